Source: an optimization exercise on an open RTL-to-GDS flow (aim: small area, a short achievable clock period and few clock cycles per item). Production flows keep margins and buffers that such runs may drop. Function was checked by simulation only, so behaviour that the tests miss may differ from the original. Runs are listed by start time; runs that overlapped did not see each other's results, and the first one shown may already differ from the original design. Not every run is shown, and edits may drop behaviour that the tests do not exercise. No activity file was given, so power comes from the tool's default toggle rates.

==> flow/design.v <==
module pite_xform (
    input  wire        clk,
    input  wire        rst_n,         
    input  wire [2:0]  cfg_op,        
    input  wire        cfg_perch,     
    input  wire        cfg_chen,      
    input  wire [1:0]  cfg_chsel,
    input  wire [31:0] cfg_opnd0,
    input  wire [31:0] cfg_opnd1,
    input  wire [31:0] cfg_opnd2,
    input  wire [7:0]  cfg_outmin,    
    input  wire [7:0]  cfg_outmax,
    input  wire [7:0]  cfg_rmin,      
    input  wire [7:0]  cfg_rmax,
    input  wire        in_valid,
    output wire        in_ready,
    input  wire [7:0]  in_data,
    input  wire [2:0]  in_tag,        
    output wire        out_valid,
    input  wire        out_ready,
    output wire [7:0]  out_data
);
    localparam OP_SADD   = 3'd1;
    localparam OP_SSUB   = 3'd2;
    localparam OP_SMUL   = 3'd3;
    localparam OP_SDIV   = 3'd4;
    localparam OP_CSTR   = 3'd6;
    localparam OP_BPLANE = 3'd7;
    localparam S_IDLE = 2'd0;
    localparam S_CALC = 2'd1;
    localparam S_DIV  = 2'd2;
    localparam S_OUT  = 2'd3;
    localparam DW = 34;               
    localparam VW = 33;               
    reg  [1:0]  state;
    reg  [7:0]  v;                    
    reg  [2:0]  tag;                  
    reg  [7:0]  result;
    reg  [DW-1:0] div_q;              
    reg  [VW:0]   div_r;              
    reg  [VW-1:0] div_d;              
    reg  [5:0]    div_cnt;
    wire [1:0]  k       = tag[1:0];
    wire        sel     = !cfg_chen || (k == cfg_chsel);
    wire [31:0] opnd    = !cfg_perch ? cfg_opnd0 :
                          (k == 2'd1) ? cfg_opnd1 :
                          (k == 2'd2) ? cfg_opnd2 : cfg_opnd0;
    wire [32:0] add_sum = {25'd0, v} + {1'b0, opnd};
    wire [7:0]  add_res = (add_sum > 33'd255) ? 8'd255 : add_sum[7:0];
    wire [7:0]  sub_res = ({24'd0, v} > opnd) ? (v - opnd[7:0]) : 8'd0;
    wire [39:0] mul_p   = v * opnd;
    wire [40:0] mul_r   = {mul_p, 1'b0} + 41'd65536;
    wire [23:0] mul_q   = mul_r[40:17];
    wire [7:0]  mul_res = (mul_q > 24'd255) ? 8'd255 : mul_q[7:0];
    wire [7:0]  bp_res  = v[tag] ? 8'd255 : 8'd0;
    wire signed [9:0]  cs_dout = $signed({2'b00, cfg_outmax}) - $signed({2'b00, cfg_outmin});
    wire signed [9:0]  cs_dr   = $signed({2'b00, v}) - $signed({2'b00, cfg_rmin});
    wire signed [9:0]  cs_den0 = $signed({2'b00, cfg_rmax}) - $signed({2'b00, cfg_rmin});
    wire signed [19:0] cs_num0 = cs_dout * cs_dr;
    wire               cs_neg  = cs_den0[9];
    wire signed [9:0]  cs_den  = cs_neg ? -cs_den0 : cs_den0;
    wire signed [19:0] cs_num  = cs_neg ? -cs_num0 : cs_num0;
    wire signed [20:0] cs_t    = cs_num + $signed({13'd0, cfg_outmin}) * cs_den;
    wire               cs_tneg = cs_t[20];
    wire [21:0]        cs_dvd  = {cs_t, 1'b0} + {12'd0, cs_den};
    wire               cs_degen = (cfg_rmin == cfg_rmax);
    wire [DW-1:0] sd_dvd = {v, 17'd0} + {2'b00, opnd};
    wire [VW-1:0] sd_dvs = {opnd, 1'b0};
    wire [VW:0]   div_sh  = {div_r[VW-1:0], div_q[DW-1]};
    wire [VW+1:0] div_sub = {1'b0, div_sh} - {2'b00, div_d};
    wire          div_ge  = !div_sub[VW+1];
    wire [DW-1:0] div_quo = {div_q[DW-2:0], div_ge};
    always @(posedge clk) begin
        if (!rst_n) begin
            state  <= S_IDLE;
            result <= 8'd0;
        end else begin
            case (state)
            S_IDLE: begin
                if (in_valid) begin
                    v     <= in_data;
                    tag   <= in_tag;
                    state <= S_CALC;
                end
            end
            S_CALC: begin
                state <= S_OUT;
                case (cfg_op)
                OP_SADD:   result <= sel ? add_res : v;
                OP_SSUB:   result <= sel ? sub_res : v;
                OP_SMUL:   result <= sel ? mul_res : v;
                OP_SDIV: begin
                    if (sel) begin
                        div_q   <= sd_dvd;
                        div_d   <= sd_dvs;
                        div_r   <= {(VW+1){1'b0}};
                        div_cnt <= DW[5:0];
                        state   <= S_DIV;
                    end else begin
                        result  <= v;
                    end
                end
                OP_CSTR: begin
                    if (cs_degen) begin
                        result <= cfg_outmin;
                    end else if (cs_tneg) begin
                        result <= 8'd0;
                    end else begin
                        div_q   <= {{(DW-22){1'b0}}, cs_dvd};
                        div_d   <= {{(VW-10){1'b0}}, cs_den[8:0], 1'b0};
                        div_r   <= {(VW+1){1'b0}};
                        div_cnt <= DW[5:0];
                        state   <= S_DIV;
                    end
                end
                OP_BPLANE: result <= bp_res;
                default:   result <= v;
                endcase
            end
            S_DIV: begin
                div_q   <= div_quo;
                div_r   <= div_ge ? div_sub[VW:0] : div_sh;
                div_cnt <= div_cnt - 6'd1;
                if (div_cnt == 6'd1) begin
                    result <= (div_quo > {{(DW-8){1'b0}}, 8'd255}) ? 8'd255 : div_quo[7:0];
                    state  <= S_OUT;
                end
            end
            S_OUT: begin
                if (out_ready)
                    state <= S_IDLE;
            end
            endcase
        end
    end
    assign in_ready  = (state == S_IDLE);
    assign out_valid = (state == S_OUT);
    assign out_data  = result;
endmodule
==> flow/run.sh <==
#!/bin/bash
# synth_recipe.tcl (not shown) runs the flow's synth.tcl, then flattens the netlist and writes it again
# the make line also repeats each setting of config.mk as NAME=value (left out here)
make -C /OpenROAD-flow-scripts/flow DESIGN_CONFIG=/design/flow/config.mk WORK_HOME=/design/flow/orfs CLKGATE_MAP_FILE= SYNTH_SCRIPT=/design/flow/synth_recipe.tcl finish
==> flow/config.mk <==
export PLATFORM = sky130hd
export DESIGN_NAME = pite_xform
export DESIGN_NICKNAME = pite_xform
export VERILOG_FILES = /design/flow/design.v
export SDC_FILE = /design/flow/constraint.sdc
export NUM_CORES = 4
export LEC_CHECK = 0
export CAP_MARGIN = 20
export CORE_MARGIN = 2
export CORE_UTILIZATION = 40
export SLEW_MARGIN = 20
==> flow/constraint.sdc <==
create_clock -name core_clock -period 12.5 [get_ports {clk}]
set_input_delay 2.5000 -clock core_clock [delete_from_list [all_inputs] [get_ports {clk}]]
set_output_delay 2.5000 -clock core_clock [all_outputs]
set_load 0.01 [all_outputs]
==> results of run 1 <==
[final cells by class]
| class | count | area, um^2 |
|---|---|---|
| inverter | 516 | 1937 |
| fill | 6988 | 37740 |
| clock inverter | 15 | 224.0 |
| tap | 940 | 1176 |
| clock buffer | 17 | 425.4 |
| multi-input combinational | 2616 | 22190 |
| timing repair buffer | 272 | 2535 |
| sequential | 126 | 3684 |
[routing by layer]
layer	track usage, %	vias to the layer above	share of wire, %
met3	4.257	86	7.5
met5	0	-	0.015
met1	33.47	11880	45
met4	5.102	2	2.1
li1	-	11640	-
met2	36.92	826	45
[through the flow]
stage	hold slack [ns]	util (%)
after global routing	0.5582	46.01
after CTS	0.5278	45.81
final	0.5253	46.01
after global placement	0.5075	44.88
after floorplan	0.5026	-
after detailed placement	0.5119	44.88
[timing repair]
item,4_1_cts,5_1_grt
resized for setup,0,6
endpoints found under the hold margin,0,0
setup buffers,0,1
setup endpoints to repair,0,105
[worst min-delay path by stage]
stage / from / to / slack [ns] / cells after the start
floorplan: div_q[33] / div_r[0] / 0.50 / 1
global placement: div_q[33] / div_r[0] / 0.51 / 1
detailed placement: div_q[33] / div_r[0] / 0.51 / 1
CTS: div_q[33] / div_r[0] / 0.53 / 1
global route: div_q[33] / div_r[0] / 0.56 / 1
finish: div_q[33] / div_r[0] / 0.53 / 1
[cells in the final DEF, fill, tap and decap left out, types with 26 or more instances in the layout]
cell type / instances
o21ai_0: 139
xor2_1: 59
nand2_1: 327
mux2i_1: 46
a211oi_1: 26
fa_1: 343
buf_4: 105
nand3_1: 42
nor3_1: 49
ha_1: 237
a21o_1: 67
and2_1: 157
o21a_1: 26
nor2_1: 280
o21bai_1: 29
nor2b_1: 39
a21oi_1: 160
edfxtp_1: 116
clkdlybuf4s50_1: 158
nand2b_1: 65
inv_1: 515
o311ai_0: 30
xnor2_1: 113
nor4_1: 28
nand4_1: 27
[sequential cells by signal, summed over array words and instances (netlist names)]
register and count:
div_q 34, div_cnt 6, state 2, result 8
v 8, tag 3, div_d 32, div_r 33
[cell families after synthesis]
kind of cell    after synthesis
compound gates              678
mux                          56
flops                       126
simple gates               1107
fa+ha+maj                   583
buf+inv                     669
other cells                   2
xor+xnor                    174
[critical path, delay by kind of cell]
| family | cells | cell delay [ns] |
|---|---|---|
| fa+ha+maj | 9 | 3.76 |
| compound gates | 14 | 2.85 |
| simple gates | 8 | 1.48 |
| buf+inv | 6 | 0.95 |
| xor+xnor | 2 | 0.29 |
| mux | 1 | 0.16 |
==> notes.md, run 1 <==
outcome=timing/DRC/antenna clean; FF-to-FF Start=v[0]; Starting Density=between 40% and 50%; ANT cells=0; post-synth top area share=24.36%; Post-Syn Area=28190 um^2; placed inst area=31380 um^2; nature of the critical path endpoint=flop; hold buffers post-CTS=0; initial drt markers=around 1800; setup TNS=0 ns; Reg-to-Reg End=div_d[27]; Total Wirelength=84400 um; post-synthesis adder-cell area fraction=35.01%; ANT nets after route=0; Site Rows=97; RSZ-0062 raised after global routing=false; Syn-to-layout area delta=14.12%; CP required=12.63 ns; Max stage delay on crit path=0.55 ns; DRT Pass-1 Iters=6; Crit Path Class=input pin to flop; Die Y=269.5 um; Critical Path AT=about 12 ns; XOR/XNOR Fraction of Synth Area=under 10%; hpwl dp=between 60000 and 70000 um; placed cells=~4500; post-synthesis area per instance=roughly 8.3 um^2; die area=72610 um^2; # nets final=between 4000 and 5000; total track usage=about a quarter; Max-Cap Viols=0; Setup crit end=div_d[27]; pin count of the biggest net entering global routing=65; Max Root-Sink Buffers=2; Reg clk slew, reported paths=approximately 0.060 ns; Slew headroom=between 20% and 30%; synth cell count leaders=inv_1, fa_1, nand2_1; Fmax=between 80 and 90 MHz; largest family of logic cells by synthesized area=adder cells; final slew viol count=0; I/O pin count=160; fraction of registers with async set/reset=0%; R2R cell count=40; r2r setup slk=between 2 and 2.5 ns; top cells by area, synth=fa_1, edfxtp_1, ha_1; non-filler instance count after layout=around 4500; Layout Skew=roughly 0.014 ns; TritonCTS clock tree=built; ys flop type=edfxtp_1; # clock sinks=126; slowest CP cell=fa_1; CP Max Fanout=32; Hold Crit Class=flop to flop; Yosys top cell by area=fa_1; antenna violations before repair=1; Inserted Clock Buffers=17; Final Setup Violations=0; Worst-Margin Slew=around 1.1 ns; layout cell share with drive strength beyond 1=under 10%; htree depth=4; post-synthesis mux area share=2.113%; top-count cell post-synth=inv_1; FF+latch count, synth=approximately 130; Setup crit start=cfg_rmin[1]; Final Cycle Share=between 90% and 100%; Cell variety after synth=93; post-route minimum period=approximately 12 ns; core area=approximately 70000 um^2; final worst slack=approximately 0.6 ns; simple-gate share of the synthesized area=between 15 and 20%; number of synthesis warnings=1; dpl ws=just under 0.07 ns; Compound-Gate Fraction of Synth Area=16.18%; final instance area=~32000 um^2; critical path launch point type=input pin; DRC=0; vias in the first global route=24140; Seq/Total Area, Yosys=13.07%; Post-Synthesis Cells=3395; Overflow after GRT=0; most used cell, CP=fa_1; IO buf count=159; routed via count=24430; Clk Latency, worst-skew pair=approximately 0.44 ns; via/cell ratio=approximately 5.4; clk root buf=clkbuf_16; first-pass GRT wire length=around 130000 um; EDFF count, synth=116; post-DR wirelength/cell=around 19 um; Die X=~270 um; Final Hold Vio Count=0; Final GP Congestion=about 0.9
Testbench counts, summed over its fixed seeds: cycles 122,286, items 14,056.
Power of run 1 is not shown: default switching activity piles up to over one toggle a cycle in this logic, so the estimate is an artifact.
==> inputs of run 2 (changes only) <==
==> flow/design.v (replaced) <==
module pite_xform (
    input  wire        clk,
    input  wire        rst_n,         
    input  wire [2:0]  cfg_op,        
    input  wire        cfg_perch,
    input  wire        cfg_chen,
    input  wire [1:0]  cfg_chsel,
    input  wire [31:0] cfg_opnd0,
    input  wire [31:0] cfg_opnd1,
    input  wire [31:0] cfg_opnd2,
    input  wire [7:0]  cfg_outmin,
    input  wire [7:0]  cfg_outmax,
    input  wire [7:0]  cfg_rmin,
    input  wire [7:0]  cfg_rmax,
    input  wire        in_valid,
    output wire        in_ready,
    input  wire [7:0]  in_data,
    input  wire [2:0]  in_tag,
    output wire        out_valid,
    input  wire        out_ready,
    output wire [7:0]  out_data
);
    localparam [8:0] CUT = 9'b0_0100_1000;
    localparam integer NCUT = CUT[0]+CUT[1]+CUT[2]+CUT[3]+CUT[4]+CUT[5]+CUT[6]+CUT[7]+CUT[8];
    localparam integer LAT = NCUT + 3;
    localparam integer CAP = LAT + 2;
    localparam OP_SADD   = 3'd1;
    localparam OP_SSUB   = 3'd2;
    localparam OP_SMUL   = 3'd3;
    localparam OP_SDIV   = 3'd4;
    localparam OP_CSTR   = 3'd6;
    localparam OP_BPLANE = 3'd7;
    wire acc = in_valid & in_ready;
    reg  [7:0] v;
    reg  [2:0] tag;
    reg        val0;
    always @(posedge clk) begin
        v    <= in_data;
        tag  <= in_tag;
        val0 <= rst_n & acc;
    end
    wire [1:0]  k    = tag[1:0];
    wire        sel  = !cfg_chen || (k == cfg_chsel);
    wire [31:0] n    = !cfg_perch ? cfg_opnd0 :
                       (k == 2'd1) ? cfg_opnd1 :
                       (k == 2'd2) ? cfg_opnd2 : cfg_opnd0;
    wire        n_hi8  = |n[31:8];
    wire        n_hi24 = |n[31:24];
    wire        n_hi25 = |n[31:25];
    wire        n_zero = ~|n;
    wire [8:0]  add9   = {1'b0, v} + {1'b0, n[7:0]};
    wire [7:0]  add_res = (n_hi8 | add9[8]) ? 8'd255 : add9[7:0];
    wire [8:0]  sub9   = {1'b0, v} - {1'b0, n[7:0]};
    wire [7:0]  sub_res = (n_hi8 | sub9[8]) ? 8'd0 : sub9[7:0];
    wire [7:0]  bp_res  = v[tag] ? 8'd255 : 8'd0;
    wire [8:0]  dout9  = {1'b0, cfg_outmax} - {1'b0, cfg_outmin};
    wire [7:0]  adout  = dout9[8] ? (cfg_outmin - cfg_outmax) : dout9[7:0];
    wire [8:0]  den9   = {1'b0, cfg_rmax} - {1'b0, cfg_rmin};
    wire [7:0]  den    = den9[8] ? (cfg_rmin - cfg_rmax) : den9[7:0];
    wire        degen  = (cfg_rmax == cfg_rmin);
    wire [8:0]  u9     = {1'b0, v} - {1'b0, cfg_rmin};
    wire [7:0]  au     = u9[8] ? (cfg_rmin - v) : u9[7:0];
    wire        cs_s   = dout9[8] ^ u9[8] ^ den9[8];
    wire [15:0] cs_p   = adout * au;
    wire [17:0] cs_n   = {1'b0, cs_p, 1'b0} + {10'd0, den} - {17'd0, cs_s};
    reg  [25:0] a_f;      
    reg  [24:0] b_f;      
    reg  [7:0]  m_f;      
    reg         d_f;      
    reg         f_f;      
    always @(*) begin
        a_f = 26'd0;
        b_f = 25'd0;
        m_f = 8'd0;
        d_f = 1'b0;
        f_f = 1'b0;
        case (cfg_op)
        OP_SADD:   a_f[24:17] = sel ? add_res : v;
        OP_SSUB:   a_f[24:17] = sel ? sub_res : v;
        OP_BPLANE: a_f[24:17] = bp_res;
        OP_SMUL: begin
            if (sel) begin
                a_f = 26'h001_0000;
                b_f = {1'b0, n[23:0]};
                m_f = v;
                f_f = n_hi24 & (|v);
            end else begin
                a_f[24:17] = v;
            end
        end
        OP_SDIV: begin
            if (!sel)
                a_f[24:17] = v;
            else if (n_zero)
                f_f = 1'b1;
            else if (!n_hi25) begin
                a_f = {1'b0, v, 17'd0} + {1'b0, n[24:0]};
                b_f = n[24:0];
                d_f = 1'b1;
            end
        end
        OP_CSTR: begin
            if (degen)
                a_f[24:17] = cfg_outmin;
            else begin
                a_f = {8'd0, cs_n};
                b_f = {17'd0, den};
                d_f = 1'b1;
            end
        end
        default:   a_f[24:17] = v;
        endcase
    end
    reg  [25:0] a_r [0:9];
    reg  [24:0] b_r [0:9];
    reg  [7:0]  m_r [0:9];
    reg         d_r [0:9];
    reg         f_r [0:9];
    reg         s_r [0:9];
    reg         val_r [0:9];
    always @(posedge clk) begin
        a_r[9] <= a_f;  b_r[9] <= b_f;  m_r[9] <= m_f;
        d_r[9] <= d_f;  f_r[9] <= f_f;  s_r[9] <= cs_s;
        val_r[9] <= rst_n & val0;
    end
    wire [25:0] a_o [0:8];
    wire [24:0] b_o [0:8];
    wire [7:0]  m_o [0:8];
    wire        d_o [0:8];
    wire        f_o [0:8];
    wire        s_o [0:8];
    wire        val_o [0:8];
    genvar j;
    generate
        for (j = 8; j >= 0; j = j - 1) begin : step
            localparam integer W = 25 - j;         
            wire [25:0] a_i = a_r[j+1];
            wire [24:0] b_i = b_r[j+1];
            wire [7:0]  m_i = m_r[j+1];
            wire        d_i = d_r[j+1];
            wire        f_i = f_r[j+1];
            wire        hz;
            if (j == 0) begin : nohi
                assign hz = 1'b1;
            end else begin : hi
                assign hz = ~|b_i[24:25-j];
            end
            wire [W-1:0] x   = d_i ? ~b_i[W-1:0] : b_i[W-1:0];
            wire [W:0]   sum = {1'b0, a_i[25:j+1]} + {1'b0, x} + {{W{1'b0}}, d_i};
            wire         co  = sum[W];
            wire         qb  = co & hz;                        
            wire         mb  = (j < 8) ? m_i[j] : 1'b0;        
            wire         ov  = co | sum[W-1] | ~hz;            
            wire         upd = d_i ? qb : mb;
            wire [25:0]  a_n;
            assign a_n[25:j+1] = upd ? sum[W-1:0] : a_i[25:j+1];
            if (j > 0) begin : lo
                assign a_n[j:0] = a_i[j:0];
            end else begin : lo0
                assign a_n[0] = a_i[0];
            end
            wire [7:0] m_n;
            if (j < 8) begin : mq
                for (genvar t = 0; t < 8; t = t + 1) begin : mm
                    if (t == j) assign m_n[t] = d_i ? qb : m_i[t];
                    else        assign m_n[t] = m_i[t];
                end
            end else begin : mq8
                assign m_n = m_i;
            end
            wire f_n = f_i | (d_i ? ((j == 8) & qb) : (mb & ov));
            assign a_o[j] = a_n;
            assign b_o[j] = b_i;
            assign m_o[j] = m_n;
            assign d_o[j] = d_i;
            assign f_o[j] = f_n;
            assign s_o[j] = s_r[j+1];
            assign val_o[j] = val_r[j+1];
            if (CUT[j] || j == 0) begin : rg
                always @(posedge clk) begin
                    a_r[j] <= a_n; b_r[j] <= b_i; m_r[j] <= m_n;
                    d_r[j] <= d_i; f_r[j] <= f_n; s_r[j] <= s_r[j+1];
                    val_r[j] <= rst_n & val_r[j+1];
                end
            end else begin : wr
                always @(*) begin
                    a_r[j] = a_n; b_r[j] = b_i; m_r[j] = m_n;
                    d_r[j] = d_i; f_r[j] = f_n; s_r[j] = s_r[j+1];
                    val_r[j] = val_r[j+1];
                end
            end
        end
    endgenerate
    wire [25:0] a_e = a_r[0];
    wire [7:0]  q_e = m_r[0];
    wire        d_e = d_r[0];
    wire        f_e = f_r[0];
    wire        s_e = s_r[0];
    wire        cstr = (cfg_op == OP_CSTR);
    wire [8:0]  cs_up = {1'b0, cfg_outmin} + {1'b0, q_e};
    wire [8:0]  cs_dn = {1'b0, cfg_outmin} - {1'b0, q_e};
    reg  [7:0]  res;
    always @(*) begin
        if (!d_e)
            res = f_e ? 8'd255 : a_e[24:17];
        else if (!cstr)
            res = f_e ? 8'd255 : q_e;
        else if (!s_e)
            res = (f_e | cs_up[8]) ? 8'd255 : cs_up[7:0];
        else
            res = (f_e | cs_dn[8]) ? 8'd0 : cs_dn[7:0];
    end
    reg  [7:0] r_data;
    reg        r_val;
    always @(posedge clk) begin
        r_data <= res;
        r_val  <= rst_n & val_r[0];
    end
    localparam integer FD = CAP;
    reg  [7:0] fifo [0:FD-1];
    reg  [3:0] wp, rp, fcnt;
    reg  [3:0] inflight;
    reg        rdy;
    wire fempty = (fcnt == 4'd0);
    assign out_valid = r_val | !fempty;
    assign out_data  = fempty ? r_data : fifo[rp];
    wire del   = out_valid & out_ready;
    wire push  = r_val & !(fempty & out_ready);
    wire pop   = !fempty & out_ready;
    wire [3:0] inflight_n = inflight + {3'd0, acc} - {3'd0, del};
    always @(posedge clk) begin
        if (push) fifo[wp] <= r_data;
        if (!rst_n) begin
            wp <= 4'd0; rp <= 4'd0; fcnt <= 4'd0;
            inflight <= 4'd0; rdy <= 1'b0;
        end else begin
            if (push) wp <= (wp == FD-1) ? 4'd0 : wp + 4'd1;
            if (pop)  rp <= (rp == FD-1) ? 4'd0 : rp + 4'd1;
            fcnt <= fcnt + {3'd0, push} - {3'd0, pop};
            inflight <= inflight_n;
            rdy <= (inflight_n < CAP);
        end
    end
    assign in_ready = rdy;
endmodule
==> run 2 against run 1 <==
- fmax is 7.3% higher
- clock skew increased by 0.0090 ns
- non-clock buffer count decreased by 82
- sequential share of layout area rose by 9.8 points
- setup slack better by 0.81 ns
- sequential cell count rose by 177
- global-route usage fell by 2.2 points
- cell area decreased by 2.8%
- synthesized cell count shrank 6.3%
- critical path type unchanged
- highest routed layer is now met4
==> notes.md, run 2 <==
Seq/Total Area, Yosys=24.15% (+11 points); top cells by area, synth=dfxtp_1, ha_1, edfxtp_1; die area=70710 um^2 (-2.6%); simple-gate share of the synthesized area=14.27% (-4.9 points); post-cts resize count=0 (unchanged); vias in the first global route=22260 (-7.8%); layout cell share with drive strength beyond 1=8.144% (+2.0 points); Crit Path Class=input pin to flop; Starting Density=40.22% (-0.10 points); Die X=265.9 um (-1.3%); first-pass GRT wire length=120300 um (-11%); Final GP Congestion=0.9028 (-1.0%); ys flop type=dfxtp_1; ANT nets after route=0 (unchanged); # nets final=3853 (-10%); hpwl dp=61490 um (-8.1%); final design utilization=45.83% (-0.18 points); XOR/XNOR Fraction of Synth Area=9.033% (+3.6 points); Final Cycle Share=88.72% (-6.5 points); post-synth top area share=18.02% (-6.3 points); Worst-Margin Slew=1.073 ns (-0.05780 ns); post-synthesis mux area share=7.182% (+5.1 points); Largest regs=a_r (75), b_r (75), fifo (56); I/O pin count=160 (unchanged); nature of the critical path endpoint=flop; DRC=0 (unchanged); most frequent cells in the layout=ha_1, nor2_1, inv_1; Slew headroom=28.43% (+3.9 points); hold buffers post-CTS=0 (unchanged); Post-Synthesis Cells=3181 (-6.3%); Site Rows=96 (-1.0%); total track usage=21.24% (-2.2 points); routed via count=22920 (-6.2%); htree depth=2 (-2); Max stage delay on crit path=0.61 ns (+0.06 ns); antenna violations before repair=1 (unchanged); Compound-Gate Fraction of Synth Area=20.48% (+4.3 points); largest family of logic cells by synthesized area=compound AO/OA/AOI/OAI gates; post-DR wirelength/cell=18.01 um (-3.9%); synth cell count leaders=ha_1, nor2_1, inv_1; Overflow after GRT=0 (unchanged); Fmax=90.17 MHz (+7.3%); initial drt markers=1325 (-26%); core area=68230 um^2 (-2.4%); CP Max Fanout=13 (-59%); FF+latch count, synth=303 (+140%); post-synthesis area per instance=8.626 um^2 (+3.9%); fraction of registers with async set/reset=0% (unchanged); Final Hold Vio Count=0 (unchanged); Reg clk slew, reported paths=0.06 ns (about the same); final slew viol count=0 (unchanged); # clock sinks=303 (+140%); DRT Pass-1 Iters=6 (unchanged); clk root buf=clkbuf_16; Yosys top cell by area=dfxtp_1; setup TNS=0 ns (unchanged); Cell variety after synth=97 (+4.3%); setup bufs post-CTS=0 (unchanged); IO buf count=159 (unchanged); EDFF count, synth=56 (-52%); CP required=12.91 ns (+0.28 ns); Max Root-Sink Buffers=3 (+1); Max-Cap Viols=0 (unchanged); Syn-to-layout area delta=13.95%; via/cell ratio=5.426 (about the same); Die Y=265.9 um (-1.3%); number of synthesis warnings=8 (+7); TritonCTS clock tree=built; post-synthesis adder-cell area fraction=19.42% (-16 points); Final Setup Violations=0 (unchanged); pin count of the biggest net entering global routing=71 (+9.2%); Layout Skew=0.02256 ns (+0.009026 ns); Critical Path AT=11.50 ns (-0.53 ns); dpl ws=0.8917 ns (+0.8239 ns); critical path launch point type=input pin; Clk Latency, worst-skew pair=0.58 ns (+0.14 ns); commonest non-fill, non-tap cell in the layout=ha_1; Hold Crit Class=flop to flop; final worst slack=1.410 ns (+0.8093 ns); slowest CP cell=clkdlybuf4s50_1; Total Wirelength=76040 um (-9.9%); outcome=timing/DRC/antenna clean; post-route minimum period=11.09 ns (-0.8093 ns); Post-Syn Area=27440 um^2 (-2.7%); RSZ-0062 raised after global routing=false; Inserted Clock Buffers=37 (+20); top-count cell post-synth=ha_1
[run 2: area by class of cell]
| cell class | instances | area [um^2] |
|---|---|---|
| fillers | 6652 | 36960 |
| clock inverters | 20 | 280.3 |
| flip-flops and latches | 303 | 6633 |
| multi-input cells | 2504 | 19340 |
| well taps | 882 | 1104 |
| repair buffers | 190 | 1823 |
| inverters | 276 | 1036 |
| diodes | 1 | 2.502 |
| clock buffers | 47 | 1045 |
[run 2: worst max-delay path: cells and delay by family]
| kind | cells | cell delay [ns] |
|---|---|---|
| multiplexers | 1 | 0.39 |
| AND/OR/NAND/NOR | 4 | 0.83 |
| buffers and inverters | 6 | 1.00 |
| adder cells (fa/ha/maj) | 7 | 3.20 |
| XOR/XNOR | 3 | 0.95 |
| AO/OA/AOI/OAI | 15 | 2.61 |
[run 2: path summary, 6_finish.rpt]
path / from / end / slack (ns) / cells after the start
min: m_r[9][5] / m_r[6][5] / 0.32 / 0
max reg2reg: d_r[3] / a_e[17] / 2.65 / 34
min reg2reg: m_r[9][5] / m_r[6][5] / 0.32 / 0
max: cfg_rmin[1] / a_r[9][17] / 1.41 / 36
[run 2: metal layers]
layer / up-vias / wire length [um] / track usage, %
met2: 439 / 35580 / 35.76
met5: - / 0 / 0
met4: 0 / 2117 / 6.499
met3: 96 / 2878 / 2.126
met1: 10750 / 35470 / 28.67
li1: 11630 / - / -
[run 2: logic make-up (layout without fill, tap and decap cells)]
| family | after synthesis | after routing |
|---|---|---|
| AOI/OAI and AO/OA | 861 | 861 |
| and+or+nand+nor | 800 | 800 |
| adders and majority gates | 391 | 391 |
| buffers and inverters | 374 | 533 |
| DFF | 303 | 303 |
| xor gates and xnor gates | 283 | 283 |
| muxes | 169 | 169 |
| other | 0 | 1 |
[run 2: per-stage QoR]
step                      hold slack [ns]  instance area [um^2]  cells
final                              0.3240                 31270   4223
after global routing               0.3299                 31270   4222
after CTS                          0.3252                 31250   4221
after detailed placement           0.3121                 29930   4154
after global placement             0.3119                 29930   4154
after floorplan                    0.3096                 27440   3181
Testbench counts for the RTL of run 2, summed over its fixed seeds: cycles 16,296, items 14,056.
Power of run 2 is not shown: the default activity estimate is doubtful for this run.
==> inputs of run 3 (changes only) <==
==> flow/design.v (replaced) <==
module pite_xform (
    input  wire        clk,
    input  wire        rst_n,         
    input  wire [2:0]  cfg_op,        
    input  wire        cfg_perch,
    input  wire        cfg_chen,
    input  wire [1:0]  cfg_chsel,
    input  wire [31:0] cfg_opnd0,
    input  wire [31:0] cfg_opnd1,
    input  wire [31:0] cfg_opnd2,
    input  wire [7:0]  cfg_outmin,
    input  wire [7:0]  cfg_outmax,
    input  wire [7:0]  cfg_rmin,
    input  wire [7:0]  cfg_rmax,
    input  wire        in_valid,
    output wire        in_ready,
    input  wire [7:0]  in_data,
    input  wire [2:0]  in_tag,
    output wire        out_valid,
    input  wire        out_ready,
    output wire [7:0]  out_data
);
    parameter [8:0] CUT = 9'b0_1010_1010;
    parameter       XREG = 0;
    localparam integer NCUT = CUT[1]+CUT[2]+CUT[3]+CUT[4]+CUT[5]+CUT[6]+CUT[7]+CUT[8];
    localparam integer CAP = NCUT + XREG + 4;
    localparam OP_SADD   = 3'd1;
    localparam OP_SSUB   = 3'd2;
    localparam OP_SMUL   = 3'd3;
    localparam OP_SDIV   = 3'd4;
    localparam OP_CSTR   = 3'd6;
    localparam OP_BPLANE = 3'd7;
    wire acc = in_valid & in_ready;
    wire [8:0]  dout9  = {1'b0, cfg_outmax} - {1'b0, cfg_outmin};
    wire [8:0]  den9   = {1'b0, cfg_rmax} - {1'b0, cfg_rmin};
    reg  [7:0]  adout_r, den_r;
    reg         sgn_r, degen_r;
    always @(posedge clk) begin
        adout_r <= dout9[8] ? (cfg_outmin - cfg_outmax) : dout9[7:0];
        den_r   <= den9[8] ? (cfg_rmin - cfg_rmax) : den9[7:0];
        sgn_r   <= dout9[8] ^ den9[8];
        degen_r <= (cfg_rmax == cfg_rmin);
    end
    wire [1:0]  ik   = in_tag[1:0];
    wire [31:0] in_n = !cfg_perch ? cfg_opnd0 :
                       (ik == 2'd1) ? cfg_opnd1 :
                       (ik == 2'd2) ? cfg_opnd2 : cfg_opnd0;
    wire [8:0]  in_u = {1'b0, in_data} - {1'b0, cfg_rmin};
    reg  [7:0]  v;
    reg  [2:0]  tag;
    reg  [24:0] n;
    reg         n_hi8, n_hi24, n_hi25, n_zero;
    reg  [7:0]  au;
    reg         uneg;
    reg         val0;
    always @(posedge clk) begin
        v      <= in_data;
        tag    <= in_tag;
        n      <= in_n[24:0];
        n_hi8  <= |in_n[31:8];
        n_hi24 <= |in_n[31:24];
        n_hi25 <= |in_n[31:25];
        n_zero <= ~|in_n;
        au     <= in_u[8] ? (cfg_rmin - in_data) : in_u[7:0];
        uneg   <= in_u[8];
        val0   <= rst_n & acc;
    end
    wire        sel  = !cfg_chen || (tag[1:0] == cfg_chsel);
    wire [8:0]  add9    = {1'b0, v} + {1'b0, n[7:0]};
    wire [7:0]  add_res = (n_hi8 | add9[8]) ? 8'd255 : add9[7:0];
    wire [8:0]  sub9    = {1'b0, v} - {1'b0, n[7:0]};
    wire [7:0]  sub_res = (n_hi8 | sub9[8]) ? 8'd0 : sub9[7:0];
    wire [7:0]  bp_res  = v[tag] ? 8'd255 : 8'd0;
    wire        cs_s  = sgn_r ^ uneg;
    wire [15:0] cs_p  = adout_r * au;
    wire [17:0] cs_n  = {1'b0, cs_p, 1'b0} + {10'd0, den_r} - {17'd0, cs_s};
    wire [8:0]  sd_hi = {1'b0, n[24:17]} + {1'b0, v};
    reg  [25:0] a_f;      
    reg  [24:0] b_f;      
    reg  [7:0]  m_f;      
    reg         d_f;      
    reg         f_f;      
    always @(*) begin
        a_f = 26'd0;
        b_f = n;
        m_f = 8'd0;
        d_f = 1'b0;
        f_f = 1'b0;
        case (cfg_op)
        OP_SADD:   a_f[24:17] = sel ? add_res : v;
        OP_SSUB:   a_f[24:17] = sel ? sub_res : v;
        OP_BPLANE: a_f[24:17] = bp_res;
        OP_SMUL: begin
            if (sel) begin
                a_f = 26'h001_0000;
                m_f = v;
                f_f = n_hi24 & (|v);
            end else begin
                a_f[24:17] = v;
            end
        end
        OP_SDIV: begin
            if (!sel)
                a_f[24:17] = v;
            else if (n_zero)
                f_f = 1'b1;
            else if (!n_hi25) begin
                a_f = {sd_hi, n[16:0]};
                d_f = 1'b1;
            end
        end
        OP_CSTR: begin
            b_f = {17'd0, den_r};
            if (degen_r)
                a_f[24:17] = cfg_outmin;
            else begin
                a_f = {8'd0, cs_n};
                d_f = 1'b1;
            end
        end
        default:   a_f[24:17] = v;
        endcase
    end
    reg  [25:0] a_r [0:9];
    reg  [24:0] b_r [0:9];
    reg  [7:0]  m_r [0:9];
    reg         d_r [0:9];
    reg         f_r [0:9];
    reg         s_r [0:9];
    reg         val_r [0:9];
    always @(posedge clk) begin
        a_r[9] <= a_f;  b_r[9] <= b_f;  m_r[9] <= m_f;
        d_r[9] <= d_f;  f_r[9] <= f_f;  s_r[9] <= cs_s;
        val_r[9] <= rst_n & val0;
    end
    genvar j, t;
    generate
        for (j = 8; j >= 0; j = j - 1) begin : step
            localparam integer W = 25 - j;         
            wire [25:0] a_i = a_r[j+1];
            wire [24:0] b_i = b_r[j+1];
            wire [7:0]  m_i = m_r[j+1];
            wire        d_i = d_r[j+1];
            wire        f_i = f_r[j+1];
            wire        hz;
            if (j == 0) begin : nohi
                assign hz = 1'b1;
            end else begin : hi
                assign hz = ~|b_i[24:25-j];
            end
            wire [W-1:0] x = d_i ? ~b_i[W-1:0] : b_i[W-1:0];
            wire [W-1:0] sum;
            wire         co;
            if (j == 8) begin : cmp
                assign co  = {1'b0, a_i[25:9]} >= {1'b0, b_i[16:0]};
                assign sum = a_i[25:9];
            end else begin : addsub
                assign {co, sum} = {1'b0, a_i[25:j+1]} + {1'b0, x} + {{W{1'b0}}, d_i};
            end
            wire         qb  = co & hz;                        
            wire         mb;
            if (j < 8) begin : mbit
                assign mb = m_i[j];
            end else begin : nombit
                assign mb = 1'b0;
            end
            wire         ov  = co | sum[W-1] | ~hz;            
            wire         upd = (j == 8) ? 1'b0 : (d_i ? qb : mb);
            wire [25:0]  a_n;
            assign a_n[25:j+1] = upd ? sum : a_i[25:j+1];
            assign a_n[j:0] = a_i[j:0];
            wire [7:0] m_n;
            for (t = 0; t < 8; t = t + 1) begin : mm
                if (t == j) begin : q
                    assign m_n[t] = d_i ? qb : m_i[t];
                end else begin : p
                    assign m_n[t] = m_i[t];
                end
            end
            wire f_n = f_i | (d_i ? ((j == 8) & qb) : (mb & ov));
            if (CUT[j] || (j == 0 && XREG)) begin : rg
                always @(posedge clk) begin
                    a_r[j] <= a_n; b_r[j] <= b_i; m_r[j] <= m_n;
                    d_r[j] <= d_i; f_r[j] <= f_n; s_r[j] <= s_r[j+1];
                    val_r[j] <= rst_n & val_r[j+1];
                end
            end else begin : wr
                always @(*) begin
                    a_r[j] = a_n; b_r[j] = b_i; m_r[j] = m_n;
                    d_r[j] = d_i; f_r[j] = f_n; s_r[j] = s_r[j+1];
                    val_r[j] = val_r[j+1];
                end
            end
        end
    endgenerate
    wire [25:0] a_e = a_r[0];
    wire [7:0]  q_e = m_r[0];
    wire        d_e = d_r[0];
    wire        f_e = f_r[0];
    wire        s_e = s_r[0];
    wire        cstr = (cfg_op == OP_CSTR);
    wire [8:0]  cs_up = {1'b0, cfg_outmin} + {1'b0, q_e};
    wire [8:0]  cs_dn = {1'b0, cfg_outmin} - {1'b0, q_e};
    reg  [7:0]  res;
    always @(*) begin
        if (!d_e)
            res = f_e ? 8'd255 : a_e[24:17];
        else if (!cstr)
            res = f_e ? 8'd255 : q_e;
        else if (!s_e)
            res = (f_e | cs_up[8]) ? 8'd255 : cs_up[7:0];
        else
            res = (f_e | cs_dn[8]) ? 8'd0 : cs_dn[7:0];
    end
    wire       r_val = val_r[0];
    localparam integer FD = CAP;
    reg  [7:0] fifo [0:FD-1];
    reg  [3:0] wp, rp;
    reg  [3:0] inflight;
    reg  [3:0] cnt;
    reg        rdy, nonempty;
    assign out_valid = nonempty;
    assign out_data  = fifo[rp];
    wire del   = nonempty & out_ready;
    wire [3:0] inflight_n = inflight + {3'd0, acc} - {3'd0, del};
    wire [3:0] cnt_n = cnt + {3'd0, r_val} - {3'd0, del};
    wire [3:0] rp_n = del ? ((rp == FD-1) ? 4'd0 : rp + 4'd1) : rp;
    wire [3:0] wp_n = r_val ? ((wp == FD-1) ? 4'd0 : wp + 4'd1) : wp;
    always @(posedge clk) begin
        if (r_val) fifo[wp] <= res;
        if (!rst_n) begin
            wp <= 4'd0; rp <= 4'd0; nonempty <= 1'b0; cnt <= 4'd0;
            inflight <= 4'd0; rdy <= 1'b0;
        end else begin
            wp <= wp_n;
            rp <= rp_n;
            cnt <= cnt_n;
            nonempty <= (cnt_n != 4'd0);
            inflight <= inflight_n;
            rdy <= (inflight_n < CAP);
        end
    end
    assign in_ready = rdy;
endmodule
==> run 3 against run 2 <==
- critical path depth is 15 lower
- setup slack improved by 4.6 ns
- routed wire length increased by 5.5%
- critical endpoint is now fifo[3][4]
- sequential share of layout area increased by 6.4 points
- area after synthesis grew 15%
- still clean
- utilization is 0.30 points higher
- clock-buffer cell count rose by 21
==> notes.md, run 3 <==
outcome=timing/DRC/antenna clean; non-filler instance count after layout=4613 (+9.2%); setup TNS=0 ns (unchanged); hold path startpoint=a_r[5][3]; final instance area=35850 um^2 (+15%); hold buffers post-CTS=0 (unchanged); r2r setup slk=6.06 ns (+3.41 ns); Hold EP=a_r[3][3]; initial drt markers=1489 (+12%); nature of the critical path endpoint=flop; Hold Crit Class=flop to flop; Die X=284.7 um (+7.1%); Worst-Margin Slew=1.049 ns (-0.02399 ns); pin count of the biggest net entering global routing=83 (+17%); Final Hold Vio Count=0 (unchanged); post-synth top area share=25.34% (+7.3 points); number of synthesis warnings=8 (unchanged); placed cells=4519 (+8.8%); setup bufs post-CTS=0 (unchanged); RSZ-0062 raised after global routing=false; post-DR wirelength/cell=17.39 um (-3.4%); Reg clk slew, reported paths=0.06 ns (about the same); most frequent cells in the layout=dfxtp_1, ha_1, inv_1; die area=81060 um^2 (+15%); Inserted Clock Buffers=50 (+35%); TritonCTS clock tree=built; Reg-to-Reg End=fifo[3][4]; Cell variety after synth=102 (+5.2%); critical path launch point type=flop; Max Root-Sink Buffers=3 (unchanged); Overflow after GRT=0 (unchanged); fraction of registers with async set/reset=0% (unchanged); layout cell share with drive strength beyond 1=8.345% (+0.20 points); Largest regs=a_r (125), b_r (125), fifo (64); Syn-to-layout area delta=13.75%; total track usage=19.52% (-1.7 points); EDFF count, synth=64 (+14%); I/O pin count=160 (unchanged); # clock sinks=463 (+53%); Max-Cap Viols=0 (unchanged); post-cts resize count=0 (unchanged); commonest non-fill, non-tap cell in the layout=dfxtp_1; post-synthesis area per instance=9.281 um^2 (+7.6%); Final Setup Violations=0 (unchanged); first-pass GRT wire length=128600 um (+6.9%); Fmax=155.2 MHz (+72%); Starting Density=40.55% (+0.33 points); ys flop type=dfxtp_1; core area=77720 um^2 (+14%); final slew viol count=0 (unchanged); Total Wirelength=80210 um (+5.5%); Site Rows=102 (+6.3%); Yosys top cell by area=dfxtp_1; DRC=0 (unchanged); Seq/Total Area, Yosys=31.44% (+7.3 points); clk root buf=clkbuf_16; Layout Skew=0.03774 ns (+0.01518 ns); hpwl dp=63980 um (+4.0%); vias in the first global route=23620 (+6.1%); IO buf count=159 (unchanged); Clk Latency, worst-skew pair=0.62 ns (+0.04 ns); Die Y=284.7 um (+7.1%); Final Cycle Share=51.54% (-37 points); synth cell count leaders=dfxtp_1, ha_1, inv_1; via/cell ratio=5.269 (-2.9%); R2R cell count=21 (-38%); DRT Pass-1 Iters=7 (+1); ANT nets after route=0 (unchanged); CP Max Fanout=41 (+28); antenna violations before repair=0 (-1); top-count cell post-synth=dfxtp_1; Crit Path Class=flop to flop; post-route minimum period=6.443 ns (-4.647 ns); Post-Synthesis Cells=3396 (+6.8%); # nets final=4074 (+5.7%); Critical Path AT=6.70 ns (-4.80 ns); top cells by area, synth=dfxtp_1, ha_1, edfxtp_1; Slew headroom=29.77% (+1.3 points); CP required=12.76 ns (-0.15 ns); Final GP Congestion=0.9063 (+0.39%); FF-to-FF Start=d_r[1]; placed inst area=34140 um^2 (+14%); hold path depth=0 (unchanged); Post-Syn Area=31520 um^2 (+15%); routed via count=24310 (+6.1%); FF+latch count, synth=463 (+53%); htree depth=2 (unchanged); final design utilization=46.13% (+0.30 points)
[run 3: cell count changes in the layout (fill, tap and decap cells not counted), sizes merged, moves of 27 or more]
cell	change
xnor2	-27
dfxtp	+152
nor2	-74
o21ai	-68
xor2	+41
and2	+65
[run 3: worst max-delay path by stage]
stage | startpoint | end | slack [ns] | cells after the start
6_report | d_r[1] | fifo[3][4] | 6.06 | 21
5_1_grt | d_r[1] | fifo[4][7] | 5.54 | 21
4_1_cts | d_r[7] | a_r[5][11] | 5.99 | 22
3_5_place_dp | cfg_outmin[1] | fifo[3][4] | 5.94 | 12
3_3_place_gp | cfg_outmin[1] | fifo[0][4] | 6.02 | 12
2_1_floorplan | d_r[7] | a_r[5][10] | 6.67 | 25
[run 3: cells by family after synthesis]
kind of cell / synth area share [%]
AOI/OAI and AO/OA: 17.82
DFF: 31.44
and+or+nand+nor: 12.92
muxes: 7.694
xor gates and xnor gates: 8.253
adders and majority gates: 16.92
buffers and inverters: 4.950
[run 3: worst max-delay path, stage by stage, from the launching register on]
cell,delay (ns)
dfxtp_2,1.02
xor2_1,0.16
ha_1,0.24
or4_1,0.53
a21o_1,0.20
a21o_1,0.17
a211oi_1,0.45
nor2b_1,0.09
o21ai_0,0.19
nand2_1,0.17
ha_1,0.22
inv_1,0.08
fa_1,0.20
a21o_1,0.12
a21oi_1,0.09
o21bai_1,0.15
a21o_1,0.16
a211oi_1,0.07
nor3_1,0.33
nor2b_1,0.43
a211oi_1,0.17
a311oi_1,0.84
[run 3: area by class of cell]
| class | instances | area (um^2) |
|---|---|---|
| fill | 7424 | 41870 |
| multi-input combinational | 2541 | 20090 |
| sequential | 463 | 9912 |
| timing repair buffer | 178 | 1723 |
| clock buffer | 68 | 1414 |
| tap | 1040 | 1301 |
| inverter | 298 | 1129 |
| clock inverter | 23 | 279.0 |
| antenna | 2 | 5.005 |
[run 3: through the flow]
| stage | worst slack, ns | hold WS [ns] |
|---|---|---|
| 2_1_floorplan | 6.672 | 0.3096 |
| 3_3_place_gp | 6.016 | 0.3101 |
| 3_5_place_dp | 5.944 | 0.3121 |
| 4_1_cts | 5.986 | 0.3244 |
| 5_1_grt | 5.536 | 0.3292 |
| 6_report | 6.057 | 0.3151 |
[run 3: routing by layer]
metal	wire, um	vias to the layer above	GRT usage, %
met1	38880	11320	27.35
met4	2245	0	5.816
met2	35580	514	31.38
met3	3500	105	2.368
li1	-	12370	-
met5	0	-	0
Testbench counts for the RTL of run 3, summed over its fixed seeds: cycles 16,616, items 14,056.
Power of run 3 is not shown: the default activity estimate is doubtful for this run.
==> inputs of run 4 (changes only) <==
==> flow/design.v (replaced) <==
module pite_xform (
    input  wire        clk,
    input  wire        rst_n,         
    input  wire [2:0]  cfg_op,        
    input  wire        cfg_perch,
    input  wire        cfg_chen,
    input  wire [1:0]  cfg_chsel,
    input  wire [31:0] cfg_opnd0,
    input  wire [31:0] cfg_opnd1,
    input  wire [31:0] cfg_opnd2,
    input  wire [7:0]  cfg_outmin,
    input  wire [7:0]  cfg_outmax,
    input  wire [7:0]  cfg_rmin,
    input  wire [7:0]  cfg_rmax,
    input  wire        in_valid,
    output wire        in_ready,
    input  wire [7:0]  in_data,
    input  wire [2:0]  in_tag,
    output wire        out_valid,
    input  wire        out_ready,
    output wire [7:0]  out_data
);
    parameter [8:0] CUT = 9'b0_1010_1010;
    parameter       ATYPE = 1;
    localparam integer NCUT = CUT[1]+CUT[2]+CUT[3]+CUT[4]+CUT[5]+CUT[6]+CUT[7]+CUT[8];
    localparam integer CAP = NCUT + 4;
    localparam OP_SADD   = 3'd1;
    localparam OP_SSUB   = 3'd2;
    localparam OP_SMUL   = 3'd3;
    localparam OP_SDIV   = 3'd4;
    localparam OP_CSTR   = 3'd6;
    localparam OP_BPLANE = 3'd7;
    wire acc   = in_valid & in_ready;
    wire cstr  = (cfg_op == OP_CSTR);
    wire short = (cfg_op == OP_SADD) | (cfg_op == OP_SSUB) | (cfg_op == OP_BPLANE);
    wire [1:0]  k    = in_tag[1:0];
    wire        sel  = !cfg_chen || (k == cfg_chsel);
    wire [31:0] n    = !cfg_perch ? cfg_opnd0 :
                       (k == 2'd1) ? cfg_opnd1 :
                       (k == 2'd2) ? cfg_opnd2 : cfg_opnd0;
    wire        n_hi8  = |n[31:8];
    wire        n_hi24 = |n[31:24];
    wire        n_hi25 = |n[31:25];
    wire        n_zero = ~|n;
    wire [7:0]  v      = in_data;
    wire [8:0]  add9    = {1'b0, v} + {1'b0, n[7:0]};
    wire [7:0]  add_res = (n_hi8 | add9[8]) ? 8'd255 : add9[7:0];
    wire [8:0]  sub9    = {1'b0, v} - {1'b0, n[7:0]};
    wire [7:0]  sub_res = (n_hi8 | sub9[8]) ? 8'd0 : sub9[7:0];
    wire [7:0]  bp_res  = v[in_tag] ? 8'd255 : 8'd0;
    reg  [7:0]  sh_res;
    always @(*) begin
        case (cfg_op)
        OP_SADD: sh_res = sel ? add_res : v;
        OP_SSUB: sh_res = sel ? sub_res : v;
        default: sh_res = bp_res;
        endcase
    end
    wire [8:0]  sd_hi = {1'b0, n[24:17]} + {1'b0, v};
    reg  [25:0] a_i;      
    reg  [7:0]  m_i;      
    reg         d_i;      
    reg         f_i;      
    always @(*) begin
        a_i = {1'b0, v, 17'd0};
        m_i = 8'd0;
        d_i = 1'b0;
        f_i = 1'b0;
        if (sel) begin
            if (cfg_op == OP_SMUL) begin
                a_i = 26'h001_0000;
                m_i = v;
                f_i = n_hi24 & (|v);
            end else if (n_zero) begin
                f_i = 1'b1;
            end else if (n_hi25) begin
                a_i = 26'd0;
            end else begin
                a_i = {sd_hi, n[16:0]};
                d_i = 1'b1;
            end
        end
    end
    wire [8:0]  dout9  = {1'b0, cfg_outmax} - {1'b0, cfg_outmin};
    wire [8:0]  den9   = {1'b0, cfg_rmax} - {1'b0, cfg_rmin};
    wire [8:0]  in_u   = {1'b0, v} - {1'b0, cfg_rmin};
    reg  [7:0]  adout_r, den_r, au;
    reg         sgn_r, degen_r, uneg, val_c;
    always @(posedge clk) begin
        adout_r <= dout9[8] ? (cfg_outmin - cfg_outmax) : dout9[7:0];
        den_r   <= den9[8] ? (cfg_rmin - cfg_rmax) : den9[7:0];
        sgn_r   <= dout9[8] ^ den9[8];
        degen_r <= (cfg_rmax == cfg_rmin);
        au      <= in_u[8] ? (cfg_rmin - v) : in_u[7:0];
        uneg    <= in_u[8];
        val_c   <= rst_n & acc & cstr;
    end
    wire        cs_s  = sgn_r ^ uneg;
    wire [15:0] cs_p  = adout_r * au;
    wire [17:0] cs_n  = {1'b0, cs_p, 1'b0} + {10'd0, den_r} - {17'd0, cs_s};
    reg  [25:0] a_r [0:9];
    reg  [24:0] b_r [0:9];
    reg  [7:0]  m_r [0:9];
    reg         d_r [0:9];
    reg         f_r [0:9];
    reg         s_r [0:9];
    reg         val_r [0:9];
    always @(posedge clk) begin
        if (cstr) begin
            a_r[9] <= degen_r ? {1'b0, cfg_outmin, 17'd0} : {8'd0, cs_n};
            b_r[9] <= {17'd0, den_r};
            m_r[9] <= 8'd0;
            d_r[9] <= !degen_r;
            f_r[9] <= 1'b0;
        end else begin
            a_r[9] <= a_i;
            b_r[9] <= n[24:0];
            m_r[9] <= m_i;
            d_r[9] <= d_i;
            f_r[9] <= f_i;
        end
        s_r[9]   <= cs_s;
        val_r[9] <= rst_n & (cstr ? val_c : (acc & !short));
    end
    genvar j, t;
    generate
        for (j = 8; j >= 0; j = j - 1) begin : step
            localparam integer W = 25 - j;         
            wire [25:0] a_s = a_r[j+1];
            wire [24:0] b_s = b_r[j+1];
            wire [7:0]  m_s = m_r[j+1];
            wire        d_s = d_r[j+1];
            wire        f_s = f_r[j+1];
            wire        hz;
            if (j == 0) begin : nohi
                assign hz = 1'b1;
            end else begin : hi
                assign hz = ~|b_s[24:25-j];
            end
            wire [W-1:0] x = d_s ? ~b_s[W-1:0] : b_s[W-1:0];
            wire [W-1:0] sum;
            wire         co;
            if (j == 8) begin : cmp
                assign co  = {1'b0, a_s[25:9]} >= {1'b0, b_s[16:0]};
                assign sum = a_s[25:9];
            end else begin : addsub
                pite_add #(.W(W), .TYPE(ATYPE)) add (.a(a_s[25:j+1]), .b(x), .ci(d_s), .s(sum), .co(co));
            end
            wire         qb  = co & hz;                        
            wire         mb;
            if (j < 8) begin : mbit
                assign mb = m_s[j];
            end else begin : nombit
                assign mb = 1'b0;
            end
            wire         ov  = co | sum[W-1] | ~hz;            
            wire         upd = (j == 8) ? 1'b0 : (d_s ? qb : mb);
            wire [25:0]  a_n;
            assign a_n[25:j+1] = upd ? sum : a_s[25:j+1];
            assign a_n[j:0] = a_s[j:0];
            wire [7:0] m_n;
            for (t = 0; t < 8; t = t + 1) begin : mm
                if (t == j) begin : q
                    assign m_n[t] = d_s ? qb : m_s[t];
                end else begin : p
                    assign m_n[t] = m_s[t];
                end
            end
            wire f_n = f_s | (d_s ? ((j == 8) & qb) : (mb & ov));
            if (CUT[j] && j > 0) begin : rg
                always @(posedge clk) begin
                    a_r[j] <= a_n; b_r[j] <= b_s; m_r[j] <= m_n;
                    d_r[j] <= d_s; f_r[j] <= f_n; s_r[j] <= s_r[j+1];
                    val_r[j] <= rst_n & val_r[j+1];
                end
            end else begin : wr
                always @(*) begin
                    a_r[j] = a_n; b_r[j] = b_s; m_r[j] = m_n;
                    d_r[j] = d_s; f_r[j] = f_n; s_r[j] = s_r[j+1];
                    val_r[j] = val_r[j+1];
                end
            end
        end
    endgenerate
    wire [25:0] a_e = a_r[0];
    wire [7:0]  q_e = m_r[0];
    wire        d_e = d_r[0];
    wire        f_e = f_r[0];
    wire        s_e = s_r[0];
    wire [8:0]  cs_up = {1'b0, cfg_outmin} + {1'b0, q_e};
    wire [8:0]  cs_dn = {1'b0, cfg_outmin} - {1'b0, q_e};
    reg  [7:0]  res;
    always @(*) begin
        if (short)
            res = sh_res;
        else if (!d_e)
            res = f_e ? 8'd255 : a_e[24:17];
        else if (!cstr)
            res = f_e ? 8'd255 : q_e;
        else if (!s_e)
            res = (f_e | cs_up[8]) ? 8'd255 : cs_up[7:0];
        else
            res = (f_e | cs_dn[8]) ? 8'd0 : cs_dn[7:0];
    end
    wire r_val = short ? acc : val_r[0];
    localparam integer FD = CAP;
    reg  [7:0] fifo [0:FD-1];
    reg  [3:0] wp, rp, cnt;
    reg  [3:0] inflight;
    reg        rdy, nonempty;
    assign out_valid = nonempty;
    assign out_data  = fifo[rp];
    wire del   = nonempty & out_ready;
    wire [3:0] inflight_n = inflight + {3'd0, acc} - {3'd0, del};
    wire [3:0] cnt_n = cnt + {3'd0, r_val} - {3'd0, del};
    always @(posedge clk) begin
        if (r_val) fifo[wp] <= res;
        if (!rst_n) begin
            wp <= 4'd0; rp <= 4'd0; cnt <= 4'd0; nonempty <= 1'b0;
            inflight <= 4'd0; rdy <= 1'b0;
        end else begin
            if (r_val) wp <= (wp == FD-1) ? 4'd0 : wp + 4'd1;
            if (del)   rp <= (rp == FD-1) ? 4'd0 : rp + 4'd1;
            cnt <= cnt_n;
            nonempty <= (cnt_n != 4'd0);
            inflight <= inflight_n;
            rdy <= (inflight_n < CAP);
        end
    end
    assign in_ready = rdy;
endmodule
module pite_add #(parameter W = 8, parameter TYPE = 1) (
    input  wire [W-1:0] a,
    input  wire [W-1:0] b,
    input  wire         ci,
    output wire [W-1:0] s,
    output wire         co
);
    generate
        if (TYPE == 1 || TYPE == 2 || TYPE == 3) begin : pfx
            reg [W:0] g, p;
            integer i, l, m;
            always @(*) begin
                g = {a & b, ci};
                p = {a ^ b, 1'b0};
                if (TYPE == 1) begin
                    for (l = 1; l <= W; l = l * 2)
                        for (i = W; i >= 0; i = i - 1)
                            if ((i / l) % 2 == 1) begin
                                m = (i / l) * l - 1;
                                g[i] = g[i] | (p[i] & g[m]);
                                p[i] = p[i] & p[m];
                            end
                end else if (TYPE == 2) begin
                    for (l = 1; l <= W; l = l * 2)
                        for (i = W; i >= 0; i = i - 1)
                            if ((i + 1) % (2 * l) == 0) begin
                                g[i] = g[i] | (p[i] & g[i - l]);
                                p[i] = p[i] & p[i - l];
                            end
                    for (l = l / 2; l >= 1; l = l / 2)
                        for (i = W; i >= 0; i = i - 1)
                            if ((i + 1) % (2 * l) == l && i >= 2 * l) begin
                                g[i] = g[i] | (p[i] & g[i - l]);
                                p[i] = p[i] & p[i - l];
                            end
                end else begin
                    for (i = 1; i <= W; i = i + 1)
                        g[i] = g[i] | (p[i] & g[i - 1]);
                end
            end
            assign s  = (a ^ b) ^ g[W-1:0];
            assign co = g[W];
        end else begin : plus
            assign {co, s} = {1'b0, a} + {1'b0, b} + {{W{1'b0}}, ci};
        end
    endgenerate
endmodule
--- a/flow/config.mk
+++ b/flow/config.mk
@@ -6,6 +6,7 @@
 export NUM_CORES = 4
 export LEC_CHECK = 0
+export ABC_AREA = 1
 export CAP_MARGIN = 20
 export CORE_MARGIN = 2
-export CORE_UTILIZATION = 40
+export CORE_UTILIZATION = 60
 export SLEW_MARGIN = 20
==> run 4 against run 3 <==
- still clean on timing, DRC and antenna
- via count is 6.4% higher
- cell area is 4.6% lower
- worst hold slack better by 0.0043 ns
- utilization is 22 points higher
- critical path type is now input pin to flop
- largest cell class unchanged
==> notes.md, run 4 <==
Slew headroom=22.90% (-6.9 points); antenna violations before repair=2 (+2); Overflow after GRT=0 (unchanged); routed via count=25850 (+6.4%); Max-Cap Viols=0 (unchanged); TritonCTS clock tree=built; Fmax=149.3 MHz (-3.8%); clk root buf=clkbuf_16; initial drt markers=1929 (+30%); final instance area=34200 um^2 (-4.6%); post-DR wirelength/cell=16.56 um (-4.8%); critical path launch point type=input pin; top-count cell post-synth=nand2_1; DRT Pass-1 Iters=5 (-2); Total Wirelength=80750 um (+0.67%); Critical Path AT=7.02 ns (+0.32 ns); Layout Skew=0.02835 ns (-0.009395 ns); Post-Syn Area=30540 um^2 (-3.1%); r2r setup slk=5.90 ns (-0.16 ns); final design utilization=68.17% (+22 points); CP required=12.82 ns (+0.06 ns); Seq/Total Area, Yosys=29.83% (-1.6 points); htree depth=2 (unchanged); Reg clk slew, reported paths=0.06 ns (about the same); Final Hold Vio Count=0 (unchanged); Final Setup Violations=0 (unchanged); Starting Density=60.87% (+20 points); ys flop type=dfxtp_1; Crit Path Class=input pin to flop; # clock sinks=423 (-8.6%); Final GP Congestion=0.9626 (+6.2%); Yosys top cell by area=dfxtp_1; post-route minimum period=6.700 ns (+0.2573 ns); RSZ-0062 raised after global routing=false; Largest regs=a_r (125), b_r (125), fifo (64); Die Y=229.6 um (-19%); Inserted Clock Buffers=47 (-6.0%); hpwl dp=64100 um (+0.19%); IO buf count=159 (unchanged); Site Rows=82 (-20%); EDFF count, synth=64 (unchanged); Die X=229.6 um (-19%); layout cell share with drive strength beyond 1=3.735% (-4.6 points); DRC=0 (unchanged); setup bufs post-CTS=0 (unchanged); placed inst area=32520 um^2 (-4.7%); Clk Latency, worst-skew pair=0.59 ns (-0.03 ns); top cells by area, synth=dfxtp_1, ha_1, nand2_1; most frequent cells in the layout=nand2_1, inv_1, dfxtp_1; final worst slack=5.800 ns (-0.2573 ns); # nets final=4729 (+16%); first-pass GRT wire length=129600 um (+0.72%); pin count of the biggest net entering global routing=34 (-59%); number of synthesis warnings=16 (+8); outcome=timing/DRC/antenna clean; dpl ws=5.159 ns (-0.7854 ns); final slew viol count=0 (unchanged); Cell variety after synth=62 (-39%); CP Max Fanout=24 (-41%); hold buffers post-CTS=0 (unchanged); Final Cycle Share=53.60% (+2.1 points); core area=50170 um^2 (-35%); FF+latch count, synth=423 (-8.6%); ANT nets after route=0 (unchanged); post-synthesis area per instance=7.535 um^2 (-19%); I/O pin count=160 (unchanged); Worst-Margin Slew=1.154 ns (+0.1047 ns); vias in the first global route=24600 (+4.1%); fraction of registers with async set/reset=0% (unchanged); commonest non-fill, non-tap cell in the layout=nand2_1; Hold Crit Class=flop to flop; post-synth top area share=23.53% (-1.8 points); total track usage=30.70% (+11 points); nature of the critical path endpoint=flop; Post-Synthesis Cells=4053 (+19%); setup TNS=0 ns (unchanged); die area=52720 um^2 (-35%); via/cell ratio=5.301 (+0.60%); Syn-to-layout area delta=11.99%; Max Root-Sink Buffers=3 (unchanged); post-cts resize count=0 (unchanged); synth cell count leaders=nand2_1, inv_1, dfxtp_1
-- run 4: cell count changes after synthesis, moves of 61 or more --
| cell | before | now |
|---|---|---|
| nand3b_1 | 4 | 74 |
| mux2_2 | 102 | 3 |
| nand2b_1 | 62 | 0 |
| nand3_1 | 57 | 226 |
| inv_1 | 295 | 563 |
| nand2_1 | 148 | 990 |
| a21o_1 | 81 | 20 |
| xnor2_1 | 131 | 70 |
-- run 4: layout make-up --
class | count | area, um^2
flip-flops and latches | 423 | 9109
clock buffers | 60 | 1328
fillers | 4354 | 15970
repair buffers | 174 | 1712
clock inverters | 27 | 325.3
well taps | 672 | 840.8
inverters | 574 | 2157
multi-input cells | 2946 | 18730
diodes | 1 | 2.502
-- run 4: cell families (layout without fill, tap and decap cells) --
group                    Yosys count  in the layout  synth area share (%)
buffers and inverters            684            835                 8.874
multiplexers                      13             13                0.4384
AND/OR/NAND/NOR                 1709           1709                 24.24
XOR/XNOR                         269            269                 7.715
AO/OA/AOI/OAI                    542            542                 10.07
adder cells (fa/ha/maj)          413            413                 18.84
flip-flops                       423            423                 29.83
other                              0              1                     0
-- run 4: routing by layer --
layer | track usage [%] | up-vias | part of all wire (%) | wire [um]
met3 | 4.246 | 123 | 5.5 | 4406
met1 | 44.10 | 11710 | 48 | 39020
met2 | 48.09 | 733 | 44 | 35130
met5 | 0 | - | 0.016 | 13
li1 | - | 13290 | - | -
met4 | 8.847 | 2 | 2.7 | 2170
-- run 4: path summary, 6_finish.rpt --
path / startpoint / end / cells past startpoint
worst max-delay path: in_tag[0] / fifo[1][1] / 21
worst min-delay path: m_r[9][3] / m_r[7][3] / 0
worst max register to register: au[2] / a_r[9][17] / 29
worst min register to register: m_r[9][3] / m_r[7][3] / 0
-- run 4: metrics by stage --
step	std cells	hold WS (ns)
global placement	4788	0.3100
floorplan	4053	0.3096
finish	4877	0.3194
detailed placement	4788	0.3121
CTS	4875	0.3188
global route	4876	0.3294
-- run 4: critical path: stages --
cell and delay [ns]:
clkdlybuf4s50_1 0.74, inv_2 0.14, nand2_1 0.17, nand2_2 0.09, nand2_4 0.20, inv_2 0.12, o21ai_0 0.49, inv_1 0.16
ha_1 0.48, nand2_1 0.08, inv_1 0.07, nand4_1 0.08, nand3_1 0.14, a21oi_1 0.08, o21bai_1 0.52, nand4_1 0.19
nand2_1 0.10, nand3_1 0.09, nand2_1 0.08, nor2_1 0.08, a21oi_1 0.39
Testbench counts for the RTL of run 4, summed over its fixed seeds: cycles 15,470, items 14,056.
Power of run 4 is not shown: the default activity estimate is doubtful for this run.
==> inputs of run 5 (changes only) <==
--- a/flow/config.mk
+++ b/flow/config.mk
@@ -9,4 +9,4 @@
 export CAP_MARGIN = 20
 export CORE_MARGIN = 2
-export CORE_UTILIZATION = 60
+export CORE_UTILIZATION = 40
 export SLEW_MARGIN = 20
==> run 5 against run 4 <==
- non-clock buffer count up 2
- sequential share of layout area shrank 0.35 points
- global-route usage is 9.4 points lower
- clock-buffer cell count increased by 3
- critical path type unchanged
- still clean
- die area rose by 49%
==> notes.md, run 5 <==
outcome=timing/DRC/antenna clean; Cell variety after synth=62 (unchanged); most used cell, CP=nand2_1; final slew viol count=0 (unchanged); Top Metal Used=met5; post-synthesis area per instance=7.535 um^2 (unchanged); post-synthesis mux area share=0.4384% (unchanged); Yosys top cell by area=dfxtp_1; initial drt markers=1674 (-13%); top-count cell post-synth=nand2_1; setup bufs post-CTS=0 (unchanged); Crit Path Class=input pin to flop; crit-path cells=clkdlybuf4s50_1 > inv_2 > nand2_1 > nand2_2 > nand2_4 > inv_2 > o21ai_0 > inv_1 > ha_1 > nand2_1 > inv_1 > nand4_1 > nand3_1 > a21oi_1 > o21bai_1 > nand4_1 > nand2_1 > nand3_1 > nand2_1 > nor2_1 > a21oi_1; ys flop type=dfxtp_1; filler instances=7557 (+74%); # clock sinks=423 (unchanged); pin count of the biggest net entering global routing=34 (unchanged); clk root buf=clkbuf_16; first-pass GRT wire length=133100 um (+2.8%); Final Hold Vio Count=0 (unchanged); Crit path max-delay family=compound AO/OA/AOI/OAI gates; IO buf count=159 (unchanged); Max-Cap Viols=0 (unchanged); post-synth top area share=23.53% (unchanged); met3 wire len=4053 um (-8.0%); Bufs and invs on worst path=5 (unchanged); layout cell share with drive strength beyond 1=3.708% (-0.026 points); Syn-to-layout area delta=13.48%; nature of the critical path endpoint=flop; Setup crit start=in_tag[0]; XOR/XNOR Fraction of Synth Area=7.715% (unchanged); via/cell ratio=4.910 (-7.4%); non-filler instance count after layout=5186 (+6.3%); FF-to-FF Start=d_r[3]; Max Root-Sink Buffers=3 (unchanged); DRT Pass-1 Iters=6 (+1); Compound-Gate Fraction of Synth Area=10.07% (unchanged); Starting Density=40.28% (-21 points); Die X=280.3 um (+22%); synth cell count leaders=nand2_1, inv_1, dfxtp_1; CP Max Fanout=24 (unchanged); EDFF count, synth=64 (unchanged); Post-Syn Area=30540 um^2 (unchanged); Max stage delay on crit path=0.75 ns (about the same); hold path startpoint=m_r[7][3]; post-synthesis adder-cell area fraction=18.84% (unchanged); simple-gate share of the synthesized area=24.24% (unchanged); Total Wirelength=83260 um (+3.1%); # nets final=4731 (+0.042%); routed wl met2=35980 um (+2.4%); most frequent cells in the layout=nand2_1, inv_1, dfxtp_1; TritonCTS clock tree=built; DRC=0 (unchanged); core area=75820 um^2 (+51%); vias in the first global route=24000 (-2.4%); Reg clk slew, reported paths=0.06 ns (about the same); Seq/Total Area, Yosys=29.83% (unchanged); post-route minimum period=6.683 ns (-0.01650 ns); Final Setup Violations=0 (unchanged); FF+latch count, synth=423 (unchanged); Die Y=280.3 um (+22%); die area=78570 um^2 (+49%); Layout Skew=0.03546 ns (+0.007109 ns); largest family of logic cells by synthesized area=simple AND/OR/NAND/NOR gates; ANT nets after route=0 (unchanged); routed via count=25470 (-1.5%); total track usage=21.31% (-9.4 points); top cells by area, synth=dfxtp_1, ha_1, nand2_1; antenna violations before repair=2 (unchanged); hold buffers post-CTS=0 (unchanged); Clk Latency, worst-skew pair=0.61 ns (+0.02 ns); setup TNS=0 ns (unchanged); commonest non-fill, non-tap cell in the layout=nand2_1; post-DR wirelength/cell=16.05 um (-3.0%); I/O pin count=160 (unchanged); Largest regs=a_r (125), b_r (125), fifo (64); Fmax=149.6 MHz (+0.25%); hpwl dp=67360 um (+5.1%); fraction of registers with async set/reset=0% (unchanged); Hold Crit Class=flop to flop; RSZ-0062 raised after global routing=false; Final Cycle Share=53.47% (-0.13 points); Worst-Margin Slew=1.103 ns (-0.05164 ns); Post-Synthesis Cells=4053 (unchanged); post-cts resize count=0 (unchanged); critical path launch point type=input pin; slowest CP cell=clkdlybuf4s50_1; CP required=12.84 ns (+0.02 ns); Final GP Congestion=0.8942 (-7.1%); Site Rows=101 (+23%); htree depth=2 (unchanged); Inserted Clock Buffers=47 (unchanged); met1 wire length=41380 um (+6.0%); Critical Path AT=7.02 ns (about the same); Overflow after GRT=0 (unchanged); Slew headroom=26.35% (+3.5 points); number of synthesis warnings=16 (unchanged); placed cells=5097 (+6.5%)
[run 5: cell counts after synthesis]
Identical to the previous run, type by type.
[run 5: per-stage QoR]
stage | setup WS [ns] | area, um^2 | hold WS (ns) | utilization (%)
after floorplan | 6.962 | 30540 | 0.3096 | -
after global placement | 5.027 | 32930 | 0.3098 | 43.43
after detailed placement | 5.039 | 32930 | 0.3121 | 43.43
after CTS | 5.658 | 34650 | 0.3029 | 45.70
after global routing | 5.338 | 34650 | 0.3149 | 45.70
final | 5.817 | 34660 | 0.3024 | 45.71
[run 5: cell families (layout without fill, tap and decap cells)]
family                   Yosys count  count (layout)
AO/OA/AOI/OAI                    542             542
buffers and inverters            684             838
multiplexers                      13              13
other                              0               1
AND/OR/NAND/NOR                 1709            1709
flip-flops                       423             423
XOR/XNOR                         269             269
adder cells (fa/ha/maj)          413             413
[run 5: cell type report]
type	count	area, um^2	share of cell area, %
antenna	1	2.502	0.007220
clock buffer	63	1318	3.802
clock inverter	25	401.6	1.159
inverter	574	2157	6.224
multi-input combinational	2946	18730	54.03
sequential	423	9110	26.29
tap	978	1224	3.531
timing repair buffer	176	1719	4.960
[run 5: routing by layer]
layer | track usage, % | up-vias
met2 | 33.69 | 603
met5 | 0 | -
met4 | 5.306 | 2
li1 | - | 13280
met1 | 30.80 | 11480
met3 | 2.456 | 98
[run 5: final timing paths]
path / slack, ns / depth (start not counted) / to
worst max register to register: 6.09 / 27 / a_r[1][2]
worst max-delay path: 5.82 / 21 / fifo[2][1]
worst min-delay path: 0.30 / 0 / m_r[5][3]
worst min register to register: 0.30 / 0 / m_r[5][3]
Power of run 5 is not shown: the default activity estimate is doubtful for this run.
==> inputs of run 6 (changes only) <==
--- a/flow/design.v
+++ b/flow/design.v
@@ -32,28 +32,53 @@
     localparam OP_BPLANE = 3'd7;
     wire acc   = in_valid & in_ready;
-    wire cstr  = (cfg_op == OP_CSTR);
-    wire short = (cfg_op == OP_SADD) | (cfg_op == OP_SSUB) | (cfg_op == OP_BPLANE);
-    wire [1:0]  k    = in_tag[1:0];
-    wire        sel  = !cfg_chen || (k == cfg_chsel);
-    wire [31:0] n    = !cfg_perch ? cfg_opnd0 :
-                       (k == 2'd1) ? cfg_opnd1 :
-                       (k == 2'd2) ? cfg_opnd2 : cfg_opnd0;
-    wire        n_hi8  = |n[31:8];
-    wire        n_hi24 = |n[31:24];
-    wire        n_hi25 = |n[31:25];
-    wire        n_zero = ~|n;
-    wire [7:0]  v      = in_data;
-    wire [8:0]  add9    = {1'b0, v} + {1'b0, n[7:0]};
-    wire [7:0]  add_res = (n_hi8 | add9[8]) ? 8'd255 : add9[7:0];
-    wire [8:0]  sub9    = {1'b0, v} - {1'b0, n[7:0]};
-    wire [7:0]  sub_res = (n_hi8 | sub9[8]) ? 8'd0 : sub9[7:0];
-    wire [7:0]  bp_res  = v[in_tag] ? 8'd255 : 8'd0;
+    reg  op_smul, op_sdiv, op_cstr, op_bp, op_ssub, op_short;
+    always @(posedge clk) begin
+        op_smul  <= (cfg_op == OP_SMUL);
+        op_sdiv  <= (cfg_op == OP_SDIV);
+        op_cstr  <= (cfg_op == OP_CSTR);
+        op_bp    <= (cfg_op == OP_BPLANE);
+        op_ssub  <= (cfg_op == OP_SSUB);
+        op_short <= (cfg_op == OP_SADD) | (cfg_op == OP_SSUB) | (cfg_op == OP_BPLANE);
+    end
+    wire cstr  = op_cstr;
+    wire short = op_short;
+    wire [1:0]  ik   = in_tag[1:0];
+    wire [31:0] in_n = !cfg_perch ? cfg_opnd0 :
+                       (ik == 2'd1) ? cfg_opnd1 :
+                       (ik == 2'd2) ? cfg_opnd2 : cfg_opnd0;
+    wire [8:0]  in_u = {1'b0, in_data} - {1'b0, cfg_rmin};
+    reg  [7:0]  v;
+    reg  [2:0]  tag;
+    reg         sel;
+    reg  [24:0] n;
+    reg         n_hi8, n_hi24, n_hi25, n_zero;
+    reg  [7:0]  au;
+    reg         uneg;
+    reg         val0;
+    always @(posedge clk) begin
+        v      <= in_data;
+        tag    <= in_tag;
+        sel    <= !cfg_chen || (ik == cfg_chsel);
+        n      <= in_n[24:0];
+        n_hi8  <= |in_n[31:8];
+        n_hi24 <= |in_n[31:24];
+        n_hi25 <= |in_n[31:25];
+        n_zero <= ~|in_n;
+        au     <= in_u[8] ? (cfg_rmin - in_data) : in_u[7:0];
+        uneg   <= in_u[8];
+        val0   <= rst_n & acc;
+    end
+    wire        sub     = op_ssub;
+    wire [8:0]  as9     = {1'b0, v} + {1'b0, sub ? ~n[7:0] : n[7:0]} + {8'd0, sub};
     reg  [7:0]  sh_res;
     always @(*) begin
-        case (cfg_op)
-        OP_SADD: sh_res = sel ? add_res : v;
-        OP_SSUB: sh_res = sel ? sub_res : v;
-        default: sh_res = bp_res;
-        endcase
+        if (op_bp)
+            sh_res = v[tag] ? 8'd255 : 8'd0;
+        else if (!sel)
+            sh_res = v;
+        else if (sub)
+            sh_res = (n_hi8 | !as9[8]) ? 8'd0 : as9[7:0];
+        else
+            sh_res = (n_hi8 | as9[8]) ? 8'd255 : as9[7:0];
     end
     wire [8:0]  sd_hi = {1'b0, n[24:17]} + {1'b0, v};
@@ -68,5 +93,5 @@
         f_i = 1'b0;
         if (sel) begin
-            if (cfg_op == OP_SMUL) begin
+            if (op_smul) begin
                 a_i = 26'h001_0000;
                 m_i = v;
@@ -82,23 +107,45 @@
         end
     end
-    wire [8:0]  dout9  = {1'b0, cfg_outmax} - {1'b0, cfg_outmin};
-    wire [8:0]  den9   = {1'b0, cfg_rmax} - {1'b0, cfg_rmin};
-    wire [8:0]  in_u   = {1'b0, v} - {1'b0, cfg_rmin};
-    reg  [7:0]  adout_r, den_r, au;
-    reg         sgn_r, degen_r, uneg, val_c;
+    reg  [8:0]  dout9, den9;
+    reg  [7:0]  adout_r, den_r, denm_r, outmin_r;
+    reg         sgn_r, degen_r;
     always @(posedge clk) begin
-        adout_r <= dout9[8] ? (cfg_outmin - cfg_outmax) : dout9[7:0];
-        den_r   <= den9[8] ? (cfg_rmin - cfg_rmax) : den9[7:0];
-        sgn_r   <= dout9[8] ^ den9[8];
-        degen_r <= (cfg_rmax == cfg_rmin);
-        au      <= in_u[8] ? (cfg_rmin - v) : in_u[7:0];
-        uneg    <= in_u[8];
-        val_c   <= rst_n & acc & cstr;
+        dout9    <= {1'b0, cfg_outmax} - {1'b0, cfg_outmin};
+        den9     <= {1'b0, cfg_rmax} - {1'b0, cfg_rmin};
+        outmin_r <= cfg_outmin;
+        adout_r  <= dout9[8] ? -dout9[7:0] : dout9[7:0];
+        den_r    <= den9[8] ? -den9[7:0] : den9[7:0];
+        denm_r   <= den9[8] ? ~den9[7:0] : den9[7:0] - 8'd1;
+        sgn_r    <= dout9[8] ^ den9[8];
+        degen_r  <= (den9 == 9'd0);
     end
     wire        cs_s  = sgn_r ^ uneg;
-    wire [15:0] cs_p  = adout_r * au;
-    wire [17:0] cs_n  = {1'b0, cs_p, 1'b0} + {10'd0, den_r} - {17'd0, cs_s};
+    wire [7:0]  cs_t  = cs_s ? denm_r : den_r;             
+    wire [15:0] pp [0:8];
+    genvar r;
+    generate
+        for (r = 0; r < 8; r = r + 1) begin : ppg
+            assign pp[r] = au[r] ? ({8'd0, adout_r} << r) : 16'd0;
+        end
+    endgenerate
+    assign pp[8] = {9'd0, cs_t[7:1]};
+    wire [15:0] l1s0 = pp[0] ^ pp[1] ^ pp[2];
+    wire [15:0] l1c0 = ((pp[0] & pp[1]) | (pp[0] & pp[2]) | (pp[1] & pp[2])) << 1;
+    wire [15:0] l1s1 = pp[3] ^ pp[4] ^ pp[5];
+    wire [15:0] l1c1 = ((pp[3] & pp[4]) | (pp[3] & pp[5]) | (pp[4] & pp[5])) << 1;
+    wire [15:0] l1s2 = pp[6] ^ pp[7] ^ pp[8];
+    wire [15:0] l1c2 = ((pp[6] & pp[7]) | (pp[6] & pp[8]) | (pp[7] & pp[8])) << 1;
+    wire [15:0] l2s0 = l1s0 ^ l1c0 ^ l1s1;
+    wire [15:0] l2c0 = ((l1s0 & l1c0) | (l1s0 & l1s1) | (l1c0 & l1s1)) << 1;
+    wire [15:0] l2s1 = l1c1 ^ l1s2 ^ l1c2;
+    wire [15:0] l2c1 = ((l1c1 & l1s2) | (l1c1 & l1c2) | (l1s2 & l1c2)) << 1;
+    wire [15:0] l3s  = l2s0 ^ l2c0 ^ l2s1;
+    wire [15:0] l3c  = ((l2s0 & l2c0) | (l2s0 & l2s1) | (l2c0 & l2s1)) << 1;
+    wire [15:0] l4s  = l3s ^ l3c ^ l2c1;
+    wire [15:0] l4c  = ((l3s & l3c) | (l3s & l2c1) | (l3c & l2c1)) << 1;
+    wire [15:0] cs_h = l4s + l4c;
+    wire [16:0] cs_n = {cs_h, cs_t[0]};
     reg  [25:0] a_r [0:9];
-    reg  [24:0] b_r [0:9];
+    reg  [24:0] b_r [0:9];    
     reg  [7:0]  m_r [0:9];
     reg         d_r [0:9];
@@ -108,6 +155,6 @@
     always @(posedge clk) begin
         if (cstr) begin
-            a_r[9] <= degen_r ? {1'b0, cfg_outmin, 17'd0} : {8'd0, cs_n};
-            b_r[9] <= {17'd0, den_r};
+            a_r[9] <= degen_r ? {1'b0, outmin_r, 17'd0} : {cs_n, 9'd0};
+            b_r[9] <= ~{8'd0, den_r, 9'd0};
             m_r[9] <= 8'd0;
             d_r[9] <= !degen_r;
@@ -115,5 +162,5 @@
         end else begin
             a_r[9] <= a_i;
-            b_r[9] <= n[24:0];
+            b_r[9] <= op_sdiv ? ~n[24:0] : n[24:0];
             m_r[9] <= m_i;
             d_r[9] <= d_i;
@@ -121,5 +168,5 @@
         end
         s_r[9]   <= cs_s;
-        val_r[9] <= rst_n & (cstr ? val_c : (acc & !short));
+        val_r[9] <= rst_n & val0 & !short;
     end
     genvar j, t;
@@ -127,8 +174,8 @@
         for (j = 8; j >= 0; j = j - 1) begin : step
             localparam integer W = 25 - j;         
-            wire [25:0] a_s = a_r[j+1];
             wire [24:0] b_s = b_r[j+1];
             wire [7:0]  m_s = m_r[j+1];
             wire        d_s = d_r[j+1];
+            wire [25:0] a_s = {a_r[j+1][25:j+1], ~b_s[j:0] & {(j+1){d_s}}};
             wire        f_s = f_r[j+1];
             wire        hz;
@@ -136,11 +183,11 @@
                 assign hz = 1'b1;
             end else begin : hi
-                assign hz = ~|b_s[24:25-j];
+                assign hz = d_s ? &b_s[24:25-j] : ~|b_s[24:25-j];
             end
-            wire [W-1:0] x = d_s ? ~b_s[W-1:0] : b_s[W-1:0];
+            wire [W-1:0] x = b_s[W-1:0];
             wire [W-1:0] sum;
             wire         co;
             if (j == 8) begin : cmp
-                assign co  = {1'b0, a_s[25:9]} >= {1'b0, b_s[16:0]};
+                assign co  = {1'b0, a_s[25:9]} >= {1'b0, ~b_s[16:0]};
                 assign sum = a_s[25:9];
             end else begin : addsub
@@ -188,6 +235,6 @@
     wire        f_e = f_r[0];
     wire        s_e = s_r[0];
-    wire [8:0]  cs_up = {1'b0, cfg_outmin} + {1'b0, q_e};
-    wire [8:0]  cs_dn = {1'b0, cfg_outmin} - {1'b0, q_e};
+    wire [8:0]  cs_up = {1'b0, outmin_r} + {1'b0, q_e};
+    wire [8:0]  cs_dn = {1'b0, outmin_r} - {1'b0, q_e};
     reg  [7:0]  res;
     always @(*) begin
@@ -203,5 +250,5 @@
             res = (f_e | cs_dn[8]) ? 8'd0 : cs_dn[7:0];
     end
-    wire r_val = short ? acc : val_r[0];
+    wire r_val = short ? val0 : val_r[0];
     localparam integer FD = CAP;
     reg  [7:0] fifo [0:FD-1];
@@ -223,5 +270,5 @@
             if (del)   rp <= (rp == FD-1) ? 4'd0 : rp + 4'd1;
             cnt <= cnt_n;
-            nonempty <= (cnt_n != 4'd0);
+            nonempty <= r_val | (cnt > 4'd1) | ((cnt == 4'd1) & !out_ready);
             inflight <= inflight_n;
             rdy <= (inflight_n < CAP);
==> run 6 against run 5 <==
- sequential cell count up 61
- area after synthesis down 3.2%
- first-iteration DRC count down 18%
- via count down 7.1%
- sequential share of layout area up 4.3 points
- largest cell class unchanged
- routed wire length down 10%
- final cell count down 6.6%
- setup slack better by 1.1 ns
- global-route usage down 1.7 points
- still clean
- non-clock buffer count down 5
==> notes.md, run 6 <==
outcome=timing/DRC/antenna clean; Layout Skew=0.03345 ns (-0.002012 ns); maximum VDD drop=0.2193 mV; Post-Syn Area=29550 um^2 (-3.2%); Max stage delay on crit path=0.69 ns (-0.06 ns); Slew headroom=33.51% (+7.2 points); synth cell count leaders=nand2_1, inv_1, dfxtp_1; DRT Pass-1 Iters=6 (unchanged); die area=76060 um^2 (-3.2%); Biggest register=b_r; IO buf count=159 (unchanged); Die X=275.8 um (-1.6%); Total Wirelength=74590 um (-10%); hold buffers post-CTS=0 (unchanged); hold path startpoint=s_r[7]; Fmax=179.2 MHz (+20%); met1 wire length=33970 um (-18%); nature of the critical path endpoint=output pin; Top Metal Used=met5; post-synthesis mux area share=0.1016% (-0.34 points); Largest regs=b_r (125), a_r (105), fifo (64); Critical Path AT=3.08 ns (-3.94 ns); non-filler instance count after layout=4844 (-6.6%); Cell variety after synth=64 (+3.2%); post-synth top area share=28.46% (+4.9 points); ANT nets after route=0 (unchanged); Starting Density=40.43% (+0.15 points); FF-to-FF Start=uneg; Max-Cap Viols=0 (unchanged); RSZ-0062 raised after global routing=false; Final GP Congestion=0.9152 (+2.3%); most frequent cells in the layout=nand2_1, inv_1, dfxtp_1; Crit Path Class=flop to output pin; power per cell area=215.8 nW/um^2; fraction of registers with async set/reset=0% (unchanged); Post-Synthesis Cells=3712 (-8.4%); antenna violations before repair=3 (+1); Inserted Clock Buffers=52 (+11%); setup TNS=0 ns (unchanged); htree depth=2 (unchanged); critical path launch point type=flop; hold path depth=0 (unchanged); Final Cycle Share=44.63% (-8.8 points); top cells by area, synth=dfxtp_1, ha_1, nand2_1; CP Max Fanout=33 (+38%); pin count of the biggest net entering global routing=43 (+26%); initial drt markers=1371 (-18%); commonest non-fill, non-tap cell in the layout=nand2_1; post-synthesis area per instance=7.960 um^2 (+5.6%); largest family of logic cells by synthesized area=simple AND/OR/NAND/NOR gates; simple-gate share of the synthesized area=21.90% (-2.3 points); layout cell share with drive strength beyond 1=4.659% (+0.95 points); routed via count=23660 (-7.1%); Clk Latency, worst-skew pair=0.61 ns (about the same); Reg-to-Reg End=a_r[9][21]; core area=73080 um^2 (-3.6%); clock share of power=22.0%; EDFF count, synth=64 (unchanged); post-route minimum period=5.579 ns (-1.104 ns); final hold slack=0.3241 ns (+0.02174 ns); TritonCTS clock tree=built; first-pass GRT wire length=118400 um (-11%); Seq/Total Area, Yosys=34.96% (+5.1 points); ANT cells=0 (-1); via/cell ratio=4.885 (-0.51%); setup bufs post-CTS=0 (unchanged); clk root buf=clkbuf_16; Final Setup Violations=0 (unchanged); Yosys top cell by area=dfxtp_1; met3 wire len=4351 um (+7.4%); FF+latch count, synth=484 (+14%); top-count cell post-synth=nand2_1; post-cts resize count=0 (unchanged); hpwl dp=60680 um (-9.9%); DRC=0 (unchanged); Power Internal=about 4.3 mW; post-DR wirelength/cell=15.40 um (-4.1%); Crit path max-delay family=buffers and inverters; Syn-to-layout area delta=14.27%; Worst-Margin Slew=0.9963 ns (-0.1062 ns); number of synthesis warnings=16 (unchanged); # clock sinks=484 (+14%); Final Hold Vio Count=0 (unchanged); Sw Share=between 40% and 50%; placed cells=4748 (-6.8%); Psw=between 3 and 4 mW; # nets final=4378 (-7.5%); combinational share of power=approximately half; Die Y=275.8 um (-1.6%); I/O pin count=160 (unchanged); final slew viol count=0 (unchanged); Max Root-Sink Buffers=3 (unchanged); Seq pwr share=roughly 28%; Reg clk slew, reported paths=0.06 ns (about the same); total track usage=19.61% (-1.7 points); Hold Crit Class=flop to flop; XOR/XNOR Fraction of Synth Area=4.387% (-3.3 points); slowest CP cell=inv_1; number of flip-flops in the largest register=125; R2R cell count=19 (-30%); Overflow after GRT=0 (unchanged); ys flop type=dfxtp_1; Compound-Gate Fraction of Synth Area=11.51% (+1.4 points); Site Rows=99 (-2.0%); vias in the first global route=22540 (-6.1%); post-synthesis adder-cell area fraction=18.54% (-0.30 points); crit-path cells=buf_4 > inv_1 > o21ai_0 > o22ai_1 > nor2_1 > a31oi_1 > clkdlybuf4s50_1; leak pwr=16.40 nW; Hold EP=s_r[5]; routed wl met2=33950 um (-5.7%); r2r setup slk=7.48 ns (+1.39 ns); CP required=10.00 ns (-2.84 ns); Bufs and invs on worst path=3 (-2)
## run 6: cell count changes after synthesis, moves of 8 or more
cell,previous run,this run
nand2_1,990,756
xor2_1,199,103
dfxtp_1,359,420
o22ai_1,14,64
ha_1,335,297
inv_1,563,528
o21ai_0,151,178
xnor2_1,70,45
nor2_1,259,236
nand3_1,226,209
a21o_1,20,10
fa_1,78,88
or2_2,10,20
buf_2,22,14
## run 6: routing by layer
| metal | GRT usage [%] | vias to the layer above |
|---|---|---|
| li1 | - | 12380 |
| met1 | 26.11 | 10600 |
| met2 | 32.22 | 552 |
| met3 | 3.471 | 127 |
| met4 | 6.310 | 2 |
| met5 | 0 | - |
## run 6: layout make-up
type | count | area, um^2
multi-input cells | 2592 | 16700
inverters | 542 | 2037
well taps | 959 | 1200
repair buffers | 171 | 1682
flip-flops and latches | 484 | 10330
fillers | 7195 | 39320
clock buffers | 68 | 1515
clock inverters | 28 | 300.3
## run 6: cells by family after synthesis
group	count (synthesis)
XOR/XNOR	148
AND/OR/NAND/NOR	1453
flip-flops	484
buffers and inverters	636
adder cells (fa/ha/maj)	385
multiplexers	3
AO/OA/AOI/OAI	603
## run 6: power by group through the flow
stage / Clock, mW / Sequential, mW / Combinational, mW
final: 1.60 / 2.07 / 3.61
after global routing: 1.70 / 2.10 / 4.20
after floorplan: 0 / 1.97 / 2.89
after global placement: 0 / 2.11 / 3.57
after CTS: 1.64 / 2.08 / 3.62
after detailed placement: 0 / 2.11 / 3.61
## run 6: worst max path at each step
stage | start | end | slack [ns] | cells past startpoint
final | flop | out_data[6] | 6.92 | 7
after detailed placement | cfg_perch | n_zero | 7.02 | 8
after floorplan | in_data[0] | au[7] | 8.19 | 12
after global routing | flop | out_data[2] | 6.65 | 7
after CTS | flop | out_data[6] | 6.89 | 7
after global placement | cfg_perch | n_zero | 7.25 | 8
## run 6: stage by stage
stage	worst slack [ns]	utilization, %	instance area, um^2	total power, mW
floorplan	8.195	-	29550	4.852
global placement	7.246	43.69	31930	5.683
detailed placement	7.021	43.69	31930	5.715
CTS	6.889	46.17	33740	7.336
global route	6.647	46.20	33760	8.000
finish	6.921	46.20	33760	7.287
Testbench counts for the RTL of run 6, summed over its fixed seeds: cycles 15,741, items 14,056.
==> inputs of run 7 (changes only) <==
==> flow/flow/run.sh (new file) <==
#!/bin/bash
# Layout flow: the standard flow, with its timing repair aiming at a
# setup slack of SETUP_MARGIN ns instead of 0, so that the resizer also works
# on paths that would already meet the clock period. Each tool's output is
# kept in the ORFS logs under orfs/logs; make's output goes to standard.log.
set -e
SETUP_MARGIN=7
bash standard.sh SETUP_SLACK_MARGIN=$SETUP_MARGIN finish > standard.log 2>&1
==> flow/standard.sh (new file) <==
#!/bin/bash
# synth_recipe.tcl (not shown) runs the flow's synth.tcl, then flattens the netlist and writes it again
# the make line also repeats each setting of config.mk as NAME=value (left out here)
make -C /OpenROAD-flow-scripts/flow DESIGN_CONFIG=/design/flow/config.mk WORK_HOME=/design/flow/orfs CLKGATE_MAP_FILE= SYNTH_SCRIPT=/design/flow/synth_recipe.tcl "${@:-finish}"
removed: flow/run.sh
==> run 7 against run 6 <==
- global-route usage unchanged
- setup slack better by 0.28 ns
- cell area hardly changed
- sequential cell count unchanged
- largest power group unchanged
- worst hold slack about the same
- largest cell class unchanged
- combinational power barely moved
- sequential power hardly changed
==> notes.md, run 7 <==
outcome=timing/DRC/antenna clean; die area=76060 um^2 (unchanged); hpwl dp=60680 um (unchanged); Critical Path AT=2.80 ns (-0.28 ns); Site Rows=99 (unchanged); power per cell area=215.7 nW/um^2 (about the same); Inserted Clock Buffers=52 (unchanged); clk root buf=clkbuf_16; ANT nets after route=0 (unchanged); post-DR wirelength/cell=15.39 um (about the same); maximum VDD drop=0.2195 mV (+0.12%); Final Cycle Share=42.37% (-2.3 points); Max-Cap Viols=0 (unchanged); number of flip-flops in the largest register=125 (unchanged); top-count cell post-synth=nand2_1; Die X=275.8 um (unchanged); layout cell share with drive strength beyond 1=4.837% (+0.18 points); leak pwr=16.39 nW (about the same); antenna violations before repair=3 (unchanged); total power=7.291 mW (about the same); nature of the critical path endpoint=output pin; number of synthesis warnings=16 (unchanged); htree depth=2 (unchanged); post-synth top area share=28.46% (unchanged); Crit Path Class=flop to output pin; Starting Density=40.43% (unchanged); ys flop type=dfxtp_1; Yosys top cell by area=dfxtp_1; TritonCTS clock tree=built; # nets final=4380 (+0.046%); Worst-Margin Slew=0.9884 ns (-0.007937 ns); Max Root-Sink Buffers=3 (unchanged); synth cell count leaders=nand2_1, inv_1, dfxtp_1; FF+latch count, synth=484 (unchanged); Largest regs=b_r (125), a_r (105), fifo (64); Final Setup Violations=0 (unchanged); setup TNS=0 ns (unchanged); Syn-to-layout area delta=14.38% (about the same); Slew headroom=34.04% (+0.53 points); fraction of registers with async set/reset=0% (unchanged); Total Wirelength=74600 um (about the same); hold buffers post-CTS=0 (unchanged); Final GP Congestion=0.9152 (unchanged); initial drt markers=1449 (+5.7%); ANT cells=0 (unchanged); post-synthesis area per instance=7.960 um^2 (unchanged); post-route minimum period=5.296 ns (-0.2829 ns); EDFF count, synth=64 (unchanged); core area=73080 um^2 (unchanged); Layout Skew=0.03188 ns (-0.001565 ns); most frequent cells in the layout=nand2_1, inv_1, dfxtp_1; Overflow after GRT=0 (unchanged); DRT Pass-1 Iters=5 (-1); IO buf count=159 (unchanged); CP Max Fanout=34 (+3.0%); Post-Syn Area=29550 um^2 (unchanged); setup bufs post-CTS=0 (unchanged); routed via count=23650 (-0.046%); final hold slack=0.3241 ns (-0.00008300 ns); CP required=10.00 ns (about the same); total track usage=19.61% (unchanged); Biggest register=b_r; commonest non-fill, non-tap cell in the layout=nand2_1; via/cell ratio=4.881 (about the same); Clk Latency, worst-skew pair=0.61 ns (about the same); Die Y=275.8 um (unchanged); final slew viol count=0 (unchanged); RSZ-0062 raised after global routing=false; I/O pin count=160 (unchanged); DRC=0 (unchanged); Seq/Total Area, Yosys=34.96% (unchanged); Cell variety after synth=64 (unchanged); first-pass GRT wire length=118400 um (about the same); Final Hold Vio Count=0 (unchanged); Reg clk slew, reported paths=0.06 ns (about the same); top cells by area, synth=dfxtp_1, ha_1, nand2_1; # clock sinks=484 (unchanged); Post-Synthesis Cells=3712 (unchanged); pin count of the biggest net entering global routing=43 (unchanged); critical path launch point type=flop; Fmax=188.8 MHz (+5.3%); vias in the first global route=22550 (+0.044%); Hold Crit Class=flop to flop
[run 7: kinds of logic (layout without fill, tap and decap cells)]
group / after synthesis / in the layout / share of synthesized area [%]
flops: 484 / 484 / 34.96
fa+ha+maj: 385 / 385 / 18.54
mux: 3 / 3 / 0.1016
compound gates: 603 / 603 / 11.51
buf+inv: 636 / 811 / 8.596
xor+xnor: 148 / 148 / 4.387
simple gates: 1453 / 1453 / 21.90
[run 7: worst max-delay path: stages, from the launching register on]
cell and delay (ns):
dfxtp_1 0.31, buf_4 0.33, clkinvlp_2 0.56, o21ai_0 0.32
a31oi_1 0.14, clkdlybuf4s50_1 0.54
[run 7: final cells by class]
class	instances	area, um^2
tap	959	1200
timing repair inverter	2	12.51
multi-input combinational	2592	16710
sequential	484	10330
clock buffer	68	1515
clock inverter	28	300.3
timing repair buffer	171	1682
fill	7197	39290
inverter	542	2048
[run 7: what timing repair did]
item                                    4_1_cts  5_1_grt
resized for setup                             1        6
cloned                                        0        2
endpoints found under the setup margin        7       16
pin swaps                                     0        0
[run 7: per-layer routing]
metal | wire length, um | track usage (%) | up-vias
met3 | 4151 | 3.471 | 130
li1 | - | - | 12390
met5 | 13 | 0 | -
met1 | 34110 | 26.10 | 10610
met2 | 33940 | 32.22 | 525
met4 | 2382 | 6.353 | 2
[run 7: where the power goes]
part           leakage, nW  total, mW  internal (mW)  switching [mW]
Sequential            4.07       2.08           1.83           0.244
Clock                0.883       1.60          0.944           0.657
Combinational         11.4       3.61           1.48            2.13
Total                 16.4       7.29           4.26            3.03
[run 7: path summary, 6_finish.rpt]
check                            start           to  slack (ns)  cells past startpoint
worst max-delay path              flop  out_data[4]        7.20                      5
worst min-delay path            s_r[7]       s_r[5]        0.32                      0
worst max register to register    uneg   a_r[9][21]        7.46                     19
worst min register to register  s_r[7]       s_r[5]        0.32                      0
[run 7: per-stage QoR]
| step | cells | area [um^2] | setup WS (ns) | utilization (%) |
|---|---|---|---|---|
| after floorplan | 3712 | 29550 | 8.195 | - |
| after detailed placement | 4748 | 31930 | 7.021 | 43.69 |
| final | 4846 | 33800 | 7.204 | 46.25 |
| after CTS | 4844 | 33750 | 7.022 | 46.18 |
| after global placement | 4748 | 31930 | 7.246 | 43.69 |
| after global routing | 4846 | 33800 | 6.978 | 46.25 |
==> inputs of run 8 (changes only) <==
--- a/flow/design.v
+++ b/flow/design.v
@@ -251,24 +251,30 @@
     end
     wire r_val = short ? val0 : val_r[0];
-    localparam integer FD = CAP;
+    localparam integer FD = CAP - 1;
+    reg  [7:0] head;
+    reg        hval;
     reg  [7:0] fifo [0:FD-1];
     reg  [3:0] wp, rp, cnt;
     reg  [3:0] inflight;
-    reg        rdy, nonempty;
-    assign out_valid = nonempty;
-    assign out_data  = fifo[rp];
-    wire del   = nonempty & out_ready;
+    reg        rdy;
+    assign out_valid = hval;
+    assign out_data  = head;
+    wire del   = hval & out_ready;
+    wire hfree = !hval | out_ready;             
+    wire fne   = (cnt != 4'd0);
+    wire pop   = hfree & fne;
+    wire push  = r_val & (fne | !hfree);
     wire [3:0] inflight_n = inflight + {3'd0, acc} - {3'd0, del};
-    wire [3:0] cnt_n = cnt + {3'd0, r_val} - {3'd0, del};
     always @(posedge clk) begin
-        if (r_val) fifo[wp] <= res;
+        if (push) fifo[wp] <= res;
+        if (hfree) head <= fne ? fifo[rp] : res;
         if (!rst_n) begin
-            wp <= 4'd0; rp <= 4'd0; cnt <= 4'd0; nonempty <= 1'b0;
+            wp <= 4'd0; rp <= 4'd0; cnt <= 4'd0; hval <= 1'b0;
             inflight <= 4'd0; rdy <= 1'b0;
         end else begin
-            if (r_val) wp <= (wp == FD-1) ? 4'd0 : wp + 4'd1;
-            if (del)   rp <= (rp == FD-1) ? 4'd0 : rp + 4'd1;
-            cnt <= cnt_n;
-            nonempty <= r_val | (cnt > 4'd1) | ((cnt == 4'd1) & !out_ready);
+            if (push) wp <= (wp == FD-1) ? 4'd0 : wp + 4'd1;
+            if (pop)  rp <= (rp == FD-1) ? 4'd0 : rp + 4'd1;
+            cnt  <= cnt + {3'd0, push} - {3'd0, pop};
+            hval <= hfree ? (fne | r_val) : 1'b1;
             inflight <= inflight_n;
             rdy <= (inflight_n < CAP);
==> flow/flow/run.sh (replaced) <==
#!/bin/bash
# Layout flow: the standard flow (standard.sh, ORFS make targets) with
# two changes to how the layout is made:
#  - timing repair aims at a setup slack of SETUP_MARGIN ns rather than 0,
#    so the resizer also speeds up paths that already meet the clock;
#  - the port buffers that every input and output gets are buf_1 cells.
# The clock period and constraints are the standard flow's. ORFS keeps each step's full
# tool output in orfs/logs/; make's own output goes to standard.log here.
set -e
SETUP_MARGIN=8
bash standard.sh SETUP_SLACK_MARGIN=$SETUP_MARGIN \
    "BUFFER_PORTS_ARGS=-buffer_cell sky130_fd_sc_hd__buf_1" finish > standard.log 2>&1
==> run 8 against run 7 <==
- register-to-register slack improved by 0.63 ns
- combinational power increased by 17%
- clock-buffer cell count increased by 11
- routed wire length increased by 6.6%
- sequential cell count unchanged
- critical endpoint is now a_r[3][22]
==> notes.md, run 8 <==
outcome=timing/DRC/antenna clean; most used cell, CP=nand2_2; most frequent cells in the layout=nand2_1, inv_1, dfxtp_1; Seq. cell area=10400 um^2 (+0.68%); maximum VDD drop=0.3063 mV (+40%); Largest regs=b_r (125), a_r (105), fifo (56); RSZ-0062 raised after global routing=true; via/cell ratio=4.982 (+2.1%); power per cell area=229.0 nW/um^2 (+6.1%); vias in the first global route=23190 (+2.9%); Setup crit start=b_r[5][0]; I/O pin count=160 (unchanged); Layout Skew=0.02397 ns (-0.007907 ns); # nets final=4476 (+2.2%); ANT nets after route=0 (unchanged); total track usage=20.31% (+0.71 points); final hold slack=0.3215 ns (-0.002603 ns); Seq/Total Area, Yosys=35.13% (+0.17 points); Inserted Clock Buffers=53 (+1.9%); simple-gate share of the synthesized area=21.65% (-0.25 points); final worst slack=8.092 ns (+0.8881 ns); Overflow after GRT=0 (unchanged); setup TNS=0 ns (unchanged); hold path depth=0 (unchanged); critical path launch point type=flop; Global Route met3 Usage=2.208% (-1.3 points); TritonCTS clock tree=built; top-count cell post-synth=nand2_1; FF+latch count, synth=484 (unchanged); pin count of the biggest net entering global routing=46 (+7.0%); R2R cell count=36 (+17); IO buf count=159 (unchanged); Max stage delay on crit path=0.37 ns (-0.19 ns); post-DR wirelength/cell=16.07 um (+4.4%); hpwl dp=59290 um (-2.3%); Biggest register=b_r; r2r setup slk=8.09 ns (+0.63 ns); ANT cells=0 (unchanged); CP required=12.99 ns (+2.99 ns); die area=75700 um^2 (-0.47%); Starting Density=40.37% (-0.057 points); post-synth top area share=28.59% (+0.14 points); filler instances=6944 (-3.5%); FF-to-FF Start=b_r[5][0]; GR Layer Usage met2=35.21% (+3.0 points); post-route minimum period=4.408 ns (-0.8881 ns); Max-Cap Viols=0 (unchanged); CP Max Fanout=8 (-76%); first-pass GRT wire length=122700 um (+3.6%); Die X=275.1 um (-0.24%); Total Wirelength=79510 um (+6.6%); Crit Path Class=flop to flop; layout cell share with drive strength beyond 1=12.11% (+7.3 points); top cells by area, synth=dfxtp_1, ha_1, nand2_1; dpl ws=6.798 ns (-0.2235 ns); hold path startpoint=m_r[9][3]; initial drt markers=1597 (+10%); fraction of registers with async set/reset=0% (unchanged); XOR/XNOR Fraction of Synth Area=4.706% (+0.32 points); Fmax=226.8 MHz (+20%); Slew headroom=34.54% (+0.51 points); Yosys top cell by area=dfxtp_1; number of synthesis warnings=16 (unchanged); synth cell count leaders=nand2_1, inv_1, dfxtp_1; multi-input logic area=17670 um^2 (+5.7%); routed via count=24640 (+4.2%); post-synthesis mux area share=0.2085% (+0.11 points); Clk Latency, worst-skew pair=0.61 ns (about the same); ys flop type=dfxtp_1; Post-Synthesis Cells=3697 (-0.40%); final slew viol count=0 (unchanged); Max Root-Sink Buffers=3 (unchanged); Syn-to-layout area delta=18.70%; DRC=0 (unchanged); clk root buf=clkbuf_16; largest family of logic cells by synthesized area=simple AND/OR/NAND/NOR gates; Final GP Congestion=0.9028 (-1.4%); Critical Path AT=4.90 ns (+2.10 ns); htree depth=2 (unchanged); # clock sinks=484 (unchanged); Die Y=275.1 um (-0.24%); Reg clk slew, reported paths=0.06 ns (about the same); post-synthesis area per instance=7.954 um^2 (about the same); slowest CP cell=fa_2; Final Setup Violations=0 (unchanged); Final Cycle Share=35.27% (-7.1 points); nature of the critical path endpoint=flop; final design utilization=47.92% (+1.7 points); commonest non-fill, non-tap cell in the layout=nand2_1; number of flip-flops in the largest register=125 (unchanged); Compound-Gate Fraction of Synth Area=11.24% (-0.28 points); Post-Syn Area=29410 um^2 (-0.48%); core area=72830 um^2 (-0.34%); Site Rows=99 (unchanged); met1 usage=26.70% (+0.60 points); DRT Pass-1 Iters=6 (+1); Hold Crit Class=flop to flop; GR peak layer=met2; Cell variety after synth=64 (unchanged); antenna violations before repair=1 (-2); Worst-Margin Slew=0.9758 ns (-0.01253 ns); post-synthesis adder-cell area fraction=18.50% (-0.039 points); hold buffers post-CTS=0 (unchanged); Final Hold Vio Count=0 (unchanged); leak pwr=16.86 nW (+2.9%); EDFF count, synth=64 (unchanged)
## run 8: final timing paths
kind	to
min	m_r[7][3]
max reg2reg	a_r[3][22]
min reg2reg	m_r[7][3]
max	a_r[3][22]
## run 8: critical path, delay by kind of cell, from the launching register on
kind | cells | cell delay [ns]
AOI/OAI and AO/OA | 4 | 0.52
adders and majority gates | 2 | 0.65
buffers and inverters | 4 | 0.64
DFF | 1 | 0.34
and+or+nand+nor | 26 | 2.11
## run 8: metrics by stage
step           std cells  power (mW)  cell area (um^2)
6_report            4947       7.993             34900
2_1_floorplan       3697       4.987             29410
3_3_place_gp        4735       5.885             30850
5_1_grt             4947       8.717             34900
4_1_cts             4899       7.711             33650
3_5_place_dp        4735       5.926             30850
## run 8: cells by family after synthesis
logic type | count (synthesis)
XOR/XNOR | 158
buffers and inverters | 643
flip-flops | 484
adder cells (fa/ha/maj) | 382
multiplexers | 6
AND/OR/NAND/NOR | 1449
AO/OA/AOI/OAI | 575
## run 8: layout make-up
type | instances | area share, %
inverter | 551 | 5.986
sequential | 484 | 29.80
tap | 959 | 3.438
timing repair inverter | 1 | 0.02151
timing repair buffer | 272 | 4.854
multi-input combinational | 2581 | 50.61
clock inverter | 20 | 0.7671
clock buffer | 79 | 4.520
## run 8: what timing repair did
| action | in CTS | in global routing |
|---|---|---|
| gates resized for setup | 99 | 207 |
| setup buffers | 53 | 44 |
| pin swaps | 23 | 80 |
| gates cloned | 12 | 4 |
| setup endpoints to repair | 97 | 143 |
## run 8: power breakdown
part           switching [mW]  internal [mW]
clock                   0.655          0.981
sequential              0.255           1.86
combinational            2.50           1.74
## run 8: routing by layer
layer / vias to the layer above / share of wire [%]
met3: 127 / 4.2
met1: 11310 / 45
met2: 605 / 48
met4: 0 / 2.8
li1: 12600 / -
met5: - / 0
Testbench counts for the RTL of run 8, summed over its fixed seeds: cycles 15,741, items 14,056.
==> inputs of run 9 (changes only) <==
==> flow/flow/run.sh (replaced) <==
#!/bin/bash
# Layout flow: the standard flow (standard.sh, ORFS make targets) with
# timing repair aiming at a setup slack of SETUP_MARGIN ns rather than 0, so
# the resizer also speeds up paths that already meet the clock. The clock
# period and constraints are the standard flow's. ORFS keeps each step's full tool
# output in orfs/logs/; make's own output goes to standard.log here.
set -e
SETUP_MARGIN=8
bash standard.sh SETUP_SLACK_MARGIN=$SETUP_MARGIN finish > standard.log 2>&1
==> run 9 against run 8 <==
- largest cell class unchanged
- critical endpoint is now a_r[3][7]
- register-to-register slack worse by 0.17 ns
- clock skew up 0.013 ns
- sequential cell count stayed put
- still clean on timing, DRC and antenna
- largest power group unchanged
==> notes.md, run 9 <==
Biggest register=b_r; Inserted Clock Buffers=53 (unchanged); maximum VDD drop=0.3704 mV (+21%); Post-Synthesis Cells=3697 (unchanged); ANT cells=0 (unchanged); setup TNS=0 ns (unchanged); core area=72830 um^2 (unchanged); clk root buf=clkbuf_16; placed inst area=31840 um^2 (+3.2%); Max-Cap Viols=0 (unchanged); CP required=13.07 ns (+0.08 ns); ys flop type=dfxtp_1; Overflow after GRT=0 (unchanged); Final Hold Vio Count=0 (unchanged); most used cell, CP=nand2_2; Critical Path AT=5.14 ns (+0.24 ns); post-synthesis adder-cell area fraction=18.50% (unchanged); simple-gate share of the synthesized area=21.65% (unchanged); outcome=timing/DRC/antenna clean; fraction of registers with async set/reset=0% (unchanged); Die X=275.1 um (unchanged); die area=75700 um^2 (unchanged); # clock sinks=484 (unchanged); Reg-to-Reg End=a_r[3][7]; Post-Syn Area=29410 um^2 (unchanged); XOR/XNOR Fraction of Synth Area=4.706% (unchanged); leak pwr=17.34 nW (+2.8%); most frequent cells in the layout=nand2_1, inv_1, dfxtp_1; hold buffers post-CTS=0 (unchanged); Reg clk slew, reported paths=0.06 ns (about the same); R2R cell count=31 (-14%); post-synthesis mux area share=0.2085% (unchanged); Final Cycle Share=36.60% (+1.3 points); commonest non-fill, non-tap cell in the layout=nand2_1; Hold EP=m_r[5][3]; Clk Latency, worst-skew pair=0.62 ns (about the same); Yosys top cell by area=dfxtp_1; CP Max Fanout=8 (unchanged); power per cell area=223.5 nW/um^2 (-2.4%); ANT nets after route=0 (unchanged); # nets final=4474 (-0.045%); hold path startpoint=m_r[7][3]; I/O pin count=160 (unchanged); Seq. cell area=10400 um^2 (about the same); hpwl dp=60470 um (+2.0%); total power=8.071 mW (+0.97%); via/cell ratio=4.995 (+0.27%); Final Setup Violations=0 (unchanged); Die Y=275.1 um (unchanged); DRC=0 (unchanged); Total Wirelength=81020 um (+1.9%); Cell variety after synth=64 (unchanged); routed via count=24700 (+0.23%); Fmax=218.6 MHz (-3.6%); Starting Density=40.37% (unchanged); Final GP Congestion=0.9142 (+1.3%); pin count of the biggest net entering global routing=46 (unchanged); multi-input logic area=17870 um^2 (+1.1%); synth cell count leaders=nand2_1, inv_1, dfxtp_1; TritonCTS clock tree=built; Crit Path Class=flop to flop; final instance area=36110 um^2 (+3.5%); Site Rows=99 (unchanged); EDFF count, synth=64 (unchanged); nature of the critical path endpoint=flop; post-synth top area share=28.59% (unchanged); RSZ-0062 raised after global routing=true; post-synthesis area per instance=7.954 um^2 (unchanged); Hold Crit Class=flop to flop; Max stage delay on crit path=0.37 ns (about the same); IO buf count=159 (unchanged); Syn-to-layout area delta=22.81%; Largest regs=b_r (125), a_r (105), fifo (56); critical path launch point type=flop; Worst-Margin Slew=0.9449 ns (-0.03094 ns); total track usage=20.69% (+0.38 points); initial drt markers=1380 (-14%); slowest CP cell=a211oi_2; antenna violations before repair=1 (unchanged); Compound-Gate Fraction of Synth Area=11.24% (unchanged); Max Root-Sink Buffers=3 (unchanged); vias in the first global route=23490 (+1.3%); r2r setup slk=7.92 ns (-0.17 ns); filler instances=6883 (-0.88%); Slew headroom=36.77% (+2.2 points); final design utilization=49.58% (+1.7 points); top-count cell post-synth=nand2_1; Seq/Total Area, Yosys=35.13% (unchanged); largest family of logic cells by synthesized area=simple AND/OR/NAND/NOR gates; htree depth=2 (unchanged); FF+latch count, synth=484 (unchanged); layout cell share with drive strength beyond 1=13.02% (+0.91 points); post-DR wirelength/cell=16.38 um (+1.9%); hold path depth=0 (unchanged); number of synthesis warnings=16 (unchanged); post-route minimum period=4.575 ns (+0.1668 ns); Layout Skew=0.03710 ns (+0.01312 ns); top cells by area, synth=dfxtp_1, ha_1, nand2_1; first-pass GRT wire length=124800 um (+1.7%); FF-to-FF Start=b_r[5][16]; final slew viol count=0 (unchanged); number of flip-flops in the largest register=125 (unchanged); DRT Pass-1 Iters=5 (-1)
[run 9: changes by cell type in the layout (fill, tap and decap cells not counted), sizes merged]
cell,change
buf,-166
clkdlybuf4s50,+159
clkinv,+4
clkbuf,-2
a21oi,+1
clkinvlp,+1
inv,-1
nand2,+1
o21ai,+1
[run 9: layout make-up]
cell class / instances / share of cell area, %
clock buffers: 76 / 4.362
clock inverters: 23 / 0.7900
inverters: 551 / 5.783
multi-input cells: 2584 / 49.48
flip-flops and latches: 484 / 28.79
well taps: 959 / 3.323
repair buffers: 266 / 7.435
repair inverters: 2 / 0.04158
[run 9: worst max-delay path by stage]
stage,from,cells after the start,endpoint
final,b_r[5][16],31,a_r[3][7]
after global routing,b_r[5][16],32,a_r[3][7]
after CTS,b_r[3][1],30,a_r[1][21]
after detailed placement,in_tag[0],10,n_zero
after global placement,in_tag[0],9,n_zero
after floorplan,cfg_rmin[3],13,au[5]
[run 9: critical path: cells and delay by family (launching register included)]
kind | cells | cell delay, ns
flops | 1 | 0.35
fa+ha+maj | 2 | 0.54
compound gates | 3 | 0.70
buf+inv | 4 | 0.56
simple gates | 22 | 2.36
[run 9: timing repair]
action / CTS / global route
resized for setup: 103 / 228
cloned: 15 / 7
endpoints found under the setup margin: 132 / 145
setup buffers: 29 / 59
pin swaps: 23 / 107
[run 9: metrics by stage]
stage | setup slack [ns] | std cells | hold slack (ns)
2_1_floorplan | 8.151 | 3697 | 0.3096
3_3_place_gp | 6.897 | 4735 | 0.3106
3_5_place_dp | 6.723 | 4735 | 0.3128
4_1_cts | 8.002 | 4878 | 0.3220
5_1_grt | 7.710 | 4945 | 0.3285
6_report | 7.925 | 4945 | 0.3237
[run 9: logic make-up after synthesis]
group | count (synthesis)
AOI/OAI and AO/OA | 575
adders and majority gates | 382
DFF | 484
and+or+nand+nor | 1449
xor gates and xnor gates | 158
buffers and inverters | 643
muxes | 6
[run 9: where the power goes]
part / internal [mW] / switching, mW / total (mW)
clock network: 0.981 / 0.652 / 1.63
registers: 1.86 / 0.256 / 2.12
logic: 1.80 / 2.52 / 4.32
[run 9: per-layer routing]
| layer | vias to the layer above | wire [um] | track usage (%) |
|---|---|---|---|
| met3 | 174 | 3753 | 2.732 |
| li1 | 12590 | - | - |
| met1 | 11300 | 35920 | 26.80 |
| met2 | 636 | 38300 | 35.57 |
| met4 | 2 | 3038 | 6.686 |
| met5 | - | 13 | 0 |
==> inputs of run 10 (changes only) <==
--- a/flow/design.v
+++ b/flow/design.v
@@ -21,5 +21,5 @@
     output wire [7:0]  out_data
 );
-    parameter [8:0] CUT = 9'b0_1010_1010;
+    parameter [8:0] CUT = 9'b0_0101_0100;
     parameter       ATYPE = 1;
     localparam integer NCUT = CUT[1]+CUT[2]+CUT[3]+CUT[4]+CUT[5]+CUT[6]+CUT[7]+CUT[8];
@@ -107,14 +107,13 @@
         end
     end
-    reg  [8:0]  dout9, den9;
+    wire [8:0]  dout9 = {1'b0, cfg_outmax} - {1'b0, cfg_outmin};
+    wire [8:0]  den9  = {1'b0, cfg_rmax} - {1'b0, cfg_rmin};
     reg  [7:0]  adout_r, den_r, denm_r, outmin_r;
     reg         sgn_r, degen_r;
     always @(posedge clk) begin
-        dout9    <= {1'b0, cfg_outmax} - {1'b0, cfg_outmin};
-        den9     <= {1'b0, cfg_rmax} - {1'b0, cfg_rmin};
         outmin_r <= cfg_outmin;
         adout_r  <= dout9[8] ? -dout9[7:0] : dout9[7:0];
         den_r    <= den9[8] ? -den9[7:0] : den9[7:0];
-        denm_r   <= den9[8] ? ~den9[7:0] : den9[7:0] - 8'd1;
+        denm_r   <= den_r - 8'd1;
         sgn_r    <= dout9[8] ^ den9[8];
         degen_r  <= (den9 == 9'd0);
@@ -235,6 +234,10 @@
     wire        f_e = f_r[0];
     wire        s_e = s_r[0];
-    wire [8:0]  cs_up = {1'b0, outmin_r} + {1'b0, q_e};
-    wire [8:0]  cs_dn = {1'b0, outmin_r} - {1'b0, q_e};
+    wire [8:0]  up0 = {1'b0, outmin_r} + {1'b0, q_e[7:1], 1'b0};
+    wire [8:0]  up1 = {1'b0, outmin_r} + {1'b0, q_e[7:1], 1'b1};
+    wire [8:0]  dn0 = {1'b0, outmin_r} - {1'b0, q_e[7:1], 1'b0};
+    wire [8:0]  dn1 = {1'b0, outmin_r} - {1'b0, q_e[7:1], 1'b1};
+    wire [7:0]  cs0 = s_e ? ((f_e | dn0[8]) ? 8'd0 : dn0[7:0]) : ((f_e | up0[8]) ? 8'd255 : up0[7:0]);
+    wire [7:0]  cs1 = s_e ? ((f_e | dn1[8]) ? 8'd0 : dn1[7:0]) : ((f_e | up1[8]) ? 8'd255 : up1[7:0]);
     reg  [7:0]  res;
     always @(*) begin
@@ -245,8 +248,6 @@
         else if (!cstr)
             res = f_e ? 8'd255 : q_e;
-        else if (!s_e)
-            res = (f_e | cs_up[8]) ? 8'd255 : cs_up[7:0];
         else
-            res = (f_e | cs_dn[8]) ? 8'd0 : cs_dn[7:0];
+            res = q_e[0] ? cs1 : cs0;
     end
     wire r_val = short ? val0 : val_r[0];
==> flow/flow/run.sh (replaced) <==
#!/bin/bash
# Layout flow: the standard flow (standard.sh, ORFS make targets) with
# two changes to how the layout is made:
#  - timing repair aims at a setup slack of SETUP_MARGIN ns rather than 0,
#    so the resizer also speeds up paths that already meet the clock;
#  - the port buffers that every input and output gets are buf_1 cells.
# The clock period and constraints are the standard flow's. ORFS keeps each step's full
# tool output in orfs/logs/; make's own output goes to standard.log here.
set -e
SETUP_MARGIN=8
bash standard.sh SETUP_SLACK_MARGIN=$SETUP_MARGIN \
    "BUFFER_PORTS_ARGS=-buffer_cell sky130_fd_sc_hd__buf_1" finish > standard.log 2>&1
==> run 10 against run 9 <==
- fmax fell by 0.72%
- total power fell by 2.9%
- die area is 6.4% lower
- critical path depth unchanged
==> notes.md, run 10 <==
outcome=timing/DRC/antenna clean; Site Rows=96 (-3.0%); Reg clk slew, reported paths=0.06 ns (about the same); FF-to-FF Start=b_r[2][20]; routed via count=24610 (-0.36%); clk root buf=clkbuf_16; clock share of power=17.4% (-2.8 points); Yosys top cell by area=dfxtp_1; Cell variety after synth=60 (-6.3%); EDFF count, synth=56 (-13%); Power Internal=4.380 mW (-5.7%); Fmax=217.0 MHz (-0.72%); total track usage=21.47% (+0.78 points); hold buffers post-CTS=0 (unchanged); Reg-to-Reg End=head[5]; Post-Synthesis Cells=3571 (-3.4%); Setup crit end=head[5]; Max-Cap Viols=0 (unchanged); Die X=266.1 um (-3.3%); Overflow after GRT=0 (unchanged); Hold Crit Class=flop to flop; final hold slack=0.3227 ns (-0.0009890 ns); I/O pin count=160 (unchanged); Final Cycle Share=36.87% (+0.26 points); critical path depth=31 (unchanged); total power=7.838 mW (-2.9%); Final Setup Violations=0 (unchanged); Die Y=266.1 um (-3.3%); final slew viol count=0 (unchanged); synth cell count leaders=nand2_1, inv_1, dfxtp_1; via/cell ratio=5.096 (+2.0%); top cells by area, synth=dfxtp_1, ha_1, nand2_1; R2R cell count=31 (unchanged); # clock sinks=399 (-18%); ANT cells=0 (unchanged); most used cell, CP=nand2_2; ys flop type=dfxtp_1; pin count of the biggest net entering global routing=42 (-8.7%); number of synthesis warnings=16 (unchanged); Sw Share=44.12% (+1.7 points); IO buf count=159 (unchanged); slowest CP cell=dfxtp_4; post-route minimum period=4.608 ns (+0.03300 ns); top-count cell post-synth=nand2_1; htree depth=2 (unchanged); TritonCTS clock tree=built; Crit Path Class=flop to flop; final worst slack=7.892 ns (-0.03300 ns); Starting Density=40.21% (-0.16 points); Final GP Congestion=0.9204 (+0.68%); core area=68350 um^2 (-6.2%); Psw=3.458 mW (+0.97%); number of flip-flops in the largest register=100 (-20%); Layout Skew=0.02961 ns (-0.007490 ns); Largest regs=b_r (100), a_r (83), fifo (48); Seq/Total Area, Yosys=31.10% (-4.0 points); Syn-to-layout area delta=25.92%; Post-Syn Area=27480 um^2 (-6.5%); Setup crit start=b_r[2][20]; fraction of registers with async set/reset=0% (unchanged); CP required=12.94 ns (-0.13 ns); dpl ws=6.065 ns (-0.6581 ns); Critical Path AT=5.05 ns (-0.09 ns); Slew headroom=32.21% (-4.6 points); DRT Pass-1 Iters=6 (+1); Worst-Margin Slew=1.016 ns (+0.07090 ns); vias in the first global route=23200 (-1.2%); post-synthesis area per instance=7.696 um^2 (-3.2%); maximum VDD drop=0.2624 mV (-29%); power per cell area=226.5 nW/um^2 (+1.3%); Max Root-Sink Buffers=3 (unchanged); first-pass GRT wire length=121800 um (-2.4%); RSZ-0062 raised after global routing=true; FF+latch count, synth=399 (-18%); Biggest register=b_r; nature of the critical path endpoint=flop; leak pwr=16.54 nW (-4.6%); layout cell share with drive strength beyond 1=19.61% (+6.6 points); DRC=0 (unchanged); die area=70820 um^2 (-6.4%); Total Wirelength=81220 um (+0.25%); Seq pwr share=22.9% (-3.4 points); setup TNS=0 ns (unchanged); Crit path max-delay family=simple AND/OR/NAND/NOR gates; hpwl dp=58030 um (-4.0%); antenna violations before repair=0 (-1); r2r setup slk=7.89 ns (-0.03 ns); # nets final=4447 (-0.60%); Clk Latency, worst-skew pair=0.60 ns (-0.02 ns); Max stage delay on crit path=0.36 ns (about the same); commonest non-fill, non-tap cell in the layout=nand2_1; Bufs and invs on worst path=4 (unchanged); combinational share of power=59.7% (+6.2 points); Final Hold Vio Count=0 (unchanged); filler instances=6419 (-6.7%); CP Max Fanout=6 (-2); critical path launch point type=flop; Inserted Clock Buffers=44 (-17%); ANT nets after route=0 (unchanged); post-DR wirelength/cell=16.82 um (+2.7%); most frequent cells in the layout=nand2_1, inv_1, dfxtp_1; initial drt markers=1516 (+9.9%); post-synth top area share=24.99% (-3.6 points)
## run 10: through the flow
step,cell area (um^2),util [%],std cells
2_1_floorplan,27490,-,3571
3_3_place_gp,28820,42.16,4531
3_5_place_dp,28820,42.16,4531
4_1_cts,32420,47.44,4742
5_1_grt,34610,50.64,4829
6_report,34610,50.64,4829
## run 10: worst min path at each step
stage / start / end / cells past startpoint
after floorplan: m_r[4][0] / m_r[2][0] / 0
after global placement: m_r[4][1] / m_r[2][1] / 0
after detailed placement: m_r[9][4] / m_r[6][4] / 0
after CTS: s_r[4] / s_r[2] / 0
after global routing: m_r[6][0] / m_r[4][0] / 0
final: s_r[4] / s_r[2] / 0
## run 10: worst reg2reg max path: cells and delay by family, from the launching register on
kind,cells,cell delay [ns]
adders and majority gates,2,0.53
buffers and inverters,4,0.55
and+or+nand+nor,20,2.05
DFF,1,0.36
AOI/OAI and AO/OA,5,1.00
## run 10: what timing repair did
item,CTS,global route
gates resized for setup,231,346
setup buffers,117,84
pin swaps,78,215
gates cloned,14,3
setup endpoints to repair,141,155
## run 10: cells by family (layout without fill, tap and decap cells)
group	Yosys count	in the layout	synth area share [%]
flops	399	399	31.10
xor+xnor	157	157	5.003
compound gates	608	611	12.75
buf+inv	644	1012	9.174
mux	5	5	0.1821
fa+ha+maj	384	384	19.94
simple gates	1374	1379	21.84
## run 10: area by class of cell
cell class	count	area [um^2]	area share (%)
multi-input cells	2536	18580	53.69
flip-flops and latches	399	8648	24.99
repair buffers	373	2539	7.336
inverters	554	2150	6.211
clock buffers	63	1319	3.811
well taps	882	1104	3.189
clock inverters	17	214.0	0.6182
repair inverters	5	55.05	0.1591
## run 10: power groups by stage
stage / clock network [mW] / registers [mW] / logic [mW]
final: 1.36 / 1.79 / 4.68
after global routing: 1.44 / 1.82 / 5.25
after detailed placement: 0 / 1.80 / 3.78
after global placement: 0 / 1.80 / 3.74
after floorplan: 0 / 1.67 / 2.94
after CTS: 1.38 / 1.78 / 4.06
## run 10: per-layer routing
layer,part of all wire [%],global-route usage (%),wire (um),vias up
li1,-,-,-,12320
met1,44,27.64,35520,11380
met2,47,36.94,38510,675
met3,4.6,3.041,3699,231
met4,4.3,7.030,3488,0
met5,0,0,0,-
Testbench counts for the RTL of run 10, summed over its fixed seeds: cycles 15,596, items 14,056.
==> inputs of run 11 (changes only) <==
--- a/flow/flow/run.sh
+++ b/flow/flow/run.sh
@@ -8,5 +8,5 @@
 # tool output in orfs/logs/; make's own output goes to standard.log here.
 set -e
-SETUP_MARGIN=8
+SETUP_MARGIN=9
 bash standard.sh SETUP_SLACK_MARGIN=$SETUP_MARGIN \
     "BUFFER_PORTS_ARGS=-buffer_cell sky130_fd_sc_hd__buf_1" finish > standard.log 2>&1
--- a/flow/config.mk
+++ b/flow/config.mk
@@ -10,3 +10,4 @@
 export CORE_MARGIN = 2
 export CORE_UTILIZATION = 40
+export CTS_BUF_LIST = sky130_fd_sc_hd__clkbuf_4 sky130_fd_sc_hd__clkbuf_8
 export SLEW_MARGIN = 20
==> run 11 against run 10 <==
- largest cell class unchanged
- routed wire length increased by 4.9%
- largest power group unchanged
- fmax increased by 2.5%
- first-iteration DRC count increased by 6.2%
- sequential cell count unchanged
- still clean on timing, DRC and antenna
- sequential power about the same
- sequential share of layout area decreased by 1.7 points
- final cell count increased by 2.9%
- utilization increased by 4.0 points
- setup slack improved by 0.11 ns
- cell area increased by 7.8%
==> notes.md, run 11 <==
Overflow after GRT=0 (unchanged); Biggest register=b_r; htree depth=3 (+1); Post-Synthesis Cells=3571 (unchanged); Die Y=266.1 um (unchanged); maximum VDD drop=0.3407 mV (+30%); non-filler instance count after layout=4971 (+2.9%); layout cell share with drive strength beyond 1=29.21% (+9.6 points); Slew headroom=30.67% (-1.5 points); nature of the critical path endpoint=flop; CP Max Fanout=7 (+1); post-DR wirelength/cell=17.14 um (+1.9%); Setup crit start=d_r[2]; antenna violations before repair=4 (+4); Clk Latency, worst-skew pair=0.67 ns (+0.07 ns); core area=68350 um^2 (unchanged); initial drt markers=1610 (+6.2%); clk root buf=clkbuf_8; combinational share of power=64.6% (+4.9 points); Hold Crit Class=flop to flop; Inserted Clock Buffers=70 (+59%); outcome=timing/DRC/antenna clean; top-count cell post-synth=nand2_1; hold path depth=0 (unchanged); Power Internal=4.945 mW (+13%); slowest CP cell=fa_2; FF-to-FF Start=d_r[2]; Hold EP=m_r[2][7]; number of synthesis warnings=16 (unchanged); dpl ws=6.755 ns (+0.6899 ns); I/O pin count=160 (unchanged); met1 wire length=36240 um (+2.0%); most used cell, CP=nand2_1; Site Rows=96 (unchanged); CP required=12.90 ns (-0.04 ns); die area=70820 um^2 (unchanged); hold buffers post-CTS=0 (unchanged); via/cell ratio=5.123 (+0.53%); pin count of the biggest net entering global routing=42 (unchanged); final instance area=37320 um^2 (+7.8%); Starting Density=40.21% (unchanged); FF+latch count, synth=399 (unchanged); Final Hold Vio Count=0 (unchanged); fraction of registers with async set/reset=0% (unchanged); hold path startpoint=m_r[4][7]; Largest regs=b_r (100), a_r (83), fifo (48); final slew viol count=0 (unchanged); leak pwr=17.44 nW (+5.4%); Max Root-Sink Buffers=3 (unchanged); Worst-Margin Slew=1.039 ns (+0.02299 ns); hpwl dp=59550 um (+2.6%); Cell variety after synth=60 (unchanged); final hold slack=0.3227 ns (-0.00002000 ns); Psw=3.840 mW (+11%); # nets final=4570 (+2.8%); Sw Share=43.71% (-0.41 points); number of flip-flops in the largest register=100 (unchanged); setup TNS=0 ns (unchanged); Critical Path AT=4.90 ns (-0.15 ns); Post-Syn Area=27480 um^2 (unchanged); placed inst area=30000 um^2 (+4.1%); post-synthesis area per instance=7.696 um^2 (unchanged); r2r setup slk=8.00 ns (+0.11 ns); top cells by area, synth=dfxtp_1, ha_1, nand2_1; commonest non-fill, non-tap cell in the layout=nand2_1; DRC=0 (unchanged); total track usage=22.69% (+1.2 points); vias in the first global route=24190 (+4.3%); DRT Pass-1 Iters=12 (+6); ANT nets after route=0 (unchanged); Seq pwr share=20.5% (-2.4 points); Total Wirelength=85210 um (+4.9%); critical path launch point type=flop; routed wl met2=40790 um (+5.9%); TritonCTS clock tree=built; Seq/Total Area, Yosys=31.10% (unchanged); R2R cell count=31 (unchanged); IO buf count=159 (unchanged); RSZ-0062 raised after global routing=true; Final GP Congestion=0.9119 (-0.92%); Die X=266.1 um (unchanged); Yosys top cell by area=dfxtp_1; EDFF count, synth=56 (unchanged); Final Cycle Share=35.97% (-0.89 points); Syn-to-layout area delta=35.79%; Crit Path Class=flop to flop; # clock sinks=399 (unchanged); Fmax=222.4 MHz (+2.5%); Final Setup Violations=0 (unchanged); met3 wire len=4258 um (+15%); placed cells=4529 (-0.044%); Max stage delay on crit path=0.39 ns (+0.03 ns); most frequent cells in the layout=nand2_1, inv_1, dfxtp_1; first-pass GRT wire length=127900 um (+5.0%); post-route minimum period=4.497 ns (-0.1113 ns); Layout Skew=0.04993 ns (+0.02032 ns); Top Metal Used=met5; final worst slack=8.003 ns (+0.1113 ns); synth cell count leaders=nand2_1, inv_1, dfxtp_1; Reg-to-Reg End=head[3]; post-synth top area share=24.99% (unchanged); Reg clk slew, reported paths=0.06 ns (about the same); clock share of power=14.9% (-2.5 points); power per cell area=235.4 nW/um^2 (+3.9%); ys flop type=dfxtp_1; Max-Cap Viols=0 (unchanged); routed via count=25470 (+3.5%)
run 11: cell counts after synthesis:
No cell type changed its count.
run 11: metrics by stage:
stage / util [%] / power (mW)
after detailed placement: 43.89 / 5.934
final: 54.60 / 8.785
after global placement: 43.89 / 5.916
after floorplan: - / 5.013
after CTS: 51.70 / 8.068
after global routing: 54.60 / 9.503
run 11: what timing repair did:
action                                  CTS  global route
gates cloned                             23             4
endpoints found under the setup margin  210           181
pin swaps                               212           195
setup buffers                           204            86
gates resized for setup                 433           313
run 11: power groups by stage:
stage / clock (mW) / sequential, mW / combinational (mW)
global placement: 0 / 1.82 / 4.10
CTS: 1.34 / 1.80 / 4.94
finish: 1.31 / 1.80 / 5.67
global route: 1.39 / 1.82 / 6.29
detailed placement: 0 / 1.82 / 4.12
floorplan: 0 / 1.69 / 3.33
run 11: logic make-up (layout without fill, tap and decap cells):
| group | after synthesis | count (layout) | synth area share, % |
|---|---|---|---|
| and+or+nand+nor | 1374 | 1383 | 21.84 |
| xor gates and xnor gates | 157 | 157 | 5.003 |
| DFF | 399 | 399 | 31.10 |
| buffers and inverters | 644 | 1148 | 9.174 |
| adders and majority gates | 384 | 384 | 19.94 |
| AOI/OAI and AO/OA | 608 | 612 | 12.75 |
| other | 0 | 1 | 0 |
| muxes | 5 | 5 | 0.1821 |
run 11: worst max-delay path by stage:
stage	endpoint	slack, ns
2_1_floorplan	au[5]	8.22
3_3_place_gp	a_r[2][24]	6.84
3_5_place_dp	a_r[4][16]	6.76
4_1_cts	a_r[6][10]	8.12
5_1_grt	head[2]	7.70
6_report	head[3]	8.00
run 11: worst max-delay path: cells and delay by family (launching register included):
family	cells	cell delay, ns
flip-flops	1	0.35
AND/OR/NAND/NOR	25	2.43
AO/OA/AOI/OAI	3	0.66
adder cells (fa/ha/maj)	2	0.62
buffers and inverters	1	0.16
run 11: cell type report:
cell class / instances / area (um^2)
repair buffers: 460 / 3473
clock buffers: 101 / 1265
clock inverters: 23 / 271.5
well taps: 882 / 1104
inverters: 554 / 2256
flip-flops and latches: 399 / 8695
multi-input cells: 2541 / 20130
fillers: 6038 / 31030
repair inverters: 10 / 122.6
diodes: 1 / 2.502
run 11: metal layers:
layer	vias to the layer above	track usage (%)
li1	12590	-
met1	11860	28.62
met2	774	38.80
met3	239	3.364
met4	2	9.232
met5	-	0
==> inputs of run 12 (changes only) <==
--- a/flow/design.v
+++ b/flow/design.v
@@ -83,4 +83,5 @@
     end
     wire [8:0]  sd_hi = {1'b0, n[24:17]} + {1'b0, v};
+    wire [25:0] sm_t  = {1'b0, n} + 26'd256;           
     reg  [25:0] a_i;      
     reg  [7:0]  m_i;      
@@ -88,5 +89,5 @@
     reg         f_i;      
     always @(*) begin
-        a_i = {1'b0, v, 17'd0};
+        a_i = {v, 18'd0};
         m_i = 8'd0;
         d_i = 1'b0;
@@ -94,7 +95,7 @@
         if (sel) begin
             if (op_smul) begin
-                a_i = 26'h001_0000;
-                m_i = v;
-                f_i = n_hi24 & (|v);
+                a_i = v[7] ? {sm_t[16:0], 9'd0} : 26'h002_0000;
+                m_i = {v[6:0], 1'b0};
+                f_i = (n_hi24 & (|v)) | (v[7] & (|sm_t[25:17]));
             end else if (n_zero) begin
                 f_i = 1'b1;
@@ -154,5 +155,5 @@
     always @(posedge clk) begin
         if (cstr) begin
-            a_r[9] <= degen_r ? {1'b0, outmin_r, 17'd0} : {cs_n, 9'd0};
+            a_r[9] <= degen_r ? {outmin_r, 18'd0} : {cs_n, 9'd0};
             b_r[9] <= ~{8'd0, den_r, 9'd0};
             m_r[9] <= 8'd0;
@@ -190,4 +191,7 @@
                 assign co  = {1'b0, a_s[25:9]} >= {1'b0, ~b_s[16:0]};
                 assign sum = a_s[25:9];
+            end else if (j == 0) begin : cmp0
+                assign co  = {1'b0, a_s[25:1]} >= {1'b0, ~b_s[24:0]};
+                assign sum = a_s[25:1];
             end else begin : addsub
                 pite_add #(.W(W), .TYPE(ATYPE)) add (.a(a_s[25:j+1]), .b(x), .ci(d_s), .s(sum), .co(co));
@@ -195,11 +199,11 @@
             wire         qb  = co & hz;                        
             wire         mb;
-            if (j < 8) begin : mbit
+            if (j < 8 && j > 0) begin : mbit
                 assign mb = m_s[j];
             end else begin : nombit
                 assign mb = 1'b0;
             end
-            wire         ov  = co | sum[W-1] | ~hz;            
-            wire         upd = (j == 8) ? 1'b0 : (d_s ? qb : mb);
+            wire         ov  = co | ~hz;                       
+            wire         upd = (j == 8 || j == 0) ? 1'b0 : (d_s ? qb : mb);
             wire [25:0]  a_n;
             assign a_n[25:j+1] = upd ? sum : a_s[25:j+1];
@@ -245,5 +249,5 @@
             res = sh_res;
         else if (!d_e)
-            res = f_e ? 8'd255 : a_e[24:17];
+            res = f_e ? 8'd255 : a_e[25:18];
         else if (!cstr)
             res = f_e ? 8'd255 : q_e;
--- a/flow/flow/run.sh
+++ b/flow/flow/run.sh
@@ -8,5 +8,5 @@
 # tool output in orfs/logs/; make's own output goes to standard.log here.
 set -e
-SETUP_MARGIN=9
+SETUP_MARGIN=8
 bash standard.sh SETUP_SLACK_MARGIN=$SETUP_MARGIN \
     "BUFFER_PORTS_ARGS=-buffer_cell sky130_fd_sc_hd__buf_1" finish > standard.log 2>&1
--- a/flow/config.mk
+++ b/flow/config.mk
@@ -10,4 +10,3 @@
 export CORE_MARGIN = 2
 export CORE_UTILIZATION = 40
-export CTS_BUF_LIST = sky130_fd_sc_hd__clkbuf_4 sky130_fd_sc_hd__clkbuf_8
 export SLEW_MARGIN = 20
==> run 12 against run 11 <==
- cell area decreased by 10%
- worst hold slack improved by 0.00055 ns
- synthesized cell count increased by 1.7%
- register-to-register slack gained 0.09 ns
- via count fell by 5.2%
- final cell count shrank 2.3%
- clock-buffer cell count fell by 43
- largest cell class unchanged
==> notes.md, run 12 <==
post-route minimum period=4.408 ns (-0.08880 ns); Crit Path Class=flop to flop; Seq pwr share=24.2% (+3.7 points); placed inst area=29220 um^2 (-2.6%); post-synth top area share=24.36% (-0.63 points); initial drt markers=1500 (-6.8%); final hold slack=0.3232 ns (+0.0005530 ns); Final Cycle Share=35.26% (-0.71 points); Die Y=267.9 um (+0.67%); I/O pin count=160 (unchanged); layout cell share with drive strength beyond 1=14.96% (-14 points); top-count cell post-synth=nand2_1; die area=71780 um^2 (+1.4%); # nets final=4425 (-3.2%); clock share of power=18.3% (+3.4 points); combinational share of power=57.5% (-7.1 points); htree depth=2 (-1); Reg clk slew, reported paths=0.06 ns (about the same); clk root buf=clkbuf_16; filler instances=6647 (+10%); routed via count=24140 (-5.2%); dpl ws=6.966 ns (+0.2114 ns); TritonCTS clock tree=built; leak pwr=16.18 nW (-7.2%); CP required=12.98 ns (+0.08 ns); ANT nets after route=0 (unchanged); Final Hold Vio Count=0 (unchanged); core area=68830 um^2 (+0.70%); nature of the critical path endpoint=flop; maximum VDD drop=0.3317 mV (-2.6%); critical path launch point type=flop; DRT Pass-1 Iters=5 (-7); Cell variety after synth=64 (+6.7%); power per cell area=221.8 nW/um^2 (-5.8%); Overflow after GRT=0 (unchanged); Fmax=226.9 MHz (+2.0%); Final GP Congestion=0.9310 (+2.1%); Post-Synthesis Cells=3630 (+1.7%); most used cell, CP=nand2_2; Max Root-Sink Buffers=3 (unchanged); Psw=3.307 mW (-14%); Hold Crit Class=flop to flop; via/cell ratio=4.969 (-3.0%); post-synthesis area per instance=7.675 um^2 (-0.27%); number of synthesis warnings=15 (-1); Site Rows=96 (unchanged); Layout Skew=0.01989 ns (-0.03004 ns); Critical Path AT=4.88 ns (-0.02 ns); Starting Density=40.48% (+0.27 points); CP Max Fanout=9 (+2); DRC=0 (unchanged); Sw Share=44.44% (+0.73 points); Slew headroom=35.51% (+4.8 points); FF+latch count, synth=395 (-1.0%); fraction of registers with async set/reset=0% (unchanged); vias in the first global route=22880 (-5.5%); Post-Syn Area=27860 um^2 (+1.4%); Power Internal=4.134 mW (-16%); total track usage=20.99% (-1.7 points); final instance area=33550 um^2 (-10%); # clock sinks=395 (-1.0%); total power=7.441 mW (-15%); Die X=267.9 um (+0.67%); Clk Latency, worst-skew pair=0.60 ns (-0.07 ns); outcome=timing/DRC/antenna clean; ys flop type=dfxtp_1; pin count of the biggest net entering global routing=30 (-29%); RSZ-0062 raised after global routing=true; Worst-Margin Slew=0.9660 ns (-0.07284 ns); final design utilization=48.75% (-5.9 points); IO buf count=159 (unchanged); final worst slack=8.092 ns (+0.08880 ns); final slew viol count=0 (unchanged); most frequent cells in the layout=nand2_1, inv_1, dfxtp_1; Final Setup Violations=0 (unchanged); setup TNS=0 ns (unchanged); Yosys top cell by area=dfxtp_1; number of flip-flops in the largest register=100 (unchanged); Biggest register=b_r; hold buffers post-CTS=0 (unchanged); first-pass GRT wire length=120300 um (-6.0%); Syn-to-layout area delta=20.43%; Seq/Total Area, Yosys=30.39% (-0.71 points); Max-Cap Viols=0 (unchanged); placed cells=4634 (+2.3%); post-DR wirelength/cell=16.04 um (-6.5%); hpwl dp=58240 um (-2.2%); synth cell count leaders=nand2_1, inv_1, dfxtp_1; slowest CP cell=dfxtp_4; commonest non-fill, non-tap cell in the layout=nand2_1; Largest regs=b_r (100), a_r (83), fifo (48); Total Wirelength=77900 um (-8.6%); top cells by area, synth=dfxtp_1, ha_1, nand2_1; Max stage delay on crit path=0.36 ns (-0.03 ns); non-filler instance count after layout=4858 (-2.3%); antenna violations before repair=3 (-1); Inserted Clock Buffers=44 (-37%); EDFF count, synth=56 (unchanged)
-- run 12: changes by cell type after synthesis, sizes merged, moves of 13 or more --
cell | previous run | this run
inv | 548 | 593
nand2 | 814 | 784
nand3 | 185 | 206
nand3b | 50 | 26
nand4 | 19 | 36
nor2 | 202 | 216
o22ai | 61 | 48
xor2 | 101 | 115
-- run 12: area by class of cell --
cell class	instances	area [um^2]	share of cell area, %
Timing Repair Buffer	289	1769	5.273
Tap cell	931	1165	3.472
Antenna cell	2	5.005	0.01492
Sequential cell	395	8552	25.49
Inverter	597	2291	6.828
Multi-Input combinational cell	2556	18150	54.09
Timing Repair inverter	7	76.32	0.2275
Clock inverter	23	320.3	0.9546
Clock buffer	58	1225	3.651
-- run 12: metal layers --
layer	up-vias	part of all wire [%]	track usage [%]
li1	12360	-	-
met4	2	3.2	6.402
met2	589	47	35.05
met1	11050	46	28.35
met5	-	0.015	0
met3	139	4.3	2.566
-- run 12: repair_timing --
item,CTS,global route
endpoints found under the setup margin,128,145
pin swaps,39,127
setup buffers,66,54
gates resized for setup,111,276
gates cloned,10,11
hold endpoints to repair,0,0
-- run 12: path summary, 6_finish.rpt --
check | start | endpoint | slack (ns) | cells past startpoint
hold / removal | m_r[6][3] | m_r[4][3] | 0.32 | 0
setup reg to reg | d_r[9] | a_r[6][12] | 8.09 | 35
setup / recovery | d_r[9] | a_r[6][12] | 8.09 | 35
hold reg to reg | m_r[6][3] | m_r[4][3] | 0.32 | 0
-- run 12: critical path, delay by kind of cell (launching register included) --
family / cells / cell delay, ns
flops: 1 / 0.36
compound gates: 5 / 0.85
simple gates: 22 / 1.76
buf+inv: 6 / 0.73
fa+ha+maj: 2 / 0.57
-- run 12: power groups by stage --
stage / logic [mW] / registers (mW) / clock network, mW
floorplan: 3.02 / 1.67 / 0
detailed placement: 3.79 / 1.81 / 0
global route: 4.91 / 1.83 / 1.45
global placement: 3.77 / 1.81 / 0
finish: 4.28 / 1.80 / 1.36
CTS: 3.93 / 1.78 / 1.39
-- run 12: logic make-up after synthesis --
kind of cell / Yosys count / synth area share (%)
buf+inv: 691 / 9.718
xor+xnor: 167 / 5.250
compound gates: 607 / 12.86
flops: 395 / 30.39
fa+ha+maj: 385 / 19.72
simple gates: 1382 / 21.96
mux: 3 / 0.1078
Testbench counts for the RTL of run 12, summed over its fixed seeds: cycles 15,596, items 14,056.
==> inputs of run 13 (changes only) <==
--- a/flow/config.mk
+++ b/flow/config.mk
@@ -9,4 +9,5 @@
 export CAP_MARGIN = 20
 export CORE_MARGIN = 2
-export CORE_UTILIZATION = 40
+export CORE_UTILIZATION = 60
+export PLACE_DENSITY = 0.75
 export SLEW_MARGIN = 20
==> run 13 against run 12 <==
- cell area down 0.77%
- area after synthesis unchanged
- critical path type unchanged
- critical path depth down 7
- still clean on timing, DRC and antenna
- non-clock buffer count decreased by 14
- sequential share of layout area rose by 0.14 points
- routed wire length increased by 1.2%
- critical endpoint is now a_r[6][22]
- die area fell by 33%
- utilization grew 24 points
- fmax is 7.4% lower
- synthesized cell count is the same
- register-to-register slack got worse by 0.35 ns
- clock-buffer cell count decreased by 3
==> notes.md, run 13 <==
outcome=timing/DRC/antenna clean; Reg clk slew, reported paths=0.06 ns (about the same); commonest non-fill, non-tap cell in the layout=nand2_1; final worst slack=7.737 ns (-0.3547 ns); # clock sinks=395 (unchanged); power per cell area=229.7 nW/um^2 (+3.6%); antenna violations before repair=0 (-3); Starting Density=61.13% (+21 points); post-synthesis area per instance=7.675 um^2 (unchanged); number of synthesis warnings=15 (unchanged); maximum VDD drop=0.3076 mV (-7.3%); Final Hold Vio Count=0 (unchanged); dpl ws=6.943 ns (-0.02341 ns); CP Max Fanout=8 (-1); I/O pin count=160 (unchanged); CP required=12.99 ns (about the same); final design utilization=73.06% (+24 points); post-DR wirelength/cell=17.48 um (+9.0%); number of flip-flops in the largest register=100 (unchanged); Cell variety after synth=64 (unchanged); Critical Path AT=5.25 ns (+0.37 ns); Final Setup Violations=0 (unchanged); Hold Crit Class=flop to flop; final instance area=33300 um^2 (-0.77%); Final GP Congestion=0.9683 (+4.0%); critical path launch point type=flop; Total Wirelength=78870 um (+1.2%); Die X=219.5 um (-18%); Clk Latency, worst-skew pair=0.60 ns (about the same); EDFF count, synth=56 (unchanged); htree depth=2 (unchanged); first-pass GRT wire length=114600 um (-4.7%); final hold slack=0.3027 ns (-0.02049 ns); DRC=0 (unchanged); hpwl dp=54860 um (-5.8%); fraction of registers with async set/reset=0% (unchanged); RSZ-0062 raised after global routing=true; hold buffers post-CTS=0 (unchanged); IO buf count=159 (unchanged); die area=48170 um^2 (-33%); Post-Syn Area=27860 um^2 (unchanged); Largest regs=b_r (100), a_r (83), fifo (48); Overflow after GRT=0 (unchanged); Yosys top cell by area=dfxtp_1; ANT nets after route=0 (unchanged); slowest CP cell=dfxtp_1; # nets final=4411 (-0.32%); post-route minimum period=4.763 ns (+0.3547 ns); core area=45580 um^2 (-34%); Max Root-Sink Buffers=3 (unchanged); Biggest register=b_r; Fmax=210.0 MHz (-7.4%); synth cell count leaders=nand2_1, inv_1, dfxtp_1; Syn-to-layout area delta=19.51%; top cells by area, synth=dfxtp_1, ha_1, nand2_1; ANT cells=0 (-2); top-count cell post-synth=nand2_1; Worst-Margin Slew=1.028 ns (+0.06253 ns); Crit path max-delay family=simple AND/OR/NAND/NOR gates; placed inst area=28790 um^2 (-1.4%); routed via count=25290 (+4.8%); ys flop type=dfxtp_1; pin count of the biggest net entering global routing=33 (+10%); Max stage delay on crit path=0.48 ns (+0.12 ns); leak pwr=16.19 nW (about the same); Inserted Clock Buffers=43 (-2.3%); final slew viol count=0 (unchanged); FF+latch count, synth=395 (unchanged); Slew headroom=31.27% (-4.2 points); Crit Path Class=flop to flop; TritonCTS clock tree=built; Site Rows=78 (-19%); clk root buf=clkbuf_16; Die Y=219.5 um (-18%); Max-Cap Viols=0 (unchanged); layout cell share with drive strength beyond 1=15.32% (+0.36 points); vias in the first global route=22550 (-1.4%); Bufs and invs on worst path=4 (-2); Layout Skew=0.02920 ns (+0.009306 ns); post-synth top area share=24.36% (unchanged); DRT Pass-1 Iters=7 (+2); Final Cycle Share=38.10% (+2.8 points); total track usage=29.86% (+8.9 points); initial drt markers=2362 (+57%); Seq/Total Area, Yosys=30.39% (unchanged); nature of the critical path endpoint=flop; setup TNS=0 ns (unchanged); via/cell ratio=5.605 (+13%); most frequent cells in the layout=nand2_1, inv_1, dfxtp_1; Post-Synthesis Cells=3630 (unchanged)
run 13: cell count changes in the layout (fill, tap and decap cells not counted), moves of 4 or more:
cell     previous run  this run
buf_4             102        95
buf_6              18         9
dfxtp_2            28        33
dfxtp_4            13         6
ha_1              260       256
nand2_1           692       683
nand2_2            58        68
nand3_1           182       157
nand3_2            19        36
nand3_4             5        13
nor2_1            191       195
run 13: cell families after synthesis:
logic type                 share of synthesized area, %
and+or+nand+nor                                   21.96
buffers and inverters                             9.718
AOI/OAI and AO/OA                                 12.86
DFF                                               30.39
adders and majority gates                         19.72
xor gates and xnor gates                          5.250
muxes                                            0.1078
run 13: what timing repair did:
action	in CTS	in global routing
setup endpoints to repair	127	149
gates cloned	11	10
hold endpoints to repair	0	0
pin swaps	28	152
gates resized for setup	82	323
setup buffers	43	65
run 13: power breakdown:
part | internal (mW) | switching, mW | total [mW]
logic | 1.80 | 2.63 | 4.44
clock network | 0.870 | 0.537 | 1.41
registers | 1.54 | 0.266 | 1.80
run 13: per-layer routing:
layer  vias up  track usage, %  share of wire, %
li1      12340               -                 -
met1     11560           39.18                41
met2      1080           49.94                47
met3       312           4.113               6.7
met4         0           11.49               4.9
met5         -               0                 0
run 13: path summary, 6_finish.rpt:
check | start | endpoint | slack, ns | cells after the start
max | a_r[9][17] | a_r[6][22] | 7.74 | 28
min | m_r[6][2] | m_r[4][2] | 0.30 | 0
max reg2reg | a_r[9][17] | a_r[6][22] | 7.74 | 28
min reg2reg | m_r[6][2] | m_r[4][2] | 0.30 | 0
run 13: stage by stage:
stage          power [mW]  cells
2_1_floorplan       4.683   3630
3_3_place_gp        5.548   4302
3_5_place_dp        5.573   4302
4_1_cts             7.116   4436
5_1_grt             8.265   4511
6_report            7.647   4511
run 13: cell type report:
class,instances,area (um^2)
flip-flops and latches,395,8532
multi-input cells,2557,18400
fillers,3306,12280
well taps,600,750.7
repair inverters,7,91.34
clock inverters,25,380.4
repair buffers,275,1647
clock buffers,55,1202
inverters,597,2293
==> inputs of run 14 (changes only) <==
--- a/flow/config.mk
+++ b/flow/config.mk
@@ -6,8 +6,7 @@
 export NUM_CORES = 4
 export LEC_CHECK = 0
-export ABC_AREA = 1
+export ABC_AREA = 0
 export CAP_MARGIN = 20
 export CORE_MARGIN = 2
-export CORE_UTILIZATION = 60
-export PLACE_DENSITY = 0.75
+export CORE_UTILIZATION = 40
 export SLEW_MARGIN = 20
==> run 14 against run 13 <==
- critical endpoint is now a_r[4][24]
- critical path type unchanged
- routed wire length is 3.7% lower
- via count shrank 9.9%
- worst hold slack gained 0.0061 ns
- synthesized cell count shrank 18%
==> notes.md, run 14 <==
first-pass GRT wire length=120200 um (+4.9%); power per cell area=241.2 nW/um^2 (+5.0%); outcome=timing/DRC/antenna clean; Overflow after GRT=0 (unchanged); post-DR wirelength/cell=17.99 um (+2.9%); most used cell, CP=buf_12; Final GP Congestion=0.9597 (-0.89%); Site Rows=96 (+23%); post-route minimum period=5.279 ns (+0.5162 ns); post-synth top area share=24.62% (+0.26 points); hpwl dp=55790 um (+1.7%); dpl ws=6.569 ns (-0.3739 ns); post-synthesis area per instance=9.216 um^2 (+20%); critical path launch point type=flop; pin count of the biggest net entering global routing=84 (+150%); Cell variety after synth=100 (+56%); TritonCTS clock tree=built; Clk Latency, worst-skew pair=0.60 ns (about the same); Post-Synthesis Cells=2991 (-18%); met1 wire length=33370 um (+2.7%); Crit Path Class=flop to flop; Syn-to-layout area delta=23.93%; layout cell share with drive strength beyond 1=19.58% (+4.3 points); leak pwr=14.86 nW (-8.2%); top cells by area, synth=dfxtp_1, ha_1, fa_1; met3 wire len=4364 um (-18%); Max stage delay on crit path=0.42 ns (-0.06 ns); I/O pin count=160 (unchanged); via/cell ratio=5.398 (-3.7%); Seq/Total Area, Yosys=30.72% (+0.32 points); maximum VDD drop=0.3568 mV (+16%); fraction of registers with async set/reset=0% (unchanged); Worst-Margin Slew=1.045 ns (+0.01668 ns); Hold Crit Class=flop to flop; Layout Skew=0.04011 ns (+0.01092 ns); Biggest register=b_r; Inserted Clock Buffers=43 (unchanged); commonest non-fill, non-tap cell in the layout=dfxtp_1; CP Max Fanout=8 (unchanged); final hold slack=0.3088 ns (+0.006069 ns); IO buf count=159 (unchanged); EDFF count, synth=56 (unchanged); clk root buf=clkbuf_16; final worst slack=7.221 ns (-0.5162 ns); Critical Path AT=5.77 ns (+0.52 ns); ys flop type=dfxtp_1; Starting Density=40.26% (-21 points); Slew headroom=29.90% (-1.4 points); total power=8.239 mW (+7.7%); synth cell count leaders=dfxtp_1, ha_1, inv_1; routed wl met2=35210 um (-5.4%); nature of the critical path endpoint=flop; top-count cell post-synth=dfxtp_1; filler instances=6329 (+91%); ANT nets after route=0 (unchanged); Post-Syn Area=27570 um^2 (-1.1%); Max Root-Sink Buffers=3 (unchanged); number of synthesis warnings=15 (unchanged); final slew viol count=0 (unchanged); antenna violations before repair=0 (unchanged); Final Hold Vio Count=0 (unchanged); Max-Cap Viols=0 (unchanged); crit-path cells=fa_2 > a211oi_4 > o21ai_2 > a41o_1 > o21a_1 > a221o_1 > a221oi_4 > buf_12 > buf_8 > mux2_4 > ha_4 > a21o_1 > a21o_1 > o2bb2ai_2 > o211ai_1 > a21boi_2 > a311oi_2 > o22ai_2 > buf_12 > buf_12 > mux2_4; # nets final=3840 (-13%); vias in the first global route=22410 (-0.65%); Final Cycle Share=42.23% (+4.1 points); Reg clk slew, reported paths=0.06 ns (about the same); setup TNS=0 ns (unchanged); hold buffers post-CTS=0 (unchanged); # clock sinks=395 (unchanged); total track usage=21.17% (-8.7 points); Largest regs=b_r (100), a_r (83), fifo (48); DRT Pass-1 Iters=5 (-2); Top Metal Used=met4; Fmax=189.4 MHz (-9.8%); most frequent cells in the layout=dfxtp_1, ha_1, inv_1; Yosys top cell by area=dfxtp_1; DRC=0 (unchanged); Final Setup Violations=0 (unchanged); number of flip-flops in the largest register=100 (unchanged); core area=68470 um^2 (+50%); Total Wirelength=75940 um (-3.7%); CP required=12.99 ns (about the same); slowest CP cell=fa_2; final design utilization=49.90% (-23 points); initial drt markers=1393 (-41%); Die Y=266.5 um (+21%); htree depth=2 (unchanged); RSZ-0062 raised after global routing=true; Die X=266.5 um (+21%); routed via count=22790 (-9.9%); die area=71030 um^2 (+47%); ANT cells=0 (unchanged); FF+latch count, synth=395 (unchanged)
-- run 14: kinds of logic after synthesis --
kind of cell | share of synthesized area (%)
AO/OA/AOI/OAI | 18.92
AND/OR/NAND/NOR | 13.71
flip-flops | 30.72
adder cells (fa/ha/maj) | 19.93
buffers and inverters | 4.961
XOR/XNOR | 6.323
multiplexers | 5.442
-- run 14: cell type report --
type                            instances  area (um^2)  share of cell area (%)
Multi-Input combinational cell       2249        19540                   57.21
Clock inverter                         18        211.5                  0.6189
Clock buffer                           62         1270                   3.717
Timing Repair inverter                  2        25.02                 0.07325
Tap cell                              882         1104                   3.230
Timing Repair Buffer                  356         2462                   7.207
Inverter                              258         1017                   2.977
Sequential cell                       395         8531                   24.97
-- run 14: metal layers --
layer	vias to the layer above	GRT usage [%]
met5	-	0
li1	11320	-
met1	10660	27.53
met2	646	35.26
met3	161	3.506
met4	0	7.835
-- run 14: worst paths after layout --
check / start / slack (ns) / depth (start not counted) / to
setup / recovery: b_r[6][0] / 7.22 / 21 / a_r[4][24]
setup reg to reg: b_r[6][0] / 7.22 / 21 / a_r[4][24]
hold reg to reg: m_r[9][3] / 0.31 / 0 / m_r[6][3]
hold / removal: m_r[9][3] / 0.31 / 0 / m_r[6][3]
-- run 14: repair_timing --
item,in CTS,in global routing
setup endpoints to repair,144,138
pin swaps,96,83
gates resized for setup,232,118
cloned,11,1
setup buffers,138,35
-- run 14: through the flow --
step / area [um^2] / std cells
global route: 34160 / 4222
CTS: 33290 / 4185
floorplan: 28270 / 2991
global placement: 29610 / 3956
finish: 34160 / 4222
detailed placement: 29610 / 3956
-- run 14: worst max-delay path: cells and delay by family, from the launching register on --
family / cells / cell delay [ns]
flip-flops: 1 / 0.35
AO/OA/AOI/OAI: 13 / 2.96
adder cells (fa/ha/maj): 2 / 0.66
buffers and inverters: 4 / 0.60
multiplexers: 2 / 0.61
-- run 14: power breakdown --
part | total [mW] | leakage, nW | internal (mW) | switching [mW]
clock network | 1.31 | 0.717 | 0.761 | 0.550
registers | 1.81 | 3.35 | 1.55 | 0.264
logic | 5.12 | 10.8 | 2.35 | 2.77
total | 8.24 | 14.9 | 4.66 | 3.58
==> inputs of run 15 (changes only) <==
--- a/flow/flow/run.sh
+++ b/flow/flow/run.sh
@@ -8,5 +8,5 @@
 # tool output in orfs/logs/; make's own output goes to standard.log here.
 set -e
-SETUP_MARGIN=8
+SETUP_MARGIN=8.5
 bash standard.sh SETUP_SLACK_MARGIN=$SETUP_MARGIN \
     "BUFFER_PORTS_ARGS=-buffer_cell sky130_fd_sc_hd__buf_1" finish > standard.log 2>&1
--- a/flow/config.mk
+++ b/flow/config.mk
@@ -6,5 +6,5 @@
 export NUM_CORES = 4
 export LEC_CHECK = 0
-export ABC_AREA = 0
+export ABC_AREA = 1
 export CAP_MARGIN = 20
 export CORE_MARGIN = 2
==> run 15 against run 14 <==
- largest cell class unchanged
- routed wire length increased by 11%
- clock-buffer cell count down 3
- critical path type unchanged
- utilization grew 4.1 points
- register-to-register slack better by 0.87 ns
- final cell count is 19% higher
- fmax up 20%
- area after synthesis increased by 1.1%
- combinational power up 24%
==> notes.md, run 15 <==
outcome=timing/DRC/antenna clean; Critical Path AT=4.93 ns (-0.84 ns); post-DR wirelength/cell=16.82 um (-6.5%); Max-Cap Viols=0 (unchanged); initial drt markers=1507 (+8.2%); Hold Crit Class=flop to flop; critical path launch point type=flop; TritonCTS clock tree=built; Final GP Congestion=0.9478 (-1.2%); Clk Latency, worst-skew pair=0.59 ns (about the same); Reg clk slew, reported paths=0.06 ns (about the same); I/O pin count=160 (unchanged); FF+latch count, synth=395 (unchanged); final worst slack=8.088 ns (+0.8667 ns); top cells by area, synth=dfxtp_1, ha_1, nand2_1; vias in the first global route=24650 (+10%); Post-Synthesis Cells=3630 (+21%); commonest non-fill, non-tap cell in the layout=nand2_1; Slew headroom=35.01% (+5.1 points); Biggest register=b_r; Final Cycle Share=35.30% (-6.9 points); IO buf count=159 (unchanged); Crit Path Class=flop to flop; post-route minimum period=4.412 ns (-0.8667 ns); dpl ws=6.839 ns (+0.2694 ns); DRT Pass-1 Iters=5 (unchanged); post-synthesis area per instance=7.675 um^2 (-17%); synth cell count leaders=nand2_1, inv_1, dfxtp_1; Layout Skew=0.01194 ns (-0.02817 ns); top-count cell post-synth=nand2_1; ys flop type=dfxtp_1; clk root buf=clkbuf_16; Final Setup Violations=0 (unchanged); Overflow after GRT=0 (unchanged); Seq/Total Area, Yosys=30.39% (-0.32 points); RSZ-0062 raised after global routing=true; Final Hold Vio Count=0 (unchanged); Die X=267.9 um (+0.52%); Starting Density=40.48% (+0.22 points); # clock sinks=395 (unchanged); die area=71780 um^2 (+1.0%); power per cell area=256.9 nW/um^2 (+6.5%); ANT cells=0 (unchanged); core area=68830 um^2 (+0.53%); Cell variety after synth=64 (-36%); Max stage delay on crit path=0.36 ns (-0.06 ns); final design utilization=53.96% (+4.1 points); maximum VDD drop=0.5419 mV (+52%); total power=9.542 mW (+16%); antenna violations before repair=0 (unchanged); Yosys top cell by area=dfxtp_1; ANT nets after route=0 (unchanged); number of flip-flops in the largest register=100 (unchanged); CP Max Fanout=7 (-1); total track usage=22.27% (+1.1 points); fraction of registers with async set/reset=0% (unchanged); routed via count=25410 (+11%); number of synthesis warnings=15 (unchanged); layout cell share with drive strength beyond 1=27.29% (+7.7 points); Fmax=226.6 MHz (+20%); Total Wirelength=84190 um (+11%); Die Y=267.9 um (+0.52%); via/cell ratio=5.076 (-6.0%); htree depth=2 (unchanged); Max Root-Sink Buffers=3 (unchanged); hpwl dp=57880 um (+3.7%); # nets final=4573 (+19%); CP required=13.01 ns (+0.02 ns); Worst-Margin Slew=0.9725 ns (-0.07261 ns); DRC=0 (unchanged); nature of the critical path endpoint=flop; Post-Syn Area=27860 um^2 (+1.1%); slowest CP cell=dfxtp_4; Syn-to-layout area delta=33.31%; setup TNS=0 ns (unchanged); final slew viol count=0 (unchanged); pin count of the biggest net entering global routing=33 (-61%); leak pwr=17.40 nW (+17%); placed cells=4632 (+17%); Inserted Clock Buffers=46 (+7.0%); first-pass GRT wire length=128200 um (+6.6%); Largest regs=b_r (100), a_r (83), fifo (48); post-synth top area share=24.36% (-0.26 points); most frequent cells in the layout=nand2_1, inv_1, dfxtp_1; non-filler instance count after layout=5006 (+19%); most used cell, CP=nand2_2; Site Rows=96 (unchanged); EDFF count, synth=56 (unchanged)
[run 15: cell count changes after synthesis, moves of 43 or more]
cell,delta
nor2b_1,-45
mux2_2,-54
a31oi_1,-55
inv_1,+329
nand2_1,+559
o21ai_0,+43
mux2i_1,-58
nand3_1,+161
xnor2_1,-61
a21o_1,-59
nand2b_1,-52
[run 15: layout make-up]
type	instances	area, um^2
Inverter	597	2357
Sequential cell	395	8620
Clock buffer	59	1281
Timing Repair Buffer	430	3142
Fill cell	6176	31680
Multi-Input combinational cell	2558	20130
Timing Repair inverter	10	140.1
Tap cell	931	1165
Clock inverter	26	310.3
[run 15: per-layer routing]
layer / track usage (%) / share of wire (%) / vias up / routed length, um
li1: - / - / 12660 / -
met3: 2.437 / 4.8 / 177 / 4012
met1: 29.26 / 44 / 11850 / 36890
met4: 7.519 / 3.5 / 0 / 2920
met2: 38.06 / 48 / 719 / 40370
met5: 0 / 0 / - / 0
[run 15: metrics by stage]
stage	hold slack [ns]	instance area [um^2]
finish	0.3248	37140
CTS	0.3150	34950
global placement	0.3107	29570
detailed placement	0.3121	29570
global route	0.3290	37140
floorplan	0.3096	28260
[run 15: what timing repair did]
action	in CTS	in global routing
setup endpoints to repair	152	163
pin swaps	219	249
setup buffers	186	77
gates resized for setup	492	386
hold buffers	0	0
cloned	20	6
[run 15: worst paths after layout]
check	from	end	slack, ns	cells after the start
worst min register to register	s_r[6]	s_r[4]	0.32	0
worst max register to register	b_r[4][0]	a_r[2][3]	8.09	33
worst max-delay path	b_r[4][0]	a_r[2][3]	8.09	33
worst min-delay path	s_r[6]	s_r[4]	0.32	0
[run 15: critical path: cells and delay by family, from the launching register on]
kind                       cells  cell delay (ns)
AOI/OAI and AO/OA              8             1.22
adders and majority gates      2             0.56
buffers and inverters          3             0.40
and+or+nand+nor               20             1.72
DFF                            1             0.36
[run 15: power by group]
| part | leakage, nW | internal, mW | switching, mW |
|---|---|---|---|
| clock | 0.763 | 0.834 | 0.565 |
| combinational | 13.3 | 2.88 | 3.45 |
| sequential | 3.36 | 1.55 | 0.269 |
| total | 17.4 | 5.26 | 4.28 |
[run 15: logic make-up after synthesis]
| family | count (synthesis) | synth area share [%] |
|---|---|---|
| xor gates and xnor gates | 167 | 5.250 |
| and+or+nand+nor | 1382 | 21.96 |
| muxes | 3 | 0.1078 |
| buffers and inverters | 691 | 9.718 |
| DFF | 395 | 30.39 |
| AOI/OAI and AO/OA | 607 | 12.86 |
| adders and majority gates | 385 | 19.72 |
==> inputs of run 16 (changes only) <==
--- a/flow/design.v
+++ b/flow/design.v
@@ -189,8 +189,10 @@
             wire         co;
             if (j == 8) begin : cmp
-                assign co  = {1'b0, a_s[25:9]} >= {1'b0, ~b_s[16:0]};
+                wire [17:0] c8 = {1'b0, a_s[25:9]} + {1'b0, b_s[16:0]} + 18'd1;
+                assign co  = c8[17];
                 assign sum = a_s[25:9];
             end else if (j == 0) begin : cmp0
-                assign co  = {1'b0, a_s[25:1]} >= {1'b0, ~b_s[24:0]};
+                wire [25:0] c0 = {1'b0, a_s[25:1]} + {1'b0, b_s[24:0]} + 26'd1;
+                assign co  = c0[25];
                 assign sum = a_s[25:1];
             end else begin : addsub
--- a/flow/flow/run.sh
+++ b/flow/flow/run.sh
@@ -8,5 +8,5 @@
 # tool output in orfs/logs/; make's own output goes to standard.log here.
 set -e
-SETUP_MARGIN=8.5
+SETUP_MARGIN=8
 bash standard.sh SETUP_SLACK_MARGIN=$SETUP_MARGIN \
     "BUFFER_PORTS_ARGS=-buffer_cell sky130_fd_sc_hd__buf_1" finish > standard.log 2>&1
==> run 16 against run 15 <==
- cell area is 11% lower
- still clean on timing, DRC and antenna
- largest power group unchanged
- combinational power is 32% lower
- die area is 2.0% lower
- routed wire length is 9.6% lower
- highest routed layer unchanged
==> notes.md, run 16 <==
ys flop type=dfxtp_1; XOR/XNOR Fraction of Synth Area=5.424% (+0.17 points); pin count of the biggest net entering global routing=32 (-3.0%); most used cell, CP=nand2_1; Syn-to-layout area delta=21.03%; Total Wirelength=76120 um (-9.6%); met1 wire length=33810 um (-8.3%); Final GP Congestion=0.9728 (+2.6%); Die X=265.2 um (-1.0%); filler instances=6415 (+3.9%); Overflow after GRT=0 (unchanged); ANT cells=0 (unchanged); maximum VDD drop=0.3828 mV (-29%); Clk Latency, worst-skew pair=0.61 ns (+0.02 ns); Fmax=223.9 MHz (-1.2%); post-DR wirelength/cell=16.29 um (-3.1%); slowest CP cell=dfxtp_4; Max-Cap Viols=0 (unchanged); Cell variety after synth=64 (unchanged); Critical Path AT=4.96 ns (+0.03 ns); most frequent cells in the layout=nand2_1, inv_1, dfxtp_1; Compound-Gate Fraction of Synth Area=13.29% (+0.43 points); ANT nets after route=0 (unchanged); CP required=12.99 ns (-0.02 ns); Max Root-Sink Buffers=3 (unchanged); leak pwr=15.72 nW (-9.7%); Layout Skew=0.02551 ns (+0.01357 ns); Die Y=265.2 um (-1.0%); antenna violations before repair=0 (unchanged); Final Cycle Share=35.74% (+0.44 points); post-synth top area share=24.87% (+0.51 points); IO buf count=159 (unchanged); vias in the first global route=22110 (-10%); hold path depth=0 (unchanged); total track usage=20.64% (-1.6 points); Slew headroom=37.17% (+2.2 points); Max stage delay on crit path=0.38 ns (+0.02 ns); I/O pin count=160 (unchanged); EDFF count, synth=56 (unchanged); fraction of registers with async set/reset=0% (unchanged); top-count cell post-synth=nand2_1; Largest regs=b_r (100), a_r (83), fifo (48); FF+latch count, synth=395 (unchanged); top cells by area, synth=dfxtp_1, ha_1, nand2_1; Starting Density=40.49% (about the same); Post-Syn Area=27290 um^2 (-2.1%); number of synthesis warnings=15 (unchanged); r2r setup slk=8.03 ns (-0.05 ns); largest family of logic cells by synthesized area=simple AND/OR/NAND/NOR gates; hpwl dp=56550 um (-2.3%); DRT Pass-1 Iters=6 (+1); nature of the critical path endpoint=flop; critical path launch point type=flop; routed wl met2=36550 um (-9.5%); Yosys top cell by area=dfxtp_1; initial drt markers=1377 (-8.6%); Bufs and invs on worst path=7 (+4); Worst-Margin Slew=0.9412 ns (-0.03136 ns); setup TNS=0 ns (unchanged); DRC=0 (unchanged); number of flip-flops in the largest register=100 (unchanged); Inserted Clock Buffers=44 (-4.3%); TritonCTS clock tree=built; power per cell area=222.7 nW/um^2 (-13%); RSZ-0062 raised after global routing=true; post-synthesis area per instance=7.788 um^2 (+1.5%); layout cell share with drive strength beyond 1=15.21% (-12 points); # clock sinks=395 (unchanged); first-pass GRT wire length=116500 um (-9.1%); Post-Synthesis Cells=3504 (-3.5%); Setup crit start=d_r[9]; critical path depth=35 (+6.1%); Hold Crit Class=flop to flop; hold buffers post-CTS=0 (unchanged); met3 wire len=3415 um (-15%); Crit Path Class=flop to flop; synth cell count leaders=nand2_1, inv_1, dfxtp_1; FF-to-FF Start=d_r[9]; Seq/Total Area, Yosys=31.03% (+0.64 points); core area=67400 um^2 (-2.1%); clk root buf=clkbuf_16; Reg-to-Reg End=a_r[6][18]; Reg clk slew, reported paths=0.06 ns (about the same); simple-gate share of the synthesized area=20.81% (-1.1 points); post-synthesis mux area share=0.1467% (+0.039 points); htree depth=2 (unchanged); final slew viol count=0 (unchanged); Biggest register=b_r; CP Max Fanout=8 (+1); via/cell ratio=5.019 (-1.1%); Final Hold Vio Count=0 (unchanged); post-synthesis adder-cell area fraction=20.04% (+0.32 points); Setup crit end=a_r[6][18]; Crit path max-delay family=simple AND/OR/NAND/NOR gates; Site Rows=95 (-1.0%); outcome=timing/DRC/antenna clean; commonest non-fill, non-tap cell in the layout=nand2_1; R2R cell count=35 (+6.1%); die area=70330 um^2 (-2.0%); Final Setup Violations=0 (unchanged); post-route minimum period=4.467 ns (+0.05464 ns); routed via count=23450 (-7.7%); Top Metal Used=met4; # nets final=4300 (-6.0%); final hold slack=0.3140 ns (-0.01087 ns)
run 16: timing repair:
item	4_1_cts	5_1_grt
resized for setup	123	295
hold endpoints to repair	0	0
cloned	12	8
pin swaps	34	131
endpoints found under the setup margin	132	150
setup buffers	55	64
run 16: power breakdown:
part,switching (mW),internal (mW)
combinational,2.46,1.82
clock,0.543,0.741
sequential,0.254,1.53
run 16: cell families after synthesis:
logic type,count (synthesis)
muxes,4
AOI/OAI and AO/OA,614
and+or+nand+nor,1303
adders and majority gates,383
buffers and inverters,636
xor gates and xnor gates,169
DFF,395
run 16: per-stage QoR:
stage               cell area, um^2  setup WS [ns]  instances  total power, mW  util [%]
floorplan                     27290          8.008       3504            4.460         -
global placement              28550          7.094       4455            5.314     42.37
detailed placement            28550          6.998       4455            5.326     42.37
CTS                           31210          7.989       4601            6.775     46.32
global route                  33030          7.718       4673            8.044     49.01
finish                        33030          8.033       4673            7.354     49.01
run 16: area by class of cell:
cell class                 instances  area [um^2]  area share (%)
clock buffer                      61         1239           3.750
timing repair buffer             287         1812           5.485
sequential                       395         8543           25.87
multi-input combinational       2485        18010           54.53
inverter                         549         2086           6.315
clock inverter                    18        191.4          0.5796
timing repair inverter             5        53.80          0.1629
tap                              873         1092           3.307
run 16: worst min path at each step:
| stage | startpoint | end | slack (ns) |
|---|---|---|---|
| 2_1_floorplan | m_r[4][1] | m_r[2][1] | 0.31 |
| 3_3_place_gp | m_r[4][5] | m_r[2][5] | 0.31 |
| 3_5_place_dp | m_r[4][1] | m_r[2][1] | 0.31 |
| 4_1_cts | m_r[4][7] | m_r[2][7] | 0.32 |
| 5_1_grt | m_r[4][7] | m_r[2][7] | 0.31 |
| 6_report | m_r[4][7] | m_r[2][7] | 0.31 |
run 16: metal layers:
metal	global-route usage [%]	up-vias
li1	-	11990
met1	26.86	10810
met2	35.32	544
met3	2.685	111
met4	6.887	0
met5	0	-
Testbench counts for the RTL of run 16, summed over its fixed seeds: cycles 15,596, items 14,056.
==> inputs of run 17 (changes only) <==
--- a/flow/flow/run.sh
+++ b/flow/flow/run.sh
@@ -8,5 +8,5 @@
 # tool output in orfs/logs/; make's own output goes to standard.log here.
 set -e
-SETUP_MARGIN=8
+SETUP_MARGIN=7.5
 bash standard.sh SETUP_SLACK_MARGIN=$SETUP_MARGIN \
     "BUFFER_PORTS_ARGS=-buffer_cell sky130_fd_sc_hd__buf_1" finish > standard.log 2>&1
==> run 17 against run 16 <==
- clock power about the same
- setup slack got worse by 0.29 ns
- final cell count fell by 2.0%
- routed wire length decreased by 5.4%
- still clean
- sequential share of layout area is 1.7 points higher
- global-route usage down 0.75 points
- largest cell class unchanged
- sequential power barely moved
- register-to-register slack worse by 0.29 ns
- area after synthesis did not move
- fmax is 6.2% lower
==> notes.md, run 17 <==
R2R cell count=29 (-17%); synth cell count leaders=nand2_1, inv_1, dfxtp_1; Total Wirelength=71980 um (-5.4%); CP Max Fanout=8 (unchanged); ys flop type=dfxtp_1; Die X=265.2 um (unchanged); Compound-Gate Fraction of Synth Area=13.29% (unchanged); commonest non-fill, non-tap cell in the layout=nand2_1; dpl ws=6.998 ns (unchanged); filler instances=6674 (+4.0%); nature of the critical path endpoint=flop; post-synthesis mux area share=0.1467% (unchanged); FF-to-FF Start=b_r[4][2]; Critical Path AT=5.23 ns (+0.27 ns); # clock sinks=395 (unchanged); # nets final=4205 (-2.2%); Die Y=265.2 um (unchanged); post-synth top area share=24.87% (unchanged); routed via count=22740 (-3.0%); Reg clk slew, reported paths=0.06 ns (about the same); hold path depth=0 (unchanged); Starting Density=40.49% (unchanged); initial drt markers=1439 (+4.5%); Clk Latency, worst-skew pair=0.60 ns (about the same); GR peak layer=met2; outcome=timing/DRC/antenna clean; simple-gate share of the synthesized area=20.81% (unchanged); power per cell area=216.3 nW/um^2 (-2.9%); Final GP Congestion=0.9728 (unchanged); hold buffers post-CTS=0 (unchanged); most frequent cells in the layout=nand2_1, inv_1, dfxtp_1; layout cell share with drive strength beyond 1=6.559% (-8.7 points); Site Rows=95 (unchanged); I/O pin count=160 (unchanged); hold path startpoint=m_r[4][7]; total power=6.656 mW (-9.5%); clk root buf=clkbuf_16; XOR/XNOR Fraction of Synth Area=5.424% (unchanged); Worst-Margin Slew=1.259 ns (+0.3180 ns); number of flip-flops in the largest register=100 (unchanged); largest family of logic cells by synthesized area=simple AND/OR/NAND/NOR gates; core area=67400 um^2 (unchanged); Syn-to-layout area delta=12.77%; htree depth=2 (unchanged); GR Layer Usage met2=33.45% (-1.9 points); hpwl dp=56550 um (unchanged); pin count of the biggest net entering global routing=38 (+19%); post-DR wirelength/cell=15.72 um (-3.5%); Max Root-Sink Buffers=3 (unchanged); final worst slack=7.740 ns (-0.2930 ns); CP required=12.97 ns (-0.02 ns); Overflow after GRT=0 (unchanged); post-synthesis area per instance=7.788 um^2 (unchanged); Layout Skew=0.02629 ns (+0.0007838 ns); Cell variety after synth=64 (unchanged); Hold EP=m_r[2][7]; FF+latch count, synth=395 (unchanged); Max-Cap Viols=0 (unchanged); final hold slack=0.3115 ns (-0.002475 ns); TritonCTS clock tree=built; Post-Synthesis Cells=3504 (unchanged); Final Cycle Share=38.08% (+2.3 points); antenna violations before repair=0 (unchanged); leak pwr=14.94 nW (-5.0%); Slew headroom=15.41% (-22 points); Largest regs=b_r (100), a_r (83), fifo (48); number of synthesis warnings=15 (unchanged); via/cell ratio=4.967 (-1.0%); RSZ-0062 raised after global routing=false; final slew viol count=0 (unchanged); IO buf count=159 (unchanged); Crit Path Class=flop to flop; setup TNS=0 ns (unchanged); critical path launch point type=flop; fraction of registers with async set/reset=0% (unchanged); Fmax=210.1 MHz (-6.2%); die area=70330 um^2 (unchanged); Hold Crit Class=flop to flop; ANT nets after route=0 (unchanged); Global Route met3 Usage=2.601% (-0.083 points); first-pass GRT wire length=112700 um (-3.3%); Max stage delay on crit path=0.40 ns (+0.02 ns); post-synthesis adder-cell area fraction=20.04% (unchanged); Seq. cell area=8488 um^2 (-0.64%); Final Hold Vio Count=0 (unchanged); post-route minimum period=4.760 ns (+0.2930 ns); DRC=0 (unchanged); top cells by area, synth=dfxtp_1, ha_1, nand2_1; Biggest register=b_r; DRT Pass-1 Iters=8 (+2); Inserted Clock Buffers=44 (unchanged); total track usage=19.89% (-0.75 points); met1 usage=26.49% (-0.37 points); Reg-to-Reg End=a_r[2][19]; Post-Syn Area=27290 um^2 (unchanged); EDFF count, synth=56 (unchanged); ANT cells=0 (unchanged); multi-input logic area=16670 um^2 (-7.4%); top-count cell post-synth=nand2_1; slowest CP cell=fa_1; Seq/Total Area, Yosys=31.03% (unchanged); Final Setup Violations=0 (unchanged); vias in the first global route=21450 (-3.0%); maximum VDD drop=0.3311 mV (-14%); Yosys top cell by area=dfxtp_1; r2r setup slk=7.74 ns (-0.29 ns)
[run 17: kinds of logic after synthesis]
kind of cell / after synthesis
AND/OR/NAND/NOR: 1303
buffers and inverters: 636
AO/OA/AOI/OAI: 614
flip-flops: 395
adder cells (fa/ha/maj): 383
XOR/XNOR: 169
multiplexers: 4
[run 17: worst max-delay path by stage]
stage / endpoint / start / slack, ns
after floorplan: den_r[2] / cfg_rmax[0] / 8.01
after global placement: a_r[6][15] / d_r[9] / 7.09
after detailed placement: a_r[6][17] / d_r[9] / 7.00
after CTS: a_r[4][14] / d_r[6] / 7.47
after global routing: a_r[4][13] / a_r[6][8] / 7.47
final: a_r[2][19] / b_r[4][2] / 7.74
[run 17: layout make-up]
cell class	instances	share of cell area, %
Timing Repair inverter	1	0.02033
Sequential cell	395	27.58
Clock inverter	18	0.6221
Multi-Input combinational cell	2483	54.17
Tap cell	873	3.549
Clock buffer	61	4.025
Timing Repair Buffer	198	3.273
Inverter	549	6.761
[run 17: power by group]
group          switching, mW  internal, mW
Combinational           2.14          1.46
Clock                  0.540         0.741
Sequential             0.244          1.53
Total                   2.93          3.73
[run 17: through the flow]
| stage | area, um^2 | std cells | utilization, % |
|---|---|---|---|
| 3_3_place_gp | 28550 | 4455 | 42.37 |
| 5_1_grt | 30770 | 4578 | 45.66 |
| 4_1_cts | 30110 | 4539 | 44.68 |
| 2_1_floorplan | 27290 | 3504 | - |
| 3_5_place_dp | 28550 | 4455 | 42.37 |
| 6_report | 30770 | 4578 | 45.66 |
[run 17: per-layer routing]
layer	part of all wire (%)	vias to the layer above
met4	2.8	0
met3	4.9	96
li1	-	11780
met5	0	-
met1	46	10320
met2	47	549
[run 17: timing repair]
| action | in CTS | in global routing |
|---|---|---|
| setup buffers | 2 | 29 |
| pin swaps | 4 | 20 |
| resized for setup | 15 | 62 |
| cloned | 3 | 10 |
| endpoints found under the setup margin | 97 | 128 |
[run 17: worst max-delay path, delay by kind of cell, from the launching register on]
family | cells | cell delay, ns
AND/OR/NAND/NOR | 15 | 1.50
AO/OA/AOI/OAI | 6 | 1.12
adder cells (fa/ha/maj) | 3 | 1.04
buffers and inverters | 4 | 0.45
flip-flops | 1 | 0.37
XOR/XNOR | 1 | 0.15
==> inputs of run 18 (changes only) <==
--- a/flow/design.v
+++ b/flow/design.v
@@ -82,6 +82,10 @@
             sh_res = (n_hi8 | as9[8]) ? 8'd255 : as9[7:0];
     end
-    wire [8:0]  sd_hi = {1'b0, n[24:17]} + {1'b0, v};
-    wire [25:0] sm_t  = {1'b0, n} + 26'd256;           
+    wire        i_sel   = !cfg_chen || (ik == cfg_chsel);
+    wire        i_hi24  = |in_n[31:24];
+    wire        i_hi25  = |in_n[31:25];
+    wire        i_zero  = ~|in_n;
+    wire [8:0]  sd_hi = {1'b0, in_n[24:17]} + {1'b0, in_data};
+    wire [25:0] sm_t  = {1'b0, in_n[24:0]} + 26'd256;    
     reg  [25:0] a_i;      
     reg  [7:0]  m_i;      
@@ -89,19 +93,19 @@
     reg         f_i;      
     always @(*) begin
-        a_i = {v, 18'd0};
+        a_i = {in_data, 18'd0};
         m_i = 8'd0;
         d_i = 1'b0;
         f_i = 1'b0;
-        if (sel) begin
+        if (i_sel) begin
             if (op_smul) begin
-                a_i = v[7] ? {sm_t[16:0], 9'd0} : 26'h002_0000;
-                m_i = {v[6:0], 1'b0};
-                f_i = (n_hi24 & (|v)) | (v[7] & (|sm_t[25:17]));
-            end else if (n_zero) begin
+                a_i = in_data[7] ? {sm_t[16:0], 9'd0} : 26'h002_0000;
+                m_i = {in_data[6:0], 1'b0};
+                f_i = (i_hi24 & (|in_data)) | (in_data[7] & (|sm_t[25:17]));
+            end else if (i_zero) begin
                 f_i = 1'b1;
-            end else if (n_hi25) begin
+            end else if (i_hi25) begin
                 a_i = 26'd0;
             end else begin
-                a_i = {sd_hi, n[16:0]};
+                a_i = {sd_hi, in_n[16:0]};
                 d_i = 1'b1;
             end
@@ -162,5 +166,5 @@
         end else begin
             a_r[9] <= a_i;
-            b_r[9] <= op_sdiv ? ~n[24:0] : n[24:0];
+            b_r[9] <= op_sdiv ? ~in_n[24:0] : in_n[24:0];
             m_r[9] <= m_i;
             d_r[9] <= d_i;
@@ -168,5 +172,5 @@
         end
         s_r[9]   <= cs_s;
-        val_r[9] <= rst_n & val0 & !short;
+        val_r[9] <= rst_n & (cstr ? val0 : (acc & !short));
     end
     genvar j, t;
--- a/flow/flow/run.sh
+++ b/flow/flow/run.sh
@@ -8,5 +8,5 @@
 # tool output in orfs/logs/; make's own output goes to standard.log here.
 set -e
-SETUP_MARGIN=7.5
+SETUP_MARGIN=8
 bash standard.sh SETUP_SLACK_MARGIN=$SETUP_MARGIN \
     "BUFFER_PORTS_ARGS=-buffer_cell sky130_fd_sc_hd__buf_1" finish > standard.log 2>&1
==> run 18 against run 17 <==
- global-route usage is 1.6 points higher
- synthesized cell count is 4.1% higher
- via count is 10% higher
- sequential share of layout area is 4.4 points lower
- utilization is 6.7 points higher
- combinational power is 25% higher
- worst hold slack better by 0.00079 ns
- register-to-register slack better by 0.15 ns
- clock skew is 0.0013 ns lower
- routed wire length is 15% higher
- critical endpoint is now a_r[6][22]
- largest power group unchanged
==> notes.md, run 18 <==
nature of the critical path endpoint=flop; vias in the first global route=23390 (+9.1%); pin count of the biggest net entering global routing=54 (+42%); placed cells=4599 (+3.2%); most frequent cells in the layout=nand2_1, inv_1, dfxtp_1; Clk Latency, worst-skew pair=0.60 ns (about the same); total power=7.503 mW (+13%); Crit path max-delay family=simple AND/OR/NAND/NOR gates; RSZ-0062 raised after global routing=true; critical path launch point type=flop; first-pass GRT wire length=122100 um (+8.3%); Overflow after GRT=0 (unchanged); non-filler instance count after layout=4926 (+7.6%); Final GP Congestion=0.9346 (-3.9%); final slew viol count=0 (unchanged); die area=70280 um^2 (about the same); Die X=265.1 um (about the same); post-synthesis adder-cell area fraction=20.10% (+0.060 points); post-DR wirelength/cell=16.80 um (+6.9%); top-count cell post-synth=nand2_1; EDFF count, synth=56 (unchanged); commonest non-fill, non-tap cell in the layout=nand2_1; Die Y=265.1 um (about the same); CP Max Fanout=6 (-2); slowest CP cell=dfxtp_4; largest family of logic cells by synthesized area=simple AND/OR/NAND/NOR gates; via/cell ratio=5.078 (+2.2%); Final Cycle Share=36.85% (-1.2 points); Slew headroom=32.15% (+17 points); Cell variety after synth=60 (-6.3%); most used cell, CP=nand2_2; fraction of registers with async set/reset=0% (unchanged); post-synthesis area per instance=7.479 um^2 (-4.0%); Total Wirelength=82770 um (+15%); ys flop type=dfxtp_1; Final Hold Vio Count=0 (unchanged); Post-Syn Area=27270 um^2 (about the same); TritonCTS clock tree=built; IO buf count=159 (unchanged); critical path depth=36 (+24%); leak pwr=17.04 nW (+14%); Syn-to-layout area delta=29.15%; clk root buf=clkbuf_16; Top Metal Used=met4; Fmax=217.1 MHz (+3.3%); Seq/Total Area, Yosys=29.58% (-1.4 points); FF+latch count, synth=375 (-5.1%); Hold Crit Class=flop to flop; hold path startpoint=s_r[4]; Post-Synthesis Cells=3646 (+4.1%); antenna violations before repair=0 (unchanged); Max stage delay on crit path=0.36 ns (-0.04 ns); maximum VDD drop=0.4130 mV (+25%); filler instances=6259 (-6.2%); FF-to-FF Start=d_r[9]; Bufs and invs on worst path=6 (+2); outcome=timing/DRC/antenna clean; setup TNS=0 ns (unchanged); hpwl dp=58080 um (+2.7%); post-synthesis mux area share=0.1468% (about the same); Compound-Gate Fraction of Synth Area=11.87% (-1.4 points); final worst slack=7.894 ns (+0.1537 ns); power per cell area=213.0 nW/um^2 (-1.5%); Layout Skew=0.02495 ns (-0.001343 ns); number of flip-flops in the largest register=100 (unchanged); Critical Path AT=5.13 ns (-0.10 ns); Yosys top cell by area=dfxtp_1; # clock sinks=375 (-5.1%); core area=67280 um^2 (-0.18%); met3 wire len=3733 um (+5.5%); Setup crit start=d_r[9]; Inserted Clock Buffers=45 (+2.3%); initial drt markers=1563 (+8.6%); ANT cells=0 (unchanged); total track usage=21.53% (+1.6 points); synth cell count leaders=nand2_1, inv_1, dfxtp_1; hold path depth=0 (unchanged); htree depth=2 (unchanged); dpl ws=5.953 ns (-1.045 ns); Reg clk slew, reported paths=0.06 ns (about the same); Worst-Margin Slew=1.017 ns (-0.2426 ns); Biggest register=b_r; Crit Path Class=flop to flop; simple-gate share of the synthesized area=23.69% (+2.9 points); routed via count=25010 (+10%); final design utilization=52.35% (+6.7 points); # nets final=4551 (+8.2%); number of synthesis warnings=15 (unchanged); DRT Pass-1 Iters=5 (-3); met1 wire length=35240 um (+7.4%); XOR/XNOR Fraction of Synth Area=5.331% (-0.093 points); I/O pin count=160 (unchanged); hold buffers post-CTS=0 (unchanged); CP required=13.02 ns (+0.05 ns); Largest regs=b_r (100), a_r (83), fifo (48); ANT nets after route=0 (unchanged); routed wl met2=40080 um (+19%); post-route minimum period=4.606 ns (-0.1537 ns); layout cell share with drive strength beyond 1=21.42% (+15 points); Site Rows=95 (unchanged); Max Root-Sink Buffers=3 (unchanged); Final Setup Violations=0 (unchanged); Max-Cap Viols=0 (unchanged); Starting Density=40.53% (+0.044 points); R2R cell count=36 (+24%); post-synth top area share=23.42% (-1.5 points); DRC=0 (unchanged); top cells by area, synth=dfxtp_1, ha_1, nand2_1
## run 18: changes by cell type after synthesis, moves of 19 or more
cell,delta
nand3_1,+108
dfxtp_1,-20
nor2_1,-24
nand3b_1,-25
o22ai_1,-35
a21oi_1,-19
nand2_1,+167
## run 18: per-layer routing
layer,GRT usage [%],vias to the layer above
met5,0,-
met4,7.818,0
met3,2.592,200
met2,37.46,694
met1,27.39,11550
li1,-,12570
## run 18: power breakdown
group / total, mW / internal, mW / switching [mW] / leakage, nW
logic: 4.49 / 1.95 / 2.54 / 13.1
clock network: 1.30 / 0.745 / 0.551 / 0.733
registers: 1.72 / 1.47 / 0.251 / 3.18
total: 7.50 / 4.16 / 3.34 / 17.0
## run 18: what timing repair did
item / 4_1_cts / 5_1_grt
setup buffers: 118 / 103
setup endpoints to repair: 171 / 154
cloned: 13 / 10
pin swaps: 69 / 207
resized for setup: 217 / 493
## run 18: path summary, 6_finish.rpt
check / to / slack, ns
max: a_r[6][22] / 7.89
min: s_r[2] / 0.31
max reg2reg: a_r[6][22] / 7.89
min reg2reg: s_r[2] / 0.31
## run 18: through the flow
stage	area, um^2	hold WS (ns)
floorplan	27310	0.3096
global placement	28660	0.3103
detailed placement	28660	0.3121
CTS	32070	0.3148
global route	35220	0.3288
finish	35220	0.3123
## run 18: cell type report
type / count / area (um^2) / share of cell area [%]
clock buffers: 57 / 1262 / 3.584
clock inverters: 26 / 215.2 / 0.6110
inverters: 555 / 2161 / 6.135
multi-input cells: 2627 / 19210 / 54.56
flip-flops and latches: 375 / 8168 / 23.19
well taps: 873 / 1092 / 3.101
repair buffers: 407 / 3032 / 8.608
repair inverters: 6 / 75.07 / 0.2132
## run 18: kinds of logic after synthesis
group,count (synthesis)
AO/OA/AOI/OAI,555
flip-flops,375
XOR/XNOR,166
multiplexers,4
adder cells (fa/ha/maj),384
buffers and inverters,648
AND/OR/NAND/NOR,1514
Testbench counts for the RTL of run 18, summed over its fixed seeds: cycles 15,500, items 14,056.
==> inputs of run 19 (changes only) <==
--- a/flow/design.v
+++ b/flow/design.v
@@ -82,10 +82,6 @@
             sh_res = (n_hi8 | as9[8]) ? 8'd255 : as9[7:0];
     end
-    wire        i_sel   = !cfg_chen || (ik == cfg_chsel);
-    wire        i_hi24  = |in_n[31:24];
-    wire        i_hi25  = |in_n[31:25];
-    wire        i_zero  = ~|in_n;
-    wire [8:0]  sd_hi = {1'b0, in_n[24:17]} + {1'b0, in_data};
-    wire [25:0] sm_t  = {1'b0, in_n[24:0]} + 26'd256;    
+    wire [8:0]  sd_hi = {1'b0, n[24:17]} + {1'b0, v};
+    wire [25:0] sm_t  = {1'b0, n} + 26'd256;           
     reg  [25:0] a_i;      
     reg  [7:0]  m_i;      
@@ -93,19 +89,19 @@
     reg         f_i;      
     always @(*) begin
-        a_i = {in_data, 18'd0};
+        a_i = {v, 18'd0};
         m_i = 8'd0;
         d_i = 1'b0;
         f_i = 1'b0;
-        if (i_sel) begin
+        if (sel & (op_smul | op_sdiv)) begin
             if (op_smul) begin
-                a_i = in_data[7] ? {sm_t[16:0], 9'd0} : 26'h002_0000;
-                m_i = {in_data[6:0], 1'b0};
-                f_i = (i_hi24 & (|in_data)) | (in_data[7] & (|sm_t[25:17]));
-            end else if (i_zero) begin
+                a_i = v[7] ? {sm_t[16:0], 9'd0} : 26'h002_0000;
+                m_i = {v[6:0], 1'b0};
+                f_i = (n_hi24 & (|v)) | (v[7] & (|sm_t[25:17]));
+            end else if (n_zero) begin
                 f_i = 1'b1;
-            end else if (i_hi25) begin
+            end else if (n_hi25) begin
                 a_i = 26'd0;
             end else begin
-                a_i = {sd_hi, in_n[16:0]};
+                a_i = {sd_hi, n[16:0]};
                 d_i = 1'b1;
             end
@@ -166,5 +162,5 @@
         end else begin
             a_r[9] <= a_i;
-            b_r[9] <= op_sdiv ? ~in_n[24:0] : in_n[24:0];
+            b_r[9] <= op_sdiv ? ~n[24:0] : n[24:0];
             m_r[9] <= m_i;
             d_r[9] <= d_i;
@@ -172,5 +168,5 @@
         end
         s_r[9]   <= cs_s;
-        val_r[9] <= rst_n & (cstr ? val0 : (acc & !short));
+        val_r[9] <= rst_n & val0 & !short;
     end
     genvar j, t;
--- a/flow/flow/run.sh
+++ b/flow/flow/run.sh
@@ -8,5 +8,5 @@
 # tool output in orfs/logs/; make's own output goes to standard.log here.
 set -e
-SETUP_MARGIN=8
+SETUP_MARGIN=7.5
 bash standard.sh SETUP_SLACK_MARGIN=$SETUP_MARGIN \
     "BUFFER_PORTS_ARGS=-buffer_cell sky130_fd_sc_hd__buf_1" finish > standard.log 2>&1
==> run 19 against run 18 <==
- area after synthesis is 1.4% higher
- sequential power up 3%
- setup slack worse by 0.11 ns
- non-clock buffer count fell by 214
- register-to-register slack worse by 0.11 ns
- utilization down 7.1 points
==> notes.md, run 19 <==
first-pass GRT wire length=115000 um (-5.8%); Die Y=266.9 um (+0.67%); most frequent cells in the layout=nand2_1, inv_1, dfxtp_1; routed via count=23020 (-8.0%); number of flip-flops in the largest register=100 (unchanged); TritonCTS clock tree=built; commonest non-fill, non-tap cell in the layout=nand2_1; core area=68470 um^2 (+1.8%); DRT Pass-1 Iters=6 (+1); fraction of registers with async set/reset=0% (unchanged); Largest regs=b_r (100), a_r (83), fifo (48); vias in the first global route=21950 (-6.2%); Post-Synthesis Cells=3539 (-2.9%); Clk Latency, worst-skew pair=0.59 ns (about the same); Biggest register=b_r; Worst-Margin Slew=1.018 ns (+0.001207 ns); Syn-to-layout area delta=12.10%; maximum VDD drop=0.2772 mV (-33%); Reg clk slew, reported paths=0.06 ns (about the same); power per cell area=226.8 nW/um^2 (+6.5%); CP Max Fanout=7 (+1); htree depth=2 (unchanged); post-route minimum period=4.714 ns (+0.1074 ns); Site Rows=96 (+1.1%); Seq/Total Area, Yosys=30.64% (+1.1 points); slowest CP cell=fa_1; placed cells=4491 (-2.3%); Final Setup Violations=0 (unchanged); Sw Share=44.09% (-0.43 points); final slew viol count=0 (unchanged); post-synth top area share=24.55% (+1.1 points); CP required=13.02 ns (about the same); I/O pin count=160 (unchanged); setup TNS=0 ns (unchanged); Starting Density=40.37% (-0.16 points); # nets final=4223 (-7.2%); Slew headroom=31.98% (-0.17 points); clock share of power=19.7% (+2.4 points); synth cell count leaders=nand2_1, inv_1, dfxtp_1; initial drt markers=1392 (-11%); total track usage=20.14% (-1.4 points); Critical Path AT=5.24 ns (+0.11 ns); via/cell ratio=4.997 (-1.6%); Final Hold Vio Count=0 (unchanged); outcome=timing/DRC/antenna clean; Psw=3.099 mW (-7.2%); Final GP Congestion=0.9683 (+3.6%); most used cell, CP=nand2_1; Hold Crit Class=flop to flop; Fmax=212.2 MHz (-2.3%); Inserted Clock Buffers=43 (-4.4%); Max Root-Sink Buffers=3 (unchanged); Post-Syn Area=27640 um^2 (+1.4%); top-count cell post-synth=nand2_1; Yosys top cell by area=dfxtp_1; # clock sinks=395 (+5.3%); number of synthesis warnings=15 (unchanged); Layout Skew=0.02599 ns (+0.001041 ns); layout cell share with drive strength beyond 1=6.846% (-15 points); FF+latch count, synth=395 (+5.3%); DRC=0 (unchanged); post-DR wirelength/cell=15.62 um (-7.0%); ANT nets after route=0 (unchanged); critical path launch point type=flop; non-filler instance count after layout=4607 (-6.5%); Total Wirelength=71960 um (-13%); pin count of the biggest net entering global routing=42 (-22%); nature of the critical path endpoint=flop; Power Internal=3.929 mW (-5.6%); Seq pwr share=25.3% (+2.4 points); post-synthesis area per instance=7.811 um^2 (+4.4%); leak pwr=14.85 nW (-13%); top cells by area, synth=dfxtp_1, ha_1, nand2_1; Crit Path Class=flop to flop; RSZ-0062 raised after global routing=false; combinational share of power=55.0% (-4.8 points); hold buffers post-CTS=0 (unchanged); ys flop type=dfxtp_1; ANT cells=0 (unchanged); die area=71220 um^2 (+1.3%); antenna violations before repair=2 (+2); Overflow after GRT=0 (unchanged); hpwl dp=57190 um (-1.5%); Max stage delay on crit path=0.40 ns (+0.04 ns); Max-Cap Viols=0 (unchanged); clk root buf=clkbuf_16; Die X=266.9 um (+0.67%); Final Cycle Share=37.71% (+0.86 points); EDFF count, synth=56 (unchanged); IO buf count=159 (unchanged); Cell variety after synth=65 (+8.3%)
==> run 19: critical path: cells and delay by family, from the launching register on <==
family                     cells  cell delay [ns]
and+or+nand+nor               19             1.82
adders and majority gates      3             1.05
DFF                            1             0.39
AOI/OAI and AO/OA              6             1.09
buffers and inverters          3             0.28
==> run 19: logic make-up after synthesis <==
| kind of cell | synth area share [%] |
|---|---|
| flops | 30.64 |
| buf+inv | 9.175 |
| xor+xnor | 5.101 |
| compound gates | 13.45 |
| fa+ha+maj | 19.78 |
| mux | 0.1856 |
| simple gates | 21.67 |
==> run 19: worst paths after layout <==
path,from,endpoint,slack [ns],cells after the start
min,m_r[4][7],m_r[2][7],0.32,0
min reg2reg,m_r[4][7],m_r[2][7],0.32,0
max,d_r[9],a_r[6][22],7.79,31
max reg2reg,d_r[9],a_r[6][22],7.79,31
==> run 19: power by group through the flow <==
stage / Sequential, mW / Combinational, mW / Clock (mW)
floorplan: 1.66 / 3.05 / 0
global placement: 1.80 / 3.79 / 0
detailed placement: 1.80 / 3.82 / 0
CTS: 1.78 / 3.86 / 1.42
global route: 1.80 / 4.44 / 1.47
finish: 1.78 / 3.87 / 1.38
==> run 19: timing repair <==
item / 4_1_cts / 5_1_grt
cloned: 3 / 4
endpoints found under the setup margin: 117 / 122
setup buffers: 3 / 25
pin swaps: 1 / 12
gates resized for setup: 11 / 52
==> run 19: stage by stage <==
stage,hold slack (ns),utilization [%],area [um^2],power (mW),setup slack (ns)
4_1_cts,0.3214,44.57,30520,7.050,7.522
2_1_floorplan,0.3096,-,27640,4.710,8.047
6_report,0.3223,45.26,30990,7.028,7.786
3_5_place_dp,0.3147,42.16,28860,5.619,6.971
5_1_grt,0.3140,45.26,30990,7.716,7.459
3_3_place_gp,0.3105,42.16,28860,5.593,6.974
==> run 19: final cells by class <==
type	count	area [um^2]
repair buffers	193	872.1
fillers	6806	37480
well taps	882	1104
clock buffers	54	1261
repair inverters	1	11.26
clock inverters	26	311.5
multi-input cells	2521	16900
inverters	535	2048
flip-flops and latches	395	8478
==> run 19: metal layers <==
layer / wire length, um / vias to the layer above / GRT usage [%]
li1: - / 11920 / -
met1: 33450 / 10370 / 27.22
met2: 32240 / 598 / 32.66
met3: 3878 / 138 / 3.081
met4: 2362 / 4 / 7.000
met5: 26 / - / 0
Testbench counts for the RTL of run 19, summed over its fixed seeds: cycles 15,596, items 14,056.
==> inputs of run 20 (changes only) <==
--- a/flow/flow/run.sh
+++ b/flow/flow/run.sh
@@ -8,5 +8,5 @@
 # tool output in orfs/logs/; make's own output goes to standard.log here.
 set -e
-SETUP_MARGIN=7.5
+SETUP_MARGIN=7
 bash standard.sh SETUP_SLACK_MARGIN=$SETUP_MARGIN \
     "BUFFER_PORTS_ARGS=-buffer_cell sky130_fd_sc_hd__buf_1" finish > standard.log 2>&1
==> run 20 against run 19 <==
- still clean on timing, DRC and antenna
- worst hold slack got worse by 0.0035 ns
- non-clock buffer count fell by 24
- utilization fell by 0.66 points
- die area did not move
- setup slack got worse by 0.25 ns
- clock skew rose by 0.0014 ns
- clock power barely moved
- critical path depth fell by 10
- largest power group unchanged
==> notes.md, run 20 <==
hold path depth=0 (unchanged); total power=6.970 mW (-0.82%); post-DR wirelength/cell=15.45 um (-1.1%); Reg-to-Reg End=a_r[2][10]; Total Wirelength=70740 um (-1.7%); Biggest register=b_r; Clk Latency, worst-skew pair=0.59 ns (about the same); Crit Path Class=flop to flop; top cells by area, synth=dfxtp_1, ha_1, nand2_1; clk root buf=clkbuf_16; number of flip-flops in the largest register=100 (unchanged); Bufs and invs on worst path=3 (unchanged); final design utilization=44.60% (-0.66 points); FF-to-FF Start=d_r[4]; initial drt markers=1512 (+8.6%); number of synthesis warnings=15 (unchanged); nature of the critical path endpoint=flop; critical path launch point type=flop; layout cell share with drive strength beyond 1=5.682% (-1.2 points); hpwl dp=57190 um (unchanged); routed via count=22800 (-0.98%); top-count cell post-synth=nand2_1; Seq/Total Area, Yosys=30.64% (unchanged); TritonCTS clock tree=built; Max Root-Sink Buffers=3 (unchanged); Max stage delay on crit path=0.69 ns (+0.29 ns); hold path startpoint=m_r[4][7]; antenna violations before repair=2 (unchanged); Cell variety after synth=65 (unchanged); DRC=0 (unchanged); DRT Pass-1 Iters=7 (+1); outcome=timing/DRC/antenna clean; setup TNS=0 ns (unchanged); post-route minimum period=4.965 ns (+0.2510 ns); CP Max Fanout=23 (+16); Final Cycle Share=39.72% (+2.0 points); pin count of the biggest net entering global routing=42 (unchanged); final slew viol count=0 (unchanged); EDFF count, synth=56 (unchanged); maximum VDD drop=0.2748 mV (-0.89%); Site Rows=96 (unchanged); first-pass GRT wire length=114200 um (-0.75%); ANT cells=0 (unchanged); FF+latch count, synth=395 (unchanged); IO buf count=159 (unchanged); Worst-Margin Slew=0.9481 ns (-0.06965 ns); vias in the first global route=21840 (-0.51%); Max-Cap Viols=0 (unchanged); Largest regs=b_r (100), a_r (83), fifo (48); Hold EP=m_r[2][7]; I/O pin count=160 (unchanged); Yosys top cell by area=dfxtp_1; ys flop type=dfxtp_1; die area=71220 um^2 (unchanged); Overflow after GRT=0 (unchanged); CP required=12.95 ns (-0.07 ns); post-synthesis area per instance=7.811 um^2 (unchanged); Hold Crit Class=flop to flop; Crit path max-delay family=simple AND/OR/NAND/NOR gates; crit-path cells=inv_1 > nor3_1 > a21oi_1 > nor3_1 > nand2_4 > nand2_4 > o21ai_0 > and2_1 > ha_1 > a21oi_1 > nor2_1 > nor2_1 > inv_1 > a211oi_1 > o21ai_4 > nand2_2 > nand2_2 > a21oi_4 > buf_4 > or2_0 > nand2_1; post-synth top area share=24.55% (unchanged); Critical Path AT=5.42 ns (+0.18 ns); r2r setup slk=7.54 ns (-0.25 ns); synth cell count leaders=nand2_1, inv_1, dfxtp_1; commonest non-fill, non-tap cell in the layout=nand2_1; power per cell area=228.2 nW/um^2 (+0.64%); Inserted Clock Buffers=43 (unchanged); Reg clk slew, reported paths=0.06 ns (about the same); Syn-to-layout area delta=10.48%; final instance area=30540 um^2 (-1.4%); Final Setup Violations=0 (unchanged); fraction of registers with async set/reset=0% (unchanged); Final GP Congestion=0.9683 (unchanged); Post-Syn Area=27640 um^2 (unchanged); ANT nets after route=0 (unchanged); Post-Synthesis Cells=3539 (unchanged); via/cell ratio=4.979 (-0.35%); Die X=266.9 um (unchanged); Fmax=201.4 MHz (-5.1%); Slew headroom=36.56% (+4.6 points); Die Y=266.9 um (unchanged); Starting Density=40.37% (unchanged); R2R cell count=21 (-32%); # clock sinks=395 (unchanged); RSZ-0062 raised after global routing=false; most frequent cells in the layout=nand2_1, inv_1, dfxtp_1; # nets final=4194 (-0.69%); critical path depth=21 (-32%); core area=68470 um^2 (unchanged); total track usage=19.96% (-0.18 points); htree depth=2 (unchanged); leak pwr=14.66 nW (-1.2%); placed inst area=28860 um^2 (unchanged); slowest CP cell=nor3_1; Layout Skew=0.02742 ns (+0.001425 ns); Final Hold Vio Count=0 (unchanged)
==> run 20: changes by cell type in the layout (fill, tap and decap cells not counted), moves of 3 or more <==
| cell | previous run | this run |
|---|---|---|
| buf_4 | 31 | 9 |
| nand2_8 | 8 | 1 |
| nand2_1 | 711 | 715 |
| o21ai_0 | 185 | 188 |
==> run 20: where the power goes <==
group / leakage [nW] / internal (mW) / switching, mW
registers: 3.34 / 1.53 / 0.249
logic: 10.5 / 1.55 / 2.26
clock network: 0.779 / 0.828 / 0.553
==> run 20: how the worst max path moves through the flow <==
stage	to	slack, ns	from
after CTS	head[7]	7.01	d_r[2]
after global placement	head[7]	6.97	d_r[2]
after detailed placement	a_r[6][11]	6.97	d_r[9]
after floorplan	au[5]	8.05	in_data[0]
final	a_r[2][10]	7.54	d_r[4]
after global routing	a_r[6][10]	7.08	d_r[9]
==> run 20: cell families (layout without fill, tap and decap cells) <==
group / Yosys count / count (layout) / synth area share (%)
AND/OR/NAND/NOR: 1345 / 1345 / 21.67
buffers and inverters: 629 / 784 / 9.175
AO/OA/AOI/OAI: 621 / 623 / 13.45
flip-flops: 395 / 395 / 30.64
adder cells (fa/ha/maj): 383 / 383 / 19.78
XOR/XNOR: 161 / 161 / 5.101
multiplexers: 5 / 5 / 0.1856
==> run 20: per-stage QoR <==
stage               instances  hold slack (ns)  worst slack [ns]
floorplan                3539           0.3096             8.047
global placement         4491           0.3105             6.974
detailed placement       4491           0.3147             6.971
CTS                      4571           0.3214             7.007
global route             4578           0.3140             7.076
finish                   4578           0.3188             7.535
==> run 20: cell type report <==
cell class | instances | area, um^2
clock buffers | 54 | 1261
clock inverters | 26 | 311.5
fillers | 6846 | 37930
inverters | 535 | 2028
multi-input cells | 2517 | 16690
flip-flops and latches | 395 | 8471
well taps | 882 | 1104
repair buffers | 169 | 675.6
==> run 20: per-layer routing <==
metal	vias up	part of all wire [%]	track usage [%]
li1	11850	-	-
met3	136	5.4	3.072
met1	10250	47	27.12
met2	562	44	32.26
met5	-	0.031	0
met4	4	3.2	6.742
==> run 20: timing repair <==
item	in CTS	in global routing
pin swaps	0	1
hold buffers	0	0
cloned	0	2
setup endpoints to repair	5	117
gates resized for setup	1	12
setup buffers	0	4

## afterwards: timing with drivers on the ports
The results above use ideal ports. As a check the final layouts listed here were re-extracted and re-timed, cells and wires unchanged.
Step 1, drivers: a clkbuf_16 drives clk and a buf_2 each remaining input, both assumed.
Step 2 also shifts input and output timing later by t, the mid clock arrival at the registers, as if the neighbouring blocks saw the same clock.
Slacks: ideal / step 1 / step 2; pairs: ideal / step 1.
| run | shift t [ns] | slack for setup (ns) | worst hold slack (ns) | worst setup path after step 2 | worst slew at a driven data input, ns |
|---|---|---|---|---|---|
| run 1 | 0.497 | 0.601 / 0.637 / 0.140 | 0.525 / 0.525 / 0.525 | input to register | 0.08 |
| run 2 | 0.627 | 1.410 / 1.451 / 0.824 | 0.324 / 0.324 / 0.324 | input to register | 0.09 |
| run 3 | 0.657 | 6.057 / 6.057 / 5.956 | 0.315 / 0.315 / 0.315 | input to register | 0.06 |
| run 4 | 0.643 | 5.800 / 5.840 / 5.197 | 0.319 / 0.319 / 0.319 | input to register | 0.07 |
| run 5 | 0.656 | 5.817 / 5.857 / 5.201 | 0.302 / 0.302 / 0.302 | input to register | 0.07 |
| run 6 | 0.666 | 6.921 / 6.851 / 7.277 | 0.324 / 0.324 / 0.324 | input to register | 0.10 |
| run 7 | 0.667 | 7.204 / 7.134 / 7.276 | 0.324 / 0.324 / 0.324 | input to register | 0.10 |
| run 8 | 0.663 | 8.092 / 8.092 / 7.556 | 0.321 / 0.321 / 0.321 | input to register | 0.07 |
| run 9 | 0.670 | 7.925 / 7.925 / 7.497 | 0.324 / 0.324 / 0.324 | input to register | 0.07 |
| run 10 | 0.647 | 7.892 / 7.892 / 7.487 | 0.323 / 0.323 / 0.323 | input to register | 0.05 |
| run 11 | 0.713 | 8.003 / 8.003 / 7.822 | 0.323 / 0.323 / 0.323 | input to register | 0.11 |
| run 12 | 0.644 | 8.092 / 8.092 / 7.618 | 0.323 / 0.323 / 0.323 | input to register | 0.09 |
| run 13 | 0.640 | 7.737 / 7.737 / 7.616 | 0.303 / 0.303 / 0.303 | input to register | 0.07 |
| run 14 | 0.644 | 7.221 / 7.221 / 7.221 | 0.309 / 0.309 / 0.309 | register to register | 0.07 |
| run 15 | 0.651 | 8.088 / 8.088 / 7.838 | 0.325 / 0.325 / 0.325 | input to register | 0.10 |
| run 16 | 0.661 | 8.033 / 8.033 / 7.531 | 0.314 / 0.314 / 0.314 | input to register | 0.12 |
| run 17 | 0.657 | 7.740 / 7.740 / 7.431 | 0.311 / 0.311 / 0.311 | input to register | 0.12 |
| run 18 | 0.645 | 7.894 / 7.894 / 7.472 | 0.312 / 0.312 / 0.312 | input to register | 0.06 |
| run 19 | 0.635 | 7.786 / 7.786 / 7.587 | 0.322 / 0.322 / 0.322 | input to register | 0.13 |
| run 20 | 0.638 | 7.535 / 7.535 / 7.535 | 0.319 / 0.319 / 0.319 | register to register | 0.13 |
After both steps setup and hold are still met in every run listed. For run 5, which loses most, drivers alone change the setup slack by +0.040 ns; drivers and shift together by -0.616 ns.
